Context: an optimization exercise on an open-source flow, tuned for small area, a short achievable clock period and few clock cycles. The choices shown serve that exercise and are no tape-out recipe. At most, simulation tests tie the RTL to the original design; equivalence was not proved. Runs are listed by start time; runs that overlapped did not see each other's results, and the first one shown may already differ from the original design. The series may have gaps, and a smaller design here may also do less where the tests do not look. No functional check of the RTL was part of runs 1, 2 and 4 to 7. Power figures rest on the tool's default switching activity, not on a simulated workload.

==> design/flow/design.v <==
module npk_gain_rom (
    input  wire [7:0]  vol,
    output reg  [37:0] gain
);
    always @(*) begin
        case (vol)
            8'h80: gain = 38'd0;   
            8'h81: gain = 38'd0;   
            8'h82: gain = 38'd0;   
            8'h83: gain = 38'd0;   
            8'h84: gain = 38'd0;   
            8'h85: gain = 38'd0;   
            8'h86: gain = 38'd0;   
            8'h87: gain = 38'd0;   
            8'h88: gain = 38'd0;   
            8'h89: gain = 38'd0;   
            8'h8a: gain = 38'd0;   
            8'h8b: gain = 38'd0;   
            8'h8c: gain = 38'd0;   
            8'h8d: gain = 38'd0;   
            8'h8e: gain = 38'd0;   
            8'h8f: gain = 38'd0;   
            8'h90: gain = 38'd0;   
            8'h91: gain = 38'd0;   
            8'h92: gain = 38'd0;   
            8'h93: gain = 38'd0;   
            8'h94: gain = 38'd0;   
            8'h95: gain = 38'd0;   
            8'h96: gain = 38'd0;   
            8'h97: gain = 38'd0;   
            8'h98: gain = 38'd0;   
            8'h99: gain = 38'd0;   
            8'h9a: gain = 38'd1;   
            8'h9b: gain = 38'd1;   
            8'h9c: gain = 38'd1;   
            8'h9d: gain = 38'd1;   
            8'h9e: gain = 38'd1;   
            8'h9f: gain = 38'd1;   
            8'ha0: gain = 38'd1;   
            8'ha1: gain = 38'd1;   
            8'ha2: gain = 38'd1;   
            8'ha3: gain = 38'd1;   
            8'ha4: gain = 38'd2;   
            8'ha5: gain = 38'd2;   
            8'ha6: gain = 38'd2;   
            8'ha7: gain = 38'd2;   
            8'ha8: gain = 38'd3;   
            8'ha9: gain = 38'd3;   
            8'haa: gain = 38'd3;   
            8'hab: gain = 38'd4;   
            8'hac: gain = 38'd4;   
            8'had: gain = 38'd5;   
            8'hae: gain = 38'd5;   
            8'haf: gain = 38'd6;   
            8'hb0: gain = 38'd7;   
            8'hb1: gain = 38'd7;   
            8'hb2: gain = 38'd8;   
            8'hb3: gain = 38'd9;   
            8'hb4: gain = 38'd10;   
            8'hb5: gain = 38'd12;   
            8'hb6: gain = 38'd13;   
            8'hb7: gain = 38'd15;   
            8'hb8: gain = 38'd16;   
            8'hb9: gain = 38'd18;   
            8'hba: gain = 38'd21;   
            8'hbb: gain = 38'd23;   
            8'hbc: gain = 38'd26;   
            8'hbd: gain = 38'd29;   
            8'hbe: gain = 38'd33;   
            8'hbf: gain = 38'd37;   
            8'hc0: gain = 38'd41;   
            8'hc1: gain = 38'd46;   
            8'hc2: gain = 38'd52;   
            8'hc3: gain = 38'd58;   
            8'hc4: gain = 38'd66;   
            8'hc5: gain = 38'd74;   
            8'hc6: gain = 38'd83;   
            8'hc7: gain = 38'd93;   
            8'hc8: gain = 38'd104;   
            8'hc9: gain = 38'd117;   
            8'hca: gain = 38'd131;   
            8'hcb: gain = 38'd147;   
            8'hcc: gain = 38'd165;   
            8'hcd: gain = 38'd185;   
            8'hce: gain = 38'd207;   
            8'hcf: gain = 38'd233;   
            8'hd0: gain = 38'd261;   
            8'hd1: gain = 38'd293;   
            8'hd2: gain = 38'd328;   
            8'hd3: gain = 38'd369;   
            8'hd4: gain = 38'd414;   
            8'hd5: gain = 38'd464;   
            8'hd6: gain = 38'd521;   
            8'hd7: gain = 38'd584;   
            8'hd8: gain = 38'd655;   
            8'hd9: gain = 38'd735;   
            8'hda: gain = 38'd825;   
            8'hdb: gain = 38'd926;   
            8'hdc: gain = 38'd1039;   
            8'hdd: gain = 38'd1165;   
            8'hde: gain = 38'd1308;   
            8'hdf: gain = 38'd1467;   
            8'he0: gain = 38'd1646;   
            8'he1: gain = 38'd1847;   
            8'he2: gain = 38'd2072;   
            8'he3: gain = 38'd2325;   
            8'he4: gain = 38'd2609;   
            8'he5: gain = 38'd2927;   
            8'he6: gain = 38'd3285;   
            8'he7: gain = 38'd3685;   
            8'he8: gain = 38'd4135;   
            8'he9: gain = 38'd4640;   
            8'hea: gain = 38'd5206;   
            8'heb: gain = 38'd5841;   
            8'hec: gain = 38'd6554;   
            8'hed: gain = 38'd7353;   
            8'hee: gain = 38'd8250;   
            8'hef: gain = 38'd9257;   
            8'hf0: gain = 38'd10387;   
            8'hf1: gain = 38'd11654;   
            8'hf2: gain = 38'd13076;   
            8'hf3: gain = 38'd14672;   
            8'hf4: gain = 38'd16462;   
            8'hf5: gain = 38'd18471;   
            8'hf6: gain = 38'd20724;   
            8'hf7: gain = 38'd23253;   
            8'hf8: gain = 38'd26090;   
            8'hf9: gain = 38'd29274;   
            8'hfa: gain = 38'd32846;   
            8'hfb: gain = 38'd36854;   
            8'hfc: gain = 38'd41350;   
            8'hfd: gain = 38'd46396;   
            8'hfe: gain = 38'd52057;   
            8'hff: gain = 38'd58409;   
            8'h00: gain = 38'd65536;   
            8'h01: gain = 38'd73533;   
            8'h02: gain = 38'd82505;   
            8'h03: gain = 38'd92572;   
            8'h04: gain = 38'd103868;   
            8'h05: gain = 38'd116541;   
            8'h06: gain = 38'd130762;   
            8'h07: gain = 38'd146717;   
            8'h08: gain = 38'd164619;   
            8'h09: gain = 38'd184706;   
            8'h0a: gain = 38'd207243;   
            8'h0b: gain = 38'd232531;   
            8'h0c: gain = 38'd260904;   
            8'h0d: gain = 38'd292739;   
            8'h0e: gain = 38'd328458;   
            8'h0f: gain = 38'd368536;   
            8'h10: gain = 38'd413504;   
            8'h11: gain = 38'd463959;   
            8'h12: gain = 38'd520571;   
            8'h13: gain = 38'd584090;   
            8'h14: gain = 38'd655360;   
            8'h15: gain = 38'd735326;   
            8'h16: gain = 38'd825049;   
            8'h17: gain = 38'd925721;   
            8'h18: gain = 38'd1038676;   
            8'h19: gain = 38'd1165413;   
            8'h1a: gain = 38'd1307615;   
            8'h1b: gain = 38'd1467168;   
            8'h1c: gain = 38'd1646190;   
            8'h1d: gain = 38'd1847055;   
            8'h1e: gain = 38'd2072430;   
            8'h1f: gain = 38'd2325305;   
            8'h20: gain = 38'd2609035;   
            8'h21: gain = 38'd2927386;   
            8'h22: gain = 38'd3284581;   
            8'h23: gain = 38'd3685360;   
            8'h24: gain = 38'd4135042;   
            8'h25: gain = 38'd4639593;   
            8'h26: gain = 38'd5205710;   
            8'h27: gain = 38'd5840902;   
            8'h28: gain = 38'd6553600;   
            8'h29: gain = 38'd7353260;   
            8'h2a: gain = 38'd8250494;   
            8'h2b: gain = 38'd9257206;   
            8'h2c: gain = 38'd10386756;   
            8'h2d: gain = 38'd11654132;   
            8'h2e: gain = 38'd13076151;   
            8'h2f: gain = 38'd14671683;   
            8'h30: gain = 38'd16461899;   
            8'h31: gain = 38'd18470554;   
            8'h32: gain = 38'd20724303;   
            8'h33: gain = 38'd23253050;   
            8'h34: gain = 38'd26090352;   
            8'h35: gain = 38'd29273856;   
            8'h36: gain = 38'd32845807;   
            8'h37: gain = 38'd36853601;   
            8'h38: gain = 38'd41350421;   
            8'h39: gain = 38'd46395935;   
            8'h3a: gain = 38'd52057095;   
            8'h3b: gain = 38'd58409021;   
            8'h3c: gain = 38'd65536000;   
            8'h3d: gain = 38'd73532601;   
            8'h3e: gain = 38'd82504936;   
            8'h3f: gain = 38'd92572061;   
            8'h40: gain = 38'd103867560;   
            8'h41: gain = 38'd116541319;   
            8'h42: gain = 38'd130761511;   
            8'h43: gain = 38'd146716829;   
            8'h44: gain = 38'd164618989;   
            8'h45: gain = 38'd184705544;   
            8'h46: gain = 38'd207243029;   
            8'h47: gain = 38'd232530503;   
            8'h48: gain = 38'd260903515;   
            8'h49: gain = 38'd292738559;   
            8'h4a: gain = 38'd328458065;   
            8'h4b: gain = 38'd368536011;   
            8'h4c: gain = 38'd413504205;   
            8'h4d: gain = 38'd463959349;   
            8'h4e: gain = 38'd520570952;   
            8'h4f: gain = 38'd584090215;   
            8'h50: gain = 38'd655360000;   
            8'h51: gain = 38'd735326014;   
            8'h52: gain = 38'd825049358;   
            8'h53: gain = 38'd925720605;   
            8'h54: gain = 38'd1038675603;   
            8'h55: gain = 38'd1165413194;   
            8'h56: gain = 38'd1307615111;   
            8'h57: gain = 38'd1467168285;   
            8'h58: gain = 38'd1646189892;   
            8'h59: gain = 38'd1847055438;   
            8'h5a: gain = 38'd2072430287;   
            8'h5b: gain = 38'd2325305028;   
            8'h5c: gain = 38'd2609035153;   
            8'h5d: gain = 38'd2927385590;   
            8'h5e: gain = 38'd3284580654;   
            8'h5f: gain = 38'd3685360109;   
            8'h60: gain = 38'd4135042053;   
            8'h61: gain = 38'd4639593493;   
            8'h62: gain = 38'd5205709519;   
            8'h63: gain = 38'd5840902148;   
            8'h64: gain = 38'd6553600000;   
            8'h65: gain = 38'd7353260142;   
            8'h66: gain = 38'd8250493579;   
            8'h67: gain = 38'd9257206052;   
            8'h68: gain = 38'd10386756026;   
            8'h69: gain = 38'd11654131942;   
            8'h6a: gain = 38'd13076151107;   
            8'h6b: gain = 38'd14671682854;   
            8'h6c: gain = 38'd16461898918;   
            8'h6d: gain = 38'd18470554378;   
            8'h6e: gain = 38'd20724302874;   
            8'h6f: gain = 38'd23253050277;   
            8'h70: gain = 38'd26090351529;   
            8'h71: gain = 38'd29273855895;   
            8'h72: gain = 38'd32845806543;   
            8'h73: gain = 38'd36853601088;   
            8'h74: gain = 38'd41350420528;   
            8'h75: gain = 38'd46395934925;   
            8'h76: gain = 38'd52057095191;   
            8'h77: gain = 38'd58409021482;   
            8'h78: gain = 38'd65536000000;   
            8'h79: gain = 38'd73532601421;   
            8'h7a: gain = 38'd82504935787;   
            8'h7b: gain = 38'd92572060524;   
            8'h7c: gain = 38'd103867560261;   
            8'h7d: gain = 38'd116541319416;   
            8'h7e: gain = 38'd130761511074;   
            8'h7f: gain = 38'd146716828537;   
            default: gain = 38'd0;
        endcase
    end
endmodule
module npk_pass (
    input  wire        clk,
    input  wire        rst,
    input  wire        start,
    input  wire [6:0]  start_len,
    input  wire [7:0]  start_vol,
    input  wire        start_dither,
    output wire        ready,
    input  wire        in_valid,
    input  wire [15:0] in_data,
    output wire        in_ready,
    input  wire [15:0] draw_data,
    output reg         draw_ack,
    output reg         out_valid,
    output reg  [15:0] out_data,
    output wire        done,
    output wire [6:0]  done_len
);
    localparam S_IDLE = 4'd0;
    localparam S_LOAD = 4'd1;
    localparam S_PEAK = 4'd2;
    localparam S_MUL  = 4'd3;
    localparam S_DIV  = 4'd4;
    localparam S_WB   = 4'd5;
    localparam S_TRIM = 4'd6;
    localparam S_SEED = 4'd7;
    localparam S_DITH = 4'd8;
    localparam S_OUT  = 4'd9;
    localparam S_DONE = 4'd10;
    localparam CAP  = 64;        
    localparam DIVW = 53;        
    reg [3:0] state;
    reg signed [17:0] mem [0:CAP-1];
    reg [6:0]  len;
    reg        dither;
    reg [37:0] gain;
    reg [6:0]  k;                
    reg [16:0] pp;               
    reg [16:0] pn;               
    reg [16:0] peak_n;           
    reg [15:0] peak_d;           
    reg [DIVW-1:0] divd;         
    reg [16:0]     rem;
    reg [5:0]      div_cnt;
    reg            neg;
    reg signed [17:0] wval;
    reg        found;
    reg [6:0]  head;
    reg [6:0]  tail;
    reg [6:0]  base;
    reg [6:0]  nlen;
    reg [6:0]  j;
    reg [15:0] dprev;
    wire [37:0] rom_gain;
    npk_gain_rom u_rom (.vol(start_vol), .gain(rom_gain));
    assign ready    = (state == S_IDLE);
    assign in_ready = (state == S_LOAD);
    assign done     = (state == S_DONE);
    assign done_len = nlen;
    wire signed [17:0] cur     = mem[k[5:0]];
    wire [16:0]        cur_mag = cur[17] ? -cur[16:0] : cur[16:0];
    wire [30:0]        a_prod  = cur_mag * peak_d;
    wire [68:0]        x_prod  = a_prod * gain;
    wire [17:0]        rem_sh  = {rem, divd[DIVW-1]};
    wire               rem_ge  = (rem_sh >= {1'b0, peak_n});
    wire [17:0]        rem_dif = rem_sh - {1'b0, peak_n};
    wire [16:0]        rem_nx  = rem_ge ? rem_dif[16:0] : rem_sh[16:0];
    wire [16:0]        q_sat   = (divd[DIVW-1:16] != 0) ? 17'd65535 : {1'b0, divd[15:0]};
    wire signed [17:0] w_norm  = neg ? -$signed({1'b0, q_sat}) : $signed({1'b0, q_sat});
    wire [17:0]        w_mag   = wval[17] ? -wval : wval;
    wire               loud    = (w_mag >= 18'd2047);
    wire [6:0]         didx    = base + j;
    wire signed [17:0] dsrc    = mem[didx[5:0]];
    wire signed [16:0] ddiff   = $signed({1'b0, dprev}) - $signed({1'b0, draw_data});
    wire [16:0]        ddmag   = ddiff[16] ? -ddiff : ddiff;
    wire [16:0]        dq      = {4'd0, ddmag[16:4]};
    wire signed [16:0] noise   = dither ? (ddiff[16] ? -$signed(dq) : $signed(dq)) : 17'sd0;
    wire signed [18:0] dsum    = dsrc + $signed({{2{noise[16]}}, noise});
    wire signed [15:0] dclamp  = (dsum > 19'sd32767)  ? 16'sh7fff :
                                 (dsum < -19'sd32768) ? 16'sh8000 : dsum[15:0];
    wire [6:0]         oidx    = base + j;
    wire [6:0]         oidx2   = base + j + 7'd2;
    wire signed [15:0] o0      = mem[oidx[5:0]][15:0];
    wire signed [15:0] o2      = mem[oidx2[5:0]][15:0];
    wire signed [16:0] osum    = o0 + o2;
    wire [16:0]        omag    = osum[16] ? -osum : osum;
    wire [16:0]        ohalf   = {1'b0, omag[16:1]};
    wire signed [16:0] oavg    = osum[16] ? -$signed(ohalf) : $signed(ohalf);
    wire               blend   = (j[4:0] == 5'd30) && ({1'b0, j} + 8'd2 < {1'b0, nlen});
    wire [16:0] in_mag = in_data[15] ? -{in_data[15], in_data} : {1'b0, in_data};
    always @(*) begin
        draw_ack  = 1'b0;
        out_valid = 1'b0;
        out_data  = 16'd0;
        case (state)
            S_SEED: draw_ack = dither;
            S_DITH: draw_ack = dither && (j != nlen);
            S_OUT: begin
                out_valid = (j != nlen);
                out_data  = blend ? oavg[15:0] : o0;
            end
            default: ;
        endcase
    end
    always @(posedge clk) begin
        if (rst) begin
            state <= S_IDLE;
            nlen  <= 7'd0;
        end else begin
            case (state)
                S_IDLE: begin
                    if (start) begin
                        len    <= start_len;
                        dither <= start_dither;
                        gain   <= rom_gain;
                        k      <= 7'd0;
                        pp     <= 17'd0;
                        pn     <= 17'd0;
                        state  <= (start_len == 7'd0) ? S_PEAK : S_LOAD;
                    end
                end
                S_LOAD: begin
                    if (in_valid) begin
                        mem[k[5:0]] <= {{2{in_data[15]}}, in_data};
                        if (in_data[15]) begin
                            if (in_mag > pn) pn <= in_mag;
                        end else begin
                            if (in_mag > pp) pp <= in_mag;
                        end
                        k <= k + 7'd1;
                        if (k == len - 7'd1)
                            state <= S_PEAK;
                    end
                end
                S_PEAK: begin
                    if ({pn, 15'd0} - {15'd0, pn} > {pp, 15'd0}) begin
                        peak_n <= pn;
                        peak_d <= 16'd32768;
                    end else begin
                        peak_n <= pp;
                        peak_d <= 16'd32767;
                    end
                    k     <= 7'd0;
                    found <= 1'b0;
                    head  <= 7'd0;
                    tail  <= 7'd0;
                    state <= (len == 7'd0) ? S_TRIM : S_MUL;
                end
                S_MUL: begin
                    neg <= cur[17];
                    if (peak_n == 17'd0) begin
                        wval  <= cur;
                        state <= S_WB;
                    end else begin
                        divd    <= x_prod[68:16];
                        rem     <= 17'd0;
                        div_cnt <= 6'd0;
                        state   <= S_DIV;
                    end
                end
                S_DIV: begin
                    divd    <= {divd[DIVW-2:0], rem_ge};
                    rem     <= rem_nx;
                    div_cnt <= div_cnt + 6'd1;
                    if (div_cnt == DIVW - 1)
                        state <= S_WB;
                end
                S_WB: begin
                    if (peak_n != 17'd0) begin
                        mem[k[5:0]] <= w_norm;
                        if (q_sat >= 17'd2047) begin
                            if (!found) head <= k;
                            found <= 1'b1;
                            tail  <= k;
                        end
                    end else begin
                        if (loud) begin
                            if (!found) head <= k;
                            found <= 1'b1;
                            tail  <= k;
                        end
                    end
                    k <= k + 7'd1;
                    state <= (k == len - 7'd1) ? S_TRIM : S_MUL;
                end
                S_TRIM: begin
                    if (found) begin
                        base <= head;
                        nlen <= tail - head + 7'd1;
                    end else begin
                        base <= 7'd0;
                        nlen <= len;
                    end
                    j     <= 7'd0;
                    state <= S_SEED;
                end
                S_SEED: begin
                    dprev <= draw_data;
                    state <= S_DITH;
                end
                S_DITH: begin
                    if (j == nlen) begin
                        j     <= 7'd0;
                        state <= S_OUT;
                    end else begin
                        mem[didx[5:0]] <= {{2{dclamp[15]}}, dclamp};
                        dprev <= draw_data;
                        j     <= j + 7'd1;
                    end
                end
                S_OUT: begin
                    if (j == nlen)
                        state <= S_DONE;
                    else
                        j <= j + 7'd1;
                end
                S_DONE: begin
                    state <= S_IDLE;
                end
                default: state <= S_IDLE;
            endcase
        end
    end
endmodule
==> design/flow/run.sh <==
#!/bin/bash
# synth_recipe.tcl (not shown) runs the flow's synth.tcl, then flattens the netlist and writes it again
# the make line also repeats each setting of config.mk as NAME=value (left out here)
make -C /OpenROAD-flow-scripts/flow DESIGN_CONFIG=/design/flow/config.mk WORK_HOME=/design/flow/orfs CLKGATE_MAP_FILE= SYNTH_SCRIPT=/design/flow/synth_recipe.tcl finish
==> design/flow/constraint.sdc <==
create_clock -name core_clock -period 20.0 [get_ports {clk}]
set_input_delay 4.0000 -clock core_clock [delete_from_list [all_inputs] [get_ports {clk}]]
set_output_delay 4.0000 -clock core_clock [all_outputs]
set_load 0.01 [all_outputs]
==> design/flow/config.mk <==
export PLATFORM = sky130hd
export DESIGN_NAME = npk_pass
export DESIGN_NICKNAME = npk_pass
export VERILOG_FILES = /design/flow/design.v
export SDC_FILE = /design/flow/constraint.sdc
export NUM_CORES = 4
export LEC_CHECK = 0
export CAP_MARGIN = 20
export CORE_MARGIN = 2
export CORE_UTILIZATION = 40
export SLEW_MARGIN = 20
export SYNTH_MEMORY_MAX_BITS = 16384
==> results of run 1 <==
## area by class of cell
class | count | area (sq um) | share of cell area (%)
clock inverters | 98 | 1320 | 0.936
repair buffers | 372 | 3140 | 2.23
inverters | 1461 | 5490 | 3.88
diodes | 9 | 22.5 | 0.0159
clock buffers | 188 | 4110 | 2.91
multi-input cells | 7319 | 79500 | 56.3
flip-flops and latches | 1414 | 42300 | 30.0
well taps | 4305 | 5390 | 3.81
## sequential cells by signal, indices dropped and copies added, names as in the netlist, 17 cells and up, named ones only
name    cells
peak_n     17
gain       38
pn         17
pp         17
rem        17
divd       53
wval       18
mem      1152
## worst paths after layout
check | from | endpoint | slack, ns | depth (start not counted)
hold reg to reg | nlen[1] | nlen[1] | 0.54 | 2
setup / recovery | flip-flop | divd[31] | 1.02 | 60
hold / removal | nlen[1] | nlen[1] | 0.54 | 2
setup reg to reg | flip-flop | divd[31] | 1.02 | 60
## through the flow
step	util, %	hold slack [ns]	instance area (sq um)	cells	worst slack (ns)
CTS	43.9	0.543	141000	15200	0.780
floorplan	-	0.512	130000	10900	3.83
global route	43.9	0.586	141000	15200	0.130
finish	43.9	0.539	141000	15200	1.02
detailed placement	42.2	0.534	136000	14900	0.963
global placement	42.2	0.532	136000	14900	1.05
## cell families (layout without fill, tap and decap cells)
family | count (synthesis) | after routing | synth area share [%]
buf+inv | 2184 | 2119 | 6.61
xor+xnor | 274 | 274 | 1.88
mux | 1203 | 1203 | 19.1
simple gates | 2770 | 2770 | 9.76
other cells | 1 | 13 | 0.00290
fa+ha+maj | 1722 | 1722 | 23.4
flops | 1414 | 1414 | 32.6
compound gates | 1346 | 1346 | 6.55
## critical path: cells and delay by family, from the launching register on
family                     cells  cell delay (ns)
muxes                          3             1.08
DFF                            1             1.02
adders and majority gates     16             7.53
buffers and inverters         10             1.41
and+or+nand+nor               12             2.38
AOI/OAI and AO/OA             15             3.90
xor gates and xnor gates       4             1.14
## synthesized netlist by cell type, types with 109 or more instances
cell type / n
o21ai_0: 282
clkbuf_1: 529
edfxtp_1: 1397
buf_1: 109
mux4_2: 1007
xnor2_1: 192
ha_1: 543
mux2i_1: 160
nand3_1: 121
nor2_1: 521
a21oi_1: 419
and2_1: 254
nand2_1: 1288
inv_1: 1451
fa_1: 1175
## what timing repair did
item	4_1_cts	5_1_grt
setup endpoints to repair	0	3
resized for setup	0	1
hold endpoints to repair	0	0
## layer usage
layer  track usage [%]  up-vias
li1                  -    38300
met1              34.5    48200
met2              41.7     5399
met3              4.86     1106
met4              13.8        6
met5                 0        -
==> run_results.csv, run 1 <==
group,metric,value,unit
grt,grt-ovfl-total,0,
routing,viasPerCell,6.13,
clocking,clk_latency,0.87,ns
die,die_h,573,um
setup_path,cp-start-kind,"flip-flop",
clocking,cts.sink_count,1414,
timing,finClkSkew,0.0794,ns
synthesis,async_flop_share,0,%
setup_path,cp_slowest_cell,"dfxtp_4",
placement,gp_congestion,0.982,
timing,min_period_over_period,94.9,%
flow_run,max_cap_violations,0,
routing,route.met3.wl,43.9,mm
synthesis,synth_seq_area_share,32.6,%
routing,vias,93000,
timing,hold_violations,0,
die,boundaryPins,80,
cells_and_area,nFillCells,29300,
synthesis,ys_warn_count,2,
placement,place_hpwl,309,mm
clocking,root_buffer,"clkbuf_16",
die,initial_utilization,40.3,%
timing,slew_headroom,11.9,%
routing,wl_met2,201,mm
cells_and_area,final_cell_mix,"inv_1, edfxtp_1, nand2_1",
cells_and_area,nNetsFinal,12500,
timing,maxSlewViolCount,0,
synthesis,ys.flop_type,"edfxtp_1",
timing,setup_violations,0,
grt,grt_pass1_wl,643,mm
setup_path,arrival,19.48,ns
synthesis,ys_types,104,
cells_and_area,area_delta_synth_final,9.04,%
routing,drt_iter0_drc,10600,
clocking,cts_max_path_buffers,3,
grt,grt_usage,26.3,%
setup_path,critPathMaxStageDelay,1.02,ns
grt,grt_pass1_vias,96000,
cells_and_area,drive_gt1_share,16.4,%
timing,max_freq,52.7,MHz
timing,tns,0,ns
clocking,tritoncts,"built",
synthesis,post_synth.cell_area_avg,11.9,sq um
synthesis,synth_top_area_share,32.4,%
synthesis,synthCells,10900,
synthesis,yosys_register_bits,1414,
timing,worstMarginPinSlew,1.31,ns
setup_path,end_kind,"flip-flop",
setup_path,crit_top_cell,"fa_1",
grt,antenna_found_initial,20,
timing,post-route-min-period,18.98,ns
placement,io_buffers,79,
grt,grt_start_max_net_pins,112,
die,rows,208,
setup_path,crit_type,"reg -> reg",
routing,drc_errors,0,
synthesis,syn_area,130000,sq um
setup_path,required,20.50,ns
timing,rsz0062_at_grt,"false",
routing,postRouteAntennaNets,0,
die,die_w,573,um
clocking,cts_hold_buf,0,
synthesis,synth_top_cell_by_area,"edfxtp_1",
synthesis,synthTopCellsByArea,"edfxtp_1, fa_1, mux4_2",
routing,wire_per_inst,28.7,um
synthesis,synth_edf_count,1397,
clocking,htreeDepth,4,
routing,firstDrtPassIters,6,
routing,drt_wl_total,435,mm
clocking,path_clk_slew,0.06,ns
routing,met1_length,164,mm
status,outcome,"no timing/DRC/antenna violations",
min_path,min_path_type,"reg -> reg",
die,core,322000,sq um
die,die-area,328000,sq um
cells_and_area,layout_commonest_cell,"inv_1",
setup_path,cp_max_fo,46,
routing,routed.top_layer,"met5",
clocking,cts_setup_buffers,0,
clocking,cts_buffers,158,
Power of run 1 is left out: the tool's default activity adds up to more than one toggle a clock period on the data nets, which glitch-free logic cannot reach.
==> inputs of run 2 (changes only) <==
==> design/flow/design.v (replaced) <==
module npk_gain_rom (
    input  wire [7:0]  vol,
    output reg  [32:0] gain
);
    always @(*) begin
        case (vol)
            8'h80: gain = 33'd0;   
            8'h81: gain = 33'd0;   
            8'h82: gain = 33'd0;   
            8'h83: gain = 33'd0;   
            8'h84: gain = 33'd0;   
            8'h85: gain = 33'd0;   
            8'h86: gain = 33'd0;   
            8'h87: gain = 33'd0;   
            8'h88: gain = 33'd0;   
            8'h89: gain = 33'd0;   
            8'h8a: gain = 33'd0;   
            8'h8b: gain = 33'd0;   
            8'h8c: gain = 33'd0;   
            8'h8d: gain = 33'd0;   
            8'h8e: gain = 33'd0;   
            8'h8f: gain = 33'd0;   
            8'h90: gain = 33'd0;   
            8'h91: gain = 33'd0;   
            8'h92: gain = 33'd0;   
            8'h93: gain = 33'd0;   
            8'h94: gain = 33'd0;   
            8'h95: gain = 33'd0;   
            8'h96: gain = 33'd0;   
            8'h97: gain = 33'd0;   
            8'h98: gain = 33'd0;   
            8'h99: gain = 33'd0;   
            8'h9a: gain = 33'd1;   
            8'h9b: gain = 33'd1;   
            8'h9c: gain = 33'd1;   
            8'h9d: gain = 33'd1;   
            8'h9e: gain = 33'd1;   
            8'h9f: gain = 33'd1;   
            8'ha0: gain = 33'd1;   
            8'ha1: gain = 33'd1;   
            8'ha2: gain = 33'd1;   
            8'ha3: gain = 33'd1;   
            8'ha4: gain = 33'd2;   
            8'ha5: gain = 33'd2;   
            8'ha6: gain = 33'd2;   
            8'ha7: gain = 33'd2;   
            8'ha8: gain = 33'd3;   
            8'ha9: gain = 33'd3;   
            8'haa: gain = 33'd3;   
            8'hab: gain = 33'd4;   
            8'hac: gain = 33'd4;   
            8'had: gain = 33'd5;   
            8'hae: gain = 33'd5;   
            8'haf: gain = 33'd6;   
            8'hb0: gain = 33'd7;   
            8'hb1: gain = 33'd7;   
            8'hb2: gain = 33'd8;   
            8'hb3: gain = 33'd9;   
            8'hb4: gain = 33'd10;   
            8'hb5: gain = 33'd12;   
            8'hb6: gain = 33'd13;   
            8'hb7: gain = 33'd15;   
            8'hb8: gain = 33'd16;   
            8'hb9: gain = 33'd18;   
            8'hba: gain = 33'd21;   
            8'hbb: gain = 33'd23;   
            8'hbc: gain = 33'd26;   
            8'hbd: gain = 33'd29;   
            8'hbe: gain = 33'd33;   
            8'hbf: gain = 33'd37;   
            8'hc0: gain = 33'd41;   
            8'hc1: gain = 33'd46;   
            8'hc2: gain = 33'd52;   
            8'hc3: gain = 33'd58;   
            8'hc4: gain = 33'd66;   
            8'hc5: gain = 33'd74;   
            8'hc6: gain = 33'd83;   
            8'hc7: gain = 33'd93;   
            8'hc8: gain = 33'd104;   
            8'hc9: gain = 33'd117;   
            8'hca: gain = 33'd131;   
            8'hcb: gain = 33'd147;   
            8'hcc: gain = 33'd165;   
            8'hcd: gain = 33'd185;   
            8'hce: gain = 33'd207;   
            8'hcf: gain = 33'd233;   
            8'hd0: gain = 33'd261;   
            8'hd1: gain = 33'd293;   
            8'hd2: gain = 33'd328;   
            8'hd3: gain = 33'd369;   
            8'hd4: gain = 33'd414;   
            8'hd5: gain = 33'd464;   
            8'hd6: gain = 33'd521;   
            8'hd7: gain = 33'd584;   
            8'hd8: gain = 33'd655;   
            8'hd9: gain = 33'd735;   
            8'hda: gain = 33'd825;   
            8'hdb: gain = 33'd926;   
            8'hdc: gain = 33'd1039;   
            8'hdd: gain = 33'd1165;   
            8'hde: gain = 33'd1308;   
            8'hdf: gain = 33'd1467;   
            8'he0: gain = 33'd1646;   
            8'he1: gain = 33'd1847;   
            8'he2: gain = 33'd2072;   
            8'he3: gain = 33'd2325;   
            8'he4: gain = 33'd2609;   
            8'he5: gain = 33'd2927;   
            8'he6: gain = 33'd3285;   
            8'he7: gain = 33'd3685;   
            8'he8: gain = 33'd4135;   
            8'he9: gain = 33'd4640;   
            8'hea: gain = 33'd5206;   
            8'heb: gain = 33'd5841;   
            8'hec: gain = 33'd6554;   
            8'hed: gain = 33'd7353;   
            8'hee: gain = 33'd8250;   
            8'hef: gain = 33'd9257;   
            8'hf0: gain = 33'd10387;   
            8'hf1: gain = 33'd11654;   
            8'hf2: gain = 33'd13076;   
            8'hf3: gain = 33'd14672;   
            8'hf4: gain = 33'd16462;   
            8'hf5: gain = 33'd18471;   
            8'hf6: gain = 33'd20724;   
            8'hf7: gain = 33'd23253;   
            8'hf8: gain = 33'd26090;   
            8'hf9: gain = 33'd29274;   
            8'hfa: gain = 33'd32846;   
            8'hfb: gain = 33'd36854;   
            8'hfc: gain = 33'd41350;   
            8'hfd: gain = 33'd46396;   
            8'hfe: gain = 33'd52057;   
            8'hff: gain = 33'd58409;   
            8'h00: gain = 33'd65536;   
            8'h01: gain = 33'd73533;   
            8'h02: gain = 33'd82505;   
            8'h03: gain = 33'd92572;   
            8'h04: gain = 33'd103868;   
            8'h05: gain = 33'd116541;   
            8'h06: gain = 33'd130762;   
            8'h07: gain = 33'd146717;   
            8'h08: gain = 33'd164619;   
            8'h09: gain = 33'd184706;   
            8'h0a: gain = 33'd207243;   
            8'h0b: gain = 33'd232531;   
            8'h0c: gain = 33'd260904;   
            8'h0d: gain = 33'd292739;   
            8'h0e: gain = 33'd328458;   
            8'h0f: gain = 33'd368536;   
            8'h10: gain = 33'd413504;   
            8'h11: gain = 33'd463959;   
            8'h12: gain = 33'd520571;   
            8'h13: gain = 33'd584090;   
            8'h14: gain = 33'd655360;   
            8'h15: gain = 33'd735326;   
            8'h16: gain = 33'd825049;   
            8'h17: gain = 33'd925721;   
            8'h18: gain = 33'd1038676;   
            8'h19: gain = 33'd1165413;   
            8'h1a: gain = 33'd1307615;   
            8'h1b: gain = 33'd1467168;   
            8'h1c: gain = 33'd1646190;   
            8'h1d: gain = 33'd1847055;   
            8'h1e: gain = 33'd2072430;   
            8'h1f: gain = 33'd2325305;   
            8'h20: gain = 33'd2609035;   
            8'h21: gain = 33'd2927386;   
            8'h22: gain = 33'd3284581;   
            8'h23: gain = 33'd3685360;   
            8'h24: gain = 33'd4135042;   
            8'h25: gain = 33'd4639593;   
            8'h26: gain = 33'd5205710;   
            8'h27: gain = 33'd5840902;   
            8'h28: gain = 33'd6553600;   
            8'h29: gain = 33'd7353260;   
            8'h2a: gain = 33'd8250494;   
            8'h2b: gain = 33'd9257206;   
            8'h2c: gain = 33'd10386756;   
            8'h2d: gain = 33'd11654132;   
            8'h2e: gain = 33'd13076151;   
            8'h2f: gain = 33'd14671683;   
            8'h30: gain = 33'd16461899;   
            8'h31: gain = 33'd18470554;   
            8'h32: gain = 33'd20724303;   
            8'h33: gain = 33'd23253050;   
            8'h34: gain = 33'd26090352;   
            8'h35: gain = 33'd29273856;   
            8'h36: gain = 33'd32845807;   
            8'h37: gain = 33'd36853601;   
            8'h38: gain = 33'd41350421;   
            8'h39: gain = 33'd46395935;   
            8'h3a: gain = 33'd52057095;   
            8'h3b: gain = 33'd58409021;   
            8'h3c: gain = 33'd65536000;   
            8'h3d: gain = 33'd73532601;   
            8'h3e: gain = 33'd82504936;   
            8'h3f: gain = 33'd92572061;   
            8'h40: gain = 33'd103867560;   
            8'h41: gain = 33'd116541319;   
            8'h42: gain = 33'd130761511;   
            8'h43: gain = 33'd146716829;   
            8'h44: gain = 33'd164618989;   
            8'h45: gain = 33'd184705544;   
            8'h46: gain = 33'd207243029;   
            8'h47: gain = 33'd232530503;   
            8'h48: gain = 33'd260903515;   
            8'h49: gain = 33'd292738559;   
            8'h4a: gain = 33'd328458065;   
            8'h4b: gain = 33'd368536011;   
            8'h4c: gain = 33'd413504205;   
            8'h4d: gain = 33'd463959349;   
            8'h4e: gain = 33'd520570952;   
            8'h4f: gain = 33'd584090215;   
            8'h50: gain = 33'd655360000;   
            8'h51: gain = 33'd735326014;   
            8'h52: gain = 33'd825049358;   
            8'h53: gain = 33'd925720605;   
            8'h54: gain = 33'd1038675603;   
            8'h55: gain = 33'd1165413194;   
            8'h56: gain = 33'd1307615111;   
            8'h57: gain = 33'd1467168285;   
            8'h58: gain = 33'd1646189892;   
            8'h59: gain = 33'd1847055438;   
            8'h5a: gain = 33'd2072430287;   
            8'h5b: gain = 33'd2325305028;   
            8'h5c: gain = 33'd2609035153;   
            8'h5d: gain = 33'd2927385590;   
            8'h5e: gain = 33'd3284580654;   
            8'h5f: gain = 33'd3685360109;   
            8'h60: gain = 33'd4135042053;   
            8'h61: gain = 33'd4294967296;   
            8'h62: gain = 33'd4294967296;   
            8'h63: gain = 33'd4294967296;   
            8'h64: gain = 33'd4294967296;   
            8'h65: gain = 33'd4294967296;   
            8'h66: gain = 33'd4294967296;   
            8'h67: gain = 33'd4294967296;   
            8'h68: gain = 33'd4294967296;   
            8'h69: gain = 33'd4294967296;   
            8'h6a: gain = 33'd4294967296;   
            8'h6b: gain = 33'd4294967296;   
            8'h6c: gain = 33'd4294967296;   
            8'h6d: gain = 33'd4294967296;   
            8'h6e: gain = 33'd4294967296;   
            8'h6f: gain = 33'd4294967296;   
            8'h70: gain = 33'd4294967296;   
            8'h71: gain = 33'd4294967296;   
            8'h72: gain = 33'd4294967296;   
            8'h73: gain = 33'd4294967296;   
            8'h74: gain = 33'd4294967296;   
            8'h75: gain = 33'd4294967296;   
            8'h76: gain = 33'd4294967296;   
            8'h77: gain = 33'd4294967296;   
            8'h78: gain = 33'd4294967296;   
            8'h79: gain = 33'd4294967296;   
            8'h7a: gain = 33'd4294967296;   
            8'h7b: gain = 33'd4294967296;   
            8'h7c: gain = 33'd4294967296;   
            8'h7d: gain = 33'd4294967296;   
            8'h7e: gain = 33'd4294967296;   
            8'h7f: gain = 33'd4294967296;   
            default: gain = 33'd0;
        endcase
    end
endmodule
module npk_pass (
    input  wire        clk,
    input  wire        rst,
    input  wire        start,
    input  wire [6:0]  start_len,
    input  wire [7:0]  start_vol,
    input  wire        start_dither,
    output wire        ready,
    input  wire        in_valid,
    input  wire [15:0] in_data,
    output wire        in_ready,
    input  wire [15:0] draw_data,
    output wire        draw_ack,
    output wire        out_valid,
    output wire [15:0] out_data,
    output wire        done,
    output wire [6:0]  done_len
);
    localparam ST_IDLE = 2'd0;
    localparam ST_LOAD = 2'd1;
    localparam ST_WAIT = 2'd2;
    localparam ST_PASS = 2'd3;
    localparam NDS = 4;                  
    localparam DSTEP = 16 / NDS;         
    localparam J = 3 + NDS;              
    reg        ready_r;
    reg        in_ready_r;
    reg        draw_ack_r;
    reg        out_valid_r;
    reg        done_r;
    reg [15:0] out_r;
    reg [6:0]  nn_r;                     
    assign ready     = ready_r;
    assign in_ready  = in_ready_r;
    assign draw_ack  = draw_ack_r;
    assign out_valid = out_valid_r;
    assign out_data  = out_r;
    assign done      = done_r;
    assign done_len  = nn_r;
    reg [1:0]  state;
    reg [6:0]  len_r;
    reg        dith_r;
    reg [7:0]  vol_r;
    reg [6:0]  kt;                       
    reg [6:0]  kins;                     
    reg [5:0]  ph;                       
    reg [6:0]  pc;                       
    wire jstart = start & ready_r;
    wire take   = in_valid & in_ready_r;
    reg [15:0]   inr;
    reg          take_r;
    wire [15:0]  ins = {inr[15], inr[14:0] ^ {15{inr[15]}}};
    reg [1023:0] ring;                   
    always @(posedge clk) begin
        inr  <= in_data;
        ring <= {ring[1007:0], take_r ? ins : ring[1023:1008]};
    end
    wire [32:0] rom_gain;
    npk_gain_rom u_rom (.vol(vol_r), .gain(rom_gain));
    reg [32:0] gq;                       
    reg [14:0] hm;                       
    reg [27:0] gt;                       
    reg [14:0] hmc;
    integer hi;
    always @(*) begin
        hmc[0] = gq[32];
        for (hi = 1; hi < 15; hi = hi + 1)
            hmc[hi] = hmc[hi-1] | gq[32-hi];
    end
    always @(posedge clk) begin
        gq <= rom_gain;
        hm <= hmc;
        gt <= (gq[32:27] != 6'd0) ? 28'h8000000 : {1'b0, gq[26:0]};
    end
    reg [14:0] mp;                       
    reg [14:0] mn;                       
    reg        hasneg;
    wire       pk_upd = take_r && (ins[15] ? (!hasneg || ins[14:0] > mn) : (ins[14:0] > mp));
    wire negpk = hasneg && (mn >= mp) && !(mn == 15'h7fff && mp == 15'h7fff);
    reg [15:0] nv_r;                     
    reg        d32_r;                    
    reg        nz_r;                     
    reg [15:0] ndiv;                     
    always @(posedge clk) begin
        nv_r  <= negpk ? {1'b0, mn} + 16'd1 : {1'b0, mp};
        d32_r <= negpk;
        nz_r  <= negpk || (mp != 15'd0);
        ndiv  <= (nv_r == 16'd0) ? 16'd1 : nv_r;
    end
    reg [26:0] y_r;
    reg        d32_p, nz_p;
    reg [26:0] dv_r;                     
    reg        nz_q;
    wire [27:0] yx  = {1'b0, y_r} + 28'd32766;
    wire [12:0] yq0 = yx[27:15];
    wire [15:0] yl  = {1'd0, yx[14:0]} + {3'd0, yq0};
    wire [12:0] yc  = yq0 + {12'd0, (yl >= 16'd32767)};
    always @(posedge clk) begin
        y_r   <= {nv_r, 11'd0} + {nv_r, 11'd0} - {10'd0, nv_r, 1'b0};
        d32_p <= d32_r;
        nz_p  <= nz_r;
        dv_r  <= y_r + (d32_p ? 27'd0 : {14'd0, yc}) - 27'd1;
        nz_q  <= nz_p;
    end
    reg        chg1, chg2, chg3, chg4;
    reg [3:0]  tcnt;
    reg        tv;                       
    reg [26:0] trem;
    reg [15:0] tdq;
    reg        tovf;
    reg [15:0] tthr;
    function [42:0] tstep;               
        input [26:0] rem;
        input [15:0] dq;
        input [27:0] g;
        reg   [27:0] t;
        reg   [28:0] d;
        begin
            t = {rem, dq[15]};
            d = {1'b0, t} - {1'b0, g};
            if (!d[28]) tstep = {d[26:0], dq[14:0], 1'b1};
            else        tstep = {t[26:0], dq[14:0], 1'b0};
        end
    endfunction
    wire [42:0] ts1 = tstep(trem, tdq, gt);
    wire [42:0] ts2 = tstep(ts1[42:16], ts1[15:0], gt);
    always @(posedge clk) begin
        if (rst) begin
            chg1 <= 1'b0; chg2 <= 1'b0; chg3 <= 1'b0; chg4 <= 1'b0;
            tcnt <= 4'd0;
            tv   <= 1'b0;
        end else begin
            chg1 <= pk_upd | jstart;
            chg2 <= chg1;
            chg3 <= chg2;
            chg4 <= chg3;
            if (chg4) begin
                trem <= {16'd0, dv_r[26:16]};
                tdq  <= dv_r[15:0];
                tovf <= !nz_q || ({17'd0, dv_r[26:16]} >= gt);
                tcnt <= 4'd8;
                tv   <= 1'b0;
            end else if (tcnt != 4'd0) begin
                trem <= ts2[42:16];
                tdq  <= ts2[15:0];
                tcnt <= tcnt - 4'd1;
                if (tcnt == 4'd1) begin
                    tv   <= 1'b1;
                    tthr <= tovf ? 16'hffff : ts2[15:0];
                end
            end
        end
    end
    wire tfinal = tv && !(chg1 | chg2 | chg3 | chg4);
    reg [7:0]  fl_r;
    reg        fv_r;
    reg [5:0]  phs_r;
    reg [7:0]  flags;
    reg [5:0]  kj;
    integer    tj;
    always @(*) begin
        for (tj = 0; tj < 8; tj = tj + 1) begin
            kj = ph - 6'd8 * tj[5:0];
            flags[tj] = ({1'b0, ring[128*tj +: 15], ring[128*tj + 15]} >= {tthr, 1'b1}) &&
                        ({1'b0, kj} < kins);
        end
    end
    reg [7:0] fr;
    integer   th;
    always @(*) begin
        for (th = 0; th < 8; th = th + 1)
            fr[th] = fl_r[(phs_r[5:3] - th[2:0]) & 3'd7];
    end
    reg [2:0] hmin, hmax;
    integer   tk;
    always @(*) begin
        hmin = 3'd0;
        hmax = 3'd0;
        for (tk = 7; tk >= 0; tk = tk - 1)
            if (fr[tk]) hmin = tk[2:0];
        for (tk = 0; tk < 8; tk = tk + 1)
            if (fr[tk]) hmax = tk[2:0];
    end
    wire [5:0] kmin = {hmin, phs_r[2:0]};
    wire [5:0] kmax = {hmax, phs_r[2:0]};
    reg        found;
    reg [5:0]  head, tail;
    reg [3:0]  scnt;
    reg        idone1, idone2;
    always @(posedge clk) begin
        fl_r  <= tv ? flags : 8'd0;
        fv_r  <= tv;
        phs_r <= ph;
        if (!tv) begin
            found <= 1'b0;
            scnt  <= 4'd0;
        end else if (fv_r) begin
            if (fr != 8'd0) begin
                found <= 1'b1;
                if (!found || kmin < head) head <= kmin;
                if (!found || kmax > tail) tail <= kmax;
            end
            if (scnt != 4'd8) scnt <= scnt + 4'd1;
        end
    end
    wire scan_done = tfinal && (scnt == 4'd8) && idone2;
    wire [15:0] pv  = ring[1023:1008];
    wire        psg = pv[15];
    wire [14:0] pm  = pv[14:0];
    wire [31:0] g32 = gq[31:0];
    reg  [35:0] sa, sb;
    integer     mi;
    always @(*) begin
        sa = psg ? {4'd0, g32} : 36'd0;
        for (mi = 0; mi < 8; mi = mi + 1)
            sa = sa + (pm[mi] ? {4'd0, g32 << mi} : 36'd0);
        sb = 36'd0;
        for (mi = 8; mi < 15; mi = mi + 1)
            sb = sb + (pm[mi] ? {4'd0, g32 << mi} : 36'd0);
    end
    reg [31:0] sa_r, sb_r;
    reg        ov1, sg1;
    reg [31:0] p_r;
    reg        ov2, sg2;
    wire [32:0] psum = {1'b0, sa_r} + {1'b0, sb_r};
    wire [31:0] pcor = d32_r ? 32'd0 : ({15'd0, p_r[31:15]} + {31'd0, |p_r[14:0]});
    wire [31:0] xs   = p_r - pcor;         
    reg  [14:0] rem3;
    reg  [15:0] dq3;
    reg         sat3, sg3;
    always @(posedge clk) begin
        sa_r <= sa[31:0];
        sb_r <= sb[31:0];
        ov1  <= (|(pm & hm)) | (psg & gq[32]) | (|sa[35:32]) | (|sb[35:32]);
        sg1  <= psg;
        p_r  <= psum[31:0];
        ov2  <= ov1 | psum[32];
        sg2  <= sg1;
        rem3 <= xs[31:17];
        dq3  <= xs[16:1];
        sat3 <= ov2 | ({1'b0, xs[31:17]} >= ndiv);
        sg3  <= sg2;
    end
    function [30:0] dstep;               
        input [14:0] rem;
        input [15:0] dq;
        input [15:0] n;
        reg   [15:0] t;
        reg   [16:0] d;
        begin
            t = {rem, dq[15]};
            d = {1'b0, t} - {1'b0, n};
            if (!d[16]) dstep = {d[14:0], dq[14:0], 1'b1};
            else        dstep = {t[14:0], dq[14:0], 1'b0};
        end
    endfunction
    reg  [15*NDS-1:0] drem;
    reg  [16*NDS-1:0] ddq;
    reg  [NDS-1:0]    dsat, dsg;
    wire [15*NDS+14:0] rchain = {drem, rem3};
    wire [16*NDS+15:0] qchain = {ddq, dq3};
    reg  [31*NDS-1:0] dvn;
    reg  [30:0]       dtmp;
    integer           ds, dk;
    always @(*) begin
        for (ds = 0; ds < NDS; ds = ds + 1) begin
            dtmp = {rchain[15*ds +: 15], qchain[16*ds +: 16]};
            for (dk = 0; dk < DSTEP; dk = dk + 1)
                dtmp = dstep(dtmp[30:16], dtmp[15:0], ndiv);
            dvn[31*ds +: 31] = dtmp;
        end
    end
    always @(posedge clk) begin
        for (ds = 0; ds < NDS; ds = ds + 1) begin
            drem[15*ds +: 15] <= dvn[31*ds+16 +: 15];
            ddq[16*ds +: 16]  <= dvn[31*ds +: 16];
        end
        dsat <= {dsat[NDS-2:0], sat3};
        dsg  <= {dsg[NDS-2:0], sg3};
    end
    wire [15:0] qf   = ddq[16*(NDS-1) +: 16];
    wire [15:0] qs   = dsat[NDS-1] ? 16'hffff : qf;
    wire        qneg = dsg[NDS-1];
    reg  [15:0] dr, dprev;
    reg  [12:0] nz;
    wire [16:0] ddf = {1'b0, dprev} - {1'b0, dr};
    wire [16:0] ddr = ddf + (ddf[16] ? 17'd15 : 17'd0);
    wire [17:0] wv  = qneg ? -{2'b00, qs} : {2'b00, qs};
    wire [17:0] wsum = wv + {{5{nz[12]}}, nz};
    wire [15:0] wcl = (!wsum[17] && wsum[16:15] != 2'b00) ? 16'h7fff :
                      ( wsum[17] && wsum[16:15] != 2'b11) ? 16'h8000 : wsum[15:0];
    reg  [15:0] d0, d1, d2;
    wire [16:0] bsum = {d2[15], d2} + {d0[15], d0};
    wire [16:0] bavg = bsum + {16'd0, bsum[16]};
    always @(posedge clk) begin
        if (draw_ack_r) begin
            dr    <= draw_data;
            dprev <= dr;
        end
        nz <= dith_r ? ddr[16:4] : 13'd0;
        d0 <= wcl;
        d1 <= d0;
        d2 <= d1;
        out_r <= (pc == 7'd36 && nn_r > 7'd32) ? bavg[16:1] : d2;
    end
    wire [5:0] idx_t  = ph + 6'd5 - J[5:0];      
    wire [5:0] base_w = found ? head : 6'd0;
    wire [6:0] nn_w   = found ? ({1'b0, tail} - {1'b0, head} + 7'd1) : len_r;
    wire       trig   = (state == ST_WAIT) && scan_done && (idx_t == base_w);
    wire       pdone  = (state == ST_PASS) && done_r;
    wire       lt0   = kt < len_r;
    wire       lt1   = (kt + 7'd1) < len_r;
    wire       cond0 = lt0 && (kt == 7'd0 || (ph + 6'd1) == (kt[5:0] - 6'd2));
    wire [6:0] kt_nx = kt + {6'd0, take};
    always @(posedge clk) begin
        if (rst) begin
            state       <= ST_IDLE;
            ready_r     <= 1'b1;
            in_ready_r  <= 1'b0;
            draw_ack_r  <= 1'b0;
            out_valid_r <= 1'b0;
            done_r      <= 1'b0;
            take_r      <= 1'b0;
            idone1      <= 1'b0;
            idone2      <= 1'b0;
        end else begin
            take_r <= take;
            ph     <= (take && kt == 7'd0) ? 6'd63 : ph + 6'd1;
            if (take_r) kins <= kins + 7'd1;
            idone1 <= (state != ST_LOAD) && !take_r;
            idone2 <= idone1 && (state != ST_LOAD) && !take_r;
            if (take_r) begin
                if (ins[15]) begin
                    hasneg <= 1'b1;
                    if (!hasneg || ins[14:0] > mn) mn <= ins[14:0];
                end else if (ins[14:0] > mp) begin
                    mp <= ins[14:0];
                end
            end
            if (jstart) begin
                state      <= ST_LOAD;
                ready_r    <= 1'b0;
                len_r      <= start_len;
                dith_r     <= start_dither;
                vol_r      <= start_vol;
                kt         <= 7'd0;
                kins       <= 7'd0;
                mp         <= 15'd0;
                mn         <= 15'd0;
                hasneg     <= 1'b0;
                in_ready_r <= (start_len != 7'd0);
                idone1     <= 1'b0;
                idone2     <= 1'b0;
                draw_ack_r <= 1'b0;
                out_valid_r <= 1'b0;
                done_r     <= 1'b0;
            end else begin
                case (state)
                    ST_IDLE: ;
                    ST_LOAD: begin
                        kt <= kt_nx;
                        in_ready_r <= take ? lt1 : cond0;
                        if (kt_nx == len_r) begin
                            state      <= ST_WAIT;
                            in_ready_r <= 1'b0;
                        end
                    end
                    ST_WAIT: begin
                        if (trig) begin
                            state      <= ST_PASS;
                            pc         <= 7'd0;
                            nn_r       <= nn_w;
                            draw_ack_r <= dith_r;
                        end
                    end
                    ST_PASS: begin
                        pc          <= pc + 7'd1;
                        draw_ack_r  <= dith_r && (pc < nn_r);
                        out_valid_r <= (pc >= 7'd6) && (pc < nn_r + 7'd6);
                        done_r      <= (pc == nn_r + 7'd5);
                        if (pdone) begin
                            state       <= ST_IDLE;
                            ready_r     <= 1'b1;
                            draw_ack_r  <= 1'b0;
                            out_valid_r <= 1'b0;
                            done_r      <= 1'b0;
                        end
                    end
                endcase
            end
        end
    end
endmodule
==> run 2 against run 1 <==
  * Still clean
  * Cell count decreased by 22%
  * Register-to-register slack improved by 7.8 ns
  * Worst hold slack lost 0.24 ns
  * Utilization increased by 0.97 points
  * Design area shrank 30%
  * Via count shrank 32%
  * Wire length shrank 48%
  * Clock skew rose by 0.018 ns
  * Synthesized cell count down 20%
  * Flip-flop and latch count rose by 335
  * Critical path type unchanged
  * Critical endpoint is now drem[8]
  * Largest cell class unchanged
==> run_results.csv, run 2 <==
group,metric,value,unit
status,outcome,"no timing/DRC/antenna violations",
cells_and_area,largest_reg_flops,1024,
timing,rsz0062_at_grt,"false",
synthesis,synth_top_cell_by_area,"dfxtp_1",
setup_path,reg2reg_from,"ndiv[1]",
power_and_ir_drop,powerDensity,119,nW/um^2
placement,place_hpwl,165,mm
clocking,cts.sink_count,1749,
cells_and_area,final_cell_mix,"dfxtp_1, ha_1, inv_1",
min_path,min_path_type,"reg -> reg",
grt,antenna_found_initial,5,
die,rows,172,
cells_and_area,area_delta_synth_final,11.8,%
timing,setup_violations,0,
placement,gp_congestion,0.929,
cells_and_area,multi_input_area,47700,sq um
placement,dp.cells,11500,
min_path,hold_start,"ring[843]",
cells_and_area,layout.cells.non_filler,11800,
setup_path,cp-start-kind,"flip-flop",
setup_path,end_kind,"flip-flop",
power_and_ir_drop,vdd_drop_max,0.111,mV
grt,grt_pass1_wl,355,mm
synthesis,async_flop_share,0,%
setup_path,cp_slowest_cell,"o21bai_2",
synthesis,synthTopCellsByArea,"dfxtp_1, ha_1, fa_1",
synthesis,syn_area,88000,sq um
synthesis,synth_top_area_share,35.6,%
routing,vias,62800,
grt,grt_start_max_net_pins,169,
clocking,tritoncts,"built",
die,die_w,473,um
cells_and_area,fin_area,98400,sq um
synthesis,ys_types,107,
synthesis,synth.most_common_cell,"dfxtp_1",
die,boundaryPins,80,
cells_and_area,nNetsFinal,10100,
min_path,holdPathEnd,"ring[859]",
synthesis,ys_warn_count,2,
setup_path,required,20.66,ns
placement,placed_cell_area,92100,sq um
timing,min_period_over_period,55.9,%
cells_and_area,nFillCells,20500,
min_path,holdPathStages,0,
clocking,htreeDepth,4,
synthesis,ys.flop_type,"dfxtp_1",
timing,post-route-min-period,11.19,ns
clocking,cts_hold_buf,0,
routing,postRouteAntennaNets,0,
timing,worstMarginPinSlew,1.12,ns
synthesis,yosys_register_bits,1749,
placement,dp_slack,8.97,ns
timing,finClkSkew,0.0978,ns
timing,hold_violations,0,
placement,io_buffers,79,
clocking,clk_latency,0.85,ns
timing,tns,0,ns
routing,drc_errors,0,
clocking,cts_setup_buffers,0,
synthesis,post_synth.cell_area_avg,10.1,sq um
routing,firstDrtPassIters,6,
setup_path,critPathMaxStageDelay,0.76,ns
die,initial_utilization,40.1,%
grt,grt_pass1_vias,63300,
die,die-area,224000,sq um
clocking,path_clk_slew,0.06,ns
cells_and_area,layout_commonest_cell,"dfxtp_1",
clocking,cts_buffers,174,
routing,viasPerCell,5.30,
cells_and_area,diodes,0,
synthesis,synthCells,8744,
timing,holdWs,0.299,ns
setup_path,rrSetupSlack,8.81,ns
timing,maxSlewViolCount,0,
routing,drt_wl_total,227,mm
clocking,cts_resized,0,
clocking,cts_max_path_buffers,3,
grt,grt_usage,20.0,%
timing,slew_headroom,25.1,%
setup_path,arrival,11.85,ns
timing,worst_slack,8.81,ns
synthesis,synth_edf_count,185,
power_and_ir_drop,power.leakage,0.0434,uW
grt,grt-ovfl-total,0,
setup_path,r2r_cells,43,
routing,wire_per_inst,19.1,um
setup_path,crit_type,"reg -> reg",
clocking,root_buffer,"clkbuf_16",
synthesis,ys_top_cells_by_count,"dfxtp_1, ha_1, inv_1",
setup_path,reg2reg_to,"drem[8]",
die,core,219000,sq um
cells_and_area,final-seq-area,36900,sq um
setup_path,cp_max_fo,25,
timing,max_freq,89.4,MHz
cells_and_area,drive_gt1_share,7.41,%
die,die_h,473,um
flow_run,max_cap_violations,0,
routing,drt_iter0_drc,3864,
synthesis,synth_seq_area_share,41.9,%
run 2: kinds of logic (layout without fill, tap and decap cells):
group           count (synthesis)  in the layout  share of synthesized area (%)
buf+inv                       921           1149                           4.00
fa+ha+maj                    1188           1188                           19.7
xor+xnor                      541            541                           5.38
simple gates                 2266           2266                           12.7
mux                           239            239                           3.10
flops                        1749           1749                           41.9
compound gates               1840           1840                           13.3
run 2: how the worst max path moves through the flow:
stage                     startpoint  endpoint  slack, ns  cells past startpoint
after global routing         ndiv[1]   drem[8]       7.74                     43
final                        ndiv[1]   drem[8]       8.81                     43
after global placement       ndiv[7]  drem[36]       9.26                     42
after CTS                    ndiv[1]   drem[8]       8.91                     43
after detailed placement     ndiv[1]   drem[8]       8.97                     43
after floorplan              ndiv[1]  drem[17]       9.63                     41
run 2: layout make-up:
class	count	area share (%)
inverters	650	2.48
well taps	2871	3.65
clock buffers	245	5.15
clock inverters	79	1.24
flip-flops and latches	1749	37.5
multi-input cells	6074	48.4
repair buffers	175	1.57
run 2: report_power, final:
| group | switching [uW] | leakage, uW | internal, uW |
|---|---|---|---|
| registers | 175 | 0.0145 | 3890 |
| clock network | 1440 | 0.00306 | 2030 |
| logic | 2340 | 0.0259 | 1820 |
run 2: per-layer routing:
metal	up-vias	wire length, um	share of wire [%]	track usage (%)
li1	30400	-	-	-
met1	30400	104000	46	26.7
met2	1540	103000	46	32.8
met3	422	11100	4.9	3.05
met4	2	8030	3.5	7.16
met5	-	9	0.0040	0
run 2: critical path: cells and delay by family, from the launching register on:
family                     cells  cell delay [ns]
AOI/OAI and AO/OA             24             6.04
adders and majority gates      4             1.40
and+or+nand+nor                7             1.30
buffers and inverters          6             1.29
muxes                          2             0.69
DFF                            1             0.29
run 2: per-stage QoR:
step	util [%]	power [uW]
floorplan	-	7240
global placement	42.0	8140
detailed placement	42.0	8230
CTS	44.9	11800
global route	44.9	12400
finish	44.9	11700
==> inputs of run 3 (changes only) <==
--- a/design/flow/design.v
+++ b/design/flow/design.v
@@ -472,3 +472,4 @@
     wire scan_done = tfinal && (scnt == 4'd8) && idone2;
-    wire [15:0] pv  = ring[1023:1008];
+    reg  [2:0]  tsel;                    
+    wire [15:0] pv  = ring[16*(63 - 8*tsel) +: 16];
     wire        psg = pv[15];
@@ -569,8 +570,9 @@
         d2 <= d1;
-        out_r <= (pc == 7'd36 && nn_r > 7'd32) ? bavg[16:1] : d2;
+        out_r <= (pc == J + 33 && nn_r > 7'd32) ? bavg[16:1] : d2;
     end
-    wire [5:0] idx_t  = ph + 6'd5 - J[5:0];      
     wire [5:0] base_w = found ? head : 6'd0;
     wire [6:0] nn_w   = found ? ({1'b0, tail} - {1'b0, head} + 7'd1) : len_r;
-    wire       trig   = (state == ST_WAIT) && scan_done && (idx_t == base_w);
+    wire [5:0] tvv    = ph + 6'd2 - base_w;
+    wire       trig   = (state == ST_WAIT) && scan_done && (tvv[2:0] == 3'd0);
+    wire [6:0] pcn    = pc + 7'd1;
     wire       pdone  = (state == ST_PASS) && done_r;
@@ -637,4 +639,4 @@
                             pc         <= 7'd0;
+                            tsel       <= 3'd0 - tvv[5:3];
                             nn_r       <= nn_w;
-                            draw_ack_r <= dith_r;
                         end
@@ -643,5 +645,5 @@
                         pc          <= pc + 7'd1;
-                        draw_ack_r  <= dith_r && (pc < nn_r);
-                        out_valid_r <= (pc >= 7'd6) && (pc < nn_r + 7'd6);
-                        done_r      <= (pc == nn_r + 7'd5);
+                        draw_ack_r  <= dith_r && (pcn >= J - 3) && (pcn <= nn_r + J - 3);
+                        out_valid_r <= (pcn >= J + 4) && (pcn <= nn_r + J + 3);
+                        done_r      <= (pcn == nn_r + J + 3);
                         if (pdone) begin
==> run 3 against run 2 <==
  * Still clean on timing, DRC and antenna
  * Clock-buffer cell count stayed put
  * Worst hold slack got worse by 0.045 ns
  * Clock skew grew 0.0022 ns
  * Synthesized area rose by 1.3%
  * Flip-flop and latch count rose by 3
  * Maximum frequency shrank 7.1%
  * Register-to-register slack worse by 0.85 ns
  * First-iteration DRC count up 17%
  * Setup slack worse by 0.85 ns
  * Sequential share of layout area fell by 0.36 points
  * Highest routed layer unchanged
==> run_results.csv, run 3 <==
group,metric,value,unit
flow_run,max_cap_violations,0,
clocking,htreeDepth,4,
cells_and_area,layout.cells.non_filler,12000,
synthesis,ys.flop_type,"dfxtp_1",
synthesis,synth_edf_count,188,
clocking,path_clk_slew,0.06,ns
clocking,cts_max_path_buffers,3,
cells_and_area,multi_input_area,48800,sq um
synthesis,synthTopCellsByArea,"dfxtp_1, ha_1, fa_1",
setup_path,end_kind,"flip-flop",
placement,io_buffers,79,
clocking,cts_resized,0,
cells_and_area,area_delta_synth_final,11.7,%
cells_and_area,largest_reg_flops,1024,
clocking,tritoncts,"built",
routing,wire_per_inst,19.6,um
timing,post-route-min-period,12.04,ns
timing,maxSlewViolCount,0,
cells_and_area,final-seq-area,37000,sq um
timing,rsz0062_at_grt,"false",
setup_path,crit_type,"reg -> reg",
synthesis,ys_warn_count,2,
routing,postRouteAntennaNets,0,
die,rows,173,
routing,vias,63800,
clocking,cts_buffers,174,
grt,grt_usage,20.4,%
cells_and_area,drive_gt1_share,8.17,%
setup_path,critPathMaxStageDelay,0.76,ns
status,outcome,"no timing/DRC/antenna violations",
clocking,root_buffer,"clkbuf_16",
cells_and_area,nFillCells,20800,
timing,tns,0,ns
placement,gp_congestion,0.912,
grt,grt-ovfl-total,0,
synthesis,synth_top_area_share,35.1,%
routing,drt_iter0_drc,4504,
setup_path,arrival,12.68,ns
die,die-area,227000,sq um
grt,grt_pass1_vias,64000,
synthesis,synth_top_cell_by_area,"dfxtp_1",
synthesis,ys_top_cells_by_count,"dfxtp_1, ha_1, nand2_1",
timing,finClkSkew,0.0999,ns
setup_path,cp_slowest_cell,"a31oi_1",
timing,setup_violations,0,
clocking,cts.sink_count,1752,
grt,antenna_found_initial,15,
setup_path,required,20.64,ns
grt,grt_pass1_wl,369,mm
synthesis,ys_types,108,
placement,place_hpwl,173,mm
setup_path,cp-start-kind,"flip-flop",
setup_path,cp_max_fo,20,
timing,min_period_over_period,60.2,%
cells_and_area,nNetsFinal,10100,
die,boundaryPins,80,
grt,grt_start_max_net_pins,163,
cells_and_area,layout_commonest_cell,"dfxtp_1",
routing,drc_errors,0,
synthesis,synthCells,8819,
synthesis,yosys_register_bits,1752,
min_path,min_path_type,"reg -> reg",
synthesis,post_synth.cell_area_avg,10.1,sq um
synthesis,async_flop_share,0,%
timing,worstMarginPinSlew,1.13,ns
timing,max_freq,83.1,MHz
die,die_w,476,um
timing,hold_violations,0,
routing,drt_wl_total,236,mm
clocking,cts_hold_buf,0,
clocking,cts_setup_buffers,0,
placement,dp.cells,11700,
die,die_h,476,um
timing,slew_headroom,22.5,%
die,core,222000,sq um
cells_and_area,final_cell_mix,"dfxtp_1, ha_1, nand2_1",
die,initial_utilization,40.2,%
synthesis,synth_seq_area_share,41.4,%
clocking,clk_latency,0.85,ns
routing,viasPerCell,5.31,
synthesis,syn_area,89200,sq um
synthesis,synth.most_common_cell,"dfxtp_1",
routing,firstDrtPassIters,6,
-- run 3: cell types whose count changed after synthesis, sizes merged, moves of 17 or more --
| cell | before | now |
|---|---|---|
| nor2b | 108 | 210 |
| and2 | 275 | 97 |
| o21a | 103 | 120 |
| a21oi | 559 | 535 |
| mux2 | 166 | 187 |
| nand2 | 616 | 686 |
| mux4 | 10 | 40 |
-- run 3: cell type report --
type / count / share of cell area, %
diodes: 4 / 0.0100
clock inverters: 80 / 1.14
well taps: 2975 / 3.74
flip-flops and latches: 1752 / 37.1
multi-input cells: 6134 / 49.0
inverters: 658 / 2.48
repair buffers: 167 / 1.47
clock buffers: 245 / 5.07
-- run 3: critical path: cells and delay by family, from the launching register on --
kind                     cells  cell delay [ns]
buffers and inverters        6             1.90
AND/OR/NAND/NOR              6             1.19
multiplexers                 4             1.50
AO/OA/AOI/OAI               20             5.54
adder cells (fa/ha/maj)      4             1.47
flip-flops                   1             0.31
-- run 3: path summary, 6_finish.rpt --
kind	startpoint	endpoint	slack, ns	cells past startpoint
setup reg to reg	ndiv[1]	drem[13]	7.96	40
hold reg to reg	ring[928]	ring[944]	0.25	0
hold / removal	ring[928]	ring[944]	0.25	0
setup / recovery	ndiv[1]	drem[13]	7.96	40
-- run 3: cells by family (layout without fill, tap and decap cells) --
family                   after synthesis  count (layout)  share of synthesized area [%]
flip-flops                          1752            1752                           41.4
other                                  0               4                              0
XOR/XNOR                             544             544                           5.35
adder cells (fa/ha/maj)             1199            1199                           19.6
AO/OA/AOI/OAI                       1842            1842                           13.3
buffers and inverters                933            1150                           3.97
AND/OR/NAND/NOR                     2264            2264                           12.4
multiplexers                         285             285                           4.03
-- run 3: layer usage --
layer | vias to the layer above | part of all wire, % | routed length (um) | global-route usage (%)
met3 | 404 | 5.4 | 12700 | 3.13
met4 | 6 | 2.8 | 6600 | 6.06
met1 | 30900 | 46 | 109000 | 28.1
met2 | 1691 | 46 | 107000 | 33.0
met5 | - | 0.012 | 29 | 0
li1 | 30800 | - | - | -
-- run 3: through the flow --
step / cell area, sq um / util, % / worst slack (ns) / hold slack, ns
floorplan: 89200 / - / 9.20 / 0.310
global placement: 93400 / 42.1 / 8.10 / 0.310
detailed placement: 93400 / 42.1 / 8.00 / 0.312
CTS: 99600 / 44.9 / 7.90 / 0.244
global route: 99600 / 44.9 / 6.83 / 0.252
finish: 99600 / 44.9 / 7.96 / 0.254
Testbench counts for the RTL of run 3, summed over its fixed seeds: cycles 8,998.
Power of run 3 is not shown: the default activity estimate is doubtful for this run.
==> inputs of run 4 (changes only) <==
--- a/design/flow/design.v
+++ b/design/flow/design.v
@@ -288,3 +288,3 @@
     localparam ST_PASS = 2'd3;
-    localparam NDS = 4;                  
+    localparam NDS = 8;                  
     localparam DSTEP = 16 / NDS;         
@@ -363,2 +363,5 @@
     wire [12:0] yc  = yq0 + {12'd0, (yl >= 16'd32767)};
+    reg [26:0] y2_r;
+    reg [12:0] yc_r;
+    reg        nz_p2;
     always @(posedge clk) begin
@@ -367,7 +370,10 @@
         nz_p  <= nz_r;
-        dv_r  <= y_r + (d32_p ? 27'd0 : {14'd0, yc}) - 27'd1;
-        nz_q  <= nz_p;
+        y2_r  <= y_r - 27'd1;
+        yc_r  <= d32_p ? 13'd0 : yc;
+        nz_p2 <= nz_p;
+        dv_r  <= y2_r + {14'd0, yc_r};
+        nz_q  <= nz_p2;
     end
-    reg        chg1, chg2, chg3, chg4;
-    reg [3:0]  tcnt;
+    reg        chg1, chg2, chg3, chg4, chg5;
+    reg [4:0]  tcnt;
     reg        tv;                       
@@ -391,7 +397,6 @@
     wire [42:0] ts1 = tstep(trem, tdq, gt);
-    wire [42:0] ts2 = tstep(ts1[42:16], ts1[15:0], gt);
     always @(posedge clk) begin
         if (rst) begin
-            chg1 <= 1'b0; chg2 <= 1'b0; chg3 <= 1'b0; chg4 <= 1'b0;
-            tcnt <= 4'd0;
+            chg1 <= 1'b0; chg2 <= 1'b0; chg3 <= 1'b0; chg4 <= 1'b0; chg5 <= 1'b0;
+            tcnt <= 5'd0;
             tv   <= 1'b0;
@@ -402,3 +407,4 @@
             chg4 <= chg3;
-            if (chg4) begin
+            chg5 <= chg4;
+            if (chg5) begin
                 trem <= {16'd0, dv_r[26:16]};
@@ -406,11 +412,11 @@
                 tovf <= !nz_q || ({17'd0, dv_r[26:16]} >= gt);
-                tcnt <= 4'd8;
+                tcnt <= 5'd16;
                 tv   <= 1'b0;
-            end else if (tcnt != 4'd0) begin
-                trem <= ts2[42:16];
-                tdq  <= ts2[15:0];
-                tcnt <= tcnt - 4'd1;
-                if (tcnt == 4'd1) begin
+            end else if (tcnt != 5'd0) begin
+                trem <= ts1[42:16];
+                tdq  <= ts1[15:0];
+                tcnt <= tcnt - 5'd1;
+                if (tcnt == 5'd1) begin
                     tv   <= 1'b1;
-                    tthr <= tovf ? 16'hffff : ts2[15:0];
+                    tthr <= tovf ? 16'hffff : ts1[15:0];
                 end
@@ -419,3 +425,3 @@
     end
-    wire tfinal = tv && !(chg1 | chg2 | chg3 | chg4);
+    wire tfinal = tv && !(chg1 | chg2 | chg3 | chg4 | chg5);
     reg [7:0]  fl_r;
@@ -477,13 +483,41 @@
     wire [31:0] g32 = gq[31:0];
-    reg  [35:0] sa, sb;
-    integer     mi;
-    always @(*) begin
-        sa = psg ? {4'd0, g32} : 36'd0;
-        for (mi = 0; mi < 8; mi = mi + 1)
-            sa = sa + (pm[mi] ? {4'd0, g32 << mi} : 36'd0);
-        sb = 36'd0;
-        for (mi = 8; mi < 15; mi = mi + 1)
-            sb = sb + (pm[mi] ? {4'd0, g32 << mi} : 36'd0);
-    end
-    reg [31:0] sa_r, sb_r;
+    wire [35:0] r0 = psg ? {4'd0, g32} : 36'd0;
+    wire [35:0] r1 = pm[0] ? {4'd0, g32 << 0} : 36'd0;
+    wire [35:0] r2 = pm[1] ? {4'd0, g32 << 1} : 36'd0;
+    wire [35:0] r3 = pm[2] ? {4'd0, g32 << 2} : 36'd0;
+    wire [35:0] r4 = pm[3] ? {4'd0, g32 << 3} : 36'd0;
+    wire [35:0] r5 = pm[4] ? {4'd0, g32 << 4} : 36'd0;
+    wire [35:0] r6 = pm[5] ? {4'd0, g32 << 5} : 36'd0;
+    wire [35:0] r7 = pm[6] ? {4'd0, g32 << 6} : 36'd0;
+    wire [35:0] r8 = pm[7] ? {4'd0, g32 << 7} : 36'd0;
+    wire [35:0] r9 = pm[8] ? {4'd0, g32 << 8} : 36'd0;
+    wire [35:0] r10 = pm[9] ? {4'd0, g32 << 9} : 36'd0;
+    wire [35:0] r11 = pm[10] ? {4'd0, g32 << 10} : 36'd0;
+    wire [35:0] r12 = pm[11] ? {4'd0, g32 << 11} : 36'd0;
+    wire [35:0] r13 = pm[12] ? {4'd0, g32 << 12} : 36'd0;
+    wire [35:0] r14 = pm[13] ? {4'd0, g32 << 13} : 36'd0;
+    wire [35:0] r15 = pm[14] ? {4'd0, g32 << 14} : 36'd0;
+    function [71:0] csa;                
+        input [35:0] a, b, c;
+        begin
+            csa = {((a & b) | (a & c) | (b & c)) << 1, a ^ b ^ c};
+        end
+    endfunction
+    wire [71:0] c0_0 = csa(r0, r1, r2);
+    wire [71:0] c0_1 = csa(r3, r4, r5);
+    wire [71:0] c0_2 = csa(r6, r7, r8);
+    wire [71:0] c0_3 = csa(r9, r10, r11);
+    wire [71:0] c0_4 = csa(r12, r13, r14);
+    wire [71:0] c1_0 = csa(c0_0[35:0], c0_0[71:36], c0_1[35:0]);
+    wire [71:0] c1_1 = csa(c0_1[71:36], c0_2[35:0], c0_2[71:36]);
+    wire [71:0] c1_2 = csa(c0_3[35:0], c0_3[71:36], c0_4[35:0]);
+    wire [71:0] c2_0 = csa(c1_0[35:0], c1_0[71:36], c1_1[35:0]);
+    wire [71:0] c2_1 = csa(c1_1[71:36], c1_2[35:0], c1_2[71:36]);
+    wire [71:0] c3_0 = csa(c2_0[35:0], c2_0[71:36], c2_1[35:0]);
+    wire [71:0] c3_1 = csa(c2_1[71:36], c0_4[71:36], r15);
+    wire [71:0] c4_0 = csa(c3_0[35:0], c3_0[71:36], c3_1[35:0]);
+    wire [71:0] c5_0 = csa(c4_0[35:0], c4_0[71:36], c3_1[71:36]);
+    wire [35:0] ps_s = c5_0[35:0];
+    wire [35:0] ps_c = c5_0[71:36];
+    reg [35:0] ps_r, pc_r;
     reg        ov1, sg1;
@@ -491,15 +525,15 @@
     reg        ov2, sg2;
-    wire [32:0] psum = {1'b0, sa_r} + {1'b0, sb_r};
+    wire [35:0] psum = ps_r + pc_r;
     wire [31:0] pcor = d32_r ? 32'd0 : ({15'd0, p_r[31:15]} + {31'd0, |p_r[14:0]});
-    wire [31:0] xs   = p_r - pcor;         
+    wire [31:0] xs   = p_r - pcor;
     reg  [14:0] rem3;
     reg  [15:0] dq3;
-    reg         sat3, sg3;
+    reg         ov3, sg3;
     always @(posedge clk) begin
-        sa_r <= sa[31:0];
-        sb_r <= sb[31:0];
-        ov1  <= (|(pm & hm)) | (psg & gq[32]) | (|sa[35:32]) | (|sb[35:32]);
+        ps_r <= ps_s;
+        pc_r <= ps_c;
+        ov1  <= (|(pm & hm)) | (psg & gq[32]);
         sg1  <= psg;
         p_r  <= psum[31:0];
-        ov2  <= ov1 | psum[32];
+        ov2  <= ov1 | (|psum[35:32]);
         sg2  <= sg1;
@@ -507,3 +541,3 @@
         dq3  <= xs[16:1];
-        sat3 <= ov2 | ({1'b0, xs[31:17]} >= ndiv);
+        ov3  <= ov2;
         sg3  <= sg2;
@@ -544,3 +578,3 @@
         end
-        dsat <= {dsat[NDS-2:0], sat3};
+        dsat <= {dsat[NDS-2:0], ov3 | ({1'b0, rem3} >= ndiv)};
         dsg  <= {dsg[NDS-2:0], sg3};
@@ -554,4 +588,3 @@
     wire [16:0] ddr = ddf + (ddf[16] ? 17'd15 : 17'd0);
-    wire [17:0] wv  = qneg ? -{2'b00, qs} : {2'b00, qs};
-    wire [17:0] wsum = wv + {{5{nz[12]}}, nz};
+    wire [17:0] wsum = {{2{qneg}}, qs ^ {16{qneg}}} + {{5{nz[12]}}, nz} + {17'd0, qneg};
     wire [15:0] wcl = (!wsum[17] && wsum[16:15] != 2'b00) ? 16'h7fff :
--- a/design/flow/config.mk
+++ b/design/flow/config.mk
@@ -7,2 +7,3 @@
 export LEC_CHECK = 0
+export ABC_AREA = 1
 export CAP_MARGIN = 20
==> run 4 against run 3 <==
  * Via count rose by 11%
  * Clock skew fell by 0.013 ns
  * Worst hold slack improved by 0.028 ns
  * Synthesized cell count rose by 19%
  * Synthesized area rose by 4.5%
  * Die area rose by 4.5%
  * Cell count rose by 15%
==> run_results.csv, run 4 <==
group,metric,value,unit
routing,drt_iter0_drc,5243,
placement,gp_congestion,0.953,
min_path,min_path_type,"reg -> reg",
setup_path,end_kind,"flip-flop",
clocking,cts_buffers,197,
synthesis,synth_top_cell_by_area,"dfxtp_1",
die,initial_utilization,40.2,%
placement,io_buffers,79,
synthesis,ys.flop_type,"dfxtp_1",
cells_and_area,drive_gt1_share,6.06,%
cells_and_area,nNetsFinal,11800,
synthesis,post_synth.cell_area_avg,8.85,sq um
timing,finClkSkew,0.0865,ns
clocking,cts_setup_buffers,0,
die,rows,177,
clocking,cts_hold_buf,0,
setup_path,path_buf_inv,5,
power_and_ir_drop,powerDensity,155,nW/um^2
clocking,htreeDepth,4,
setup_path,rrSetupSlack,13.56,ns
setup_path,crit_top_cell,"fa_1",
placement,place_hpwl,202,mm
grt,grt_usage,22.1,%
timing,rsz0062_at_grt,"false",
power_and_ir_drop,sw_frac_of_total,40.8,%
cells_and_area,layout.cells.non_filler,13900,
cells_and_area,layout_commonest_cell,"nand2_1",
synthesis,ys_warn_count,2,
grt,grt_pass1_vias,70800,
synthesis,yosys_register_bits,1935,
synthesis,synthTopCellsByArea,"dfxtp_1, ha_1, fa_1",
timing,min_period_over_period,32.2,%
clocking,path_clk_slew,0.06,ns
grt,grt_start_max_net_pins,63,
routing,vias,70800,
placement,dp.cells,13500,
synthesis,synth_top_area_share,37.5,%
synthesis,async_flop_share,0,%
clocking,cts.sink_count,1935,
synthesis,synth.most_common_cell,"nand2_1",
power_and_ir_drop,intPower,9600,uW
routing,viasPerCell,5.10,
setup_path,critPathMaxStageDelay,0.69,ns
timing,worstMarginPinSlew,1.18,ns
routing,firstDrtPassIters,6,
setup_path,crit_chain,"buf_4 > inv_2 > buf_4 > o21ai_0 > o221ai_1 > nand2_1 > inv_2 > nand2_1 > fa_1 > fa_1 > fa_1 > fa_1 > fa_1 > inv_1 > fa_1",
routing,wire_per_inst,19.0,um
synthesis,synth_edf_count,188,
setup_path,crit_type,"reg -> reg",
placement,placed_cell_area,97400,sq um
cells_and_area,final-seq-area,40600,sq um
cells_and_area,multi_input_area,46500,sq um
power_and_ir_drop,vdd_drop_max,0.0864,mV
cells_and_area,fin_area,104000,sq um
clocking,cts_max_path_buffers,3,
grt,grt-ovfl-total,0,
synthesis,ys_types,80,
timing,maxSlewViolCount,0,
power_and_ir_drop,p_seq_share,30.7,%
flow_run,max_cap_violations,0,
timing,slew_headroom,21.2,%
cells_and_area,final_cell_mix,"nand2_1, dfxtp_1, inv_1",
routing,drt_wl_total,264,mm
setup_path,startpoint,"tsel[0]",
setup_path,critPathTopFamily,"adder cells",
setup_path,required,20.74,ns
setup_path,cp_slowest_cell,"inv_2",
timing,post-route-min-period,6.44,ns
status,outcome,"no timing/DRC/antenna violations",
timing,hold_violations,0,
cells_and_area,largest_reg_flops,1024,
synthesis,syn_area,93200,sq um
grt,antenna_found_initial,13,
synthesis,synth_seq_area_share,43.6,%
timing,max_freq,155,MHz
setup_path,cp-start-kind,"flip-flop",
die,core,232000,sq um
die,die_w,487,um
power_and_ir_drop,power.switching,6620,uW
power_and_ir_drop,pwr-share-clk,23.8,%
routing,drc_errors,0,
clocking,cts_resized,0,
power_and_ir_drop,power.leakage,0.0471,uW
min_path,hold_start,"ring[992]",
clocking,root_buffer,"clkbuf_16",
timing,setup_violations,0,
clocking,tritoncts,"built",
cells_and_area,area_delta_synth_final,12.0,%
synthesis,synthCells,10500,
setup_path,arrival,7.18,ns
clocking,clk_latency,0.89,ns
timing,tns,0,ns
die,die-area,237000,sq um
cells_and_area,final_util,45.0,%
routing,postRouteAntennaNets,0,
die,boundaryPins,80,
die,die_h,487,um
cells_and_area,nFillCells,22300,
synthesis,ys_top_cells_by_count,"nand2_1, dfxtp_1, inv_1",
setup_path,reg2reg_from,"tsel[0]",
grt,grt_pass1_wl,408,mm
setup_path,cp_max_fo,36,
power_and_ir_drop,combPwrFrac,45.4,%
==> run 4: changes by cell type after synthesis, sizes merged, moves of 187 or more <==
cell,delta
o21ai,+242
nor2b,-210
nand2,+1244
inv,+677
nor2,+519
nand3,+294
mux2,-187
xnor2,-232
==> run 4: worst paths after layout <==
| path | to | cells after the start |
|---|---|---|
| setup / recovery | ps_r[20] | 15 |
| setup reg to reg | ps_r[20] | 15 |
| hold reg to reg | ring[1008] | 0 |
| hold / removal | ring[1008] | 0 |
==> run 4: cell families (layout without fill, tap and decap cells) <==
kind of cell	Yosys count	after routing	synth area share (%)
AND/OR/NAND/NOR	3753	3753	16.9
flip-flops	1935	1935	43.6
AO/OA/AOI/OAI	1707	1707	10.6
buffers and inverters	1569	1863	6.58
adder cells (fa/ha/maj)	1139	1139	18.3
XOR/XNOR	426	426	4.04
multiplexers	3	3	0.0322
other	0	5	0
==> run 4: layout make-up <==
class	instances	share of cell area, %
Timing Repair Buffer	156	1.34
Sequential cell	1935	38.9
Inverter	1340	4.82
Antenna cell	5	0.0120
Tap cell	3043	3.65
Clock inverter	102	1.37
Clock buffer	265	5.38
Multi-Input combinational cell	7028	44.5
==> run 4: power groups by stage <==
stage | Combinational, uW | Clock [uW] | Sequential, uW
final | 7370 | 3870 | 4990
after global routing | 8430 | 4120 | 5040
after CTS | 7350 | 3960 | 5000
after detailed placement | 7310 | 0 | 5070
after global placement | 7180 | 0 | 5070
after floorplan | 5740 | 0 | 4890
==> run 4: through the flow <==
step	power, uW	setup WS (ns)	hold WS, ns
2_1_floorplan	10600	13.05	0.310
3_3_place_gp	12300	13.30	0.309
3_5_place_dp	12400	13.15	0.312
4_1_cts	16300	13.67	0.281
5_1_grt	17600	13.33	0.280
6_report	16200	13.56	0.281
==> run 4: layer usage <==
layer	wire (um)	vias to the layer above	track usage (%)
met5	34	-	0
met4	9360	6	7.93
met3	15400	491	3.38
met2	121000	1994	36.4
met1	118000	33700	29.3
li1	-	34600	-
==> inputs of run 5 (changes only) <==
--- a/design/flow/design.v
+++ b/design/flow/design.v
@@ -290,3 +290,3 @@
     localparam DSTEP = 16 / NDS;         
-    localparam J = 3 + NDS;              
+    localparam J = 4 + NDS;              
     reg        ready_r;
@@ -298,2 +298,3 @@
     reg [6:0]  nn_r;                     
+    reg [6:0]  dlen_r;
     assign ready     = ready_r;
@@ -304,3 +305,3 @@
     assign done      = done_r;
-    assign done_len  = nn_r;
+    assign done_len  = dlen_r;
     reg [1:0]  state;
@@ -315,9 +316,7 @@
     wire take   = in_valid & in_ready_r;
-    reg [15:0]   inr;
     reg          take_r;
-    wire [15:0]  ins = {inr[15], inr[14:0] ^ {15{inr[15]}}};
+    wire [15:0]  ind = {in_data[15], in_data[14:0] ^ {15{in_data[15]}}};
     reg [1023:0] ring;                   
     always @(posedge clk) begin
-        inr  <= in_data;
-        ring <= {ring[1007:0], take_r ? ins : ring[1023:1008]};
+        ring <= {ring[1007:0], take ? ind : ring[1023:1008]};
     end
@@ -327,15 +326,11 @@
     reg [14:0] hm;                       
-    reg [27:0] gt;                       
-    reg [14:0] hmc;
     integer hi;
     always @(*) begin
-        hmc[0] = gq[32];
+        hm[0] = gq[32];
         for (hi = 1; hi < 15; hi = hi + 1)
-            hmc[hi] = hmc[hi-1] | gq[32-hi];
+            hm[hi] = hm[hi-1] | gq[32-hi];
     end
-    always @(posedge clk) begin
+    wire [27:0] gt = (gq[32:27] != 6'd0) ? 28'h8000000 : {1'b0, gq[26:0]};
+    always @(posedge clk)
         gq <= rom_gain;
-        hm <= hmc;
-        gt <= (gq[32:27] != 6'd0) ? 28'h8000000 : {1'b0, gq[26:0]};
-    end
     reg [14:0] mp;                       
@@ -343,4 +338,6 @@
     reg        hasneg;
+    wire [15:0] ins = ring[15:0];        
     wire       pk_upd = take_r && (ins[15] ? (!hasneg || ins[14:0] > mn) : (ins[14:0] > mp));
     wire negpk = hasneg && (mn >= mp) && !(mn == 15'h7fff && mp == 15'h7fff);
+    wire [15:0] nv_nx = negpk ? {1'b0, mn} + 16'd1 : {1'b0, mp};
     reg [15:0] nv_r;                     
@@ -348,33 +345,24 @@
     reg        nz_r;                     
-    reg [15:0] ndiv;                     
     always @(posedge clk) begin
-        nv_r  <= negpk ? {1'b0, mn} + 16'd1 : {1'b0, mp};
+        nv_r  <= nv_nx;
         d32_r <= negpk;
         nz_r  <= negpk || (mp != 15'd0);
-        ndiv  <= (nv_r == 16'd0) ? 16'd1 : nv_r;
     end
-    reg [26:0] y_r;
-    reg        d32_p, nz_p;
-    reg [26:0] dv_r;                     
-    reg        nz_q;
-    wire [27:0] yx  = {1'b0, y_r} + 28'd32766;
-    wire [12:0] yq0 = yx[27:15];
-    wire [15:0] yl  = {1'd0, yx[14:0]} + {3'd0, yq0};
-    wire [12:0] yc  = yq0 + {12'd0, (yl >= 16'd32767)};
-    reg [26:0] y2_r;
-    reg [12:0] yc_r;
-    reg        nz_p2;
+    wire [12:0] ck  = nv_r[15:3];
+    wire [16:0] k15 = {ck, 4'd0} - {4'd0, ck};
+    wire [14:0] tj4 = {nv_r[2:0], 12'd0} - {11'd0, nv_r[2:0], 1'b0};
+    reg  [26:0] y_r;                     
+    reg         clo, chi;
+    reg         nz_p;
     always @(posedge clk) begin
-        y_r   <= {nv_r, 11'd0} + {nv_r, 11'd0} - {10'd0, nv_r, 1'b0};
-        d32_p <= d32_r;
-        nz_p  <= nz_r;
-        y2_r  <= y_r - 27'd1;
-        yc_r  <= d32_p ? 13'd0 : yc;
-        nz_p2 <= nz_p;
-        dv_r  <= y2_r + {14'd0, yc_r};
-        nz_q  <= nz_p2;
+        y_r  <= {nv_r, 11'd0} + {nv_r, 11'd0} - {10'd0, nv_r, 1'b0} - 27'd1 + (d32_r ? 27'd0 : {14'd0, ck});
+        clo  <= !d32_r && (k15 < {2'd0, tj4});
+        chi  <= !d32_r && (k15 >= {2'd0, tj4} + 17'd32767);
+        nz_p <= nz_r;
     end
-    reg        chg1, chg2, chg3, chg4, chg5;
+    wire [26:0] dv = clo ? y_r + 27'd1 : chi ? y_r - 27'd1 : y_r;    
+    reg        upd0, js1, chg1, chg2;
     reg [4:0]  tcnt;
     reg        tv;                       
+    reg        trs;                      
     reg [26:0] trem;
@@ -397,19 +385,21 @@
     wire [42:0] ts1 = tstep(trem, tdq, gt);
+    wire [15:0] tnew = tovf ? 16'hffff : {1'b0, ts1[14:0]};
     always @(posedge clk) begin
         if (rst) begin
-            chg1 <= 1'b0; chg2 <= 1'b0; chg3 <= 1'b0; chg4 <= 1'b0; chg5 <= 1'b0;
+            upd0 <= 1'b0; js1 <= 1'b0; chg1 <= 1'b0; chg2 <= 1'b0;
             tcnt <= 5'd0;
             tv   <= 1'b0;
+            trs  <= 1'b0;
         end else begin
-            chg1 <= pk_upd | jstart;
+            trs  <= 1'b0;
+            if (jstart) tv <= 1'b0;
+            upd0 <= pk_upd;
+            js1  <= jstart;
+            chg1 <= js1 | (nv_nx != nv_r) | (negpk != d32_r);
             chg2 <= chg1;
-            chg3 <= chg2;
-            chg4 <= chg3;
-            chg5 <= chg4;
-            if (chg5) begin
-                trem <= {16'd0, dv_r[26:16]};
-                tdq  <= dv_r[15:0];
-                tovf <= !nz_q || ({17'd0, dv_r[26:16]} >= gt);
-                tcnt <= 5'd16;
-                tv   <= 1'b0;
+            if (chg2) begin
+                trem <= {15'd0, dv[26:15]};
+                tdq  <= {dv[14:0], 1'b0};
+                tovf <= !nz_p || ({16'd0, dv[26:15]} >= gt);
+                tcnt <= 5'd15;
             end else if (tcnt != 5'd0) begin
@@ -420,3 +410,4 @@
                     tv   <= 1'b1;
-                    tthr <= tovf ? 16'hffff : ts1[15:0];
+                    tthr <= tnew;
+                    trs  <= !tv || (tnew != tthr);
                 end
@@ -425,3 +416,3 @@
     end
-    wire tfinal = tv && !(chg1 | chg2 | chg3 | chg4 | chg5);
+    wire tfinal = tv && !trs && (tcnt == 5'd0) && !(upd0 | js1 | chg1 | chg2);
     reg [7:0]  fl_r;
@@ -465,3 +456,3 @@
         phs_r <= ph;
-        if (!tv) begin
+        if (!tv || trs) begin
             found <= 1'b0;
@@ -479,3 +470,5 @@
     reg  [2:0]  tsel;                    
-    wire [15:0] pv  = ring[16*(63 - 8*tsel) +: 16];
+    reg  [15:0] pv;                      
+    always @(posedge clk)
+        pv <= ring[16*(63 - 8*tsel) +: 16];
     wire        psg = pv[15];
@@ -569,3 +562,3 @@
             for (dk = 0; dk < DSTEP; dk = dk + 1)
-                dtmp = dstep(dtmp[30:16], dtmp[15:0], ndiv);
+                dtmp = dstep(dtmp[30:16], dtmp[15:0], nv_r);
             dvn[31*ds +: 31] = dtmp;
@@ -578,3 +571,3 @@
         end
-        dsat <= {dsat[NDS-2:0], ov3 | ({1'b0, rem3} >= ndiv)};
+        dsat <= {dsat[NDS-2:0], ov3 | (nz_r && {1'b0, rem3} >= nv_r)};
         dsg  <= {dsg[NDS-2:0], sg3};
@@ -582,3 +575,3 @@
     wire [15:0] qf   = ddq[16*(NDS-1) +: 16];
-    wire [15:0] qs   = dsat[NDS-1] ? 16'hffff : qf;
+    wire [15:0] qs   = dsat[NDS-1] ? 16'hffff : (qf & {16{nz_r}});
     wire        qneg = dsg[NDS-1];
@@ -595,6 +588,4 @@
     always @(posedge clk) begin
-        if (draw_ack_r) begin
-            dr    <= draw_data;
-            dprev <= dr;
-        end
+        dr    <= draw_data;
+        dprev <= dr;
         nz <= dith_r ? ddr[16:4] : 13'd0;
@@ -613,3 +604,3 @@
     wire       lt1   = (kt + 7'd1) < len_r;
-    wire       cond0 = lt0 && (kt == 7'd0 || (ph + 6'd1) == (kt[5:0] - 6'd2));
+    wire       cond0 = lt0 && (kt == 7'd0 || (ph + 6'd1) == (kt[5:0] - 6'd1));
     wire [6:0] kt_nx = kt + {6'd0, take};
@@ -628,6 +619,6 @@
             take_r <= take;
-            ph     <= (take && kt == 7'd0) ? 6'd63 : ph + 6'd1;
-            if (take_r) kins <= kins + 7'd1;
-            idone1 <= (state != ST_LOAD) && !take_r;
-            idone2 <= idone1 && (state != ST_LOAD) && !take_r;
+            ph     <= (take && kt == 7'd0) ? 6'd0 : ph + 6'd1;
+            if (take) kins <= kins + 7'd1;
+            idone1 <= (state != ST_LOAD);
+            idone2 <= idone1 && (state != ST_LOAD);
             if (take_r) begin
@@ -681,2 +672,3 @@
                         done_r      <= (pcn == nn_r + J + 3);
+                        if (pcn == nn_r + J + 3) dlen_r <= nn_r;
                         if (pdone) begin
==> run 5 against run 4 <==
  * Still clean on timing, DRC and antenna
  * Sequential share of layout area fell by 0.76 points
  * Setup slack improved by 0.44 ns
  * Clock skew fell by 0.0059 ns
  * Die area fell by 4.2%
  * Clock power fell by 9.8%
  * Synthesized cell count fell by 4.1%
  * Combinational power fell by 9.0%
  * Clock-buffer cell count fell by 33
  * Utilization fell by 0.12 points
  * First-iteration DRC count fell by 17%
  * Largest power group unchanged
==> run_results.csv, run 5 <==
group,metric,value,unit
status,outcome,"no timing/DRC/antenna violations",
die,rows,173,
synthesis,ys_types,76,
grt,grt_pass1_vias,68600,
timing,maxSlewViolCount,0,
timing,min_period_over_period,30.0,%
synthesis,synth_top_area_share,37.1,%
power_and_ir_drop,intPower,8850,uW
timing,max_freq,167,MHz
grt,grt_pass1_wl,389,mm
placement,io_buffers,79,
die,core,222000,sq um
placement,place_hpwl,189,mm
power_and_ir_drop,p_seq_share,31.8,%
die,die_w,476,um
timing,hold_violations,0,
clocking,tritoncts,"built",
routing,postRouteAntennaNets,0,
timing,holdWs,0.289,ns
clocking,cts_resized,0,
cells_and_area,layout_commonest_cell,"nand2_1",
power_and_ir_drop,sw_frac_of_total,40.8,%
synthesis,yosys_register_bits,1817,
setup_path,end_kind,"flip-flop",
clocking,cts_setup_buffers,0,
power_and_ir_drop,powerDensity,150,nW/um^2
timing,rsz0062_at_grt,"false",
setup_path,critPathMaxStageDelay,1.00,ns
power_and_ir_drop,pwr-share-clk,23.3,%
die,die-area,227000,sq um
synthesis,ys.flop_type,"dfxtp_1",
routing,firstDrtPassIters,6,
synthesis,synth.most_common_cell,"nand2_1",
routing,wire_per_inst,18.9,um
timing,slew_headroom,18.8,%
clocking,path_clk_slew,0.06,ns
power_and_ir_drop,power,14900,uW
timing,tns,0,ns
synthesis,synth_top_cell_by_area,"dfxtp_1",
routing,vias,67900,
grt,grt_usage,21.8,%
power_and_ir_drop,power.leakage,0.0452,uW
cells_and_area,final_cell_mix,"nand2_1, dfxtp_1, inv_1",
setup_path,crit_chain,"clkdlybuf4s50_1 > nand2_1 > nand2_1 > nor3_1",
clocking,htreeDepth,4,
timing,finClkSkew,0.0807,ns
cells_and_area,final_util,44.9,%
min_path,holdPathStages,0,
die,die_h,476,um
clocking,cts_max_path_buffers,3,
setup_path,required,20.45,ns
synthesis,synth_seq_area_share,42.6,%
clocking,clk_latency,0.86,ns
synthesis,ys_warn_count,2,
setup_path,crit_type,"in -> reg",
routing,viasPerCell,5.09,
power_and_ir_drop,vdd_drop_max,0.0985,mV
routing,drt_iter0_drc,4334,
power_and_ir_drop,power.switching,6090,uW
cells_and_area,largest_reg_flops,1024,
synthesis,synthCells,10100,
setup_path,path_buf_inv,1,
timing,worstMarginPinSlew,1.22,ns
clocking,cts.sink_count,1817,
min_path,min_path_type,"reg -> reg",
synthesis,ys_top_cells_by_count,"nand2_1, dfxtp_1, inv_1",
grt,grt-ovfl-total,0,
flow_run,max_cap_violations,0,
grt,grt_start_max_net_pins,65,
cells_and_area,area_delta_synth_final,11.7,%
synthesis,synth_edf_count,163,
clocking,cts_buffers,180,
synthesis,synthTopCellsByArea,"dfxtp_1, ha_1, nand2_1",
setup_path,cp-start-kind,"input pin",
cells_and_area,nNetsFinal,11400,
setup_path,path_depth,4,
placement,gp_congestion,0.945,
setup_path,r2r_cells,17,
synthesis,post_synth.cell_area_avg,8.83,sq um
setup_path,cp_slowest_cell,"nor3_1",
synthesis,async_flop_share,0,%
clocking,cts_hold_buf,0,
synthesis,syn_area,89300,sq um
die,boundaryPins,80,
cells_and_area,drive_gt1_share,4.95,%
setup_path,arrival,6.46,ns
setup_path,crit_top_cell,"nand2_1",
routing,drc_errors,0,
timing,setup_violations,0,
die,initial_utilization,40.2,%
timing,post-route-min-period,6.01,ns
setup_path,cp_max_fo,11,
routing,drt_wl_total,251,mm
grt,antenna_found_initial,6,
clocking,root_buffer,"clkbuf_16",
setup_path,critPathTopFamily,"simple AND/OR/NAND/NOR gates",
power_and_ir_drop,combPwrFrac,44.9,%
[run 5: cell count changes after synthesis, sizes merged, moves of 91 or more]
cell and change:
nand3 -105, inv -101, dfxtp -93, nand2 +104
nor2 -337, clkbuf +91
[run 5: metrics by stage]
step	cell area [sq um]	instances	setup WS, ns
after floorplan	89300	10100	13.73
after global placement	93300	13000	13.10
after detailed placement	93400	13000	13.17
after CTS	99600	13300	14.01
after global routing	99600	13300	13.83
final	99700	13300	13.99
[run 5: logic make-up after synthesis]
| group | Yosys count | share of synthesized area (%) |
|---|---|---|
| muxes | 8 | 0.0897 |
| DFF | 1817 | 42.6 |
| adders and majority gates | 1177 | 19.6 |
| xor gates and xnor gates | 450 | 4.43 |
| AOI/OAI and AO/OA | 1783 | 11.2 |
| buffers and inverters | 1481 | 6.35 |
| and+or+nand+nor | 3389 | 15.7 |
[run 5: layout make-up]
class | count | area (sq um)
Antenna cell | 2 | 5.00
Fill cell | 21400 | 122000
Multi-Input combinational cell | 6807 | 45600
Clock buffer | 232 | 4950
Sequential cell | 1817 | 38000
Tap cell | 2975 | 3720
Inverter | 1235 | 4640
Timing Repair Buffer | 159 | 1400
Clock inverter | 103 | 1330
[run 5: worst paths after layout]
| kind | startpoint | end | slack [ns] |
|---|---|---|---|
| worst max-delay path | start | dlen_r[3] | 13.99 |
| worst max register to register | nv_r[3] | drem[10] | 14.95 |
| worst min register to register | ring[300] | ring[316] | 0.29 |
| worst min-delay path | ring[300] | ring[316] | 0.29 |
[run 5: layer usage]
metal	vias up	GRT usage, %	routed length, um
met1	32300	27.9	111000
met2	1682	36.7	118000
li1	33400	-	-
met4	4	9.58	11500
met5	-	0	27
met3	519	2.77	11100
[run 5: power by group through the flow]
stage          clock network [uW]  registers, uW  logic, uW
3_3_place_gp                    0           4830       6530
3_5_place_dp                    0           4830       6680
2_1_floorplan                   0           4640       5240
5_1_grt                      3720           4810       7710
4_1_cts                      3570           4760       6720
6_report                     3490           4750       6710
==> inputs of run 6 (changes only) <==
--- a/design/flow/design.v
+++ b/design/flow/design.v
@@ -299,2 +299,5 @@
     reg [6:0]  dlen_r;
+    reg [6:0]  t_dend, t_oend;           
+    always @(posedge clk)
+        dlen_r <= nn_r;
     assign ready     = ready_r;
@@ -599,3 +602,8 @@
     wire [5:0] tvv    = ph + 6'd2 - base_w;
-    wire       trig   = (state == ST_WAIT) && scan_done && (tvv[2:0] == 3'd0);
+    reg        spec, spoil;
+    reg  [5:0] lbase;
+    wire       miss     = (state == ST_LOAD) && in_ready_r && !in_valid;
+    wire       can_lock = ((state == ST_LOAD) && in_ready_r && ({1'b0, base_w} < kins)) || (state == ST_WAIT);
+    wire       lock     = tv && can_lock && (tvv[2:0] == 3'd0);
+    wire       commit   = scan_done && (base_w == lbase) && !spoil && !chg1;
     wire [6:0] pcn    = pc + 7'd1;
@@ -605,3 +613,8 @@
     wire       cond0 = lt0 && (kt == 7'd0 || (ph + 6'd1) == (kt[5:0] - 6'd1));
-    wire [6:0] kt_nx = kt + {6'd0, take};
+    wire [6:0] kt_p1  = kt + 7'd1;
+    wire       end0   = (kt == len_r);
+    wire       end1   = (kt_p1 == len_r);
+    wire [5:0] ph_p1  = ph + 6'd1;
+    wire [5:0] ph_tk  = (kt == 7'd0) ? 6'd0 : ph_p1;
+    wire [6:0] kins_p1 = kins + 7'd1;
     always @(posedge clk) begin
@@ -615,2 +628,3 @@
             take_r      <= 1'b0;
+            spec        <= 1'b0;
             idone1      <= 1'b0;
@@ -619,4 +633,4 @@
             take_r <= take;
-            ph     <= (take && kt == 7'd0) ? 6'd0 : ph + 6'd1;
-            if (take) kins <= kins + 7'd1;
+            ph     <= take ? ph_tk : ph_p1;
+            if (take) kins <= kins_p1;
             idone1 <= (state != ST_LOAD);
@@ -645,2 +659,3 @@
                 idone2     <= 1'b0;
+                spec       <= 1'b0;
                 draw_ack_r <= 1'b0;
@@ -652,5 +667,5 @@
                     ST_LOAD: begin
-                        kt <= kt_nx;
+                        if (take) kt <= kt_p1;
                         in_ready_r <= take ? lt1 : cond0;
-                        if (kt_nx == len_r) begin
+                        if (take ? end1 : end0) begin
                             state      <= ST_WAIT;
@@ -659,16 +674,8 @@
                     end
-                    ST_WAIT: begin
-                        if (trig) begin
-                            state      <= ST_PASS;
-                            pc         <= 7'd0;
-                            tsel       <= 3'd0 - tvv[5:3];
-                            nn_r       <= nn_w;
-                        end
-                    end
+                    ST_WAIT: ;
                     ST_PASS: begin
                         pc          <= pc + 7'd1;
-                        draw_ack_r  <= dith_r && (pcn >= J - 3) && (pcn <= nn_r + J - 3);
-                        out_valid_r <= (pcn >= J + 4) && (pcn <= nn_r + J + 3);
-                        done_r      <= (pcn == nn_r + J + 3);
-                        if (pcn == nn_r + J + 3) dlen_r <= nn_r;
+                        draw_ack_r  <= dith_r && (pc >= J - 4) && (pc < t_dend);
+                        out_valid_r <= (pc >= J + 3) && (pc < t_oend);
+                        done_r      <= (pc == t_oend - 7'd1);
                         if (pdone) begin
@@ -682,2 +689,23 @@
                 endcase
+                if (state == ST_LOAD || state == ST_WAIT) begin
+                    if (spec && pc == J - 5 && commit) begin
+                        state <= ST_PASS;
+                        nn_r  <= nn_w;
+                        t_dend <= nn_w + J - 3;
+                        t_oend <= nn_w + J + 3;
+                        pc    <= pcn;
+                        spec  <= 1'b0;
+                    end else if (spec && pc != J - 5) begin
+                        pc    <= pcn;
+                        spoil <= spoil | chg1 | miss;
+                    end else if (!lock) begin
+                        spec  <= 1'b0;
+                    end else begin
+                        spec  <= 1'b1;
+                        pc    <= 7'd0;
+                        tsel  <= 3'd0 - tvv[5:3];
+                        lbase <= base_w;
+                        spoil <= miss;
+                    end
+                end
             end
==> run 6 against run 5 <==
  * Largest power group unchanged
  * Wire length decreased by 0.82%
  * Combinational power about the same
  * Clock-buffer cell count increased by 17
  * Worst hold slack got worse by 0.015 ns
  * Setup slack got worse by 1.2 ns
  * Synthesized area increased by 1.3%
  * Highest routed layer unchanged
  * Flip-flop and latch count increased by 21
  * Still clean on timing, DRC and antenna
  * Power increased by 0.48%
  * Clock power about the same
  * First-iteration DRC count increased by 10%
  * Die area increased by 1.3%
  * Sequential share of layout area increased by 0.089 points
==> run_results.csv, run 6 <==
group,metric,value,unit
timing,finClkSkew,0.0686,ns
synthesis,post_synth.cell_area_avg,8.82,sq um
status,outcome,"no timing/DRC/antenna violations",
synthesis,synth_seq_area_share,42.6,%
clocking,cts_buffers,179,
clocking,cts_resized,0,
timing,tns,0,ns
synthesis,synth_top_area_share,36.8,%
synthesis,synth_edf_count,176,
synthesis,synth.most_common_cell,"nand2_1",
grt,grt.busiest_layer,"met2",
synthesis,ys_top_cells_by_count,"nand2_1, dfxtp_1, inv_1",
grt,grt_start_max_net_pins,69,
synthesis,synth_xor_area_share,4.25,%
power_and_ir_drop,powerDensity,149,nW/um^2
timing,min_period_over_period,36.2,%
cells_and_area,largest_reg_flops,1024,
power_and_ir_drop,power.leakage,0.0461,uW
timing,hold_violations,0,
grt,use_met3,3.23,%
timing,slew_headroom,23.2,%
clocking,cts_setup_buffers,0,
synthesis,synthTopCellsByArea,"dfxtp_1, ha_1, nand2_1",
timing,maxSlewViolCount,0,
clocking,htreeDepth,4,
grt,grt_pass1_wl,387,mm
clocking,cts_max_path_buffers,3,
setup_path,required,20.47,ns
timing,post-route-min-period,7.24,ns
synthesis,synthSimpleGateAreaFrac,15.5,%
synthesis,synth_compound_area_share,11.4,%
cells_and_area,area_delta_synth_final,11.5,%
die,die_h,479,um
timing,worst_slack,12.76,ns
cells_and_area,final_util,44.9,%
clocking,cts.sink_count,1838,
synthesis,ys.flop_type,"dfxtp_1",
routing,postRouteAntennaNets,0,
die,die_w,479,um
synthesis,syn_area,90400,sq um
cells_and_area,drive_gt1_share,4.80,%
routing,viasPerCell,5.11,
grt,use_met1,27.5,%
placement,placed_cell_area,94600,sq um
synthesis,ys_types,74,
placement,dp.cells,13200,
setup_path,crit_type,"in -> reg",
die,boundaryPins,80,
synthesis,synthCells,10200,
grt,grt-ovfl-total,0,
synthesis,synthMuxAreaShare,0.0678,%
setup_path,cp_max_fo,29,
synthesis,synth_comb_area_leader,"adder cells",
routing,wire_per_inst,18.5,um
cells_and_area,final_cell_mix,"nand2_1, dfxtp_1, inv_1",
timing,setup_violations,0,
cells_and_area,fin_area,101000,sq um
routing,drc_errors,0,
routing,drt_wl_total,249,mm
timing,max_freq,138,MHz
grt,antenna_found_initial,12,
clocking,cts_hold_buf,0,
die,die-area,230000,sq um
power_and_ir_drop,vdd_drop_max,0.104,mV
placement,dp_slack,11.86,ns
synthesis,yosys_register_bits,1838,
cells_and_area,layout_commonest_cell,"nand2_1",
synthesis,synth_fa_ha_area_share,19.5,%
clocking,root_buffer,"clkbuf_16",
grt,grt_usage,21.4,%
placement,place_hpwl,188,mm
setup_path,end_kind,"flip-flop",
timing,rsz0062_at_grt,"false",
die,initial_utilization,40.2,%
routing,vias,68800,
clocking,tritoncts,"built",
setup_path,cp-start-kind,"input pin",
synthesis,ys_warn_count,2,
placement,io_buffers,79,
setup_path,arrival,7.72,ns
routing,drt_iter0_drc,4783,
synthesis,async_flop_share,0,%
clocking,clk_latency,0.87,ns
timing,worstMarginPinSlew,1.15,ns
synthesis,synth_top_cell_by_area,"dfxtp_1",
cells_and_area,layout.cells.non_filler,13500,
routing,firstDrtPassIters,6,
die,rows,174,
placement,gp_congestion,0.975,
flow_run,max_cap_violations,0,
die,core,225000,sq um
min_path,min_path_type,"reg -> reg",
clocking,path_clk_slew,0.07,ns
grt,grt_pass1_vias,69100,
cells_and_area,nNetsFinal,11600,
grt,gr-usage-met2,35.8,%
## run 6: power by group
part	internal (uW)	switching, uW
clock	1990	1490
sequential	4420	388
combinational	2560	4180
total	8960	6060
## run 6: layout make-up
class / instances / area (sq um)
multi-input cells: 6844 / 45900
well taps: 2992 / 3740
diodes: 3 / 7.51
repair buffers: 164 / 1430
clock buffers: 249 / 5230
inverters: 1312 / 4920
fillers: 21600 / 124000
clock inverters: 81 / 1030
flip-flops and latches: 1838 / 38600
## run 6: worst paths after layout
check,to,cells after the start,start,slack (ns)
setup / recovery,lbase[1],6,start,12.76
setup reg to reg,drem[52],25,nv_r[3],14.42
hold / removal,ring[932],0,ring[916],0.27
hold reg to reg,ring[932],0,ring[916],0.27
## run 6: metrics by stage
stage | hold WS (ns) | power [uW]
2_1_floorplan | 0.310 | 9980
3_3_place_gp | 0.310 | 11400
3_5_place_dp | 0.312 | 11600
4_1_cts | 0.264 | 15100
5_1_grt | 0.274 | 16300
6_report | 0.274 | 15000
## run 6: critical path, stage by stage
cell and delay, ns:
clkdlybuf4s50_1 0.40, nand2_1 0.38, inv_1 0.57, nor2_1 0.71, clkinv_1 0.62, nor4_2 1.02
## run 6: kinds of logic after synthesis
group,count (synthesis)
mux,6
xor+xnor,435
flops,1838
buf+inv,1567
simple gates,3400
fa+ha+maj,1186
compound gates,1817
## run 6: metal layers
metal | share of wire (%) | routed length (um)
met3 | 5.4 | 13400
met1 | 44 | 111000
met4 | 4.1 | 10100
met5 | 0.010 | 26
met2 | 46 | 115000
==> inputs of run 7 (changes only) <==
==> design/flow/flow/run.sh (new file) <==
#!/bin/bash
export BUFFER_PORTS_ARGS="-buffer_cell sky130_fd_sc_hd__buf_4"
cp standard.sh standard_sh.log
bash standard.sh > standard.log 2>&1
==> design/flow/standard.sh (new file) <==
#!/bin/bash
# synth_recipe.tcl (not shown) runs the flow's synth.tcl, then flattens the netlist and writes it again
# the make line also repeats each setting of config.mk as NAME=value (left out here)
make -C /OpenROAD-flow-scripts/flow DESIGN_CONFIG=/design/flow/config.mk WORK_HOME=/design/flow/orfs CLKGATE_MAP_FILE= SYNTH_SCRIPT=/design/flow/synth_recipe.tcl "${@:-finish}"
removed: design/flow/run.sh
==> run 7 against run 6 <==
  * First-iteration DRC count decreased by 5.3%
  * Synthesized area is the same
  * Sequential share of layout area is essentially flat
  * Largest cell class unchanged
  * Setup slack improved by 0.39 ns
  * Via count down 0.16%
  * Non-clock buffer count is 2 lower
  * Register-to-register slack better by 0.04 ns
  * Still clean on timing, DRC and antenna
  * Synthesized cell count unchanged
  * Die area stayed put
  * Largest power group unchanged
  * Clock power is 2% higher
  * Wire length down 0.48%
==> run_results.csv, run 7 <==
group,metric,value,unit
timing,finClkSkew,0.0832,ns
timing,setup_violations,0,
synthesis,synth.most_common_cell,"nand2_1",
clocking,htreeDepth,4,
synthesis,yosys_register_bits,1838,
clocking,cts_buffers,184,
timing,slew_headroom,17.4,%
flow_run,max_cap_violations,0,
die,initial_utilization,40.2,%
timing,worstMarginPinSlew,1.23,ns
synthesis,synthTopCellsByArea,"dfxtp_1, ha_1, nand2_1",
clocking,path_clk_slew,0.06,ns
timing,max_freq,146,MHz
power_and_ir_drop,powerDensity,149,nW/um^2
cells_and_area,final_cell_mix,"nand2_1, dfxtp_1, inv_1",
cells_and_area,area_delta_synth_final,11.5,%
setup_path,reg2reg_from,"nv_r[0]",
cells_and_area,layout_commonest_cell,"nand2_1",
placement,dp_slack,12.34,ns
setup_path,end_kind,"flip-flop",
cells_and_area,multi_input_area,45900,sq um
placement,io_buffers,79,
grt,grt_pass1_vias,69200,
routing,postRouteAntennaNets,0,
min_path,hold_start,"ring[187]",
setup_path,rrSetupSlack,14.46,ns
setup_path,cp_max_fo,29,
die,rows,174,
setup_path,reg2reg_to,"drem[54]",
placement,gp_congestion,0.983,
synthesis,ys_types,74,
synthesis,ys.flop_type,"dfxtp_1",
timing,worst_slack,13.14,ns
routing,vias,68700,
die,die-area,230000,sq um
synthesis,synthCells,10200,
status,outcome,"no timing/DRC/antenna violations",
clocking,cts.sink_count,1838,
clocking,cts_max_path_buffers,3,
synthesis,post_synth.cell_area_avg,8.82,sq um
clocking,cts_resized,0,
routing,wire_per_inst,18.4,um
power_and_ir_drop,power.leakage,0.0463,uW
min_path,min_path_type,"reg -> reg",
cells_and_area,largest_reg_flops,1024,
clocking,cts_setup_buffers,0,
timing,post-route-min-period,6.86,ns
cells_and_area,nFillCells,21600,
min_path,holdPathStages,0,
routing,viasPerCell,5.09,
clocking,clk_latency,0.87,ns
synthesis,synth_top_area_share,36.8,%
routing,firstDrtPassIters,7,
die,die_w,479,um
synthesis,ys_warn_count,2,
grt,grt_pass1_wl,388,mm
cells_and_area,final-seq-area,38600,sq um
synthesis,syn_area,90400,sq um
timing,tns,0,ns
synthesis,synth_edf_count,176,
grt,antenna_found_initial,6,
die,boundaryPins,80,
setup_path,cp-start-kind,"input pin",
setup_path,arrival,7.31,ns
min_path,holdPathEnd,"ring[203]",
routing,drt_wl_total,248,mm
timing,rsz0062_at_grt,"false",
routing,drc_errors,0,
routing,drt_iter0_drc,4530,
setup_path,required,20.45,ns
synthesis,async_flop_share,0,%
grt,grt_usage,21.4,%
timing,hold_violations,0,
synthesis,synth_top_cell_by_area,"dfxtp_1",
setup_path,r2r_cells,26,
synthesis,synth_seq_area_share,42.6,%
cells_and_area,nNetsFinal,11600,
clocking,cts_hold_buf,0,
grt,grt_start_max_net_pins,65,
clocking,root_buffer,"clkbuf_16",
die,die_h,479,um
clocking,tritoncts,"built",
die,core,225000,sq um
setup_path,crit_type,"in -> reg",
timing,min_period_over_period,34.3,%
cells_and_area,drive_gt1_share,5.69,%
power_and_ir_drop,vdd_drop_max,0.0873,mV
grt,grt-ovfl-total,0,
placement,place_hpwl,187,mm
timing,maxSlewViolCount,0,
synthesis,ys_top_cells_by_count,"nand2_1, dfxtp_1, inv_1",
==> run 7: final cells by class <==
type	instances	share of cell area, %
multi-input cells	6844	45.5
flip-flops and latches	1838	38.2
clock buffers	238	5.06
inverters	1312	4.88
well taps	2992	3.71
clock inverters	107	1.33
repair buffers	162	1.22
diodes	4	0.00993
==> run 7: cells by family after synthesis <==
| kind of cell | synth area share (%) |
|---|---|
| DFF | 42.6 |
| and+or+nand+nor | 15.5 |
| adders and majority gates | 19.5 |
| buffers and inverters | 6.60 |
| AOI/OAI and AO/OA | 11.4 |
| xor gates and xnor gates | 4.25 |
| muxes | 0.0678 |
==> run 7: worst max-delay path by stage <==
stage | slack [ns] | endpoint | depth (start not counted) | start
3_5_place_dp | 12.34 | tsel[1] | 6 | start
4_1_cts | 13.24 | tsel[1] | 6 | start
3_3_place_gp | 12.46 | tsel[0] | 6 | start
6_report | 13.14 | tsel[1] | 6 | start
2_1_floorplan | 13.46 | tthr[0] | 4 | rst
5_1_grt | 12.89 | tsel[1] | 6 | start
==> run 7: critical path: stages <==
cell and delay (ns):
buf_4 0.12, nand2_1 0.34, inv_1 0.56, nor2_1 0.76, clkinv_1 0.54, nor4_2 0.98
==> run 7: report_power, final <==
part,leakage (uW),total [uW],switching (uW),internal [uW]
clock network,0.00313,3550,1530,2020
logic,0.0278,6710,4170,2550
registers,0.0153,4810,390,4420
==> run 7: stage by stage <==
| stage | util, % | instance area, sq um | std cells | hold WS (ns) | power, uW |
|---|---|---|---|---|---|
| floorplan | - | 90400 | 10200 | 0.310 | 9980 |
| global placement | 42.0 | 94400 | 13100 | 0.310 | 11400 |
| detailed placement | 42.0 | 94400 | 13100 | 0.312 | 11600 |
| CTS | 44.9 | 101000 | 13500 | 0.258 | 15200 |
| global route | 44.9 | 101000 | 13500 | 0.264 | 16400 |
| finish | 44.9 | 101000 | 13500 | 0.259 | 15100 |
==> run 7: layer usage <==
metal,global-route usage (%),vias up,routed length (um)
met5,0,-,0
met4,8.14,0,9530
met3,2.86,494,12100
met2,36.1,1767,116000
met1,27.8,32700,111000
li1,-,33800,-
==> inputs of run 8 (changes only) <==
--- a/design/flow/design.v
+++ b/design/flow/design.v
@@ -290,3 +290,3 @@
     localparam DSTEP = 16 / NDS;         
-    localparam J = 4 + NDS;              
+    localparam J = 3 + NDS;              
     reg        ready_r;
@@ -390,8 +390,3 @@
     always @(posedge clk) begin
-        if (rst) begin
-            upd0 <= 1'b0; js1 <= 1'b0; chg1 <= 1'b0; chg2 <= 1'b0;
-            tcnt <= 5'd0;
-            tv   <= 1'b0;
-            trs  <= 1'b0;
-        end else begin
+        begin
             trs  <= 1'b0;
@@ -418,2 +413,8 @@
         end
+        if (rst) begin
+            upd0 <= 1'b0; js1 <= 1'b0; chg1 <= 1'b0; chg2 <= 1'b0;
+            tcnt <= 5'd0;
+            tv   <= 1'b0;
+            trs  <= 1'b0;
+        end
     end
@@ -519,7 +520,19 @@
     reg        ov1, sg1;
-    reg [31:0] p_r;
-    reg        ov2, sg2;
-    wire [35:0] psum = ps_r + pc_r;
-    wire [31:0] pcor = d32_r ? 32'd0 : ({15'd0, p_r[31:15]} + {31'd0, |p_r[14:0]});
-    wire [31:0] xs   = p_r - pcor;
+    function [63:0] csa32;               
+        input [31:0] a, b, c;
+        begin
+            csa32 = {((a & b) | (a & c) | (b & c)) << 1, a ^ b ^ c};
+        end
+    endfunction
+    wire [15:0] plo  = {1'b0, ps_r[14:0]} + {1'b0, pc_r[14:0]};
+    wire [1:0]  pkb  = {1'b0, plo[15]} + {1'b0, |plo[14:0]};
+    wire        dc   = !d32_r;
+    wire [31:0] xa   = dc ? ~{11'd0, ps_r[35:15]} : 32'd0;
+    wire [31:0] xb   = dc ? ~{11'd0, pc_r[35:15]} : 32'd0;
+    wire [31:0] xk   = dc ? {30'd0, 2'd2 - pkb} : 32'd0;
+    wire [63:0] xc1  = csa32(ps_r[31:0], pc_r[31:0], xa);
+    wire [63:0] xc2  = csa32(xc1[31:0], xc1[63:32], xb);
+    wire [63:0] xc3  = csa32(xc2[31:0], xc2[63:32], xk);
+    wire [31:0] xs   = xc3[31:0] + xc3[63:32];
+    wire [35:0] psum = ps_r + pc_r;        
     reg  [14:0] rem3;
@@ -532,9 +545,6 @@
         sg1  <= psg;
-        p_r  <= psum[31:0];
-        ov2  <= ov1 | (|psum[35:32]);
-        sg2  <= sg1;
         rem3 <= xs[31:17];
         dq3  <= xs[16:1];
-        ov3  <= ov2;
-        sg3  <= sg2;
+        ov3  <= ov1 | (|psum[35:32]);
+        sg3  <= sg1;
     end
@@ -620,14 +630,3 @@
     always @(posedge clk) begin
-        if (rst) begin
-            state       <= ST_IDLE;
-            ready_r     <= 1'b1;
-            in_ready_r  <= 1'b0;
-            draw_ack_r  <= 1'b0;
-            out_valid_r <= 1'b0;
-            done_r      <= 1'b0;
-            take_r      <= 1'b0;
-            spec        <= 1'b0;
-            idone1      <= 1'b0;
-            idone2      <= 1'b0;
-        end else begin
+        begin
             take_r <= take;
@@ -645,23 +644,22 @@
             end
-            if (jstart) begin
-                state      <= ST_LOAD;
-                ready_r    <= 1'b0;
-                len_r      <= start_len;
-                dith_r     <= start_dither;
-                vol_r      <= start_vol;
-                kt         <= 7'd0;
-                kins       <= 7'd0;
-                mp         <= 15'd0;
-                mn         <= 15'd0;
-                hasneg     <= 1'b0;
-                in_ready_r <= (start_len != 7'd0);
-                idone1     <= 1'b0;
-                idone2     <= 1'b0;
-                spec       <= 1'b0;
-                draw_ack_r <= 1'b0;
-                out_valid_r <= 1'b0;
-                done_r     <= 1'b0;
-            end else begin
+            begin
                 case (state)
-                    ST_IDLE: ;
+                    ST_IDLE: begin
+                        len_r      <= start_len;
+                        dith_r     <= start_dither;
+                        vol_r      <= start_vol;
+                        kt         <= 7'd0;
+                        kins       <= 7'd0;
+                        mp         <= 15'd0;
+                        mn         <= 15'd0;
+                        hasneg     <= 1'b0;
+                        idone1     <= 1'b0;
+                        idone2     <= 1'b0;
+                        spec       <= 1'b0;
+                        if (start) begin
+                            state      <= ST_LOAD;
+                            ready_r    <= 1'b0;
+                            in_ready_r <= (start_len != 7'd0);
+                        end
+                    end
                     ST_LOAD: begin
@@ -690,4 +688,5 @@
                 if (state == ST_LOAD || state == ST_WAIT) begin
-                    if (spec && pc == J - 5 && commit) begin
+                    if (spec && pc == J - 4 && commit) begin
                         state <= ST_PASS;
+                        draw_ack_r <= dith_r;
                         nn_r  <= nn_w;
@@ -697,3 +696,3 @@
                         spec  <= 1'b0;
-                    end else if (spec && pc != J - 5) begin
+                    end else if (spec && pc != J - 4) begin
                         pc    <= pcn;
@@ -712,2 +711,14 @@
         end
+        if (rst) begin
+            state       <= ST_IDLE;
+            ready_r     <= 1'b1;
+            in_ready_r  <= 1'b0;
+            draw_ack_r  <= 1'b0;
+            out_valid_r <= 1'b0;
+            done_r      <= 1'b0;
+            take_r      <= 1'b0;
+            spec        <= 1'b0;
+            idone1      <= 1'b0;
+            idone2      <= 1'b0;
+        end
     end
==> design/flow/run.sh (new file) <==
#!/bin/bash
# synth_recipe.tcl (not shown) runs the flow's synth.tcl, then flattens the netlist and writes it again
# the make line also repeats each setting of config.mk as NAME=value (left out here)
make -C /OpenROAD-flow-scripts/flow DESIGN_CONFIG=/design/flow/config.mk WORK_HOME=/design/flow/orfs CLKGATE_MAP_FILE= SYNTH_SCRIPT=/design/flow/synth_recipe.tcl finish
removed: design/flow/flow/run.sh
removed: design/flow/standard.sh
==> run 8 against run 7 <==
  * Cell count increased by 3.0%
  * Global-route usage increased by 0.91 points
  * Design area increased by 1.7%
  * Sequential share of layout area decreased by 2.0 points
  * Non-clock buffer count increased by 12
  * Still clean on timing, DRC and antenna
  * Critical path depth decreased by 5
  * Setup slack improved by 0.87 ns
  * First-iteration DRC count increased by 2.5%
  * Flip-flop and latch count decreased by 35
==> run_results.csv, run 8 <==
group,metric,value,unit
placement,placed_cell_area,96000,sq um
cells_and_area,drive_gt1_share,4.74,%
grt,grt_pass1_vias,71500,
clocking,cts_hold_buf,0,
setup_path,cp_max_fo,5,
synthesis,synth_top_cell_by_area,"dfxtp_1",
setup_path,rrSetupSlack,14.71,ns
clocking,cts_resized,0,
grt,use_met3,2.95,%
timing,rsz0062_at_grt,"false",
synthesis,synthCells,10700,
routing,vias,71000,
placement,gp_congestion,0.950,
timing,hold_violations,0,
cells_and_area,final_util,45.0,%
setup_path,arrival,1.99,ns
routing,firstDrtPassIters,8,
cells_and_area,area_delta_synth_final,11.7,%
synthesis,ys_top_cells_by_count,"nand2_1, dfxtp_1, inv_1",
status,outcome,"no timing/DRC/antenna violations",
routing,drt_iter0_drc,4642,
synthesis,synth.most_common_cell,"nand2_1",
setup_path,startpoint,"done_r",
synthesis,synth_edf_count,108,
routing,viasPerCell,5.11,
timing,min_period_over_period,29.9,%
timing,post-route-min-period,5.99,ns
grt,grt_usage,22.3,%
die,die_w,483,um
clocking,cts_buffers,180,
routing,postRouteAntennaNets,0,
setup_path,critPathTopFamily,"buffers and inverters",
synthesis,ys_warn_count,2,
die,die-area,233000,sq um
clocking,cts_max_path_buffers,3,
setup_path,crit_type,"reg -> out",
synthesis,ys_types,73,
placement,dp.cells,13600,
setup_path,path_depth,1,
timing,finClkSkew,0.0681,ns
cells_and_area,nFillCells,22000,
timing,tns,0,ns
cells_and_area,fin_area,103000,sq um
placement,io_buffers,79,
setup_path,required,16.00,ns
grt,grt-ovfl-total,0,
cells_and_area,layout.cells.non_filler,13900,
cells_and_area,nNetsFinal,12100,
placement,place_hpwl,200,mm
die,boundaryPins,80,
routing,wire_per_inst,19.0,um
synthesis,async_flop_share,0,%
flow_run,max_cap_violations,0,
synthesis,yosys_register_bits,1803,
min_path,min_path_type,"reg -> reg",
setup_path,cp_slowest_cell,"clkdlybuf4s50_1",
cells_and_area,final_cell_mix,"nand2_1, dfxtp_1, inv_1",
timing,worstMarginPinSlew,1.21,ns
timing,maxSlewViolCount,0,
clocking,path_clk_slew,0.07,ns
timing,setup_violations,0,
setup_path,path_buf_inv,1,
setup_path,cp-start-kind,"flip-flop",
synthesis,post_synth.cell_area_avg,8.62,sq um
clocking,root_buffer,"clkbuf_16",
routing,drc_errors,0,
setup_path,endpoint,"done",
setup_path,crit_chain,"clkdlybuf4s50_1",
die,die_h,483,um
die,core,228000,sq um
setup_path,end_kind,"primary output",
synthesis,synthTopCellsByArea,"dfxtp_1, ha_1, fa_1",
setup_path,critPathMaxStageDelay,0.66,ns
setup_path,reg2reg_from,"ps_r[6]",
synthesis,synth_top_area_share,37.0,%
grt,use_met1,28.9,%
synthesis,synth_seq_area_share,40.5,%
cells_and_area,largest_reg_flops,1024,
grt,gr-usage-met2,37.5,%
setup_path,r2r_cells,25,
synthesis,ys.flop_type,"dfxtp_1",
clocking,cts.sink_count,1803,
timing,slew_headroom,19.1,%
die,rows,175,
die,initial_utilization,40.3,%
routing,drt_wl_total,265,mm
timing,max_freq,167,MHz
clocking,cts_setup_buffers,0,
clocking,htreeDepth,4,
grt,grt_pass1_wl,409,mm
cells_and_area,layout_commonest_cell,"nand2_1",
synthesis,syn_area,91800,sq um
clocking,tritoncts,"built",
grt,antenna_found_initial,14,
grt,grt_start_max_net_pins,63,
setup_path,reg2reg_to,"rem3[4]",
clocking,clk_latency,0.86,ns
grt,grt.busiest_layer,"met2",
==> run 8: stage by stage <==
stage	hold WS [ns]	setup slack (ns)
after global routing	0.292	13.91
after global placement	0.310	13.82
after floorplan	0.310	14.71
after CTS	0.277	13.91
final	0.280	14.01
after detailed placement	0.312	13.86
==> run 8: layer usage <==
layer | part of all wire, % | vias up
met1 | 45 | 33900
met4 | 4.2 | 8
met3 | 4.5 | 523
met2 | 47 | 1737
met5 | 0.018 | -
li1 | - | 34900
==> run 8: worst reg2reg max path, delay by kind of cell (launching register included) <==
family,cells,cell delay (ns)
AOI/OAI and AO/OA,10,2.09
adders and majority gates,6,1.95
DFF,1,0.37
and+or+nand+nor,4,0.30
xor gates and xnor gates,2,0.28
buffers and inverters,3,0.16
==> run 8: worst min path at each step <==
stage,cells past startpoint,startpoint,end,slack [ns]
after floorplan,0,d1[0],d2[0],0.31
after global placement,0,ring[308],ring[324],0.31
after detailed placement,0,d1[8],d2[8],0.31
after CTS,0,ddq[57],ddq[75],0.28
after global routing,0,ddq[57],ddq[75],0.29
final,0,ring[401],ring[417],0.28
==> run 8: final cells by class <==
class                   count  area (sq um)  area share (%)
repair buffers            174          1510            1.47
multi-input cells        7129         48100            46.9
flip-flops and latches   1803         37200            36.3
clock buffers             240          5040            4.92
well taps                3009          3760            3.67
diodes                      3          7.51         0.00732
clock inverters            95          1460            1.43
inverters                1455          5460            5.32
==> run 8: cells by family (layout without fill, tap and decap cells) <==
group	after synthesis	in the layout	share of synthesized area [%]
DFF	1803	1803	40.5
buffers and inverters	1721	1964	7.13
muxes	4	4	0.0436
other	0	3	0
adders and majority gates	1281	1281	20.8
and+or+nand+nor	3528	3528	15.8
xor gates and xnor gates	448	448	4.31
AOI/OAI and AO/OA	1868	1868	11.4
Testbench counts for the RTL of run 8, summed over its fixed seeds: cycles 8,798.
Power of run 8 is not shown: the default activity estimate is doubtful for this run.
==> inputs of run 9 (changes only) <==
==> design/flow/flow/run.sh (new file) <==
#!/bin/bash
export BUFFER_PORTS_ARGS="-buffer_cell sky130_fd_sc_hd__buf_4"
cp standard.sh standard_sh.log
bash standard.sh > standard.log 2>&1
==> design/flow/standard.sh (new file) <==
#!/bin/bash
# synth_recipe.tcl (not shown) runs the flow's synth.tcl, then flattens the netlist and writes it again
# the make line also repeats each setting of config.mk as NAME=value (left out here)
make -C /OpenROAD-flow-scripts/flow DESIGN_CONFIG=/design/flow/config.mk WORK_HOME=/design/flow/orfs CLKGATE_MAP_FILE= SYNTH_SCRIPT=/design/flow/synth_recipe.tcl "${@:-finish}"
removed: design/flow/run.sh
==> run 9 against run 8 <==
  * Via count shrank 0.21%
  * Die area is the same
  * Design area shrank 0.22%
  * Clock skew grew 0.0047 ns
  * Non-clock buffer count shrank 20
  * Synthesized cell count is the same
  * Critical endpoint unchanged
==> run_results.csv, run 9 <==
group,metric,value,unit
timing,min_period_over_period,27.5,%
clocking,clk_latency,0.86,ns
synthesis,ys_types,73,
timing,max_freq,182,MHz
cells_and_area,final_cell_mix,"nand2_1, dfxtp_1, inv_1",
setup_path,arrival,1.50,ns
routing,viasPerCell,5.10,
grt,grt_start_max_net_pins,89,
synthesis,synth_seq_area_share,40.5,%
timing,finClkSkew,0.0728,ns
timing,rsz0062_at_grt,"false",
synthesis,async_flop_share,0,%
cells_and_area,area_delta_synth_final,11.5,%
status,outcome,"no timing/DRC/antenna violations",
clocking,root_buffer,"clkbuf_16",
synthesis,synth_top_area_share,37.0,%
timing,post-route-min-period,5.50,ns
routing,drt_wl_total,259,mm
grt,grt-ovfl-total,0,
clocking,cts_resized,0,
timing,hold_violations,0,
synthesis,syn_area,91800,sq um
synthesis,ys_warn_count,2,
synthesis,post_synth.cell_area_avg,8.62,sq um
routing,postRouteAntennaNets,0,
setup_path,critPathTopFamily,"flip-flops",
clocking,htreeDepth,4,
cells_and_area,layout.cells.non_filler,13900,
cells_and_area,largest_reg_flops,1024,
setup_path,cp-start-kind,"flip-flop",
synthesis,synthTopCellsByArea,"dfxtp_1, ha_1, fa_1",
setup_path,path_buf_inv,1,
grt,grt_usage,21.9,%
die,die-area,233000,sq um
timing,tns,0,ns
setup_path,required,16.00,ns
setup_path,cp_max_fo,5,
min_path,min_path_type,"reg -> reg",
die,core,228000,sq um
grt,grt_pass1_vias,71300,
setup_path,crit_type,"reg -> out",
die,die_h,483,um
setup_path,critPathMaxStageDelay,0.45,ns
flow_run,max_cap_violations,0,
placement,place_hpwl,197,mm
timing,maxSlewViolCount,0,
clocking,cts_hold_buf,0,
routing,drt_iter0_drc,4811,
synthesis,ys.flop_type,"dfxtp_1",
synthesis,ys_top_cells_by_count,"nand2_1, dfxtp_1, inv_1",
die,initial_utilization,40.3,%
placement,dp.cells,13600,
routing,firstDrtPassIters,6,
timing,setup_violations,0,
routing,vias,70900,
cells_and_area,drive_gt1_share,5.47,%
grt,grt_pass1_wl,403,mm
synthesis,synth_edf_count,108,
timing,worstMarginPinSlew,1.19,ns
clocking,cts_setup_buffers,0,
synthesis,yosys_register_bits,1803,
clocking,cts.sink_count,1803,
routing,wire_per_inst,18.7,um
cells_and_area,nNetsFinal,12100,
timing,slew_headroom,20.6,%
routing,drc_errors,0,
cells_and_area,final_util,44.9,%
clocking,cts_buffers,182,
grt,antenna_found_initial,10,
die,rows,175,
clocking,tritoncts,"built",
die,die_w,483,um
clocking,path_clk_slew,0.06,ns
synthesis,synth_top_cell_by_area,"dfxtp_1",
die,boundaryPins,80,
synthesis,synth.most_common_cell,"nand2_1",
setup_path,cp_slowest_cell,"dfxtp_1",
setup_path,crit_chain,"buf_4",
placement,placed_cell_area,95700,sq um
clocking,cts_max_path_buffers,3,
synthesis,synthCells,10700,
placement,gp_congestion,0.958,
setup_path,end_kind,"primary output",
placement,io_buffers,79,
cells_and_area,layout_commonest_cell,"nand2_1",
cells_and_area,fin_area,102000,sq um
==> run 9: final timing paths <==
kind              from        end  slack, ns  depth (start not counted)
max             done_r       done      14.50                          1
min          ring[160]  ring[176]       0.29                          0
max reg2reg    ps_r[6]    rem3[4]      14.71                         25
min reg2reg  ring[160]  ring[176]       0.29                          0
==> run 9: cell families after synthesis <==
group           after synthesis  synth area share, %
simple gates               3528                 15.8
compound gates             1868                 11.4
flops                      1803                 40.5
buf+inv                    1721                 7.13
fa+ha+maj                  1281                 20.8
xor+xnor                    448                 4.31
mux                           4               0.0436
==> run 9: layer usage <==
metal,part of all wire [%],GRT usage [%],up-vias
li1,-,-,34800
met1,45,28.5,33700
met2,46,36.0,1779
met3,4.6,3.04,545
met4,4.6,9.77,6
met5,0.0089,0,-
==> run 9: area by class of cell <==
cell class,count,area [sq um]
diodes,4,10.0
clock buffers,239,5230
clock inverters,98,1400
fillers,22000,125000
inverters,1455,5460
multi-input cells,7129,48100
flip-flops and latches,1803,37200
well taps,3009,3760
repair buffers,154,1170
==> run 9: worst register-to-register path, stage by stage (launching register included) <==
cell      delay, ns
dfxtp_1        0.37
ha_1           0.20
inv_1          0.06
fa_1           0.39
o21ai_0        0.42
a21oi_1        0.19
nor2_1         0.13
nor2_1         0.06
xnor2_1        0.13
nor2_1         0.06
o21ai_0        0.06
a21oi_1        0.06
ha_1           0.19
inv_1          0.08
nor2_1         0.07
fa_1           0.56
ha_1           0.14
inv_1          0.06
fa_1           0.46
o21ai_1        0.24
a21boi_1       0.15
o21ai_1        0.35
a21boi_1       0.15
o21ai_0        0.31
a21oi_1        0.13
xnor2_1        0.14
==> run 9: stage by stage <==
stage          setup slack (ns)  hold WS, ns
6_report                  14.50        0.295
5_1_grt                   14.35        0.297
4_1_cts                   14.41        0.295
3_5_place_dp              14.01        0.312
3_3_place_gp              13.96        0.310
2_1_floorplan             14.71        0.310
Power of run 9 is not shown: the default activity estimate is doubtful for this run.
==> inputs of run 10 (changes only) <==
--- a/design/flow/config.mk
+++ b/design/flow/config.mk
@@ -10,3 +10,5 @@
 export CORE_MARGIN = 2
-export CORE_UTILIZATION = 40
+export CORE_UTILIZATION = 60
+export CTS_BUF_LIST = sky130_fd_sc_hd__clkbuf_8
+export CTS_CLUSTER_SIZE = 30
 export SLEW_MARGIN = 20
==> run 10 against run 9 <==
  * Still clean
  * Clock-buffer cell count grew 118
  * Worst hold slack got worse by 0.0050 ns
  * Register-to-register slack improved by 0.10 ns
  * Clock skew rose by 0.028 ns
  * Global-route usage grew 11 points
  * Non-clock buffer count grew 8
  * Design area is 1.9% lower
  * Maximum frequency fell by 0.61%
  * Synthesized area unchanged
  * Cell count decreased by 5.8%
==> run_results.csv, run 10 <==
group,metric,value,unit
min_path,hold_start,"ring[801]",
timing,max_freq,181,MHz
synthesis,post_synth.cell_area_avg,8.62,sq um
status,outcome,"no timing/DRC/antenna violations",
grt,antenna_found_initial,17,
flow_run,max_cap_violations,0,
clocking,cts.sink_count,1803,
synthesis,synth.most_common_cell,"nand2_1",
synthesis,async_flop_share,0,%
synthesis,ys.flop_type,"dfxtp_1",
setup_path,r2r_cells,25,
setup_path,arrival,1.53,ns
routing,wire_per_inst,19.9,um
cells_and_area,nNetsFinal,12200,
routing,postRouteAntennaNets,0,
cells_and_area,largest_reg_flops,1024,
die,die_h,395,um
setup_path,critPathMaxStageDelay,0.42,ns
min_path,min_path_type,"reg -> reg",
placement,place_hpwl,194,mm
synthesis,synthMuxAreaShare,0.0436,%
cells_and_area,drive_gt1_share,6.28,%
setup_path,cp-start-kind,"flip-flop",
synthesis,syn_area,91800,sq um
clocking,cts_resized,0,
die,initial_utilization,60.5,%
die,die-area,156000,sq um
setup_path,cp_max_fo,5,
clocking,root_buffer,"clkbuf_8",
synthesis,ys_types,73,
synthesis,synthSimpleGateAreaFrac,15.8,%
synthesis,ys_top_cells_by_count,"nand2_1, dfxtp_1, inv_1",
grt,grt_pass1_wl,406,mm
clocking,cts_buffers,296,
cells_and_area,nFillCells,12300,
clocking,htreeDepth,5,
clocking,tritoncts,"built",
routing,drt_iter0_drc,5522,
synthesis,synth_top_cell_by_area,"dfxtp_1",
synthesis,synth_fa_ha_area_share,20.8,%
synthesis,synth_xor_area_share,4.31,%
setup_path,crit_chain,"buf_4",
clocking,cts_setup_buffers,0,
synthesis,ys_warn_count,2,
routing,drt_wl_total,261,mm
routing,vias,73200,
clocking,clk_latency,1.05,ns
placement,io_buffers,79,
clocking,cts_hold_buf,0,
setup_path,reg2reg_to,"rem3[4]",
placement,gp_congestion,1.02,
setup_path,rrSetupSlack,14.81,ns
timing,maxSlewViolCount,0,
cells_and_area,final_cell_mix,"nand2_1, dfxtp_1, inv_1",
routing,viasPerCell,5.60,
synthesis,synthTopCellsByArea,"dfxtp_1, ha_1, fa_1",
setup_path,crit_type,"reg -> out",
synthesis,synthCells,10700,
setup_path,critPathTopFamily,"flip-flops",
die,core,152000,sq um
setup_path,required,16.00,ns
timing,setup_violations,0,
timing,finClkSkew,0.101,ns
synthesis,yosys_register_bits,1803,
routing,drc_errors,0,
cells_and_area,area_delta_synth_final,9.37,%
synthesis,synth_edf_count,108,
synthesis,synth_compound_area_share,11.4,%
routing,firstDrtPassIters,8,
setup_path,end_kind,"primary output",
grt,grt_pass1_vias,74000,
timing,rsz0062_at_grt,"false",
die,die_w,395,um
clocking,cts_max_path_buffers,4,
timing,worstMarginPinSlew,1.25,ns
min_path,holdPathEnd,"ring[817]",
timing,hold_violations,0,
grt,grt-ovfl-total,0,
timing,min_period_over_period,27.7,%
grt,grt_usage,33.1,%
die,boundaryPins,80,
grt,grt_start_max_net_pins,63,
setup_path,reg2reg_from,"ps_r[6]",
setup_path,path_buf_inv,1,
timing,post-route-min-period,5.53,ns
synthesis,synth_seq_area_share,40.5,%
synthesis,synth_top_area_share,37.0,%
cells_and_area,layout_commonest_cell,"nand2_1",
timing,slew_headroom,16.5,%
clocking,path_clk_slew,0.07,ns
setup_path,cp_slowest_cell,"dfxtp_1",
synthesis,synth_comb_area_leader,"adder cells",
min_path,holdPathStages,0,
die,rows,143,
timing,tns,0,ns
cells_and_area,final_util,66.1,%
run 10: through the flow:
| step | instance area, sq um | worst slack, ns | hold WS, ns | std cells |
|---|---|---|---|---|
| 2_1_floorplan | 91800 | 14.71 | 0.310 | 10700 |
| 6_report | 100000 | 14.47 | 0.290 | 13100 |
| 5_1_grt | 100000 | 14.33 | 0.272 | 13100 |
| 3_3_place_gp | 94500 | 14.52 | 0.310 | 12600 |
| 3_5_place_dp | 94500 | 14.52 | 0.312 | 12600 |
| 4_1_cts | 100000 | 14.39 | 0.274 | 13100 |
run 10: worst max-delay path by stage:
stage	from	to	slack [ns]	depth (start not counted)
floorplan	in_valid	kt[0]	14.71	4
global placement	in_valid	state[0]	14.52	9
detailed placement	in_valid	state[0]	14.52	9
CTS	done_r	done	14.39	1
global route	ps_r[6]	rem3[4]	14.33	25
finish	done_r	done	14.47	1
run 10: cell families after synthesis:
family,after synthesis
compound gates,1868
xor+xnor,448
fa+ha+maj,1281
buf+inv,1721
flops,1803
mux,4
simple gates,3528
run 10: per-layer routing:
layer	global-route usage, %	up-vias	wire length [um]
met5	0	-	23
met2	55.7	2614	123000
met3	4.67	810	15800
met1	41.3	34700	107000
li1	-	35100	-
met4	17.7	4	14600
run 10: area by class of cell:
| class | count | area (sq um) | area share, % |
|---|---|---|---|
| tap | 2030 | 2540 | 2.53 |
| timing repair buffer | 162 | 1220 | 1.22 |
| clock inverter | 137 | 973 | 0.969 |
| multi-input combinational | 7129 | 48100 | 47.9 |
| clock buffer | 357 | 4910 | 4.89 |
| antenna | 6 | 15.0 | 0.0149 |
| inverter | 1455 | 5460 | 5.44 |
| sequential | 1803 | 37200 | 37.0 |
Power of run 10 is not shown: the default activity estimate is doubtful for this run.
==> inputs of run 11 (changes only) <==
--- a/design/flow/config.mk
+++ b/design/flow/config.mk
@@ -10,5 +10,3 @@
 export CORE_MARGIN = 2
-export CORE_UTILIZATION = 60
-export CTS_BUF_LIST = sky130_fd_sc_hd__clkbuf_8
-export CTS_CLUSTER_SIZE = 30
+export CORE_UTILIZATION = 65
 export SLEW_MARGIN = 20
==> run 11 against run 10 <==
  * Still clean
  * Synthesized area stayed put
  * Via count is 2.3% higher
  * Setup slack better by 0.14 ns
  * Clock skew increased by 0.011 ns
  * Maximum frequency rose by 2.6%
  * Synthesized cell count unchanged
  * Die area fell by 7.6%
  * Flip-flop and latch count unchanged
  * Register-to-register slack got worse by 0.11 ns
  * Critical endpoint unchanged
  * Highest routed layer unchanged
==> run_results.csv, run 11 <==
group,metric,value,unit
status,outcome,"no timing/DRC/antenna violations",
cells_and_area,layout.cells.non_filler,12700,
flow_run,max_cap_violations,0,
routing,vias,74900,
placement,place_hpwl,195,mm
cells_and_area,area_delta_synth_final,9.46,%
routing,drt_iter0_drc,6509,
setup_path,cp_slowest_cell,"dfxtp_1",
cells_and_area,nFillCells,10100,
cells_and_area,final_cell_mix,"nand2_1, dfxtp_1, inv_1",
setup_path,critPathTopFamily,"flip-flops",
clocking,root_buffer,"clkbuf_16",
die,boundaryPins,80,
setup_path,r2r_cells,25,
setup_path,rrSetupSlack,14.70,ns
synthesis,synthTopCellsByArea,"dfxtp_1, ha_1, fa_1",
timing,worstMarginPinSlew,1.27,ns
clocking,cts_resized,0,
routing,firstDrtPassIters,7,
die,die_w,380,um
setup_path,end_kind,"primary output",
synthesis,synthSimpleGateAreaFrac,15.8,%
setup_path,path_depth,1,
setup_path,cp_max_fo,5,
synthesis,synth_seq_area_share,40.5,%
setup_path,required,16.00,ns
synthesis,synth_top_cell_by_area,"dfxtp_1",
synthesis,ys_top_cells_by_count,"nand2_1, dfxtp_1, inv_1",
timing,hold_violations,0,
synthesis,syn_area,91800,sq um
clocking,cts_setup_buffers,0,
setup_path,crit_type,"reg -> out",
timing,maxSlewViolCount,0,
setup_path,crit_chain,"buf_4",
die,rows,137,
setup_path,startpoint,"done_r",
synthesis,synthMuxAreaShare,0.0436,%
cells_and_area,layout_commonest_cell,"nand2_1",
grt,grt_pass1_wl,429,mm
setup_path,cp-start-kind,"flip-flop",
synthesis,synth_fa_ha_area_share,20.8,%
synthesis,synth_xor_area_share,4.31,%
synthesis,synth_comb_area_leader,"adder cells",
grt,grt_usage,38.1,%
synthesis,post_synth.cell_area_avg,8.62,sq um
synthesis,synth_edf_count,108,
grt,grt_start_max_net_pins,77,
synthesis,synth_compound_area_share,11.4,%
die,core,140000,sq um
setup_path,arrival,1.39,ns
synthesis,synthCells,10700,
routing,drc_errors,0,
clocking,clk_latency,0.91,ns
timing,slew_headroom,15.4,%
timing,rsz0062_at_grt,"false",
clocking,tritoncts,"built",
setup_path,path_buf_inv,1,
cells_and_area,drive_gt1_share,5.19,%
synthesis,ys_types,73,
grt,antenna_found_initial,7,
setup_path,reg2reg_from,"ps_r[6]",
setup_path,reg2reg_to,"rem3[4]",
routing,wire_per_inst,21.8,um
timing,max_freq,185,MHz
synthesis,yosys_register_bits,1803,
placement,dp.cells,12400,
synthesis,synth_top_area_share,37.0,%
cells_and_area,nNetsFinal,12100,
routing,drt_wl_total,278,mm
synthesis,synth.most_common_cell,"nand2_1",
synthesis,ys_warn_count,2,
grt,grt_pass1_vias,76500,
placement,gp_congestion,1.01,
clocking,htreeDepth,4,
synthesis,async_flop_share,0,%
timing,finClkSkew,0.112,ns
routing,viasPerCell,5.88,
cells_and_area,largest_reg_flops,1024,
synthesis,ys.flop_type,"dfxtp_1",
die,die-area,144000,sq um
timing,post-route-min-period,5.39,ns
clocking,cts_buffers,170,
grt,grt-ovfl-total,0,
die,initial_utilization,65.7,%
routing,postRouteAntennaNets,0,
setup_path,endpoint,"done",
timing,min_period_over_period,27.0,%
die,die_h,380,um
clocking,cts_hold_buf,0,
clocking,cts.sink_count,1803,
clocking,path_clk_slew,0.08,ns
timing,setup_violations,0,
timing,tns,0,ns
min_path,min_path_type,"reg -> reg",
clocking,cts_max_path_buffers,3,
placement,io_buffers,79,
setup_path,critPathMaxStageDelay,0.43,ns
## run 11: cell types whose count changed in the layout (fill, tap and decap cells not counted), sizes merged
cell,delta
clkbuf,-115
inv,-74
clkinv,+8
diode,-5
buf,+3
bufinv,+2
clkinvlp,-2
## run 11: final cells by class
class                      instances  area, sq um  share of cell area (%)
timing repair buffer             165         1240                    1.23
clock inverter                    71         1160                    1.15
sequential                      1803        37200                    37.0
antenna                            1         2.50                 0.00249
multi-input combinational       7129        48100                    47.9
clock buffer                     242         5000                    4.98
tap                             1876         2350                    2.34
inverter                        1455         5460                    5.43
## run 11: metal layers
metal | wire, um | vias to the layer above | track usage (%) | share of wire, %
li1 | - | 34800 | - | -
met1 | 105000 | 35300 | 45.4 | 38
met2 | 130000 | 3616 | 63.6 | 47
met3 | 21200 | 1187 | 6.07 | 7.6
met4 | 21500 | 8 | 25.5 | 7.7
met5 | 48 | - | 0 | 0.017
## run 11: kinds of logic (layout without fill, tap and decap cells)
logic type | count (synthesis) | count (layout)
compound gates | 1868 | 1868
xor+xnor | 448 | 448
fa+ha+maj | 1281 | 1281
buf+inv | 1721 | 1933
flops | 1803 | 1803
mux | 4 | 4
other cells | 0 | 1
simple gates | 3528 | 3528
## run 11: worst min path at each step
| stage | start | end | cells after the start |
|---|---|---|---|
| global placement | ring[442] | ring[458] | 0 |
| global route | ring[554] | ring[570] | 0 |
| finish | ring[472] | ring[488] | 0 |
| detailed placement | ring[841] | ring[857] | 0 |
| floorplan | d1[0] | d2[0] | 0 |
| CTS | ring[472] | ring[488] | 0 |
## run 11: through the flow
stage	setup slack [ns]	instance area, sq um	hold WS [ns]	utilization [%]
6_report	14.61	101000	0.260	71.9
5_1_grt	14.21	101000	0.269	71.9
4_1_cts	14.59	101000	0.254	71.9
3_5_place_dp	14.55	94400	0.312	67.5
3_3_place_gp	14.50	94300	0.310	67.5
2_1_floorplan	14.71	91800	0.310	-
Power of run 11 is not shown: the default activity estimate is doubtful for this run.

## re-timing with driven ports
How much do the figures lean on ideal ports? The routed layouts below were timed once more, with nothing changed but the port constraints. Step 1: set_driving_cell puts a clkbuf_16 on clk and a buf_2 on each other input, an assumption about the parent block. Step 2 times the ports against the registers' clock, not the clock port: input delays grow and output delays shrink by t, the midpoint of the rising clock arrivals with the driver on. a / b / c = no drivers / after step 1 / after step 2; a / b = the first two.
run	t (ns)	slack for setup (ns)	worst data-port slew with drivers (ns)
run 1	0.909	1.021 / 1.021 / 1.021	0.22
run 2	0.887	8.813 / 8.813 / 8.813	0.05
run 3	0.885	7.962 / 7.962 / 7.962	0.09
run 4	0.933	13.557 / 13.557 / 13.140	0.12
run 5	0.902	13.995 / 13.997 / 13.115	0.14
run 6	0.922	12.755 / 12.773 / 11.851	0.13
run 7	0.923	13.145 / 13.150 / 12.227	0.15
run 8	0.914	14.012 / 13.929 / 13.764	0.11
run 9	0.906	14.502 / 14.426 / 13.945	0.28
run 10	1.079	14.468 / 14.384 / 14.420	0.21
run 11	0.931	14.609 / 14.520 / 14.419	0.22
After both steps setup and hold are still met in every run listed. For run 7, which loses most, drivers alone change the setup slack by +0.005 ns; drivers and shift together by -0.918 ns.
